Background: an optimization exercise with open tools, aiming at small area and a short achievable clock period. Do not read the settings as production practice. At most, simulation tests tie the RTL to the original design; equivalence was not proved. Runs are listed by start time; runs that overlapped did not see each other's results, and the first one shown may already differ from the original design. Not every run is shown, and edits may drop behaviour that the tests do not exercise. No functional check of the RTL was part of runs 1, 3 and 4. Power is estimated from default activity; no workload was simulated.

### design/flow/config.mk
export PLATFORM = sky130hd
export DESIGN_NAME = hfp8_codec
export DESIGN_NICKNAME = hfp8_codec
export VERILOG_FILES = /design/flow/design.v
export SDC_FILE = /design/flow/constraint.sdc
export NUM_CORES = 4
export LEC_CHECK = 0
export CAP_MARGIN = 20
export CORE_MARGIN = 2
export CORE_UTILIZATION = 40
export SLEW_MARGIN = 20
### design/flow/constraint.sdc
create_clock -name core_clock -period 12.0 [get_ports {clk}]
set_input_delay 2.4000 -clock core_clock [delete_from_list [all_inputs] [get_ports {clk}]]
set_output_delay 2.4000 -clock core_clock [all_outputs]
set_load 0.01 [all_outputs]
### design/flow/design.v
module hfp8_enc_lane (
    input  wire [31:0] x,
    input  wire [2:0]  mbits,    
    input  wire [7:0]  ebias,    
    input  wire [30:0] maxmag,   
    output wire [7:0]  code
);
    wire        sign = x[31];
    wire [30:0] a    = (x[30:0] > maxmag) ? maxmag : x[30:0];
    wire [7:0]  ea_field = a[30:23];
    wire [7:0]  ea       = (ea_field == 8'd0) ? 8'd1 : ea_field;
    wire [23:0] sig      = {ea_field != 8'd0, a[22:0]};
    wire signed [10:0] d = $signed({3'b000, ea}) + $signed({3'b000, ebias}) - 11'sd128;
    wire        is_normal = (d > 11'sd0);
    wire [7:0]  k         = is_normal ? d[7:0] : 8'd0;
    wire [10:0] extra     = is_normal ? 11'd0 : (11'd0 - d);
    wire [10:0] sh_full = 11'd23 - {8'd0, mbits} + extra;
    wire [4:0]  sh      = (sh_full > 11'd25) ? 5'd25 : sh_full[4:0];
    wire [49:0] ext    = {sig, 26'd0} >> sh;
    wire [23:0] n      = ext[49:26];
    wire        guard  = ext[25];
    wire        sticky = |ext[24:0];
    wire        up     = guard & (sticky | n[0]);
    wire [7:0]  n_r    = n[7:0] + {7'd0, up};
    wire [7:0]  q = (k << mbits) + n_r;
    assign code = {sign, q[6:0]};
endmodule
module hfp8_dec_lane (
    input  wire [7:0]  b,
    input  wire [2:0]  mbits,    
    input  wire [7:0]  ebias,    
    output reg  [31:0] f
);
    wire       sign = b[7];
    wire [6:0] mmask = (7'd1 << mbits) - 7'd1;
    wire [6:0] E     = b[6:0] >> mbits;
    wire [6:0] M     = b[6:0] & mmask;
    reg [2:0] p;
    integer j;
    always @(*) begin
        p = 3'd0;
        for (j = 0; j < 7; j = j + 1)
            if (M[j]) p = j[2:0];
    end
    wire [8:0]        norm_exp = {2'b00, E} + 9'd127 - {1'b0, ebias};
    wire signed [9:0] sub_exp  = $signed({7'd0, p}) + 10'sd128
                               - $signed({2'b00, ebias}) - $signed({7'd0, mbits});
    wire [6:0]        m_rest   = M & ~(7'd1 << p);
    wire [7:0]        sub_sh   = 8'd150 - ebias - {5'd0, mbits};
    always @(*) begin
        if (E != 7'd0) begin
            f = {sign, norm_exp[7:0], {16'd0, M} << (5'd23 - {2'b0, mbits})};
        end else if (M == 7'd0) begin
            f = {sign, 31'd0};
        end else if (sub_exp > 10'sd0) begin
            f = {sign, sub_exp[7:0], {16'd0, m_rest} << (5'd23 - {2'b0, p})};
        end else begin
            f = {sign, 8'd0, {16'd0, M} << sub_sh};
        end
    end
endmodule
module hfp8_codec (
    input  wire         clk,
    input  wire         rst,         
    input  wire         in_valid,
    input  wire         mode,        
    input  wire [2:0]   ebits,
    input  wire [7:0]   ebias,
    input  wire [31:0]  maxpos,      
    input  wire [127:0] din,
    output reg          out_valid,
    output reg          err,
    output reg  [127:0] dout
);
    reg         s1_valid;
    reg         s1_mode;
    reg [2:0]   s1_ebits;
    reg [7:0]   s1_ebias;
    reg [31:0]  s1_maxpos;
    reg [127:0] s1_din;
    always @(posedge clk) begin
        if (rst) begin
            s1_valid <= 1'b0;
        end else begin
            s1_valid <= in_valid;
        end
        s1_mode   <= mode;
        s1_ebits  <= ebits;
        s1_ebias  <= ebias;
        s1_maxpos <= maxpos;
        s1_din    <= din;
    end
    wire [2:0] mbits = 3'd7 - s1_ebits;
    wire ebits_ok = (s1_ebits >= 3'd1) && (s1_ebits <= 3'd6);
    wire ebias_ok = (s1_ebias >= 8'd1) && (s1_ebias <= 8'd127);
    wire [8:0]  maxval_exp  = (9'd1 << s1_ebits) + 9'd126 - {1'b0, s1_ebias};
    wire [22:0] maxval_frac = ((23'd1 << mbits) - 23'd1) << (5'd23 - {2'b0, mbits});
    wire [30:0] maxval      = {maxval_exp[7:0], maxval_frac};
    wire maxpos_ok = !s1_maxpos[31]
                  && (s1_maxpos[30:0] != 31'd0)
                  && (s1_maxpos[30:23] != 8'hFF)
                  && (s1_maxpos[30:0] <= maxval);
    wire param_err = !ebits_ok || !ebias_ok || (!s1_mode && !maxpos_ok);
    wire [31:0]  enc_out;
    wire [127:0] dec_out;
    genvar i;
    generate
        for (i = 0; i < 4; i = i + 1) begin : lane
            hfp8_enc_lane u_enc (
                .x      (s1_din[32*i +: 32]),
                .mbits  (mbits),
                .ebias  (s1_ebias),
                .maxmag (s1_maxpos[30:0]),
                .code   (enc_out[8*i +: 8])
            );
            hfp8_dec_lane u_dec (
                .b      (s1_din[8*i +: 8]),
                .mbits  (mbits),
                .ebias  (s1_ebias),
                .f      (dec_out[32*i +: 32])
            );
        end
    endgenerate
    always @(posedge clk) begin
        if (rst) begin
            out_valid <= 1'b0;
        end else begin
            out_valid <= s1_valid;
        end
        err <= param_err;
        if (param_err)
            dout <= 128'd0;
        else if (s1_mode)
            dout <= dec_out;
        else
            dout <= {96'd0, enc_out};
    end
endmodule
### design/flow/run.sh
#!/bin/bash
# synth_recipe.tcl (not shown) runs the flow's synth.tcl, then flattens the netlist and writes it again
# the make line also repeats each setting of config.mk as NAME=value (left out here)
make -C /OpenROAD-flow-scripts/flow DESIGN_CONFIG=/design/flow/config.mk WORK_HOME=/design/flow/orfs CLKGATE_MAP_FILE= SYNTH_SCRIPT=/design/flow/synth_recipe.tcl finish
==> out/qor.csv, run 1 <==
metric,value,unit
status,finished clean,
worst min-delay path category,flop to flop,
Power Density,205,nW/µm²
sequential cell area fraction in the yosys report,18.7,%
Slew headroom,25.6,%
Comb pwr share,72.1,%
number of max-cap violations,0,
CTS Hold Buffers Added,0,
post-DP HPWL,122000,µm
YS warnings,2,
slew of the pin with the lowest slew margin,1.12,ns
Setup CP Type,flop to flop,
vias,36476,
initial antenna violation count,2,
fin crit share,94.8,%
minimum clock period,11.37,ns
cells after synthesis,4294,
CP Max Fanout,7,
Worst Skew,0.0180,ns
PortBufs,304,
die area,83300,µm²
sw power,4.04,mW
core box area,80400,µm²
gr ovfl total,0,
CTS tree,done,
max incr delay on CP,0.53,ns
library cells used by synthesis,124,
register share of total power,13.5,%
first-pass GRT wire length,222000,µm
final RePlAce weighted congestion,1.02,
"Data arrival, critical path",11.86,ns
"commonest non-fill, non-tap cell in the layout",nor2_1,
Post-route DRC,0,
DRT Wirelength,153000,µm
internal power,4.30,mW
Antenna Nets Post-Route,0,
H-tree depth,2,
die height,289,µm
routed vias/inst,6.18,
hold path depth,1,
Final TNS setup,0,ns
Post-layout nets,5320,
final hold violation count,0,
Area Overhead vs Synth,25.3,%
Worst VDD drop,0.000137,V
final core area utilization,50.5,%
Main synth FF type,dfxtp_1,
Post-synth EDFFs,0,
drt first pass iters,6,
Startpoint Class,flop,
Static Leak,17.4,nW
drt wl/cell,25.9,µm
vias in the first global route,34358,
max-slew violations,0,
FF-to-FF path depth,52,
Die Wd,289,µm
Clock Power Share,14.4,%
clk sinks,303,
Synth async-reset ratio,0,%
CTS max path bufs,3,
DR iter-0 viols,3813,
most frequent cells in the layout,"445 x nor2_1, 434 x buf_4, 411 x nand2_1, 336 x a21oi_1, 304 x clkdlybuf4s50_1",
#FFs+latches synth,303,
Worst EP required,12.48,ns
fmax,87.9,MHz
Post-Place Setup Slack,0.562,ns
Sw Ratio,48.4,%
RSZ-0062 raised after global routing,no,
Critical-path top delay cell,or4_1,
Worst-Skew Late Latency,0.58,ns
Post-Syn Area,32400,µm²
Setup Viol. Count Final,0,
Synth Area per Inst,7.55,µm²
"Reg clk slew, reported paths",0.06,ns
share of cells above drive strength 1,14.7,%
GRT Overall Usage,35.5,%
largest net degree at the start of global routing,130,
setup slack after layout,0.627,ns
io pins,305,
Crit. End Element,flop,
Root Driver,clkbuf_16,
# rows,104,
Initial Util,40.3,%
Num CTS Buffers,36,
## area by class of cell
cell class / instances / area, µm²
well taps: 1060 / 1330
multi-input cells: 3559 / 24700
clock buffers: 44 / 982
inverters: 165 / 623
fillers: 7994 / 39800
repair buffers: 754 / 6620
flip-flops and latches: 303 / 6080
diodes: 1 / 2.50
clock inverters: 21 / 313
## state kept, by name (all words and copies together), names as in the netlist, 3 cells and up
register and flops:
s1_ebits 3, s1_ebias 8, s1_maxpos 32, dout 128, s1_din 128
## cell families (layout without fill, tap and decap cells)
logic type	Yosys count	count (layout)	synth area share (%)
xor gates and xnor gates	134	134	3.80
muxes	238	238	8.18
buffers and inverters	432	984	5.48
and+or+nand+nor	1475	1475	21.6
other	0	1	0
AOI/OAI and AO/OA	1386	1386	28.7
DFF	303	303	18.7
adders and majority gates	326	326	13.5
## power by group through the flow
stage / logic (mW) / registers [mW] / clock network [mW]
after detailed placement: 5.81 / 1.15 / 0
after floorplan: 3.48 / 1.13 / 0
final: 6.01 / 1.13 / 1.20
after global routing: 6.40 / 1.13 / 1.26
after global placement: 5.87 / 1.15 / 0
after CTS: 5.84 / 1.12 / 1.23
## timing repair
item                                    CTS  global route
setup buffers                             0             4
endpoints found under the setup margin    0             9
resized for setup                         0            19
## Yosys cell counts, types with 45 or more instances
cell type | count | area, µm²
xnor2_1 | 81 | 709
a211oi_1 | 70 | 526
o211ai_1 | 52 | 390
mux2_2 | 55 | 619
xor2_1 | 48 | 420
inv_1 | 162 | 608
dfxtp_1 | 303 | 6070
a22oi_1 | 86 | 646
o22ai_1 | 68 | 425
nand2b_1 | 46 | 288
nand3_1 | 114 | 571
ha_1 | 288 | 3600
nand2_1 | 412 | 1550
nor2b_1 | 65 | 407
nand4_1 | 49 | 307
clkbuf_1 | 183 | 687
nor2_1 | 445 | 1670
mux2i_1 | 167 | 1670
o21ai_0 | 276 | 1380
a21oi_1 | 338 | 1690
nor3_1 | 100 | 500
a21o_1 | 109 | 818
and2_1 | 45 | 282
## layer usage
| layer | share of wire [%] | up-vias | wire length, µm | track usage (%) |
|---|---|---|---|---|
| met5 | 0.018 | - | 28 | 0 |
| met4 | 8.0 | 4 | 12300 | 24.5 |
| met3 | 8.2 | 490 | 12500 | 5.76 |
| met2 | 45 | 1955 | 69000 | 57.9 |
| met1 | 39 | 17091 | 59300 | 42.7 |
| li1 | - | 16936 | - | - |
## critical path, delay by kind of cell (launching register included)
kind,cells,cell delay (ns)
AO/OA/AOI/OAI,18,3.95
flip-flops,1,0.50
AND/OR/NAND/NOR,18,3.12
XOR/XNOR,1,0.14
multiplexers,1,0.08
buffers and inverters,6,1.11
adder cells (fa/ha/maj),8,2.36
## final timing paths
kind	to	from	slack (ns)
worst max-delay path	dout[6]$_SDFF_PP0_	s1_maxpos[30]$_DFF_P_	0.63
worst min-delay path	out_valid$_SDFF_PP0_	s1_valid$_SDFF_PP0_	0.44
worst max register to register	dout[6]$_SDFF_PP0_	s1_maxpos[30]$_DFF_P_	0.63
worst min register to register	out_valid$_SDFF_PP0_	s1_valid$_SDFF_PP0_	0.44
## metrics by stage
stage	cells	hold slack (ns)	area [µm²]	power, mW
5_1_grt	5906	0.465	40600	8.79
4_1_cts	5902	0.441	40500	8.19
6_report	5907	0.439	40600	8.34
3_5_place_dp	5837	0.427	39200	6.96
3_3_place_gp	5836	0.418	39200	7.01
2_1_floorplan	4294	0.414	32400	4.60
==> inputs of run 2 (changes only) <==
==> design/flow/design.v (replaced) <==
module hfp8_enc_lane (
    input  wire [30:0] a,         
    input  wire [2:0]  ebits,     
    input  wire [6:0]  ebias,     
    output wire [6:0]  qp,        
    output wire        up,        
    output wire        ovf,       
    output wire        inexact    
);
    wire [7:0]  e   = a[30:23];
    wire        hid = |e;
    wire [23:0] sig = {hid, a[22:0]};
    wire [2:0]  r   = ebits - 3'd1;              
    wire [8:0]  s1 = {1'b0, e[7:1], e[0] | ~hid} + {2'b00, ebias} + 9'd1;
    wire        normal = (s1 >= 9'd130);         
    wire        big    = (s1 >= 9'd129);         
    wire        tmax   = (s1 <= 9'd121);         
    wire [3:0]  t      = big ? 4'd0 : tmax ? 4'd8 : (4'd1 - s1[3:0]);
    wire [28:0] b1 = {sig, 5'd0} >> r;
    wire [37:0] c1 = {b1, 9'd0} >> t;
    wire [6:0]  n      = c1[37:31];
    wire        guard  = c1[30];
    wire        sticky = |c1[29:0];
    wire [6:0]  mmask = 7'h7F >> ebits;          
    wire [6:0]  qp_n  = (s1[6:0] << (~ebits)) | (n & mmask);
    assign qp      = normal ? qp_n : n;
    assign up      = guard & (sticky | n[0]);
    assign inexact = guard | sticky;
    assign ovf     = s1[8] | (s1[7] & (|(s1[6:0] >> ebits)));
endmodule
module hfp8_dec_lane (
    input  wire [7:0]  b,
    input  wire [6:0]  emask,    
    input  wire [6:0]  nb,       
    input  wire        en,
    output wire [31:0] f
);
    wire [6:0] E  = b[6:0] & emask;
    wire [5:0] mt = b[6:1] & ~emask[6:1];
    wire       ez = (E == 7'd0);
    reg [2:0] lz;
    always @(*) begin
        casez (mt)
            6'b1?????: lz = 3'd0;
            6'b01????: lz = 3'd1;
            6'b001???: lz = 3'd2;
            6'b0001??: lz = 3'd3;
            6'b00001?: lz = 3'd4;
            6'b000001: lz = 3'd5;
            default:   lz = 3'd6;
        endcase
    end
    wire       sub_norm = ({4'd0, lz} < nb);         
    wire [7:0] exp_n    = {1'b0, E} + {1'b0, nb};
    wire [7:0] exp_s    = sub_norm ? ({1'b0, nb} - {5'd0, lz}) : 8'd0;
    wire [3:0] sh_s     = sub_norm ? ({1'b0, lz} + 4'd1) : nb[3:0];
    wire [5:0] fr_s     = mt << sh_s;
    wire       zero = !en || (ez && (mt == 6'd0));
    wire [7:0] expo = ez ? exp_s : exp_n;
    wire [5:0] fr   = ez ? fr_s : mt;
    assign f = zero ? {b[7] & en, 31'd0} : {b[7], expo, fr, 17'd0};
endmodule
module hfp8_codec (
    input  wire         clk,
    input  wire         rst,         
    input  wire         in_valid,
    input  wire         mode,        
    input  wire [2:0]   ebits,
    input  wire [7:0]   ebias,
    input  wire [31:0]  maxpos,      
    input  wire [127:0] din,
    output wire         out_valid,
    output wire         err,
    output wire [127:0] dout
);
    wire [6:0] mq;
    wire       mup, movf, minexact;
    hfp8_enc_lane u_encm (
        .a(maxpos[30:0]), .ebits(ebits), .ebias(ebias[6:0]),
        .qp(mq), .up(mup), .ovf(movf), .inexact(minexact)
    );
    wire [6:0] cm = mq + {6'd0, mup};
    wire ebits_ok  = (ebits != 3'd0) && (ebits != 3'd7);
    wire ebias_ok  = (ebias != 8'd0) && !ebias[7];
    wire maxpos_ok = !maxpos[31]
                  && (maxpos[30:0] != 31'd0)
                  && !movf
                  && !((mq == 7'h7F) && minexact);
    wire param_err = !ebits_ok || !ebias_ok || (!mode && !maxpos_ok);
    wire [31:0] code_d;
    genvar i;
    generate
        for (i = 0; i < 4; i = i + 1) begin : lane
            wire [31:0] x = din[32*i +: 32];
            wire [6:0]  qp;
            wire        up, ovf, inexact;
            hfp8_enc_lane u_enc (
                .a(x[30:0]), .ebits(ebits), .ebias(ebias[6:0]),
                .qp(qp), .up(up), .ovf(ovf), .inexact(inexact)
            );
            wire [6:0]  q   = qp + {6'd0, up};
            wire        sel = ovf || (up ? (qp >= cm) : (qp > cm));
            wire [6:0]  qc  = sel ? cm : q;
            wire [6:0]  c   = din[8*i +: 7];
            wire [13:0] cc  = {c, c} << ebits;
            assign code_d[8*i +: 8] = param_err ? 8'd0
                                    : mode ? {din[8*i+7], cc[13:7]}
                                    : {x[31], qc};
        end
    endgenerate
    reg        r_valid;
    reg        r_mode;
    reg        r_err;
    reg [31:0] r_code;
    reg [6:0]  r_emask;
    reg [6:0]  r_nb;
    always @(posedge clk) begin
        if (rst)
            r_valid <= 1'b0;
        else
            r_valid <= in_valid;
        r_mode  <= mode;
        r_err   <= param_err;
        r_code  <= code_d;
        r_emask <= ~(7'h7F << ebits);
        r_nb    <= ~ebias[6:0];
    end
    wire [127:0] dec_out;
    generate
        for (i = 0; i < 4; i = i + 1) begin : dlane
            hfp8_dec_lane u_dec (
                .b(r_code[8*i +: 8]), .emask(r_emask), .nb(r_nb), .en(r_mode),
                .f(dec_out[32*i +: 32])
            );
        end
    endgenerate
    assign out_valid = r_valid;
    assign err       = r_err;
    assign dout      = {dec_out[127:32], r_mode ? dec_out[31:0] : r_code};
endmodule
==> run 2 against run 1 <==
Hold slack improved by 2.2 ns. Global-route usage is 4.8 points lower. Critical path depth down 19. Combinational power down 68%. Total power decreased by 73%. Sequential cell count down 254. Largest cell class unchanged. Still clean on timing, DRC and antenna. Non-clock buffer count fell by 459.
==> out/qor.csv, run 2 <==
metric,value,unit
WP depth,33,
PortBufs,253,
vias,24116,
Setup CP Type,input port to flop,
Largest Register,r_code,
Final TNS setup,0,ns
post-synth top area cell,mux2i_1,
DP Area,23700,µm²
Worst path most repeated cell,ha_1,
Num CTS Buffers,5,
gr ovfl total,0,
Root Driver,clkbuf_16,
worst min-delay path category,input port to flop,
Power Density,96.0,nW/µm²
die area,54300,µm²
number of max-cap violations,0,
slew of the pin with the lowest slew margin,1.10,ns
Synth async-reset ratio,0,%
RSZ-0062 raised after global routing,no,
H-tree depth,2,
library cells used by synthesis,129,
# rows,83,
GRT Overall Usage,30.7,%
"count leader, synth",nor2_1,
fmax,91.1,MHz
fin crit share,91.5,%
Area Overhead vs Synth,13.8,%
Critical-path top delay cell,nor4_2,
Initial Util,40.7,%
Synth area leaders,"mux2i_1 8.6%, ha_1 7.0%, nor2_1 6.0%, mux4_2 5.7%, a21oi_1 5.6%",
Slew headroom,26.4,%
max incr delay on CP,0.59,ns
minimum clock period,10.98,ns
DRT Wirelength,86500,µm
final hold violation count,0,
"Reg clk slew, reported paths",0.08,ns
Crit. End Element,flop,
buffers and inverters on the worst path,4,
YS warnings,2,
max-slew violations,0,
"Data arrival, critical path",11.18,ns
drt wl/cell,22.8,µm
post-DP HPWL,70100,µm
Post-synth top cells,"333 x nor2_1, 293 x nand2_1, 233 x a21oi_1",
#FFs+latches synth,49,
Setup Viol. Count Final,0,
Synth Area per Inst,6.98,µm²
worst setup path end,r_code[18]$_SDFF_PP0_,
CTS tree,done,
routed vias/inst,6.35,
Worst VDD drop,0.0000589,V
die height,233,µm
# resized after CTS,0,
top-area cell type share of the netlist area,8.63,%
top flop regs,"r_code (32), r_emask (7), r_nb (7)",
Total Power,2.29,mW
CP top delay family,simple AND/OR/NAND/NOR gates,
drt first pass iters,5,
initial antenna violation count,0,
io pins,305,
setup bufs post-CTS,0,
ant diodes,0,
Main synth FF type,dfxtp_1,
core box area,51600,µm²
Antenna Nets Post-Route,0,
largest net degree at the start of global routing,77,
final core area utilization,46.2,%
Startpoint Class,input port,
most frequent cells in the layout,"332 x nor2_1, 293 x nand2_1, 249 x clkdlybuf4s50_1, 233 x a21oi_1, 181 x mux2i_1",
clk sinks,49,
Worst EP required,12.20,ns
DR iter-0 viols,2315,
final RePlAce weighted congestion,0.974,
Post-layout nets,3420,
cells after synthesis,3007,
vias in the first global route,22870,
Static Leak,9.65,nW
CP Max Fanout,12,
first-pass GRT wire length,132000,µm
status,finished clean,
Die Wd,233,µm
CTS max path bufs,2,
Post-route DRC,0,
share of cells above drive strength 1,7.93,%
crit path from,maxpos[24],
final instance area,23900,µm²
CTS Hold Buffers Added,0,
sequential cell area fraction in the yosys report,4.68,%
Post-Syn Area,21000,µm²
Post-synth EDFFs,0,
max reg flops,32,
"commonest non-fill, non-tap cell in the layout",nor2_1,
-- run 2: cell types whose count changed after synthesis, sizes merged, moves of 110 or more --
cell and delta:
nand2 -121, dfxtp -254, nor2 -112, o21ai -130
a21oi -110, ha -171
-- run 2: report_power, final --
group          internal (mW)  switching [mW]
clock                 0.0806          0.0744
sequential             0.179          0.0192
combinational          0.765            1.17
total                   1.03            1.27
-- run 2: kinds of logic (layout without fill, tap and decap cells) --
kind of cell	count (synthesis)	count (layout)	synth area share, %
AND/OR/NAND/NOR	1149	1149	26.7
AO/OA/AOI/OAI	925	925	30.5
buffers and inverters	360	419	7.77
multiplexers	296	296	17.7
adder cells (fa/ha/maj)	134	134	8.41
XOR/XNOR	93	93	4.14
flip-flops	49	49	4.68
other	1	51	0.0179
-- run 2: worst min path at each step --
| stage | start | endpoint | slack [ns] | cells after the start |
|---|---|---|---|---|
| floorplan | ebits[2] | r_emask[3]$_DFF_P_ | 2.43 | 0 |
| global route | rst | r_valid$_SDFF_PP0_ | 2.63 | 2 |
| CTS | rst | r_valid$_SDFF_PP0_ | 2.62 | 2 |
| detailed placement | rst | r_valid$_SDFF_PP0_ | 2.95 | 2 |
| global placement | rst | r_valid$_SDFF_PP0_ | 2.93 | 2 |
| finish | rst | r_valid$_SDFF_PP0_ | 2.62 | 2 |
-- run 2: metrics by stage --
stage | hold slack (ns) | setup slack, ns | std cells
after floorplan | 2.43 | 0.860 | 3057
after global placement | 2.93 | 1.16 | 3788
after detailed placement | 2.95 | 0.874 | 3788
after CTS | 2.62 | 1.17 | 3796
after global routing | 2.63 | 0.356 | 3796
final | 2.62 | 1.02 | 3796
-- run 2: area by class of cell --
type | instances | area (µm²)
clock buffer | 5 | 125
clock inverter | 3 | 28.8
fill | 5278 | 27700
inverter | 116 | 437
multi-input combinational | 2648 | 18600
sequential | 49 | 981
tap | 680 | 851
timing repair buffer | 295 | 2830
-- run 2: metal layers --
metal | vias up | routed length (µm) | global-route usage (%)
met2 | 1049 | 40600 | 52.7
met1 | 11541 | 36800 | 39.4
met4 | 0 | 3840 | 13.0
met5 | - | 0 | 0
met3 | 162 | 5210 | 2.18
li1 | 11364 | - | -
==> inputs of run 3 (changes only) <==
--- a/design/flow/design.v
+++ b/design/flow/design.v
@@ -2,5 +2,6 @@
     input  wire [30:0] a,         
     input  wire [2:0]  ebits,     
-    input  wire [6:0]  ebias,     
+    input  wire [8:0]  c,         
+    input  wire [8:0]  k,         
     output wire [6:0]  qp,        
     output wire        up,        
@@ -10,33 +11,38 @@
     wire [7:0]  e   = a[30:23];
     wire        hid = |e;
-    wire [23:0] sig = {hid, a[22:0]};
-    wire [2:0]  r   = ebits - 3'd1;              
-    wire [8:0]  s1 = {1'b0, e[7:1], e[0] | ~hid} + {2'b00, ebias} + 9'd1;
-    wire        normal = (s1 >= 9'd130);         
-    wire        big    = (s1 >= 9'd129);         
-    wire        tmax   = (s1 <= 9'd121);         
-    wire [3:0]  t      = big ? 4'd0 : tmax ? 4'd8 : (4'd1 - s1[3:0]);
-    wire [28:0] b1 = {sig, 5'd0} >> r;
-    wire [37:0] c1 = {b1, 9'd0} >> t;
-    wire [6:0]  n      = c1[37:31];
-    wire        guard  = c1[30];
-    wire        sticky = |c1[29:0];
+    wire [8:0]  ea  = {1'b0, e[7:1], e[0] | ~hid};
+    wire [8:0]  E = ea + c;                      
+    wire [8:0]  v = k - ea;                      
+    wire        e_ge1  = !E[8] && (E[7:0] != 8'd0);
+    wire        normal = !E[8] && (E[7:1] != 7'd0);
+    wire        zero   = !v[8] && (v[7:3] != 5'd0);    
+    wire [2:0]  r = ebits - 3'd1;                
+    wire [2:0]  u = e_ge1 ? r : v[2:0];
+    wire [7:0]  top = sig_top(a[22:16], hid);
+    wire [14:0] sh  = {top, 7'd0} >> u;
+    wire [6:0]  n      = zero ? 7'd0 : sh[14:8];
+    wire        guard  = zero ? 1'b0 : sh[7];
+    wire        sticky = (|sh[6:0]) || (|a[15:0]) || (zero && (|top));
     wire [6:0]  mmask = 7'h7F >> ebits;          
-    wire [6:0]  qp_n  = (s1[6:0] << (~ebits)) | (n & mmask);
+    wire [6:0]  qp_n  = (E[6:0] << (~ebits)) | (n & mmask);
     assign qp      = normal ? qp_n : n;
     assign up      = guard & (sticky | n[0]);
     assign inexact = guard | sticky;
-    assign ovf     = s1[8] | (s1[7] & (|(s1[6:0] >> ebits)));
+    assign ovf     = !E[8] && ((E[7:0] >> ebits) != 8'd0);
+    function [7:0] sig_top(input [6:0] f, input h);
+        sig_top = {h, f};
+    endfunction
 endmodule
 module hfp8_dec_lane (
     input  wire [7:0]  b,
-    input  wire [6:0]  emask,    
+    input  wire [2:0]  r,        
     input  wire [6:0]  nb,       
     input  wire        en,
     output wire [31:0] f
 );
-    wire [6:0] E  = b[6:0] & emask;
-    wire [5:0] mt = b[6:1] & ~emask[6:1];
-    wire       ez = (E == 7'd0);
+    wire [11:0] al = {5'd0, b[6:0]} << r;
+    wire [5:0]  E  = al[11:6];
+    wire [5:0]  mt = al[5:0];
+    wire        ez = (E == 6'd0);
     reg [2:0] lz;
     always @(*) begin
@@ -52,5 +58,5 @@
     end
     wire       sub_norm = ({4'd0, lz} < nb);         
-    wire [7:0] exp_n    = {1'b0, E} + {1'b0, nb};
+    wire [7:0] exp_n    = {2'b0, E} + {1'b0, nb};
     wire [7:0] exp_s    = sub_norm ? ({1'b0, nb} - {5'd0, lz}) : 8'd0;
     wire [3:0] sh_s     = sub_norm ? ({1'b0, lz} + 4'd1) : nb[3:0];
@@ -76,6 +82,8 @@
     wire [6:0] mq;
     wire       mup, movf, minexact;
+    wire [8:0] pc = {2'b11, ebias[6:0]} + 9'd1;                      
+    wire [8:0] pk = {6'd0, ebits} + {2'b00, ~ebias[6:0]};            
     hfp8_enc_lane u_encm (
-        .a(maxpos[30:0]), .ebits(ebits), .ebias(ebias[6:0]),
+        .a(maxpos[30:0]), .ebits(ebits), .c(pc), .k(pk),
         .qp(mq), .up(mup), .ovf(movf), .inexact(minexact)
     );
@@ -96,5 +104,5 @@
             wire        up, ovf, inexact;
             hfp8_enc_lane u_enc (
-                .a(x[30:0]), .ebits(ebits), .ebias(ebias[6:0]),
+                .a(x[30:0]), .ebits(ebits), .c(pc), .k(pk),
                 .qp(qp), .up(up), .ovf(ovf), .inexact(inexact)
             );
@@ -102,8 +110,6 @@
             wire        sel = ovf || (up ? (qp >= cm) : (qp > cm));
             wire [6:0]  qc  = sel ? cm : q;
-            wire [6:0]  c   = din[8*i +: 7];
-            wire [13:0] cc  = {c, c} << ebits;
             assign code_d[8*i +: 8] = param_err ? 8'd0
-                                    : mode ? {din[8*i+7], cc[13:7]}
+                                    : mode ? din[8*i +: 8]
                                     : {x[31], qc};
         end
@@ -113,5 +119,5 @@
     reg        r_err;
     reg [31:0] r_code;
-    reg [6:0]  r_emask;
+    reg [2:0]  r_r;
     reg [6:0]  r_nb;
     always @(posedge clk) begin
@@ -123,5 +129,5 @@
         r_err   <= param_err;
         r_code  <= code_d;
-        r_emask <= ~(7'h7F << ebits);
+        r_r     <= ebits - 3'd1;
         r_nb    <= ~ebias[6:0];
     end
@@ -130,5 +136,5 @@
         for (i = 0; i < 4; i = i + 1) begin : dlane
             hfp8_dec_lane u_dec (
-                .b(r_code[8*i +: 8]), .emask(r_emask), .nb(r_nb), .en(r_mode),
+                .b(r_code[8*i +: 8]), .r(r_r), .nb(r_nb), .en(r_mode),
                 .f(dec_out[32*i +: 32])
             );
--- a/design/flow/config.mk
+++ b/design/flow/config.mk
@@ -6,4 +6,5 @@
 export NUM_CORES = 4
 export LEC_CHECK = 0
+export ABC_CLOCK_PERIOD_IN_PS = 5000
 export CAP_MARGIN = 20
 export CORE_MARGIN = 2
==> run 3 against run 2 <==
Sequential cell count down 4. Wire length decreased by 23%. Via count decreased by 20%. Worst setup slack better by 0.64 ns. Final cell count down 18%. Design area fell by 17%. Sequential share of layout area up 0.41 points. Synthesized area decreased by 19%.
==> out/qor.csv, run 3 <==
metric,value,unit
final hold violation count,0,
Worst VDD drop,0.0000637,V
fin crit share,86.2,%
drt first pass iters,8,
first-pass GRT wire length,102000,µm
"Reg clk slew, reported paths",0.07,ns
Synth Area per Inst,7.11,µm²
Post-synth top cells,"206 x nor2_1, 182 x a21oi_1, 163 x ha_1",
Post-Place Setup Slack,1.49,ns
max incr delay on CP,0.73,ns
routed vias/inst,6.20,
Post-route DRC,0,
minimum clock period,10.34,ns
ant diodes,0,
WP depth,32,
Synth async-reset ratio,0,%
Power Density,110,nW/µm²
Worst EP required,12.24,ns
Largest Register,r_code,
Num CTS Buffers,5,
hold path depth,2,
core box area,41900,µm²
DR iter-0 viols,1562,
CTS tree,done,
"count leader, synth",nor2_1,
io pins,305,
die area,44000,µm²
vias in the first global route,18446,
Startpoint Class,input port,
DRT Wirelength,66300,µm
#FFs+latches synth,45,
Synth area leaders,"ha_1 12%, mux2i_1 6.1%, a21oi_1 5.4%, dfxtp_1 5.3%, nor2_1 4.6%",
Post-synth EDFFs,0,
PortBufs,253,
max-slew violations,0,
vias,19296,
Main synth FF type,dfxtp_1,
YS warnings,3,
fmax,96.7,MHz
Area Overhead vs Synth,17.5,%
sequential cell area fraction in the yosys report,5.32,%
Static Leak,8.19,nW
most frequent cells in the layout,"251 x clkdlybuf4s50_1, 206 x nor2_1, 182 x a21oi_1, 163 x ha_1, 155 x nand2_1",
"Data arrival, critical path",10.58,ns
Post-layout nets,2927,
setup slack after layout,1.66,ns
filler cell count,4245,
worst min-delay path category,input port to flop,
top flop regs,"r_code (32), r_nb (7), r_r (3)",
Critical-path top delay cell,xnor2_1,
final instance area,19900,µm²
Final TNS setup,0,ns
GRT Overall Usage,29.1,%
Setup CP Type,input port to flop,
buffers and inverters on the worst path,3,
CTS Hold Buffers Added,0,
initial antenna violation count,0,
Post-Syn Area,16900,µm²
CP Max Fanout,8,
clk sinks,45,
setup bufs post-CTS,0,
RSZ-0062 raised after global routing,no,
library cells used by synthesis,119,
gr ovfl total,0,
final RePlAce weighted congestion,1.01,
drt wl/cell,21.3,µm
cells after synthesis,2385,
DP Area,19700,µm²
CP top delay family,compound AO/OA/AOI/OAI gates,
Die Wd,210,µm
CTS max path bufs,2,
share of cells above drive strength 1,5.91,%
post-DP HPWL,54900,µm
status,finished clean,
slew of the pin with the lowest slew margin,1.09,ns
H-tree depth,2,
Antenna Nets Post-Route,0,
largest net degree at the start of global routing,51,
post-synth top area cell,ha_1,
Slew headroom,27.0,%
Initial Util,40.5,%
Setup Viol. Count Final,0,
# rows,75,
die height,210,µm
max reg flops,32,
Crit. End Element,flop,
Total Power,2.19,mW
"commonest non-fill, non-tap cell in the layout",clkdlybuf4s50_1,
Root Driver,clkbuf_16,
# resized after CTS,0,
number of max-cap violations,0,
top-area cell type share of the netlist area,12.0,%
[run 3: cell types whose count changed after synthesis, moves of 22 or more]
cell	change
a21oi_1	-51
nand2_1	-138
clkbuf_1	-42
mux2_2	-25
nor2_1	-127
inv_1	+26
mux2i_1	-78
nor4_1	+31
mux4_2	-48
ha_1	+46
nand3_1	-22
buf_2	-26
and2_1	-23
buf_1	-29
[run 3: worst paths after layout]
kind / slack (ns) / endpoint / start
setup / recovery: 1.66 / r_code[3]$_SDFF_PP0_ / ebias[3]
hold / removal: 2.39 / r_r[0]$_DFF_P_ / ebits[0]
[run 3: cell families (layout without fill, tap and decap cells)]
kind of cell	Yosys count	after routing	share of synthesized area, %
AOI/OAI and AO/OA	757	757	31.5
xor gates and xnor gates	101	101	5.22
adders and majority gates	185	185	14.5
buffers and inverters	287	423	7.77
DFF	45	45	5.32
muxes	146	146	9.38
other	1	51	0.0221
and+or+nand+nor	863	863	26.3
[run 3: report_power, final]
group          switching, mW  internal (mW)  total (mW)  leakage (nW)
clock                 0.0726         0.0991       0.172        0.0810
combinational           1.10          0.735        1.84          7.74
sequential            0.0200          0.163       0.183         0.371
[run 3: layer usage]
metal	vias up	share of wire (%)	global-route usage (%)
met5	-	0	0
met4	0	4.0	12.6
met3	127	5.8	2.66
met2	779	48	51.3
met1	9111	42	35.9
li1	9279	-	-
[run 3: cell type report]
cell class	count	area, µm²	share of cell area (%)
clock buffers	6	129	0.647
clock inverters	2	38.8	0.195
inverters	141	529	2.66
multi-input cells	2103	15000	75.1
flip-flops and latches	45	901	4.52
well taps	539	674	3.39
repair buffers	274	2680	13.5
[run 3: stage by stage]
stage / hold WS (ns) / util (%) / cells
after global placement: 2.72 / 47.1 / 3102
after CTS: 2.39 / 47.6 / 3110
final: 2.39 / 47.6 / 3110
after detailed placement: 2.72 / 47.2 / 3102
after global routing: 2.40 / 47.6 / 3110
after floorplan: 2.43 / - / 2435
==> inputs of run 4 (changes only) <==
--- a/design/flow/config.mk
+++ b/design/flow/config.mk
@@ -6,7 +6,8 @@
 export NUM_CORES = 4
 export LEC_CHECK = 0
-export ABC_CLOCK_PERIOD_IN_PS = 5000
+export ABC_CLOCK_PERIOD_IN_PS = 3000
 export CAP_MARGIN = 20
 export CORE_MARGIN = 2
 export CORE_UTILIZATION = 40
+export SETUP_SLACK_MARGIN = 5
 export SLEW_MARGIN = 20
==> run 4 against run 3 <==
Hold slack got worse by 0.079 ns. Critical endpoint is now r_code[5]$_SDFF_PP0_. Via count up 11%. Wire length increased by 15%. Non-clock buffer count rose by 276. Core utilization is 12 points higher. Largest cell class unchanged. Global-route usage is 3.5 points higher. Clock power down 11%. Combinational power increased by about 40%. Worst setup slack gained 2.0 ns. Critical path type unchanged. Final cell count increased by 8.9%. Synthesized area unchanged.
==> out/qor.csv, run 4 <==
metric,value,unit
status,finished clean,
vias in the first global route,20452,
Worst Hold Launch,ebias[1],
worst min-delay path category,input port to flop,
Post-route DRC,0,
CTS Hold Buffers Added,0,
Total Power,2.91,mW
# rows,75,
die height,210,µm
Slew headroom,29.5,%
H-tree depth,2,
io pins,305,
final instance area,25100,µm²
CP Max Fanout,7,
Post-synth EDFFs,0,
final RePlAce weighted congestion,0.988,
routed vias/inst,6.34,
Setup Viol. Count Final,0,
setup slack after layout,3.67,ns
Num CTS Buffers,5,
Hold Crit Endpoint,r_nb[1]$_DFF_P_,
Critical-path top delay cell,a2111oi_4,
Initial Util,40.5,%
GRT Overall Usage,32.5,%
largest net degree at the start of global routing,54,
hold path depth,2,
DR iter-0 viols,2049,
post-synth top area cell,ha_1,
die area,44000,µm²
post-DP HPWL,56200,µm
first-pass GRT wire length,114000,µm
max reg flops,32,
Top Usage Layer GRT,met2,
top flop regs,"r_code (32), r_nb (7), r_r (3)",
Post-layout nets,3205,
minimum clock period,8.33,ns
sw power,1.51,mW
share of cells above drive strength 1,28.7,%
"commonest non-fill, non-tap cell in the layout",buf_4,
Post-Place Setup Slack,2.02,ns
"Data arrival, critical path",8.54,ns
Clock Power Share,5.3,%
sequential cell area fraction in the yosys report,5.32,%
Antenna Nets Post-Route,0,
routing usage on met3,4.01,%
fin crit share,69.4,%
CTS tree,done,
Sw Ratio,51.7,%
PortBufs,253,
max incr delay on CP,0.48,ns
"Reg clk slew, reported paths",0.08,ns
"count leader, synth",nor2_1,
Die Wd,210,µm
slew of the pin with the lowest slew margin,1.05,ns
ant diodes,0,
drt first pass iters,5,
DP Area,20100,µm²
Synth Area per Inst,7.11,µm²
Crit. End Element,flop,
drt wl/cell,22.6,µm
number of max-cap violations,0,
Main synth FF type,dfxtp_1,
Post-synth top cells,"206 x nor2_1, 182 x a21oi_1, 163 x ha_1",
vias,21493,
Synth area leaders,"ha_1 12%, mux2i_1 6.1%, a21oi_1 5.4%, dfxtp_1 5.3%, nor2_1 4.6%",
DRT Wirelength,76600,µm
Post-Syn Area,16900,µm²
RSZ-0062 raised after global routing,yes,
YS warnings,3,
gr ovfl total,0,
Fin Hold WS,2.31,ns
register share of total power,6.5,%
met1 Use GR,38.8,%
library cells used by synthesis,119,
Worst EP required,12.21,ns
final hold violation count,0,
most frequent cells in the layout,"258 x buf_4, 187 x nor2_1, 181 x clkdlybuf4s50_1, 143 x a21oi_1, 141 x nand2_1",
fmax,120,MHz
top-area cell type share of the netlist area,12.0,%
Static Leak,10.5,nW
Area Overhead vs Synth,48.2,%
Comb pwr share,88.2,%
#FFs+latches synth,45,
Power Density,116,nW/µm²
Largest Register,r_code,
initial antenna violation count,0,
Synth async-reset ratio,0,%
Setup CP Type,input port to flop,
Root Driver,clkbuf_16,
Startpoint Class,input port,
CTS max path bufs,2,
clk sinks,45,
cells after synthesis,2385,
core box area,41900,µm²
internal power,1.40,mW
met2 usage in global routing,57.1,%
Worst path most repeated cell,ha_4,
Worst VDD drop,0.0000756,V
Final TNS setup,0,ns
max-slew violations,0,
run 4: critical path, delay by kind of cell:
kind | cells | cell delay, ns
xor gates and xnor gates | 1 | 0.20
adders and majority gates | 5 | 1.21
AOI/OAI and AO/OA | 13 | 2.71
and+or+nand+nor | 8 | 1.55
buffers and inverters | 4 | 0.46
run 4: layout make-up:
cell class	instances	area [µm²]
Multi-Input combinational cell	2105	17800
Fill cell	3715	16700
Timing Repair Buffer	550	5050
Sequential cell	45	911
Tap cell	539	674
Inverter	141	554
Clock buffer	5	125
Clock inverter	3	25.0
run 4: what timing repair did:
action	in CTS	in global routing
cloned	5	3
endpoints found under the hold margin	0	0
resized for setup	478	164
pin swaps	154	107
setup buffers	196	77
setup endpoints to repair	80	69
run 4: cells by family after synthesis:
kind of cell	Yosys count	share of synthesized area (%)
other cells	1	0.0221
simple gates	863	26.3
compound gates	757	31.5
fa+ha+maj	185	14.5
mux	146	9.38
buf+inv	287	7.77
xor+xnor	101	5.22
flops	45	5.32
run 4: power by group through the flow:
stage | logic, mW | clock network, mW | registers [mW]
after floorplan | 1.35 | 0 | 0.176
after global placement | 1.83 | 0 | 0.188
final | 2.57 | 0.153 | 0.189
after CTS | 2.32 | 0.153 | 0.186
after detailed placement | 1.85 | 0 | 0.188
after global routing | 2.74 | 0.157 | 0.190
run 4: worst max-delay path by stage:
stage,cells past startpoint,from,slack [ns],to
final,31,ebias[0],3.67,r_code[5]$_SDFF_PP0_
after global routing,35,din[25],3.39,r_code[4]$_SDFF_PP0_
after CTS,33,ebias[0],3.83,r_code[1]$_SDFF_PP0_
after detailed placement,28,ebias[0],2.02,r_code[22]$_SDFF_PP0_
after global placement,31,ebias[0],2.19,r_code[5]$_SDFF_PP0_
after floorplan,32,ebias[3],3.95,r_code[22]$_SDFF_PP0_
run 4: routing by layer:
layer  up-vias  part of all wire [%]
met3       260                   7.1
met4         0                   5.9
li1       9844                     -
met5         -                     0
met1     10296                    39
met2      1093                    48
run 4: metrics by stage:
step / instances / util (%)
floorplan: 2435 / -
global placement: 3099 / 48.0
detailed placement: 3099 / 48.0
CTS: 3308 / 56.9
global route: 3388 / 60.0
finish: 3388 / 60.0
==> inputs of run 5 (changes only) <==
==> design/flow/design.v (replaced) <==
module hfp8_enc_lane (
    input  wire [30:0] a,         
    input  wire        low,       
    input  wire [2:0]  ebits,     
    input  wire [6:0]  ebias,     
    output wire [6:0]  qp,        
    output wire        up,        
    output wire        ovf,       
    output wire        inexact    
);
    wire [7:0]  e   = a[30:23];
    wire        hid = |e;
    wire [7:0]  top = {hid, a[22:16]};           
    wire [8:0]  s1 = {1'b0, e[7:1], e[0] | ~hid} + {2'b00, ebias} + 9'd1;
    wire        e_ge1  = (s1 >= 9'd129);
    wire        normal = (s1 >= 9'd130);
    wire        zero   = (s1 <= {2'b00, 4'b1111, ebits});     
    assign      ovf    = s1[8] | (s1[7] & (|(s1[6:0] >> ebits)));
    wire [2:0]  r   = ebits - 3'd1;
    wire [14:0] wn  = {top, 7'd0} >> r;
    wire [2:0]  v   = ebits - s1[2:0];
    wire [14:0] ws  = {top, 7'd0} >> v;
    wire [6:0]  n      = e_ge1 ? wn[14:8] : zero ? 7'd0 : ws[14:8];
    wire        guard  = e_ge1 ? wn[7]    : !zero && ws[7];
    wire        sticky = low || (e_ge1 ? (|wn[6:0]) : zero ? (|top) : (|ws[6:0]));
    wire [6:0]  mmask = 7'h7F >> ebits;          
    wire [6:0]  qp_n  = (s1[6:0] << (~ebits)) | (wn[14:8] & mmask);
    assign qp      = normal ? qp_n : n;
    assign up      = guard & (sticky | n[0]);
    assign inexact = guard | sticky;
endmodule
module hfp8_dec_lane (
    input  wire [7:0]  b,
    input  wire [5:0]  rh,       
    input  wire [6:0]  nb,       
    output wire [14:0] f
);
    reg [11:0] al;
    integer k;
    always @(*) begin
        al = 12'd0;
        for (k = 0; k < 6; k = k + 1)
            al = al | ({5'd0, b[6:0]} << k) & {12{rh[k]}};
    end
    wire [5:0]  E  = al[11:6];
    wire [5:0]  mt = al[5:0];
    wire        ez = (E == 6'd0);
    reg [2:0] lz;
    always @(*) begin
        casez (mt)
            6'b1?????: lz = 3'd0;
            6'b01????: lz = 3'd1;
            6'b001???: lz = 3'd2;
            6'b0001??: lz = 3'd3;
            6'b00001?: lz = 3'd4;
            6'b000001: lz = 3'd5;
            default:   lz = 3'd6;
        endcase
    end
    wire       sub_norm = ({4'd0, lz} < nb);         
    wire [7:0] exp_n    = {2'b0, E} + {1'b0, nb};
    wire [7:0] exp_s    = sub_norm ? ({1'b0, nb} - {5'd0, lz}) : 8'd0;
    wire [3:0] sh_s     = sub_norm ? ({1'b0, lz} + 4'd1) : nb[3:0];
    wire [5:0] fr_s     = mt << sh_s;
    wire       zero = ez && (mt == 6'd0);
    wire [7:0] expo = ez ? exp_s : exp_n;
    wire [5:0] fr   = ez ? fr_s : mt;
    assign f = zero ? {b[7], 14'd0} : {b[7], expo, fr};
endmodule
module hfp8_codec (
    input  wire         clk,
    input  wire         rst,         
    input  wire         in_valid,
    input  wire         mode,        
    input  wire [2:0]   ebits,
    input  wire [7:0]   ebias,
    input  wire [31:0]  maxpos,      
    input  wire [127:0] din,
    output wire         out_valid,
    output wire         err,
    output wire [127:0] dout
);
    genvar i;
    reg         s1_valid;
    reg         s1_mode;
    reg [2:0]   s1_ebits;
    reg [7:0]   s1_ebias;
    reg [16:0]  s1_max;          
    reg [31:0]  s1_x0;           
    reg [50:0]  s1_x;            
    always @(posedge clk) begin
        if (rst)
            s1_valid <= 1'b0;
        else
            s1_valid <= in_valid;
        s1_mode  <= mode;
        s1_ebits <= ebits;
        s1_ebias <= ebias;
        s1_max   <= {maxpos[31:16], |maxpos[15:0]};
        s1_x0    <= din[31:0];
    end
    generate
        for (i = 1; i < 4; i = i + 1) begin : s1lane
            always @(posedge clk)
                s1_x[17*(i-1) +: 17] <= {din[32*i+16 +: 16], |din[32*i +: 16]};
        end
    endgenerate
    wire [6:0] mq;
    wire       mup, movf, minexact;
    hfp8_enc_lane u_encm (
        .a({s1_max[15:1], 16'd0}), .low(s1_max[0]), .ebits(s1_ebits), .ebias(s1_ebias[6:0]),
        .qp(mq), .up(mup), .ovf(movf), .inexact(minexact)
    );
    wire ebits_ok  = (s1_ebits != 3'd0) && (s1_ebits != 3'd7);
    wire ebias_ok  = (s1_ebias != 8'd0) && !s1_ebias[7];
    wire maxpos_ok = !s1_max[16]
                  && (s1_max[15:0] != 16'd0)
                  && !movf
                  && !((mq == 7'h7F) && minexact);
    wire param_err = !ebits_ok || !ebias_ok || (!s1_mode && !maxpos_ok);
    wire [39:0] s2_d;        
    generate
        for (i = 0; i < 4; i = i + 1) begin : s2lane
            wire [16:0] x = (i == 0) ? {s1_x0[31:16], |s1_x0[15:0]} : s1_x[17*(i-1) +: 17];
            wire [6:0]  qp;
            wire        up, ovf;
            hfp8_enc_lane u_enc (
                .a({x[15:1], 16'd0}), .low(x[0]), .ebits(s1_ebits), .ebias(s1_ebias[6:0]),
                .qp(qp), .up(up), .ovf(ovf), .inexact()
            );
            assign s2_d[10*i +: 10] = s1_mode ? {s1_x0[8*i +: 8], 2'b00} : {x[16], qp, up, ovf};
        end
    endgenerate
    reg         s2_valid;
    reg         s2_mode;
    reg         s2_err;
    reg [5:0]   s2_rh;       
    reg [6:0]   s2_nb;       
    reg [6:0]   s2_mq;
    reg         s2_mup;
    reg [39:0]  s2_lane;
    always @(posedge clk) begin
        if (rst)
            s2_valid <= 1'b0;
        else
            s2_valid <= s1_valid;
        s2_mode  <= s1_mode;
        s2_err   <= param_err;
        s2_rh    <= 6'd1 << (s1_ebits - 3'd1);
        s2_nb    <= ~s1_ebias[6:0];
        s2_mq    <= mq;
        s2_mup   <= mup;
        s2_lane  <= s2_d;
    end
    wire [6:0]  mq1 = s2_mq + 7'd1;
    wire [6:0]  cm  = s2_mup ? mq1 : s2_mq;
    wire [31:0] codes;
    wire [59:0] dec;
    generate
        for (i = 0; i < 4; i = i + 1) begin : s3lane
            wire [9:0] l   = s2_lane[10*i +: 10];
            wire [6:0] qp  = l[8:2];
            wire       up  = l[1];
            wire       ovf = l[0];
            wire [6:0] q   = qp + {6'd0, up};
            wire       gt  = (qp > s2_mq);
            wire       ge  = (qp >= s2_mq);
            wire       gt1 = (qp > mq1);
            wire       sel = ovf || ((up == s2_mup) ? gt : up ? ge : gt1);
            assign codes[8*i +: 8] = {l[9], sel ? cm : q};
            hfp8_dec_lane u_dec (
                .b(l[9:2]), .rh(s2_rh), .nb(s2_nb), .f(dec[15*i +: 15])
            );
        end
    endgenerate
    reg          s3_valid;
    reg          s3_err;
    reg [31:0]   s3_lo;      
    reg [44:0]   s3_hi;      
    always @(posedge clk) begin
        if (rst)
            s3_valid <= 1'b0;
        else
            s3_valid <= s2_valid;
        s3_err <= s2_err;
        s3_lo  <= s2_err ? 32'd0 : s2_mode ? {dec[14:0], 17'd0} : codes;
        s3_hi  <= (s2_mode && !s2_err) ? dec[59:15] : 45'd0;
    end
    assign out_valid = s3_valid;
    assign err       = s3_err;
    assign dout      = {s3_hi[44:30], 17'd0, s3_hi[29:15], 17'd0, s3_hi[14:0], 17'd0, s3_lo};
endmodule
--- a/design/flow/config.mk
+++ b/design/flow/config.mk
@@ -6,5 +6,5 @@
 export NUM_CORES = 4
 export LEC_CHECK = 0
-export ABC_CLOCK_PERIOD_IN_PS = 3000
+export ABC_AREA = 1
 export CAP_MARGIN = 20
 export CORE_MARGIN = 2
==> run 5 against run 4 <==
Via count rose by 5.5%. Total power rose by 28%. Hold slack got worse by 1.9 ns. Wire length is 2.6% lower. Maximum frequency increased by 98%. First-iteration DRC count fell by 13%. Clock power rose to 6.2 times the previous value. Critical path type is now flop to flop.
==> out/qor.csv, run 5 <==
metric,value,unit
GRT Overall Usage,26.0,%
cells after synthesis,3286,
most frequent cells in the layout,"840 x nand2_1, 332 x o21ai_0, 319 x inv_1, 254 x dfxtp_1, 253 x clkdlybuf4s50_1",
register share of total power,27.9,%
# rows,84,
Synth async-reset ratio,0,%
fmax,238,MHz
Comb pwr share,46.6,%
DR iter-0 viols,1786,
DP Area,24200,µm²
YS warnings,2,
post-DP HPWL,58900,µm
Post-synth EDFFs,0,
top-area cell type share of the netlist area,23.9,%
"commonest non-fill, non-tap cell in the layout",nand2_1,
Post-synth top cells,"840 x nand2_1, 332 x o21ai_0, 319 x inv_1",
Post-Syn Area,21500,µm²
Post-route DRC,0,
slew of the pin with the lowest slew margin,1.04,ns
Crit. End Element,flop,
max-slew violations,0,
Root Driver,clkbuf_16,
# resized after CTS,0,
io pins,305,
sequential cell area fraction in the yosys report,23.9,%
critical-path cell list,inv_4 -> o22ai_1 -> o21ai_0 -> nand2_1 -> a21oi_2 -> ha_1 -> fa_1 -> or2_2 -> nand2_1 -> o21ai_0 -> nand2_2 -> o21ai_2 -> o21ai_0 -> nand2_1 -> a21oi_1 -> o21ai_1 -> a21oi_1,
share of cells above drive strength 1,5.81,%
Largest Register,s1_x,
Slew headroom,30.1,%
largest net degree at the start of global routing,92,
CP Max Fanout,16,
Post-Place Setup Slack,7.91,ns
die height,236,µm
CTS max path bufs,3,
RSZ-0062 raised after global routing,no,
vias,22666,
"count leader, synth",nand2_1,
final hold violation count,0,
setup bufs post-CTS,0,
Die Wd,236,µm
post-synth top area cell,dfxtp_1,
Setup CP Type,flop to flop,
Power Density,148,nW/µm²
drt wl/cell,17.8,µm
Antenna Nets Post-Route,0,
fin crit share,35.0,%
"Reg clk slew, reported paths",0.06,ns
Critical-path top delay cell,dfxtp_1,
number of max-cap violations,0,
initial antenna violation count,0,
Final TNS setup,0,ns
final RePlAce weighted congestion,0.975,
CP top delay family,compound AO/OA/AOI/OAI gates,
setup slack after layout,7.80,ns
DRT Wirelength,74600,µm
Setup Viol. Count Final,0,
H-tree depth,1,
Total Power,3.73,mW
max reg flops,51,
library cells used by synthesis,77,
Worst-Skew Late Latency,0.60,ns
first-pass GRT wire length,116000,µm
"Data arrival, critical path",4.73,ns
top flop regs,"s1_x (51), s3_hi (45), s2_lane (40)",
Main synth FF type,dfxtp_1,
Worst VDD drop,0.000121,V
Sw Ratio,43.5,%
CTS Hold Buffers Added,0,
vias in the first global route,21708,
status,finished clean,
minimum clock period,4.20,ns
Num CTS Buffers,30,
clk sinks,256,
Synth area leaders,"dfxtp_1 24%, nand2_1 15%, ha_1 10%, o21ai_0 7.7%, inv_1 5.6%",
Initial Util,40.7,%
Startpoint Class,flop,
die area,55500,µm²
routed vias/inst,5.42,
Synth Area per Inst,6.53,µm²
Worst EP required,12.52,ns
drt first pass iters,6,
core box area,52800,µm²
worst min-delay path category,flop to flop,
CTS tree,done,
#FFs+latches synth,256,
ant diodes,0,
PortBufs,253,
Post-layout nets,3835,
final core area utilization,47.8,%
sw power,1.62,mW
buffers and inverters on the worst path,1,
Worst Skew,0.0200,ns
final instance area,25200,µm²
max incr delay on CP,0.76,ns
Clock Power Share,25.6,%
R2R Setup Slk,7.80,ns
internal power,2.11,mW
gr ovfl total,0,
Static Leak,11.5,nW
Area Overhead vs Synth,17.5,%
run 5: worst register-to-register path, delay by kind of cell (launching register included):
kind,cells,cell delay (ns)
DFF,1,0.76
AOI/OAI and AO/OA,9,1.82
adders and majority gates,2,0.59
and+or+nand+nor,5,0.76
buffers and inverters,1,0.19
run 5: layer usage:
layer / track usage, % / share of wire (%)
met2: 46.6 / 48
met4: 12.0 / 5.1
met5: 0 / 0
met3: 2.59 / 4.7
met1: 31.1 / 42
run 5: stage by stage:
step	std cells	hold WS (ns)
after floorplan	3336	0.329
after global placement	4127	0.397
after global routing	4181	0.425
after CTS	4181	0.412
after detailed placement	4127	0.401
final	4181	0.405
run 5: cells by family after synthesis:
group	count (synthesis)	synth area share, %
adders and majority gates	189	11.7
muxes	10	0.467
DFF	256	23.9
buffers and inverters	527	11.0
xor gates and xnor gates	59	2.51
AOI/OAI and AO/OA	780	21.0
and+or+nand+nor	1464	29.4
other	1	0.0175
run 5: final cells by class:
| class | instances | area (µm²) |
|---|---|---|
| Timing Repair Buffer | 272 | 2680 |
| Inverter | 358 | 1350 |
| Multi-Input combinational cell | 2553 | 14200 |
| Sequential cell | 256 | 5130 |
| Fill cell | 5410 | 27600 |
| Tap cell | 688 | 861 |
| Clock buffer | 39 | 867 |
| Clock inverter | 15 | 171 |
run 5: power groups by stage:
stage	registers (mW)	logic [mW]	clock network [mW]
2_1_floorplan	1.01	1.26	0
3_3_place_gp	1.05	1.68	0
3_5_place_dp	1.06	1.71	0
4_1_cts	1.04	1.71	0.982
5_1_grt	1.05	1.96	1.01
6_report	1.04	1.74	0.954
run 5: final timing paths:
kind         depth (start not counted)                 from                    to
min                                  2  s1_valid$_SDFF_PP0_   s2_valid$_SDFF_PP0_
max                                 17  s2_rh[0]$_SDFF_PN0_  s3_hi[35]$_SDFF_PP0_
max reg2reg                         17  s2_rh[0]$_SDFF_PN0_  s3_hi[35]$_SDFF_PP0_
min reg2reg                          2  s1_valid$_SDFF_PP0_   s2_valid$_SDFF_PP0_
==> inputs of run 6 (changes only) <==
--- a/design/flow/design.v
+++ b/design/flow/design.v
@@ -1,7 +1,11 @@
 module hfp8_enc_lane (
-    input  wire [30:0] a,         
+    input  wire [15:0] a,         
     input  wire        low,       
     input  wire [2:0]  ebits,     
     input  wire [6:0]  ebias,     
+    input  wire [2:0]  r,         
+    input  wire [5:0]  mh,        
+    input  wire [6:0]  mmask,     
+    input  wire [6:0]  hm,        
     output wire [6:0]  qp,        
     output wire        up,        
@@ -9,22 +13,26 @@
     output wire        inexact    
 );
-    wire [7:0]  e   = a[30:23];
+    wire [7:0]  e   = a[15:8];
     wire        hid = |e;
-    wire [7:0]  top = {hid, a[22:16]};           
+    wire [7:0]  top = {hid, a[7:1]};             
+    wire        lo  = a[0] | low;                
     wire [8:0]  s1 = {1'b0, e[7:1], e[0] | ~hid} + {2'b00, ebias} + 9'd1;
-    wire        e_ge1  = (s1 >= 9'd129);
-    wire        normal = (s1 >= 9'd130);
-    wire        zero   = (s1 <= {2'b00, 4'b1111, ebits});     
-    assign      ovf    = s1[8] | (s1[7] & (|(s1[6:0] >> ebits)));
-    wire [2:0]  r   = ebits - 3'd1;
-    wire [14:0] wn  = {top, 7'd0} >> r;
-    wire [2:0]  v   = ebits - s1[2:0];
-    wire [14:0] ws  = {top, 7'd0} >> v;
-    wire [6:0]  n      = e_ge1 ? wn[14:8] : zero ? 7'd0 : ws[14:8];
-    wire        guard  = e_ge1 ? wn[7]    : !zero && ws[7];
-    wire        sticky = low || (e_ge1 ? (|wn[6:0]) : zero ? (|top) : (|ws[6:0]));
-    wire [6:0]  mmask = 7'h7F >> ebits;          
-    wire [6:0]  qp_n  = (s1[6:0] << (~ebits)) | (wn[14:8] & mmask);
-    assign qp      = normal ? qp_n : n;
+    wire        e_ge1  = s1[8] | (s1[7] & (|s1[6:0]));       
+    wire        normal = s1[8] | (s1[7] & (|s1[6:1]));       
+    wire        zero   = !s1[8] && !s1[7] && ((s1[6:3] != 4'hF) || (s1[2:0] <= ebits));
+    assign      ovf    = s1[8] | (s1[7] & (|(s1[6:0] & hm)));
+    wire [2:0]  u  = e_ge1 ? r : (ebits - s1[2:0]);
+    wire [14:0] w  = {top, 7'd0} >> u;
+    wire [6:0]  n      = zero ? 7'd0 : w[14:8];
+    wire        guard  = !zero && w[7];
+    wire        sticky = lo || (zero ? (|top) : (|w[6:0]));
+    reg  [6:0]  eh;                              
+    integer k;
+    always @(*) begin
+        eh = 7'd0;
+        for (k = 0; k < 6; k = k + 1)
+            eh = eh | ((s1[6:0] << (k + 1)) & {7{mh[k]}});
+    end
+    assign qp      = normal ? (eh | (n & mmask)) : n;
     assign up      = guard & (sticky | n[0]);
     assign inexact = guard | sticky;
@@ -87,6 +95,5 @@
     reg [7:0]   s1_ebias;
     reg [16:0]  s1_max;          
-    reg [31:0]  s1_x0;           
-    reg [50:0]  s1_x;            
+    reg [67:0]  s1_x;            
     always @(posedge clk) begin
         if (rst)
@@ -98,16 +105,24 @@
         s1_ebias <= ebias;
         s1_max   <= {maxpos[31:16], |maxpos[15:0]};
-        s1_x0    <= din[31:0];
     end
     generate
-        for (i = 1; i < 4; i = i + 1) begin : s1lane
+        for (i = 0; i < 4; i = i + 1) begin : s1lane
             always @(posedge clk)
-                s1_x[17*(i-1) +: 17] <= {din[32*i+16 +: 16], |din[32*i +: 16]};
+                if (i == 1 && mode)
+                    s1_x[17*i +: 17] <= {1'b0, din[15:0]};
+                else
+                    s1_x[17*i +: 17] <= {din[32*i+16 +: 16], |din[32*i +: 16]};
         end
     endgenerate
+    wire [31:0] s1_codes = {s1_x[16:1], s1_x[32:17]};    
+    wire [2:0] p_r     = s1_ebits - 3'd1;
+    wire [5:0] p_mh    = 6'd1 << (3'd6 - s1_ebits);
+    wire [6:0] p_mmask = 7'h7F >> s1_ebits;
+    wire [6:0] p_hm    = 7'h7F << s1_ebits;
     wire [6:0] mq;
     wire       mup, movf, minexact;
     hfp8_enc_lane u_encm (
-        .a({s1_max[15:1], 16'd0}), .low(s1_max[0]), .ebits(s1_ebits), .ebias(s1_ebias[6:0]),
+        .a(s1_max[15:0]), .low(1'b0), .ebits(s1_ebits), .ebias(s1_ebias[6:0]),
+        .r(p_r), .mh(p_mh), .mmask(p_mmask), .hm(p_hm),
         .qp(mq), .up(mup), .ovf(movf), .inexact(minexact)
     );
@@ -122,12 +137,13 @@
     generate
         for (i = 0; i < 4; i = i + 1) begin : s2lane
-            wire [16:0] x = (i == 0) ? {s1_x0[31:16], |s1_x0[15:0]} : s1_x[17*(i-1) +: 17];
+            wire [16:0] x = s1_x[17*i +: 17];
             wire [6:0]  qp;
             wire        up, ovf;
             hfp8_enc_lane u_enc (
-                .a({x[15:1], 16'd0}), .low(x[0]), .ebits(s1_ebits), .ebias(s1_ebias[6:0]),
+                .a(x[15:0]), .low(1'b0), .ebits(s1_ebits), .ebias(s1_ebias[6:0]),
+                .r(p_r), .mh(p_mh), .mmask(p_mmask), .hm(p_hm),
                 .qp(qp), .up(up), .ovf(ovf), .inexact()
             );
-            assign s2_d[10*i +: 10] = s1_mode ? {s1_x0[8*i +: 8], 2'b00} : {x[16], qp, up, ovf};
+            assign s2_d[10*i +: 10] = s1_mode ? {s1_codes[8*i +: 8], 2'b00} : {x[16], qp, up, ovf};
         end
     endgenerate
@@ -164,7 +180,8 @@
             wire       ovf = l[0];
             wire [6:0] q   = qp + {6'd0, up};
-            wire       gt  = (qp > s2_mq);
-            wire       ge  = (qp >= s2_mq);
-            wire       gt1 = (qp > mq1);
+            wire [7:0] d   = {1'b0, qp} - {1'b0, s2_mq};
+            wire       ge  = !d[7];
+            wire       gt  = ge && (d[6:0] != 7'd0);
+            wire       gt1 = ge && (d[6:1] != 6'd0);
             wire       sel = ovf || ((up == s2_mup) ? gt : up ? ge : gt1);
             assign codes[8*i +: 8] = {l[9], sel ? cm : q};
==> design/flow/flow/run.sh (new file) <==
#!/bin/bash
set -euo pipefail
bash standard.sh SETUP_SLACK_MARGIN=8.5 finish > standard_flow.log 2>&1
==> design/flow/standard.sh (new file) <==
#!/bin/bash
# synth_recipe.tcl (not shown) runs the flow's synth.tcl, then flattens the netlist and writes it again
# the make line also repeats each setting of config.mk as NAME=value (left out here)
make -C /OpenROAD-flow-scripts/flow DESIGN_CONFIG=/design/flow/config.mk WORK_HOME=/design/flow/orfs CLKGATE_MAP_FILE= SYNTH_SCRIPT=/design/flow/synth_recipe.tcl "${@:-finish}"
--- a/design/flow/config.mk
+++ b/design/flow/config.mk
@@ -10,4 +10,3 @@
 export CORE_MARGIN = 2
 export CORE_UTILIZATION = 40
-export SETUP_SLACK_MARGIN = 5
 export SLEW_MARGIN = 20
removed: design/flow/run.sh
==> run 6 against run 5 <==
Global-route usage is 1.1 points higher. Maximum frequency is 14% higher. Total power is 4.6% higher. Largest power group unchanged. Critical endpoint is now s2_err$_DFF_P_. Critical path depth is 6 higher. Sequential power is 5% lower. Synthesized cell count is 17% lower. Design area is 1.2% higher.
==> out/qor.csv, run 6 <==
metric,value,unit
Final TNS setup,0,ns
final core area utilization,56.0,%
Post-Syn Area,18500,µm²
R2R Setup Slk,8.31,ns
RSZ-0062 raised after global routing,yes,
H-tree depth,1,
max-slew violations,0,
routed length on met3,4960,µm
routed vias/inst,5.55,
Initial Util,40.6,%
core box area,45600,µm²
#FFs+latches synth,241,
metal2 WL,33800,µm
first-pass GRT wire length,103000,µm
Startpoint Class,flop,
post-DP HPWL,51400,µm
DP Cell Count,3519,
top-area cell type share of the netlist area,26.0,%
drt first pass iters,6,
Post-route DRC,0,
number of max-cap violations,0,
Worst EP required,12.52,ns
reg2reg end,s2_err$_DFF_P_,
ant diodes,0,
Worst path most repeated cell,nand2_2,
max reg flops,68,
CTS Hold Buffers Added,0,
initial antenna violation count,1,
Crit. End Element,flop,
most frequent cells in the layout,"480 x nand2_1, 323 x inv_1, 210 x dfxtp_1, 181 x nor2_1, 174 x clkdlybuf4s50_1",
Critical-path top delay cell,fa_1,
library cells used by synthesis,68,
"commonest non-fill, non-tap cell in the layout",nand2_1,
vias,20896,
Num CTS Buffers,29,
Root Driver,clkbuf_16,
Setup Viol. Count Final,0,
DR iter-0 viols,1770,
Setup CP Type,flop to flop,
CTS tree,done,
Worst Hold Launch,s2_err$_DFF_P_,
Worst-Skew Late Latency,0.58,ns
minimum clock period,3.69,ns
worst reg2reg startpoint,s1_max[13]$_DFF_P_,
Largest Register,s1_x,
gr ovfl total,0,
final hold violation count,0,
vias in the first global route,19517,
fin crit share,30.8,%
Power Density,153,nW/µm²
Antenna Nets Post-Route,0,
Hold Crit Endpoint,s3_err$_DFF_P_,
final RePlAce weighted congestion,0.972,
YS warnings,3,
GRT Overall Usage,27.1,%
PortBufs,253,
die area,48000,µm²
filler cell count,4303,
"count leader, synth",nand2_1,
Synth async-reset ratio,0,%
CP Max Fanout,7,
die height,219,µm
Post-layout nets,3482,
Met1 Wirelength,27400,µm
worst min-delay path category,flop to flop,
Die Wd,219,µm
Area Overhead vs Synth,37.7,%
Post-synth top cells,"552 x nand2_1, 377 x inv_1, 241 x dfxtp_1",
Synth area leaders,"dfxtp_1 26%, nand2_1 11%, ha_1 9.3%, inv_1 7.6%, nand3_1 5.3%",
"Data arrival, critical path",4.22,ns
critical-path cell list,nor4_2 -> nand2_2 -> inv_2 -> nor2_2 -> ha_2 -> inv_2 -> fa_2 -> buf_4 -> fa_1 -> inv_1 -> nand2_4 -> o21ai_4 -> nor2_4 -> nand2_1 -> nand2_2 -> nand2_1 -> clkinv_1 -> nand3_2 -> nor3_2 -> nand2_2 -> nand2_2 -> nand2_2 -> nand2_2,
cells after synthesis,2715,
Synth Area per Inst,6.82,µm²
final instance area,25500,µm²
clk sinks,241,
Worst Skew,0.0269,ns
Main synth FF type,dfxtp_1,
FF-to-FF path depth,23,
DP Area,21400,µm²
io pins,305,
share of cells above drive strength 1,25.1,%
top flop regs,"s1_x (68), s3_hi (45), s2_lane (40)",
slew of the pin with the lowest slew margin,1.11,ns
Slew headroom,25.6,%
fin cells,3767,
"Reg clk slew, reported paths",0.07,ns
hold path depth,0,
Static Leak,11.9,nW
Total Power,3.91,mW
max incr delay on CP,0.63,ns
drt wl/cell,18.7,µm
fmax,271,MHz
Worst VDD drop,0.000139,V
Post-synth EDFFs,0,
# rows,78,
status,finished clean,
post-synth top area cell,dfxtp_1,
sequential cell area fraction in the yosys report,26.0,%
DRT Wirelength,70400,µm
CTS max path bufs,3,
uppermost layer routed,met5,
largest net degree at the start of global routing,44,
run 6: cell type report:
type	count	area, µm²	area share (%)
inverters	401	1590	6.23
flip-flops and latches	241	4890	19.2
clock buffers	39	813	3.19
well taps	600	751	2.94
repair inverters	2	11.3	0.0441
multi-input cells	2017	13500	52.9
repair buffers	456	3810	14.9
clock inverters	11	153	0.598
run 6: per-layer routing:
| layer | vias up | track usage (%) |
|---|---|---|
| li1 | 9965 | - |
| met1 | 9692 | 32.4 |
| met2 | 964 | 47.1 |
| met3 | 273 | 3.62 |
| met4 | 2 | 14.3 |
| met5 | - | 0 |
run 6: logic make-up (layout without fill, tap and decap cells):
logic type      Yosys count  count (layout)  share of synthesized area, %
compound gates          561             564                          18.7
buf+inv                 513             909                          11.7
simple gates           1163            1166                          28.1
other cells               1              51                        0.0202
xor+xnor                 75              75                          3.63
fa+ha+maj               159             159                          11.6
flops                   241             241                          26.0
mux                       2               2                         0.108
run 6: worst max path at each step:
stage | slack, ns | startpoint | end | depth (start not counted)
after CTS | 8.44 | s1_max[8]$_DFF_P_ | s2_err$_DFF_P_ | 26
after floorplan | 8.54 | s1_max[9]$_DFF_P_ | s2_err$_DFF_P_ | 27
after global placement | 7.55 | s2_rh[1]$_SDFF_PN0_ | s3_hi[35]$_SDFF_PP0_ | 17
final | 8.31 | s1_max[13]$_DFF_P_ | s2_err$_DFF_P_ | 23
after global routing | 8.10 | s1_max[13]$_DFF_P_ | s2_err$_DFF_P_ | 24
after detailed placement | 7.43 | s2_rh[1]$_SDFF_PN0_ | s3_hi[35]$_SDFF_PP0_ | 17
run 6: critical path: cells and delay by family, from the launching register on:
kind,cells,cell delay (ns)
flops,1,0.32
fa+ha+maj,3,1.26
compound gates,1,0.11
buf+inv,5,0.51
simple gates,14,1.42
run 6: per-stage QoR:
step                worst slack [ns]  hold slack (ns)
floorplan                       8.54            0.351
global placement                7.55            0.367
detailed placement              7.43            0.367
CTS                             8.44            0.368
global route                    8.10            0.383
finish                          8.31            0.369
run 6: power by group:
part	internal, mW	leakage (nW)	switching [mW]
combinational	0.790	9.42	1.24
clock	0.537	0.457	0.357
sequential	0.881	2.01	0.103
run 6: timing repair:
action | CTS | global route
setup buffers | 86 | 104
endpoints found under the setup margin | 175 | 72
gates resized for setup | 538 | 334
pin swaps | 70 | 148
gates cloned | 2 | 6
==> inputs of run 7 (changes only) <==
==> design/flow/flow/run.sh (replaced) <==
#!/bin/bash
set -euo pipefail
bash standard.sh SETUP_SLACK_MARGIN=8.5 "BUFFER_PORTS_ARGS=-buffer_cell sky130_fd_sc_hd__buf_1" finish \
    > standard_flow.log 2>&1
--- a/design/flow/config.mk
+++ b/design/flow/config.mk
@@ -9,4 +9,4 @@
 export CAP_MARGIN = 20
 export CORE_MARGIN = 2
-export CORE_UTILIZATION = 40
+export CORE_UTILIZATION = 60
 export SLEW_MARGIN = 20
==> run 7 against run 6 <==
Wire length is 3.5% lower. Clock skew is 0.0055 ns lower. Critical path depth is 10 higher. Worst setup slack worse by 0.19 ns. Hold slack better by 0.043 ns. Count of clock-buffer cells in the layout is 4 lower. Non-clock buffer count is 47 lower. Final cell count is 6.7% lower. Combinational power is 6% lower. Die area is 33% lower. Sequential power hardly changed. Register-to-register slack worse by 0.19 ns. Largest power group unchanged.
==> out/qor.csv, run 7 <==
metric,value,unit
CTS max path bufs,3,
DR iter-0 viols,1944,
minimum clock period,3.88,ns
library cells used by synthesis,68,
max reg flops,68,
max incr delay on CP,0.34,ns
largest net degree at the start of global routing,44,
Slew headroom,32.9,%
Post-synth top cells,"552 x nand2_1, 377 x inv_1, 241 x dfxtp_1",
Post-Syn Area,18500,µm²
"Data arrival, critical path",4.34,ns
Die Wd,180,µm
fin crit share,32.4,%
share of cells above drive strength 1,19.5,%
Synth async-reset ratio,0,%
CP Max Fanout,3,
die height,180,µm
Post-route DRC,0,
sequential cell area fraction in the yosys report,26.0,%
Startpoint Class,flop,
slew of the pin with the lowest slew margin,0.996,ns
max-slew violations,0,
drt first pass iters,8,
Worst path most repeated cell,buf_6,
top-area cell type share of the netlist area,26.0,%
routed vias/inst,6.13,
number of max-cap violations,0,
status,finished clean,
PortBufs,253,
GRT Overall Usage,36.9,%
Power Density,161,nW/µm²
fmax,257,MHz
Final TNS setup,0,ns
Setup Viol. Count Final,0,
Initial Util,60.7,%
vias in the first global route,19537,
Post-synth EDFFs,0,
final hold violation count,0,
H-tree depth,1,
Area Overhead vs Synth,25.7,%
final RePlAce weighted congestion,1.04,
post-DP HPWL,45900,µm
Worst Skew,0.0214,ns
most frequent cells in the layout,"483 x nand2_1, 340 x inv_1, 253 x buf_1, 208 x dfxtp_1, 190 x nor2_1",
# rows,64,
first-pass GRT wire length,97500,µm
Post-layout nets,3432,
Setup CP Type,flop to flop,
Synth area leaders,"dfxtp_1 26%, nand2_1 11%, ha_1 9.3%, inv_1 7.6%, nand3_1 5.3%",
cells after synthesis,2715,
Num CTS Buffers,26,
Static Leak,10.8,nW
worst min-delay path category,flop to flop,
"commonest non-fill, non-tap cell in the layout",nand2_1,
"Reg clk slew, reported paths",0.07,ns
Crit. End Element,flop,
gr ovfl total,0,
Worst-Skew Late Latency,0.58,ns
Critical-path top delay cell,dfxtp_1,
vias,21551,
Synth Area per Inst,6.82,µm²
Worst EP required,12.45,ns
FF/Latch Area,4890,µm²
Main synth FF type,dfxtp_1,
CTS tree,done,
Worst VDD drop,0.000183,V
ant diodes,0,
multi-input logic area,13200,µm²
post-synth top area cell,dfxtp_1,
final core area utilization,76.3,%
Root Driver,clkbuf_16,
clk sinks,241,
Largest Register,s1_x,
"count leader, synth",nand2_1,
RSZ-0062 raised after global routing,yes,
top flop regs,"s1_x (68), s3_hi (45), s2_lane (40)",
Antenna Nets Post-Route,0,
CTS Hold Buffers Added,0,
initial antenna violation count,0,
io pins,305,
YS warnings,3,
drt wl/cell,19.3,µm
DRT Wirelength,67900,µm
die area,32300,µm²
#FFs+latches synth,241,
core box area,30500,µm²
filler cell count,2285,
==> run 7: cell types whose count changed in the layout (fill, tap and decap cells not counted), sizes merged <==
cell / delta
o21ai: +1
nand2: -1
clkinv: +8
inv: -2
clkbuf: -5
buf: +128
clkdlybuf4s50: -174
clkinvlp: -5
==> run 7: repair_timing <==
action	in CTS	in global routing
cloned	2	6
setup buffers	70	73
pin swaps	48	119
resized for setup	154	321
endpoints found under the setup margin	93	75
==> run 7: layer usage <==
layer | wire [µm] | vias to the layer above | track usage, % | share of wire (%)
li1 | - | 9869 | - | -
met1 | 24400 | 9776 | 43.4 | 36
met2 | 31400 | 1440 | 62.6 | 46
met3 | 6640 | 466 | 6.20 | 9.8
met4 | 5500 | 0 | 22.7 | 8.1
met5 | 0 | - | 0 | 0
==> run 7: metrics by stage <==
step	cell area (µm²)	power [mW]	hold WS, ns	std cells	setup slack [ns]
detailed placement	19600	2.49	0.406	3315	7.50
finish	23300	3.75	0.412	3513	8.12
global route	23300	3.95	0.434	3513	7.94
global placement	19600	2.45	0.402	3315	7.52
CTS	21600	3.42	0.416	3434	8.46
floorplan	18700	2.12	0.351	2765	8.54
==> run 7: cell type report <==
cell class	instances	area share (%)
clock buffer	35	3.15
clock inverter	12	0.720
inverter	401	6.81
multi-input combinational	2017	56.5
sequential	241	21.0
tap	396	2.13
timing repair buffer	409	9.66
timing repair inverter	2	0.0537
==> run 7: where the power goes <==
| part | internal (mW) | switching (mW) |
|---|---|---|
| combinational | 0.692 | 1.22 |
| sequential | 0.880 | 0.106 |
| clock | 0.496 | 0.353 |
==> run 7: cells by family (layout without fill, tap and decap cells) <==
group,Yosys count,count (layout),synth area share (%)
AND/OR/NAND/NOR,1163,1165,28.1
multiplexers,2,2,0.108
AO/OA/AOI/OAI,561,565,18.7
adder cells (fa/ha/maj),159,159,11.6
other,1,51,0.0202
XOR/XNOR,75,75,3.63
buffers and inverters,513,859,11.7
flip-flops,241,241,26.0
==> run 7: critical path, delay by kind of cell (launching register included) <==
| family | cells | cell delay [ns] |
|---|---|---|
| AND/OR/NAND/NOR | 13 | 1.27 |
| buffers and inverters | 20 | 2.13 |
| flip-flops | 1 | 0.34 |
==> run 7: path summary, 6_finish.rpt <==
check | cells after the start | from | to | slack [ns]
worst min register to register | 2 | s2_valid$_SDFF_PP0_ | s3_valid$_SDFF_PP0_ | 0.41
worst max register to register | 33 | s1_max[13]$_DFF_P_ | s2_err$_DFF_P_ | 8.12
worst max-delay path | 33 | s1_max[13]$_DFF_P_ | s2_err$_DFF_P_ | 8.12
worst min-delay path | 2 | s2_valid$_SDFF_PP0_ | s3_valid$_SDFF_PP0_ | 0.41
==> inputs of run 8 (changes only) <==
==> design/flow/flow/run.sh (replaced) <==
#!/bin/bash
set -euo pipefail
bash standard.sh SETUP_SLACK_MARGIN=8.0 "BUFFER_PORTS_ARGS=-buffer_cell sky130_fd_sc_hd__buf_1" finish \
    > standard_flow.log 2>&1
==> run 8 against run 7 <==
Synthesized cell count unchanged. Final cell count down 3.8%. Combinational power down 17%. Critical path type unchanged. Largest cell class unchanged.
==> out/qor.csv, run 8 <==
metric,value,unit
RSZ-0062 raised after global routing,yes,
CTS max path bufs,3,
Crit. End Element,flop,
Antenna Nets Post-Route,0,
"count leader, synth",nand2_1,
final RePlAce weighted congestion,1.04,
worst min-delay path category,flop to flop,
library cells used by synthesis,68,
Final TNS setup,0,ns
worst reg2reg startpoint,s1_ebits[0]$_DFF_P_,
PortBufs,253,
drt first pass iters,8,
Worst Hold Launch,s2_valid$_SDFF_PP0_,
drt wl/cell,17.9,µm
vias,20029,
setup slack after layout,7.99,ns
Post-layout nets,3297,
Startpoint Class,flop,
slew of the pin with the lowest slew margin,0.983,ns
Initial Util,60.7,%
Worst VDD drop,0.000173,V
io pins,305,
fmax,250,MHz
number of max-cap violations,0,
final hold violation count,0,
share of cells above drive strength 1,7.95,%
Synth async-reset ratio,0,%
first-pass GRT wire length,93600,µm
CP Max Fanout,22,
Slew headroom,33.8,%
Hold Crit Endpoint,s3_valid$_SDFF_PP0_,
H-tree depth,1,
ant diodes,0,
Post-synth top cells,"552 x nand2_1, 377 x inv_1, 241 x dfxtp_1",
top-area cell type share of the netlist area,26.0,%
R2R Setup Slk,7.99,ns
"Reg clk slew, reported paths",0.07,ns
Post-Syn Area,18500,µm²
die height,180,µm
GRT Overall Usage,35.4,%
most frequent cells in the layout,"545 x nand2_1, 368 x inv_1, 253 x buf_1, 231 x dfxtp_1, 217 x nor2_1",
Post-route DRC,0,
CTS tree,done,
sequential cell area fraction in the yosys report,26.0,%
DRT Wirelength,60400,µm
"commonest non-fill, non-tap cell in the layout",nand2_1,
max reg flops,68,
# rows,64,
Fin Hold WS,0.412,ns
Num CTS Buffers,26,
Area Overhead vs Synth,13.2,%
Root Driver,clkbuf_16,
Synth area leaders,"dfxtp_1 26%, nand2_1 11%, ha_1 9.3%, inv_1 7.6%, nand3_1 5.3%",
post-DP HPWL,45900,µm
Setup CP Type,flop to flop,
gr ovfl total,0,
CTS Hold Buffers Added,0,
Power Density,163,nW/µm²
initial antenna violation count,0,
Worst Skew,0.0247,ns
die area,32300,µm²
max-slew violations,0,
routed vias/inst,5.93,
"Data arrival, critical path",4.36,ns
Main synth FF type,dfxtp_1,
Die Wd,180,µm
FF-to-FF path depth,7,
DR iter-0 viols,1972,
clk sinks,241,
Worst-Skew Late Latency,0.58,ns
Worst EP required,12.35,ns
Post-Place Setup Slack,7.50,ns
Setup Viol. Count Final,0,
#FFs+latches synth,241,
status,finished clean,
top flop regs,"s1_x (68), s3_hi (45), s2_lane (40)",
hold path depth,2,
YS warnings,3,
filler cell count,2686,
Post-synth EDFFs,0,
post-synth top area cell,dfxtp_1,
Largest Register,s1_x,
cells after synthesis,2715,
core box area,30500,µm²
reg2reg end,s2_lane[27]$_DFF_P_,
fin cells,3378,
vias in the first global route,18717,
fin crit share,33.4,%
largest net degree at the start of global routing,44,
minimum clock period,4.01,ns
DP Cell Count,3315,
Synth Area per Inst,6.82,µm²
Static Leak,9.89,nW
-- run 8: cell counts after synthesis --
Identical to the previous run, type by type.
-- run 8: where the power goes --
group | switching, mW | internal [mW] | leakage (nW)
logic | 1.05 | 0.542 | 7.45
clock network | 0.343 | 0.496 | 0.433
registers | 0.101 | 0.879 | 2.00
-- run 8: cell type report --
class / instances / area (µm²) / share of cell area [%]
multi-input combinational: 2012 / 12000 / 57.4
sequential: 241 / 4840 / 23.1
inverter: 401 / 1540 / 7.36
timing repair buffer: 280 / 1150 / 5.49
clock buffer: 35 / 734 / 3.50
tap: 396 / 495 / 2.36
clock inverter: 12 / 168 / 0.799
timing repair inverter: 1 / 5.00 / 0.0239
-- run 8: cell families after synthesis --
| kind of cell | count (synthesis) | synth area share (%) |
|---|---|---|
| AO/OA/AOI/OAI | 561 | 18.7 |
| XOR/XNOR | 75 | 3.63 |
| adder cells (fa/ha/maj) | 159 | 11.6 |
| buffers and inverters | 513 | 11.7 |
| flip-flops | 241 | 26.0 |
| multiplexers | 2 | 0.108 |
| other | 1 | 0.0202 |
| AND/OR/NAND/NOR | 1163 | 28.1 |
-- run 8: layer usage --
| layer | wire length [µm] | track usage, % | vias to the layer above |
|---|---|---|---|
| met3 | 4950 | 5.21 | 255 |
| met1 | 23400 | 42.4 | 9106 |
| met5 | 0 | 0 | - |
| li1 | - | - | 9585 |
| met4 | 3580 | 17.9 | 0 |
| met2 | 28500 | 61.6 | 1083 |
-- run 8: worst max-delay path, cell delays in order (launching register included) --
cell	delay [ns]
dfxtp_1	0.87
ha_1	0.32
inv_1	0.06
ha_1	0.37
nand2_2	0.47
clkinv_1	0.55
a2111oi_0	0.75
o311ai_0	0.36
-- run 8: worst max-delay path by stage --
| stage | startpoint | to | slack (ns) | depth (start not counted) |
|---|---|---|---|---|
| after floorplan | s1_max[9]$_DFF_P_ | s2_err$_DFF_P_ | 8.54 | 27 |
| after global placement | s2_rh[4]$_SDFF_PP0_ | s3_hi[5]$_SDFF_PP0_ | 7.52 | 19 |
| after detailed placement | s2_rh[4]$_SDFF_PP0_ | s3_hi[5]$_SDFF_PP0_ | 7.50 | 19 |
| after CTS | s1_max[9]$_DFF_P_ | s2_err$_DFF_P_ | 7.95 | 26 |
| after global routing | s1_max[8]$_DFF_P_ | s2_err$_DFF_P_ | 7.78 | 26 |
| final | s1_ebits[0]$_DFF_P_ | s2_lane[27]$_DFF_P_ | 7.99 | 7 |
-- run 8: timing repair --
item,CTS,global route
cloned,0,2
resized for setup,28,78
setup buffers,2,12
endpoints found under the setup margin,31,59
pin swaps,0,13
-- run 8: metrics by stage --
stage | utilization, % | power, mW | instance area (µm²)
CTS | 67.5 | 3.33 | 20600
detailed placement | 64.2 | 2.49 | 19600
global route | 68.7 | 3.64 | 21000
floorplan | - | 2.12 | 18700
finish | 68.7 | 3.41 | 21000
global placement | 64.2 | 2.45 | 19600
==> inputs of run 9 (changes only) <==
==> design/flow/design.v (replaced) <==
module hfp8_enc_pre (
    input  wire [30:0] a,         
    input  wire [6:0]  ebias,     
    output wire [8:0]  s1,        
    output wire [7:0]  top,       
    output wire        lo         
);
    wire [7:0] e   = a[30:23];
    wire       hid = |e;
    assign s1  = {1'b0, e} + {2'b00, ebias} + 9'd1;
    assign top = hid ? {1'b1, a[22:16]} : a[22:15];
    assign lo  = (|a[14:0]) | (hid & a[15]);
endmodule
module hfp8_enc_lane (
    input  wire [8:0]  s1,        
    input  wire [7:0]  top,       
    input  wire        lo,        
    input  wire [2:0]  ebits,     
    input  wire [2:0]  r,         
    input  wire [5:0]  mh,        
    input  wire [6:0]  mmask,     
    input  wire [6:0]  hm,        
    output wire [6:0]  qp,        
    output wire        up,        
    output wire        ovf,       
    output wire        inexact    
);
    wire        e_ge1  = s1[8] | (s1[7] & (|s1[6:0]));       
    wire        normal = s1[8] | (s1[7] & (|s1[6:1]));       
    wire        zero   = !s1[8] && !s1[7] && ((s1[6:3] != 4'hF) || (s1[2:0] <= ebits));
    assign      ovf    = s1[8] | (s1[7] & (|(s1[6:0] & hm)));
    wire [2:0]  u  = e_ge1 ? r : (ebits - s1[2:0]);
    wire [14:0] w  = {top, 7'd0} >> u;
    wire [6:0]  n      = zero ? 7'd0 : w[14:8];
    wire        guard  = !zero && w[7];
    wire        sticky = lo || (zero ? (|top) : (|w[6:0]));
    reg  [6:0]  eh;                              
    integer k;
    always @(*) begin
        eh = 7'd0;
        for (k = 0; k < 6; k = k + 1)
            eh = eh | ((s1[6:0] << (k + 1)) & {7{mh[k]}});
    end
    assign qp      = normal ? (eh | (n & mmask)) : n;
    assign up      = guard & (sticky | n[0]);
    assign inexact = guard | sticky;
endmodule
module hfp8_dec_lane (
    input  wire        sign,
    input  wire [11:0] al,
    input  wire [6:0]  nb,       
    output wire [14:0] f
);
    wire [5:0]  E  = al[11:6];
    wire [5:0]  mt = al[5:0];
    wire        ez = (E == 6'd0);
    reg [2:0] lz;
    always @(*) begin
        casez (mt)
            6'b1?????: lz = 3'd0;
            6'b01????: lz = 3'd1;
            6'b001???: lz = 3'd2;
            6'b0001??: lz = 3'd3;
            6'b00001?: lz = 3'd4;
            6'b000001: lz = 3'd5;
            default:   lz = 3'd6;
        endcase
    end
    wire       sub_norm = ({4'd0, lz} < nb);         
    wire [7:0] exp_n    = {2'b0, E} + {1'b0, nb};
    wire [7:0] exp_s    = sub_norm ? ({1'b0, nb} - {5'd0, lz}) : 8'd0;
    wire [3:0] sh_s     = sub_norm ? ({1'b0, lz} + 4'd1) : nb[3:0];
    wire [5:0] fr_s     = mt << sh_s;
    wire       zero = ez && (mt == 6'd0);
    wire [7:0] expo = ez ? exp_s : exp_n;
    wire [5:0] fr   = ez ? fr_s : mt;
    assign f = zero ? {sign, 14'd0} : {sign, expo, fr};
endmodule
module hfp8_codec (
    input  wire         clk,
    input  wire         rst,         
    input  wire         in_valid,
    input  wire         mode,        
    input  wire [2:0]   ebits,
    input  wire [7:0]   ebias,
    input  wire [31:0]  maxpos,      
    input  wire [127:0] din,
    output wire         out_valid,
    output wire         err,
    output wire [127:0] dout
);
    genvar i;
    wire [94:0] pre;             
    wire [39:0] dcodes = {din[31:0], 8'd0};
    generate
        for (i = 0; i < 5; i = i + 1) begin : s1pre
            wire [31:0] x = (i == 4) ? maxpos : din[32*i +: 32];
            wire [8:0]  s1;
            wire [7:0]  top;
            wire        lo;
            hfp8_enc_pre u_pre (.a(x[30:0]), .ebias(ebias[6:0]), .s1(s1), .top(top), .lo(lo));
            if (i == 4) begin : m
                assign pre[19*i +: 19] = {x[31], s1, top, lo};
            end else begin : l
                wire [9:0] dc = dcodes[39 - 10*i -: 10];
                assign pre[19*i +: 19] = mode ? {dc[9], s1, dc[8:0]} : {x[31], s1, top, lo};
            end
        end
    endgenerate
    reg         s1_valid;
    reg         s1_mode;
    reg [2:0]   s1_ebits;
    reg [7:0]   s1_ebias;
    reg [94:0]  s1_x;
    always @(posedge clk) begin
        if (rst)
            s1_valid <= 1'b0;
        else
            s1_valid <= in_valid;
        s1_mode  <= mode;
        s1_ebits <= ebits;
        s1_ebias <= ebias;
        s1_x     <= pre;
    end
    wire [31:0] s1_codes = {s1_x[18], s1_x[8:0], s1_x[37], s1_x[27:19],
                            s1_x[56], s1_x[46:38], s1_x[75], s1_x[65]};
    wire [2:0] p_r     = s1_ebits - 3'd1;
    wire [5:0] p_mh    = 6'd1 << (3'd6 - s1_ebits);
    wire [6:0] p_mmask = 7'h7F >> s1_ebits;
    wire [6:0] p_hm    = 7'h7F << s1_ebits;
    wire [5:0] p_rh    = 6'd1 << p_r;
    wire [6:0] mq;
    wire       mup, movf, minexact;
    hfp8_enc_lane u_encm (
        .s1(s1_x[93:85]), .top(s1_x[84:77]), .lo(s1_x[76]),
        .ebits(s1_ebits), .r(p_r), .mh(p_mh), .mmask(p_mmask), .hm(p_hm),
        .qp(mq), .up(mup), .ovf(movf), .inexact(minexact)
    );
    wire perr = (s1_ebits == 3'd0) || (s1_ebits == 3'd7) || (s1_ebias == 8'd0) || s1_ebias[7]
             || (!s1_mode && (s1_x[94] || ((s1_x[84:77] == 8'd0) && !s1_x[76])));
    wire [51:0] s2_d;        
    generate
        for (i = 0; i < 4; i = i + 1) begin : s2lane
            wire [18:0] x = s1_x[19*i +: 19];
            wire [6:0]  qp;
            wire        up, ovf;
            hfp8_enc_lane u_enc (
                .s1(x[17:9]), .top(x[8:1]), .lo(x[0]),
                .ebits(s1_ebits), .r(p_r), .mh(p_mh), .mmask(p_mmask), .hm(p_hm),
                .qp(qp), .up(up), .ovf(ovf), .inexact()
            );
            wire [7:0] c = s1_codes[8*i +: 8];
            reg [11:0] al;
            integer k;
            always @(*) begin
                al = 12'd0;
                for (k = 0; k < 6; k = k + 1)
                    al = al | (({5'd0, c[6:0]} << k) & {12{p_rh[k]}});
            end
            assign s2_d[13*i +: 13] = s1_mode ? {c[7], al} : {x[18], qp, up, ovf, 3'b000};
        end
    endgenerate
    reg         s2_valid;
    reg         s2_mode;
    reg         s2_perr;
    reg         s2_movf;
    reg         s2_minexact;
    reg [6:0]   s2_nb;       
    reg [6:0]   s2_mq;
    reg         s2_mup;
    reg [51:0]  s2_lane;
    always @(posedge clk) begin
        if (rst)
            s2_valid <= 1'b0;
        else
            s2_valid <= s1_valid;
        s2_mode     <= s1_mode;
        s2_perr     <= perr;
        s2_movf     <= movf;
        s2_minexact <= minexact;
        s2_nb       <= ~s1_ebias[6:0];
        s2_mq       <= mq;
        s2_mup      <= mup;
        s2_lane     <= s2_d;
    end
    wire param_err = s2_perr || (!s2_mode && (s2_movf || ((s2_mq == 7'h7F) && s2_minexact)));
    wire [6:0]  mq1 = s2_mq + 7'd1;
    wire [6:0]  cm  = s2_mup ? mq1 : s2_mq;
    wire [31:0] codes;
    wire [59:0] dec;
    generate
        for (i = 0; i < 4; i = i + 1) begin : s3lane
            wire [12:0] l   = s2_lane[13*i +: 13];
            wire [6:0]  qp  = l[11:5];
            wire        up  = l[4];
            wire        ovf = l[3];
            wire [6:0]  q   = qp + {6'd0, up};
            wire [7:0]  d   = {1'b0, qp} - {1'b0, s2_mq};
            wire        ge  = !d[7];
            wire        gt  = ge && (d[6:0] != 7'd0);
            wire        gt1 = ge && (d[6:1] != 6'd0);
            wire        sel = ovf || ((up == s2_mup) ? gt : up ? ge : gt1);
            assign codes[8*i +: 8] = {l[12], sel ? cm : q};
            hfp8_dec_lane u_dec (.sign(l[12]), .al(l[11:0]), .nb(s2_nb), .f(dec[15*i +: 15]));
        end
    endgenerate
    reg          s3_valid;
    reg          s3_err;
    reg [31:0]   s3_lo;      
    reg [44:0]   s3_hi;      
    always @(posedge clk) begin
        if (rst)
            s3_valid <= 1'b0;
        else
            s3_valid <= s2_valid;
        s3_err <= param_err;
        s3_lo  <= param_err ? 32'd0 : s2_mode ? {dec[14:0], 17'd0} : codes;
        s3_hi  <= (s2_mode && !param_err) ? dec[59:15] : 45'd0;
    end
    assign out_valid = s3_valid;
    assign err       = s3_err;
    assign dout      = {s3_hi[44:30], 17'd0, s3_hi[29:15], 17'd0, s3_hi[14:0], 17'd0, s3_lo};
endmodule
==> design/flow/flow/run.sh (replaced) <==
#!/bin/bash
set -euo pipefail
bash standard.sh SETUP_SLACK_MARGIN=8.5 "BUFFER_PORTS_ARGS=-buffer_cell sky130_fd_sc_hd__buf_1" finish \
    > standard_flow.log 2>&1
==> run 9 against run 8 <==
Still clean on timing, DRC and antenna. Maximum frequency grew 9.8%. Core utilization increased by 1.3 points. Worst setup slack better by 0.36 ns. Synthesized area increased by 4.4%. Final cell count up 4.2%. Critical path depth did not move. Critical endpoint is now s2_lane[37]$_DFF_P_. Largest cell class unchanged.
==> out/qor.csv, run 9 <==
metric,value,unit
minimum clock period,3.65,ns
Critical-path top delay cell,a2111oi_0,
Die Wd,184,µm
CTS Hold Buffers Added,0,
post-synth top area cell,dfxtp_1,
Worst EP required,12.39,ns
Antenna Nets Post-Route,0,
"count leader, synth",nand2_1,
Setup CP Type,flop to flop,
cells after synthesis,2834,
Fin Hold WS,0.384,ns
sequential cell area fraction in the yosys report,26.8,%
Static Leak,10.1,nW
Startpoint Class,flop,
first-pass GRT wire length,102000,µm
"commonest non-fill, non-tap cell in the layout",nand2_1,
Post-route DRC,0,
Worst Skew,0.0275,ns
Worst-Skew Late Latency,0.59,ns
YS warnings,3,
share of cells above drive strength 1,8.70,%
CTS tree,done,
clk sinks,259,
H-tree depth,1,
final hold violation count,0,
fin crit share,30.4,%
Num CTS Buffers,28,
worst min-delay path category,flop to flop,
Area Overhead vs Synth,14.6,%
top flop regs,"s1_x (95), s2_lane (52), s3_hi (45)",
DRT Wirelength,65800,µm
number of max-cap violations,0,
core box area,31600,µm²
DR iter-0 viols,2215,
"Reg clk slew, reported paths",0.06,ns
Final TNS setup,0,ns
GRT Overall Usage,37.8,%
filler cell count,2695,
max-slew violations,0,
Synth area leaders,"dfxtp_1 27%, nand2_1 11%, ha_1 9.4%, inv_1 7.2%, a21oi_1 5.4%",
Post-layout nets,3437,
RSZ-0062 raised after global routing,yes,
die area,33700,µm²
# rows,65,
Slew headroom,15.9,%
slew of the pin with the lowest slew margin,1.26,ns
vias in the first global route,19598,
Post-synth EDFFs,0,
Total Power,3.81,mW
io pins,305,
final RePlAce weighted congestion,1.01,
Setup Viol. Count Final,0,
#FFs+latches synth,259,
routed vias/inst,6.01,
drt wl/cell,18.7,µm
"Data arrival, critical path",4.04,ns
Worst path most repeated cell,inv_1,
Crit. End Element,flop,
initial antenna violation count,2,
library cells used by synthesis,62,
Post-synth top cells,"583 x nand2_1, 369 x inv_1, 262 x nor2_1",
vias,21162,
post-DP HPWL,50500,µm
gr ovfl total,0,
top-area cell type share of the netlist area,26.8,%
CTS max path bufs,3,
status,finished clean,
largest net degree at the start of global routing,47,
max reg flops,95,
die height,184,µm
fmax,274,MHz
Initial Util,61.1,%
Largest Register,s1_x,
Post-Syn Area,19300,µm²
max incr delay on CP,0.88,ns
Worst VDD drop,0.000127,V
Synth Area per Inst,6.82,µm²
PortBufs,253,
CP Max Fanout,23,
Power Density,172,nW/µm²
Root Driver,clkbuf_16,
Synth async-reset ratio,0,%
most frequent cells in the layout,"577 x nand2_1, 350 x inv_1, 259 x nor2_1, 248 x dfxtp_1, 244 x buf_1",
critical-path cell list,buf_4 -> inv_1 -> ha_1 -> nand2_1 -> inv_1 -> a2111oi_0 -> o221ai_1,
drt first pass iters,6,
Main synth FF type,dfxtp_1,
## run 9: repair_timing
action / 4_1_cts / 5_1_grt
pin swaps: 3 / 9
gates cloned: 0 / 1
gates resized for setup: 32 / 60
endpoints found under the setup margin: 72 / 58
setup buffers: 14 / 14
## run 9: power by group
part           switching, mW  internal, mW
logic                   1.15         0.624
clock network          0.374         0.557
registers              0.133         0.968
## run 9: per-layer routing
metal / wire length [µm] / part of all wire [%] / global-route usage (%)
met1: 24600 / 37 / 44.9
met2: 30400 / 46 / 64.2
met3: 5990 / 9.1 / 5.31
met4: 4780 / 7.3 / 23.7
met5: 10 / 0.015 / 0
## run 9: worst paths after layout
check | startpoint | end | slack, ns | depth (start not counted)
worst min register to register | s1_ebias[5]$_DFF_P_ | s2_nb[5]$_DFF_P_ | 0.38 | 1
worst max register to register | s1_ebits[2]$_DFF_P_ | s2_lane[37]$_DFF_P_ | 8.35 | 7
worst min-delay path | s1_ebias[5]$_DFF_P_ | s2_nb[5]$_DFF_P_ | 0.38 | 1
worst max-delay path | s1_ebits[2]$_DFF_P_ | s2_lane[37]$_DFF_P_ | 8.35 | 7
## run 9: metrics by stage
step / instance area (µm²) / instances / setup slack [ns] / util [%]
floorplan: 19800 / 2884 / 8.37 / -
detailed placement: 20700 / 3437 / 7.39 / 65.3
global placement: 20700 / 3437 / 7.57 / 65.3
CTS: 21800 / 3502 / 8.50 / 69.1
finish: 22200 / 3519 / 8.35 / 70.1
global route: 22200 / 3518 / 8.41 / 70.1
## run 9: logic make-up (layout without fill, tap and decap cells)
group	after synthesis	count (layout)	share of synthesized area, %
fa+ha+maj	167	167	11.7
compound gates	622	622	19.7
other cells	1	52	0.0194
buf+inv	506	737	11.0
simple gates	1184	1185	26.5
xor+xnor	95	95	4.30
flops	259	259	26.8
## run 9: worst max-delay path, delay by kind of cell (launching register included)
kind | cells | cell delay, ns
compound gates | 2 | 1.17
buf+inv | 3 | 0.90
simple gates | 1 | 0.64
flops | 1 | 0.31
fa+ha+maj | 1 | 0.44
## run 9: area by class of cell
type | count | area [µm²] | area share (%)
Clock buffer | 35 | 757 | 3.41
Multi-Input combinational cell | 2120 | 12600 | 56.7
Timing Repair Buffer | 294 | 1340 | 6.04
Sequential cell | 259 | 5210 | 23.5
Clock inverter | 16 | 239 | 1.08
Tap cell | 402 | 503 | 2.27
Antenna cell | 1 | 2.50 | 0.0113
Inverter | 392 | 1540 | 6.95
==> inputs of run 10 (changes only) <==
==> design/flow/flow/run.sh (replaced) <==
#!/bin/bash
set -euo pipefail
bash standard.sh SETUP_SLACK_MARGIN=8.0 "BUFFER_PORTS_ARGS=-buffer_cell sky130_fd_sc_hd__buf_1" finish \
    > standard_flow.log 2>&1
==> run 10 against run 9 <==
Clock skew is 0.020 ns lower. First-iteration DRC count is 16% lower. Design area decreased by 3.1%. Hold slack worse by 0.0080 ns. Non-clock buffer count down 28. Clock power about the same. Combinational power shrank 4%.
==> out/qor.csv, run 10 <==
metric,value,unit
Die Wd,184,µm
gr ovfl total,0,
setup bufs post-CTS,0,
"count leader, synth",nand2_1,
number of max-cap violations,0,
Post-layout nets,3408,
final instance area,21500,µm²
most frequent cells in the layout,"581 x nand2_1, 368 x inv_1, 261 x nor2_1, 253 x dfxtp_1, 251 x buf_1",
sw power,1.61,mW
Final TNS setup,0,ns
GRT Overall Usage,36.5,%
Setup CP Type,flop to flop,
post-synth top area cell,dfxtp_1,
clk sinks,259,
worst min-delay path category,flop to flop,
CTS max path bufs,3,
FF/Latch Area,5190,µm²
post-DP HPWL,49800,µm
fmax,248,MHz
top-area cell type share of the netlist area,26.8,%
Worst-Skew Late Latency,0.56,ns
DP Area,20400,µm²
Initial Util,61.1,%
Setup Viol. Count Final,0,
die area,33700,µm²
Worst EP required,12.35,ns
top flop regs,"s1_x (95), s2_lane (52), s3_hi (45)",
H-tree depth,1,
internal power,2.12,mW
Synth async-reset ratio,0,%
drt wl/cell,18.2,µm
vias in the first global route,19058,
filler cell count,2890,
Crit. End Element,flop,
die height,184,µm
core box area,31600,µm²
final hold violation count,0,
cells after synthesis,2834,
Area Overhead vs Synth,11.1,%
"Data arrival, critical path",4.39,ns
RSZ-0062 raised after global routing,yes,
# rows,65,
CTS Hold Buffers Added,0,
Power Density,174,nW/µm²
initial antenna violation count,1,
largest net degree at the start of global routing,47,
"commonest non-fill, non-tap cell in the layout",nand2_1,
final RePlAce weighted congestion,1.03,
DR iter-0 viols,1863,
CP Max Fanout,19,
YS warnings,3,
Main synth FF type,dfxtp_1,
library cells used by synthesis,62,
PortBufs,253,
register share of total power,29.5,%
Clock Power Share,24.9,%
status,finished clean,
slew of the pin with the lowest slew margin,1.11,ns
Root Driver,clkbuf_16,
max-slew violations,0,
Largest Register,s1_x,
sequential cell area fraction in the yosys report,26.8,%
drt first pass iters,6,
Comb pwr share,45.6,%
"Reg clk slew, reported paths",0.06,ns
FF-to-FF path depth,6,
Post-Syn Area,19300,µm²
Sw Ratio,43.2,%
vias,20665,
Slew headroom,24.0,%
CTS tree,done,
hold path depth,1,
max reg flops,95,
multi-input logic area,12200,µm²
Antenna Nets Post-Route,0,
Post-synth top cells,"583 x nand2_1, 369 x inv_1, 262 x nor2_1",
Num CTS Buffers,28,
Post-route DRC,0,
Synth Area per Inst,6.82,µm²
#FFs+latches synth,259,
Static Leak,9.98,nW
minimum clock period,4.04,ns
share of cells above drive strength 1,4.99,%
Worst Skew,0.00698,ns
fin crit share,33.7,%
Startpoint Class,flop,
first-pass GRT wire length,98400,µm
Post-synth EDFFs,0,
DRT Wirelength,63600,µm
routed vias/inst,5.92,
io pins,305,
Worst VDD drop,0.000142,V
Synth area leaders,"dfxtp_1 27%, nand2_1 11%, ha_1 9.4%, inv_1 7.2%, a21oi_1 5.4%",
## run 10: cells by family (layout without fill, tap and decap cells)
group	after synthesis	count (layout)	share of synthesized area [%]
AND/OR/NAND/NOR	1184	1184	26.5
buffers and inverters	506	710	11.0
other	1	52	0.0194
adder cells (fa/ha/maj)	167	167	11.7
XOR/XNOR	95	95	4.30
flip-flops	259	259	26.8
AO/OA/AOI/OAI	622	622	19.7
## run 10: cell type report
cell class,instances,area share [%]
multi-input combinational,2119,57.0
clock inverter,14,0.891
timing repair buffer,266,4.88
antenna,1,0.0116
inverter,392,6.88
sequential,259,24.2
clock buffer,38,3.86
tap,402,2.34
## run 10: worst max-delay path, cell delays in order (launching register included)
cell	delay [ns]
dfxtp_1	0.78
inv_1	0.44
ha_1	0.35
nand2_1	0.51
inv_1	0.32
a2111oi_0	1.05
o221ai_1	0.38
## run 10: power by group through the flow
stage	clock network, mW	logic (mW)	registers [mW]
floorplan	0	1.27	1.06
global placement	0	1.60	1.11
detailed placement	0	1.64	1.11
CTS	0.941	1.66	1.09
global route	0.972	1.90	1.11
finish	0.929	1.70	1.10
## run 10: worst paths after layout
kind | end | slack (ns) | startpoint
max reg2reg | s2_lane[11]$_DFF_P_ | 7.96 | s1_ebits[1]$_DFF_P_
min | s2_nb[5]$_DFF_P_ | 0.38 | s1_ebias[5]$_DFF_P_
max | s2_lane[11]$_DFF_P_ | 7.96 | s1_ebits[1]$_DFF_P_
min reg2reg | s2_nb[5]$_DFF_P_ | 0.38 | s1_ebias[5]$_DFF_P_
## run 10: metrics by stage
stage / hold slack [ns] / util (%) / power [mW] / instances / worst slack (ns)
after floorplan: 0.329 / - / 2.34 / 2884 / 8.21
after global placement: 0.362 / 64.5 / 2.71 / 3438 / 7.56
after detailed placement: 0.361 / 64.5 / 2.75 / 3438 / 7.36
after CTS: 0.376 / 67.8 / 3.69 / 3490 / 8.08
after global routing: 0.401 / 67.9 / 3.98 / 3490 / 7.97
final: 0.376 / 67.9 / 3.73 / 3491 / 7.96
## run 10: what timing repair did
action,CTS,global route
gates resized for setup,2,18
setup endpoints to repair,2,26
cloned,0,0
## run 10: layer usage
metal	share of wire [%]	vias to the layer above	track usage, %
li1	-	9931	-
met2	46	1093	62.7
met1	39	9414	44.7
met3	8.0	227	4.04
met4	6.2	0	20.3
met5	0	-	0
==> inputs of run 11 (changes only) <==
--- a/design/flow/design.v
+++ b/design/flow/design.v
@@ -112,4 +112,9 @@
     reg [2:0]   s1_ebits;
     reg [7:0]   s1_ebias;
+    reg [2:0]   p_r;         
+    reg [5:0]   p_mh;        
+    reg [6:0]   p_mmask;     
+    reg [6:0]   p_hm;        
+    reg [5:0]   p_rh;        
     reg [94:0]  s1_x;
     always @(posedge clk) begin
@@ -121,13 +126,13 @@
         s1_ebits <= ebits;
         s1_ebias <= ebias;
+        p_r      <= ebits - 3'd1;
+        p_mh     <= 6'd1 << (3'd6 - ebits);
+        p_mmask  <= 7'h7F >> ebits;
+        p_hm     <= 7'h7F << ebits;
+        p_rh     <= 6'd1 << (ebits - 3'd1);
         s1_x     <= pre;
     end
     wire [31:0] s1_codes = {s1_x[18], s1_x[8:0], s1_x[37], s1_x[27:19],
                             s1_x[56], s1_x[46:38], s1_x[75], s1_x[65]};
-    wire [2:0] p_r     = s1_ebits - 3'd1;
-    wire [5:0] p_mh    = 6'd1 << (3'd6 - s1_ebits);
-    wire [6:0] p_mmask = 7'h7F >> s1_ebits;
-    wire [6:0] p_hm    = 7'h7F << s1_ebits;
-    wire [5:0] p_rh    = 6'd1 << p_r;
     wire [6:0] mq;
     wire       mup, movf, minexact;
==> design/flow/flow/run.sh (replaced) <==
#!/bin/bash
set -euo pipefail
bash standard.sh SETUP_SLACK_MARGIN=8.5 "BUFFER_PORTS_ARGS=-buffer_cell sky130_fd_sc_hd__buf_1" finish \
    > standard_flow.log 2>&1
==> run 11 against run 10 <==
Still clean. Sequential cell count grew 22. Via count grew 2.8%. Core utilization grew 1.6 points. Sequential share of layout area grew 0.85 points. Non-clock buffer count grew 18. Register-to-register slack gained 0.61 ns. Maximum frequency grew 16%. Largest power group unchanged.
==> out/qor.csv, run 11 <==
metric,value,unit
Num CTS Buffers,30,
internal power,2.31,mW
"commonest non-fill, non-tap cell in the layout",nand2_1,
fin cells,3526,
CP top delay family,compound AO/OA/AOI/OAI gates,
Synth area leaders,"dfxtp_1 29%, nand2_1 11%, ha_1 8.8%, inv_1 6.8%, a21oi_1 5.1%",
library cells used by synthesis,70,
Post-synth EDFFs,0,
DR iter-0 viols,2136,
worst setup path end,s1_x[35]$_DFF_P_,
max incr delay on CP,0.33,ns
R2R Setup Slk,8.57,ns
most frequent cells in the layout,"586 x nand2_1, 337 x inv_1, 273 x dfxtp_1, 246 x buf_1, 222 x nor2_1",
#FFs+latches synth,281,
final core area utilization,69.6,%
FF-to-FF path depth,19,
routed vias/inst,6.02,
Worst VDD drop,0.000141,V
Crit. End Element,flop,
DP Cell Count,3447,
H-tree depth,1,
fmax,287,MHz
largest net degree at the start of global routing,41,
CTS max path bufs,3,
Post-synth top cells,"591 x nand2_1, 356 x inv_1, 281 x dfxtp_1",
max-slew violations,0,
buffers and inverters on the worst path,2,
share of cells above drive strength 1,9.31,%
Sw Ratio,42.4,%
Worst-Skew Late Latency,0.57,ns
Fin Hold WS,0.406,ns
final hold violation count,0,
"count leader, synth",nand2_1,
setup slack after layout,8.51,ns
critical-path cell list,buf_6 -> ha_1 -> nand3_1 -> nand2_1 -> a21oi_1 -> inv_1 -> a21oi_4 -> nor2_1 -> o21ai_1 -> nand2_1 -> xor2_1,
worst reg2reg startpoint,s2_lane[17]$_DFF_P_,
top-area cell type share of the netlist area,28.6,%
initial antenna violation count,2,
gr ovfl total,0,
number of max-cap violations,0,
Largest Register,s1_x,
Total Power,4.01,mW
first-pass GRT wire length,104000,µm
crit path from,ebias[1],
Setup Viol. Count Final,0,
Startpoint Class,input port,
die height,185,µm
die area,34300,µm²
Die Wd,185,µm
sw power,1.70,mW
Final TNS setup,0,ns
Main synth FF type,dfxtp_1,
Root Driver,clkbuf_16,
RSZ-0062 raised after global routing,no,
YS warnings,3,
drt wl/cell,19.6,µm
Post-route DRC,0,
DRT Wirelength,69200,µm
Area Overhead vs Synth,14.7,%
status,finished clean,
Synth Area per Inst,7.00,µm²
drt first pass iters,7,
CP Max Fanout,11,
Post-layout nets,3398,
Power Density,178,nW/µm²
PortBufs,253,
io pins,305,
Antenna Nets Post-Route,0,
CTS tree,done,
core box area,32500,µm²
Synth async-reset ratio,0,%
final instance area,22600,µm²
max reg flops,95,
cells after synthesis,2812,
reg2reg end,s3_hi[4]$_SDFF_PP0_,
Worst Skew,0.0148,ns
ant diodes,0,
Clock Power Share,25.6,%
register share of total power,30.1,%
Initial Util,60.6,%
Critical-path top delay cell,ha_1,
vias in the first global route,19767,
DP Area,21000,µm²
# rows,66,
Setup CP Type,input port to flop,
minimum clock period,3.49,ns
Post-Place Setup Slack,7.36,ns
final RePlAce weighted congestion,1.05,
Worst EP required,12.47,ns
sequential cell area fraction in the yosys report,28.6,%
WP depth,11,
"Reg clk slew, reported paths",0.07,ns
Slew headroom,16.5,%
post-DP HPWL,53100,µm
fin crit share,29.1,%
"Data arrival, critical path",3.95,ns
Static Leak,10.3,nW
top flop regs,"s1_x (95), s2_lane (52), s3_hi (45)",
Post-Syn Area,19700,µm²
post-synth top area cell,dfxtp_1,
worst min-delay path category,flop to flop,
CTS Hold Buffers Added,0,
slew of the pin with the lowest slew margin,1.22,ns
clk sinks,281,
Worst path most repeated cell,nand2_1,
GRT Overall Usage,38.6,%
Comb pwr share,44.2,%
vias,21236,
run 11: area by class of cell:
type	instances	area (µm²)
fillers	2742	9870
clock buffers	37	828
repair buffers	284	1220
multi-input cells	2078	12500
clock inverters	17	279
well taps	442	553
inverters	387	1510
flip-flops and latches	281	5650
run 11: cells by family after synthesis:
group,Yosys count,share of synthesized area [%]
adders and majority gates,161,11.1
xor gates and xnor gates,87,3.87
other,1,0.0191
and+or+nand+nor,1158,25.6
DFF,281,28.6
AOI/OAI and AO/OA,621,19.8
buffers and inverters,503,11.0
run 11: worst min path at each step:
| stage | slack, ns | to | cells after the start | from |
|---|---|---|---|---|
| floorplan | 0.33 | s2_mode$_DFF_P_ | 0 | s1_mode$_DFF_P_ |
| global placement | 0.39 | s3_valid$_SDFF_PP0_ | 2 | s2_valid$_SDFF_PP0_ |
| detailed placement | 0.40 | s2_nb[5]$_DFF_P_ | 1 | s1_ebias[5]$_DFF_P_ |
| CTS | 0.41 | s2_nb[5]$_DFF_P_ | 1 | s1_ebias[5]$_DFF_P_ |
| global route | 0.43 | s2_nb[5]$_DFF_P_ | 1 | s1_ebias[5]$_DFF_P_ |
| finish | 0.41 | s3_valid$_SDFF_PP0_ | 2 | s2_valid$_SDFF_PP0_ |
run 11: routing by layer:
layer  global-route usage [%]  up-vias  share of wire [%]
li1                         -     9946                  -
met1                     45.6     9649                 37
met2                     64.6     1280                 46
met3                     5.90      359                8.7
met4                     26.8        2                7.9
met5                        0        -              0.019
run 11: power groups by stage:
stage	logic [mW]	registers (mW)	clock network, mW
after floorplan	1.28	1.15	0
after detailed placement	1.65	1.21	0
after CTS	1.68	1.20	1.04
final	1.77	1.21	1.03
after global placement	1.60	1.21	0
after global routing	1.97	1.22	1.07
run 11: tightest hold or removal path: cells and delay by family (launching register included):
kind | cells | cell delay, ns
flops | 1 | 0.29
simple gates | 1 | 0.03
buf+inv | 1 | 0.04
run 11: what timing repair did:
item,4_1_cts,5_1_grt
setup buffers,7,18
resized for setup,25,63
pin swaps,1,12
setup endpoints to repair,39,55
==> inputs of run 12 (changes only) <==
==> design/flow/flow/run.sh (replaced) <==
#!/bin/bash
set -euo pipefail
bash standard.sh SETUP_SLACK_MARGIN=8.8 "BUFFER_PORTS_ARGS=-buffer_cell sky130_fd_sc_hd__buf_1" finish \
    > standard_flow.log 2>&1
==> run 12 against run 11 <==
Still clean on timing, DRC and antenna. Register-to-register slack improved by 0.09 ns. Total power rose by 2.7%. Sequential cell count did not move. Design area rose by 6.4%. Die area did not move. Critical path depth fell by 10. First-iteration DRC count rose by 12%. Global-route usage rose by 2.0 points. Count of clock-buffer cells in the layout rose by 2. Final cell count rose by 1.9%. Critical endpoint is now dout[124]. Largest power group unchanged.
==> out/qor.csv, run 12 <==
metric,value,unit
first-pass GRT wire length,108000,µm
max incr delay on CP,0.48,ns
Root Driver,clkbuf_16,
number of max-cap violations,0,
Hold Crit Endpoint,s3_valid$_SDFF_PP0_,
PortBufs,253,
critical-path cell list,buf_2,
minimum clock period,3.66,ns
CP Max Fanout,1,
routed vias/inst,6.24,
Worst Hold Launch,s2_valid$_SDFF_PP0_,
max reg flops,95,
Worst Skew,0.0151,ns
Final TNS setup,0,ns
Static Leak,11.1,nW
post-synth top area cell,dfxtp_1,
post-DP HPWL,53900,µm
DP Cell Count,3450,
largest net degree at the start of global routing,38,
io pins,305,
fmax,273,MHz
vias in the first global route,20196,
Fin Hold WS,0.415,ns
Startpoint Class,flop,
GRT Overall Usage,40.6,%
buffers and inverters on the worst path,1,
Post-route DRC,0,
most frequent cells in the layout,"566 x nand2_1, 323 x inv_1, 237 x dfxtp_1, 220 x nor2_1, 178 x nand3_1",
Antenna Nets Post-Route,0,
drt first pass iters,7,
ant diodes,0,
CP top delay family,flip-flops,
DR iter-0 viols,2394,
die area,34300,µm²
Worst-Skew Late Latency,0.59,ns
clk sinks,281,
library cells used by synthesis,70,
fin cells,3594,
final RePlAce weighted congestion,1.02,
"Data arrival, critical path",1.26,ns
top flop regs,"s1_x (95), s2_lane (52), s3_hi (45)",
Crit. End Element,output port,
# rows,66,
Setup Viol. Count Final,0,
Critical-path top delay cell,dfxtp_1,
CTS max path bufs,3,
R2R Setup Slk,8.66,ns
fin crit share,30.5,%
RSZ-0062 raised after global routing,yes,
core box area,32500,µm²
drt wl/cell,21.4,µm
gr ovfl total,0,
"commonest non-fill, non-tap cell in the layout",nand2_1,
Initial Util,60.6,%
YS warnings,3,
hold path depth,2,
status,finished clean,
vias,22432,
Num CTS Buffers,29,
Post-layout nets,3469,
Synth area leaders,"dfxtp_1 29%, nand2_1 11%, ha_1 8.8%, inv_1 6.8%, a21oi_1 5.1%",
reg2reg end,s3_hi[41]$_SDFF_PP0_,
Area Overhead vs Synth,22.1,%
top-area cell type share of the netlist area,28.6,%
slew of the pin with the lowest slew margin,1.15,ns
initial antenna violation count,0,
Synth Area per Inst,7.00,µm²
Power Density,171,nW/µm²
Main synth FF type,dfxtp_1,
cells after synthesis,2812,
DRT Wirelength,77100,µm
Worst VDD drop,0.000125,V
share of cells above drive strength 1,18.1,%
H-tree depth,1,
Post-Syn Area,19700,µm²
Largest Register,s1_x,
worst reg2reg startpoint,s2_lane[43]$_DFF_P_,
Synth async-reset ratio,0,%
#FFs+latches synth,281,
Slew headroom,22.6,%
max-slew violations,0,
Post-synth EDFFs,0,
worst min-delay path category,flop to flop,
CTS tree,done,
die height,185,µm
filler cell count,2420,
sequential cell area fraction in the yosys report,28.6,%
final hold violation count,0,
"Reg clk slew, reported paths",0.06,ns
Post-synth top cells,"591 x nand2_1, 356 x inv_1, 281 x dfxtp_1",
"count leader, synth",nand2_1,
FF-to-FF path depth,15,
Die Wd,185,µm
Worst EP required,9.60,ns
Setup CP Type,flop to output port,
run 12: cell counts after synthesis:
Identical to the previous run, type by type.
run 12: report_power, final:
part | internal (mW) | total [mW] | switching (mW)
clock network | 0.521 | 0.912 | 0.391
registers | 1.05 | 1.22 | 0.166
logic | 0.734 | 1.99 | 1.26
run 12: through the flow:
step,total power [mW],util [%],setup WS [ns],instance area (µm²)
2_1_floorplan,2.43,-,8.36,20200
3_3_place_gp,2.82,65.0,7.56,21100
3_5_place_dp,2.87,65.0,7.36,21100
4_1_cts,3.84,70.3,8.55,22800
5_1_grt,4.34,74.1,8.32,24000
6_report,4.12,74.1,8.34,24000
run 12: cells by family after synthesis:
| logic type | share of synthesized area, % |
|---|---|
| other cells | 0.0191 |
| xor+xnor | 3.87 |
| compound gates | 19.8 |
| buf+inv | 11.0 |
| simple gates | 25.6 |
| fa+ha+maj | 11.1 |
| flops | 28.6 |
run 12: worst max path at each step:
| stage | slack [ns] | startpoint | cells past startpoint | endpoint |
|---|---|---|---|---|
| 2_1_floorplan | 8.36 | ebias[2] | 10 | s1_x[16]$_DFF_P_ |
| 3_3_place_gp | 7.56 | ebias[1] | 11 | s1_x[92]$_DFF_P_ |
| 3_5_place_dp | 7.36 | ebias[1] | 11 | s1_x[92]$_DFF_P_ |
| 4_1_cts | 8.55 | s3_lo[3]$_SDFF_PP0_ | 1 | dout[3] |
| 5_1_grt | 8.32 | s3_hi[41]$_SDFF_PP0_ | 1 | dout[124] |
| 6_report | 8.34 | s3_hi[41]$_SDFF_PP0_ | 1 | dout[124] |
run 12: cell type report:
| cell class | instances | area [µm²] | share of cell area [%] |
|---|---|---|---|
| Timing Repair Buffer | 351 | 2180 | 9.09 |
| Sequential cell | 281 | 5700 | 23.7 |
| Clock buffer | 39 | 823 | 3.43 |
| Tap cell | 442 | 553 | 2.30 |
| Multi-Input combinational cell | 2081 | 13100 | 54.4 |
| Timing Repair inverter | 2 | 15.0 | 0.0625 |
| Inverter | 387 | 1560 | 6.50 |
| Clock inverter | 11 | 119 | 0.495 |
run 12: per-layer routing:
layer	up-vias	global-route usage [%]	part of all wire, %
met2	1528	68.6	46
met5	-	0	0
li1	10077	-	-
met3	451	6.37	9.2
met4	0	27.9	8.4
met1	10376	47.4	36
run 12: what timing repair did:
item                                    in CTS  in global routing
setup buffers                               40                 49
hold buffers                                 0                  0
endpoints found under the setup margin     198                152
gates cloned                                 1                  4
resized for setup                          189                208
pin swaps                                   29                 77
run 12: worst reg2reg max path: cells and delay by family (launching register included):
| kind | cells | cell delay (ns) |
|---|---|---|
| DFF | 1 | 0.40 |
| and+or+nand+nor | 4 | 0.68 |
| buffers and inverters | 3 | 0.35 |
| AOI/OAI and AO/OA | 5 | 0.97 |
| adders and majority gates | 3 | 0.79 |
==> inputs of run 13 (changes only) <==
==> design/flow/flow/run.sh (replaced) <==
#!/bin/bash
set -euo pipefail
bash standard.sh SETUP_SLACK_MARGIN=8.6 "BUFFER_PORTS_ARGS=-buffer_cell sky130_fd_sc_hd__buf_1" finish \
    > standard_flow.log 2>&1
==> run 13 against run 12 <==
Still clean. Sequential power hardly changed. Final cell count is 1.6% lower. Register-to-register slack better by 0.04 ns.
==> out/qor.csv, run 13 <==
metric,value,unit
Largest Register,s1_x,
Die Wd,185,µm
Setup Viol. Count Final,0,
clk sinks,281,
#FFs+latches synth,281,
worst min-delay path category,flop to flop,
Crit. End Element,output port,
first-pass GRT wire length,101000,µm
largest net degree at the start of global routing,41,
"count leader, synth",nand2_1,
minimum clock period,3.42,ns
Post-layout nets,3409,
drt wl/cell,19.2,µm
core box area,32500,µm²
filler cell count,2705,
Synth async-reset ratio,0,%
Area Overhead vs Synth,17.0,%
cells after synthesis,2812,
post-DP HPWL,52500,µm
ant diodes,0,
Worst Skew,0.0252,ns
buffers and inverters on the worst path,1,
Main synth FF type,dfxtp_1,
library cells used by synthesis,70,
YS warnings,3,
Power Density,170,nW/µm²
drt first pass iters,8,
DR iter-0 viols,2070,
Synth area leaders,"dfxtp_1 29%, nand2_1 11%, ha_1 8.8%, inv_1 6.8%, a21oi_1 5.1%",
slew of the pin with the lowest slew margin,1.12,ns
Slew headroom,23.7,%
Startpoint Class,flop,
die height,185,µm
initial antenna violation count,1,
Initial Util,60.6,%
vias,21204,
max reg flops,95,
critical-path cell list,buf_2,
top-area cell type share of the netlist area,28.6,%
Worst EP required,9.60,ns
Antenna Nets Post-Route,0,
fmax,292,MHz
multi-input logic area,12600,µm²
Post-synth EDFFs,0,
WP depth,1,
Final TNS setup,0,ns
io pins,305,
R2R Setup Slk,8.70,ns
final hold violation count,0,
fin crit share,28.5,%
status,finished clean,
CP Max Fanout,1,
"Reg clk slew, reported paths",0.06,ns
RSZ-0062 raised after global routing,yes,
CTS Hold Buffers Added,0,
die area,34300,µm²
CP top delay family,flip-flops,
sequential cell area fraction in the yosys report,28.6,%
final instance area,23000,µm²
Worst-Skew Late Latency,0.58,ns
# rows,66,
CTS max path bufs,3,
FF-to-FF path depth,18,
final RePlAce weighted congestion,1.01,
Post-synth top cells,"591 x nand2_1, 356 x inv_1, 281 x dfxtp_1",
share of cells above drive strength 1,14.1,%
PortBufs,253,
FF/Latch Area,5710,µm²
Root Driver,clkbuf_16,
vias in the first global route,19394,
DP Area,21000,µm²
Post-route DRC,0,
Post-Syn Area,19700,µm²
Worst VDD drop,0.000131,V
GRT Overall Usage,37.9,%
DRT Wirelength,68000,µm
routed vias/inst,6.00,
H-tree depth,1,
most frequent cells in the layout,"583 x nand2_1, 333 x inv_1, 229 x dfxtp_1, 221 x nor2_1, 188 x nand3_1",
Synth Area per Inst,7.00,µm²
post-synth top area cell,dfxtp_1,
max incr delay on CP,0.32,ns
Setup CP Type,flop to output port,
Num CTS Buffers,28,
CTS tree,done,
number of max-cap violations,0,
Static Leak,10.7,nW
gr ovfl total,0,
top flop regs,"s1_x (95), s2_lane (52), s3_hi (45)",
hold path depth,1,
max-slew violations,0,
"commonest non-fill, non-tap cell in the layout",nand2_1,
Critical-path top delay cell,dfxtp_1,
"Data arrival, critical path",1.02,ns
-- run 13: cell counts after synthesis --
No cell type changed its count.
-- run 13: path summary, 6_finish.rpt --
check / end / start
setup / recovery: dout[92] / s3_hi[26]$_SDFF_PP0_
hold / removal: s2_nb[5]$_DFF_P_ / s1_ebias[5]$_DFF_P_
setup reg to reg: s3_lo[18]$_SDFF_PP0_ / s2_nb[0]$_DFF_P_
hold reg to reg: s2_nb[5]$_DFF_P_ / s1_ebias[5]$_DFF_P_
-- run 13: logic make-up (layout without fill, tap and decap cells) --
| kind of cell | after synthesis | after routing | synth area share, % |
|---|---|---|---|
| simple gates | 1158 | 1159 | 25.6 |
| compound gates | 621 | 622 | 19.8 |
| buf+inv | 503 | 732 | 11.0 |
| flops | 281 | 281 | 28.6 |
| fa+ha+maj | 161 | 161 | 11.1 |
| xor+xnor | 87 | 87 | 3.87 |
| other cells | 1 | 51 | 0.0191 |
-- run 13: area by class of cell --
type,instances,share of cell area [%]
Clock buffer,38,3.47
Clock inverter,12,0.712
Inverter,387,6.57
Multi-Input combinational cell,2080,54.7
Sequential cell,281,24.8
Tap cell,442,2.40
Timing Repair Buffer,294,7.30
Timing Repair inverter,1,0.0326
-- run 13: where the power goes --
group | switching [mW] | leakage [nW] | internal, mW
Sequential | 0.163 | 2.36 | 1.05
Clock | 0.377 | 0.473 | 0.531
Combinational | 1.14 | 7.84 | 0.654
-- run 13: per-stage QoR --
step / hold WS [ns] / utilization [%] / power (mW) / cells / setup slack [ns]
after floorplan: 0.329 / - / 2.43 / 2862 / 8.35
after global placement: 0.377 / 64.8 / 2.81 / 3449 / 7.53
after detailed placement: 0.379 / 64.8 / 2.86 / 3449 / 7.39
after CTS: 0.388 / 68.7 / 3.79 / 3506 / 8.55
after global routing: 0.423 / 71.0 / 4.17 / 3535 / 8.54
final: 0.392 / 71.0 / 3.91 / 3535 / 8.58
-- run 13: repair_timing --
| item | CTS | global route |
|---|---|---|
| endpoints found under the setup margin | 136 | 126 |
| resized for setup | 132 | 150 |
| setup buffers | 7 | 26 |
| gates cloned | 0 | 3 |
| pin swaps | 4 | 21 |
-- run 13: metal layers --
metal / GRT usage (%) / vias to the layer above / wire, µm
met1: 44.7 / 9723 / 25500
met5: 0 / - / 0
met4: 23.0 / 0 / 4500
met2: 65.3 / 1228 / 32200
met3: 5.21 / 317 / 5900
li1: - / 9936 / -
==> inputs of run 14 (changes only) <==
--- a/design/flow/design.v
+++ b/design/flow/design.v
@@ -128,6 +128,6 @@
         p_r      <= ebits - 3'd1;
         p_mh     <= 6'd1 << (3'd6 - ebits);
-        p_mmask  <= 7'h7F >> ebits;
-        p_hm     <= 7'h7F << ebits;
+        p_mmask  <= {1'b0, 5'h1F >> (ebits - 3'd1), 1'b1};    
+        p_hm     <= {1'b1, 5'h1F << (ebits - 3'd1), 1'b0};
         p_rh     <= 6'd1 << (ebits - 3'd1);
         s1_x     <= pre;
==> design/flow/flow/run.sh (replaced) <==
#!/bin/bash
set -euo pipefail
bash standard.sh SETUP_SLACK_MARGIN=8.5 "BUFFER_PORTS_ARGS=-buffer_cell sky130_fd_sc_hd__buf_1" finish \
    > standard_flow.log 2>&1
==> run 14 against run 13 <==
Still clean on timing, DRC and antenna. Synthesized area up 0.45%. Maximum frequency is 1.4% lower. Design area down 1.7%. Total power is 0.52% higher. Critical endpoint is now dout[27]. Largest power group unchanged.
==> out/qor.csv, run 14 <==
metric,value,unit
status,finished clean,
Worst-Skew Late Latency,0.59,ns
post-DP HPWL,52500,µm
max incr delay on CP,0.33,ns
critical-path cell list,buf_1,
PortBufs,253,
sequential cell area fraction in the yosys report,28.1,%
die height,186,µm
first-pass GRT wire length,103000,µm
Worst EP required,9.60,ns
"Reg clk slew, reported paths",0.07,ns
Synth area leaders,"dfxtp_1 28%, nand2_1 11%, ha_1 8.9%, nand3_1 7.2%, inv_1 6.7%",
clk sinks,278,
Post-route DRC,0,
Largest Register,s1_x,
Post-layout nets,3459,
Crit. End Element,output port,
fin crit share,28.9,%
"count leader, synth",nand2_1,
Antenna Nets Post-Route,0,
fmax,288,MHz
gr ovfl total,0,
Num CTS Buffers,29,
initial antenna violation count,3,
YS warnings,3,
Final TNS setup,0,ns
# rows,66,
"commonest non-fill, non-tap cell in the layout",nand2_1,
CTS tree,done,
Startpoint Class,flop,
Die Wd,186,µm
io pins,305,
max-slew violations,0,
Total Power,3.93,mW
share of cells above drive strength 1,9.73,%
most frequent cells in the layout,"564 x nand2_1, 333 x inv_1, 278 x nand3_1, 270 x dfxtp_1, 225 x buf_1",
Critical-path top delay cell,dfxtp_1,
Post-synth top cells,"569 x nand2_1, 354 x inv_1, 284 x nand3_1",
Worst Skew,0.0222,ns
Area Overhead vs Synth,14.5,%
Power Density,174,nW/µm²
DRT Wirelength,67400,µm
CTS Hold Buffers Added,0,
register share of total power,29.9,%
drt wl/cell,18.8,µm
CTS max path bufs,3,
cells after synthesis,2873,
Synth Area per Inst,6.88,µm²
vias in the first global route,19931,
largest net degree at the start of global routing,47,
core box area,32500,µm²
CP Max Fanout,1,
#FFs+latches synth,278,
final RePlAce weighted congestion,1.01,
H-tree depth,1,
Static Leak,10.4,nW
Synth async-reset ratio,0,%
Initial Util,60.9,%
Clock Power Share,24.7,%
vias,21328,
Root Driver,clkbuf_16,
worst min-delay path category,flop to flop,
max reg flops,95,
die area,34400,µm²
drt first pass iters,6,
DR iter-0 viols,2061,
number of max-cap violations,0,
internal power,2.24,mW
final hold violation count,0,
RSZ-0062 raised after global routing,yes,
top-area cell type share of the netlist area,28.1,%
Setup CP Type,flop to output port,
Main synth FF type,dfxtp_1,
DP Area,21200,µm²
Post-Syn Area,19800,µm²
library cells used by synthesis,62,
Comb pwr share,45.4,%
Post-synth EDFFs,0,
Sw Ratio,43.1,%
GRT Overall Usage,38.1,%
Setup Viol. Count Final,0,
minimum clock period,3.47,ns
Slew headroom,17.2,%
Fin Hold WS,0.379,ns
buffers and inverters on the worst path,1,
routed vias/inst,5.94,
slew of the pin with the lowest slew margin,1.21,ns
post-synth top area cell,dfxtp_1,
final instance area,22600,µm²
top flop regs,"s1_x (95), s2_lane (52), s3_hi (45)",
sw power,1.69,mW
Worst VDD drop,0.000130,V
"Data arrival, critical path",1.07,ns
CP top delay family,flip-flops,
==> run 14: cell families (layout without fill, tap and decap cells) <==
kind of cell               after synthesis  after routing  share of synthesized area (%)
AOI/OAI and AO/OA                      592            592                           17.7
DFF                                    278            278                           28.1
other                                    1             53                         0.0190
adders and majority gates              162            162                           11.1
buffers and inverters                  497            718                           10.6
and+or+nand+nor                       1259           1259                           28.7
xor gates and xnor gates                84             84                           3.72
==> run 14: metal layers <==
| metal | vias to the layer above | GRT usage [%] | share of wire (%) |
|---|---|---|---|
| met5 | - | 0 | 0.016 |
| met4 | 2 | 25.9 | 7.6 |
| met3 | 305 | 5.97 | 9.0 |
| met2 | 1194 | 63.4 | 46 |
| met1 | 9704 | 45.2 | 38 |
| li1 | 10123 | - | - |
==> run 14: power by group through the flow <==
stage / logic (mW) / registers, mW / clock network, mW
after CTS: 1.69 / 1.17 / 0.979
after detailed placement: 1.67 / 1.19 / 0
after floorplan: 1.28 / 1.13 / 0
after global placement: 1.61 / 1.18 / 0
after global routing: 1.99 / 1.18 / 1.02
final: 1.79 / 1.18 / 0.971
==> run 14: what timing repair did <==
item | CTS | global route
pin swaps | 0 | 11
setup buffers | 0 | 17
cloned | 0 | 0
endpoints found under the setup margin | 74 | 82
gates resized for setup | 27 | 73
==> run 14: worst register-to-register path, cell delays in order, from the launching register on <==
cell	delay, ns
dfxtp_4	0.39
clkinvlp_4	0.16
ha_4	0.21
nand3_1	0.10
nand2_1	0.07
inv_1	0.10
nand3_1	0.12
and2_1	0.18
ha_1	0.22
fa_2	0.37
or2_1	0.27
nand2_2	0.11
nand2_1	0.10
nand2_4	0.12
inv_2	0.06
nand2_2	0.10
nand2_4	0.10
nand2_1	0.09
nand3_1	0.10
nor3_1	0.20
a21oi_1	0.07
nor2_1	0.10
==> run 14: final timing paths <==
path | start | to | slack (ns) | cells past startpoint
hold / removal | s1_ebias[4]$_DFF_P_ | s2_nb[4]$_DFF_P_ | 0.38 | 1
setup / recovery | s3_lo[27]$_SDFF_PP0_ | dout[27] | 8.53 | 1
setup reg to reg | s2_lane[44]$_DFF_P_ | s3_hi[31]$_SDFF_PP0_ | 8.61 | 21
hold reg to reg | s1_ebias[4]$_DFF_P_ | s2_nb[4]$_DFF_P_ | 0.38 | 1
==> run 14: cell type report <==
cell class,count,area [µm²]
multi-input cells,2148,12700
fillers,2766,9820
flip-flops and latches,278,5590
inverters,385,1510
repair buffers,280,1220
clock buffers,37,836
well taps,442,553
clock inverters,16,210
diodes,2,5.00
==> run 14: per-stage QoR <==
stage | util [%] | worst slack (ns) | instances
2_1_floorplan | - | 8.27 | 2923
3_3_place_gp | 65.3 | 7.53 | 3516
3_5_place_dp | 65.3 | 7.41 | 3516
4_1_cts | 68.7 | 8.51 | 3569
5_1_grt | 69.7 | 8.33 | 3586
6_report | 69.7 | 8.53 | 3588
==> inputs of run 15 (changes only) <==
--- a/design/flow/design.v
+++ b/design/flow/design.v
@@ -128,6 +128,6 @@
         p_r      <= ebits - 3'd1;
         p_mh     <= 6'd1 << (3'd6 - ebits);
-        p_mmask  <= {1'b0, 5'h1F >> (ebits - 3'd1), 1'b1};    
-        p_hm     <= {1'b1, 5'h1F << (ebits - 3'd1), 1'b0};
+        p_mmask  <= 7'h7F >> ebits;
+        p_hm     <= 7'h7F << ebits;
         p_rh     <= 6'd1 << (ebits - 3'd1);
         s1_x     <= pre;
==> design/flow/flow/run.sh (replaced) <==
#!/bin/bash
set -euo pipefail
bash standard.sh SETUP_SLACK_MARGIN=8.6 "BUFFER_PORTS_ARGS=-buffer_cell sky130_fd_sc_hd__buf_1" finish \
    > standard_flow.log 2>&1
--- a/design/flow/config.mk
+++ b/design/flow/config.mk
@@ -6,5 +6,5 @@
 export NUM_CORES = 4
 export LEC_CHECK = 0
-export ABC_AREA = 1
+export ABC_AREA = 0
 export CAP_MARGIN = 20
 export CORE_MARGIN = 2
==> run 15 against run 14 <==
Critical path type is now input port to flop. Still clean. Via count shrank 10%. Count of clock-buffer cells in the layout increased by 1. Critical path depth increased by 11. Sequential cell count is 3 higher. Core utilization grew 4.0 points. Wire length decreased by 3.3%. Global-route usage is 2.4 points lower. Sequential power up 5%. Total power shrank 0.33%.
==> out/qor.csv, run 15 <==
metric,value,unit
Setup CP Type,input port to flop,
CTS tree,done,
Worst VDD drop,0.000106,V
initial antenna violation count,3,
Area Overhead vs Synth,20.4,%
H-tree depth,1,
reg2reg end,s3_lo[20]$_SDFF_PP0_,
Setup Viol. Count Final,0,
"count leader, synth",dfxtp_1,
Startpoint Class,input port,
vias,19130,
PortBufs,253,
"Reg clk slew, reported paths",0.06,ns
Comb pwr share,44.8,%
YS warnings,3,
"Data arrival, critical path",4.04,ns
internal power,2.39,mW
Die Wd,184,µm
first-pass GRT wire length,95500,µm
vias in the first global route,17560,
status,finished clean,
gr ovfl total,0,
GRT Overall Usage,35.7,%
hold path depth,1,
worst reg2reg startpoint,s2_lane[1]$_SDFF_PN0_,
slew of the pin with the lowest slew margin,1.09,ns
final RePlAce weighted congestion,1.03,
Post-synth EDFFs,0,
Clock Power Share,23.7,%
clk sinks,281,
Worst EP required,12.47,ns
final hold violation count,0,
post-synth top area cell,dfxtp_1,
die height,184,µm
Main synth FF type,dfxtp_1,
Total Power,3.92,mW
fmax,280,MHz
CP top delay family,adder cells,
Slew headroom,27.0,%
max reg flops,95,
Synth async-reset ratio,0,%
sw power,1.53,mW
Largest Register,s1_x,
drt wl/cell,21.6,µm
cells after synthesis,2306,
die area,33900,µm²
FF-to-FF path depth,16,
Initial Util,61.3,%
max-slew violations,0,
register share of total power,31.6,%
Worst Skew,0.0144,ns
R2R Setup Slk,8.47,ns
routed vias/inst,6.34,
largest net degree at the start of global routing,69,
minimum clock period,3.57,ns
Hold Crit Endpoint,s2_nb[6]$_DFF_P_,
Sw Ratio,39.1,%
DR iter-0 viols,2232,
fin crit share,29.8,%
drt first pass iters,12,
Static Leak,9.83,nW
post-DP HPWL,46300,µm
Antenna Nets Post-Route,0,
core box area,31800,µm²
Power Density,167,nW/µm²
sequential cell area fraction in the yosys report,28.9,%
Post-layout nets,2896,
critical-path cell list,buf_1 -> inv_4 -> ha_4 -> inv_2 -> fa_2 -> nand2_1 -> nand2_1 -> a21oi_2 -> o21bai_1 -> a21oi_2 -> buf_4 -> xnor2_2,
worst min-delay path category,flop to flop,
number of max-cap violations,0,
Critical-path top delay cell,fa_2,
Worst Hold Launch,s1_ebias[6]$_DFF_P_,
#FFs+latches synth,281,
DRT Wirelength,65200,µm
"commonest non-fill, non-tap cell in the layout",dfxtp_1,
Synth Area per Inst,8.45,µm²
filler cell count,2417,
RSZ-0062 raised after global routing,yes,
Final TNS setup,0,ns
top-area cell type share of the netlist area,28.9,%
Num CTS Buffers,28,
top flop regs,"s1_x (95), s2_lane (52), s3_hi (45)",
Post-synth top cells,"281 x dfxtp_1, 188 x nor2_1, 148 x a21oi_1",
CTS max path bufs,3,
Worst-Skew Late Latency,0.55,ns
Crit. End Element,flop,
buffers and inverters on the worst path,4,
Synth area leaders,"dfxtp_1 29%, ha_1 8.9%, mux2i_1 7.1%, a21oi_1 3.8%, a22oi_1 3.7%",
Post-Syn Area,19500,µm²
CP Max Fanout,2,
io pins,305,
max incr delay on CP,0.37,ns
share of cells above drive strength 1,19.5,%
# rows,65,
Post-route DRC,0,
most frequent cells in the layout,"229 x dfxtp_1, 186 x nor2_1, 160 x buf_1, 140 x nand2_1, 128 x a21oi_1",
library cells used by synthesis,89,
Root Driver,clkbuf_16,
==> run 15: changes by cell type after synthesis, moves of 27 or more <==
cell and change:
inv_1 -237, mux2_2 +32, xnor2_1 +27, a22oi_1 +93, a222oi_1 +38, a21oi_1 -59, nand3_1 -232, nand2_1 -427
clkbuf_1 +53, nand2_2 -30, mux2i_1 +138, nor2b_1 +72, o21ai_0 -45, o22ai_1 -81
==> run 15: power by group through the flow <==
stage	Sequential (mW)	Clock (mW)	Combinational [mW]
after floorplan	1.15	0	1.16
after global placement	1.24	0	1.41
after detailed placement	1.24	0	1.44
after CTS	1.22	0.939	1.57
after global routing	1.25	0.983	1.90
final	1.24	0.928	1.76
==> run 15: kinds of logic (layout without fill, tap and decap cells) <==
logic type / count (synthesis) / count (layout) / synth area share (%)
and+or+nand+nor: 648 / 648 / 16.5
AOI/OAI and AO/OA: 629 / 629 / 21.8
buffers and inverters: 306 / 532 / 7.22
DFF: 281 / 281 / 28.9
muxes: 180 / 180 / 9.82
adders and majority gates: 164 / 164 / 11.3
xor gates and xnor gates: 97 / 97 / 4.36
other: 1 / 52 / 0.0192
==> run 15: worst max path at each step <==
stage	start	end	slack, ns	cells past startpoint
2_1_floorplan	ebias[0]	s1_x[36]$_DFF_P_	8.21	11
3_3_place_gp	ebias[1]	s1_x[92]$_DFF_P_	7.31	10
3_5_place_dp	ebias[1]	s1_x[92]$_DFF_P_	7.19	10
4_1_cts	ebias[1]	s1_x[92]$_DFF_P_	8.53	10
5_1_grt	s2_lane[1]$_SDFF_PN0_	s3_lo[20]$_SDFF_PP0_	8.40	16
6_report	din[55]	s1_x[34]$_DFF_P_	8.43	12
==> run 15: final cells by class <==
| class | instances | area, µm² | share of cell area [%] |
|---|---|---|---|
| antenna | 1 | 2.50 | 0.0107 |
| clock inverter | 14 | 180 | 0.768 |
| sequential | 281 | 5720 | 24.4 |
| multi-input combinational | 1769 | 13500 | 57.4 |
| inverter | 118 | 488 | 2.08 |
| timing repair buffer | 362 | 2240 | 9.53 |
| tap | 435 | 544 | 2.32 |
| clock buffer | 38 | 820 | 3.49 |
==> run 15: through the flow <==
stage / worst slack [ns] / utilization [%] / cells / instance area (µm²) / hold slack [ns]
after detailed placement: 7.19 / 64.7 / 2873 / 20600 / 0.397
final: 8.43 / 73.8 / 3018 / 23500 / 0.419
after global routing: 8.40 / 73.8 / 3018 / 23500 / 0.424
after global placement: 7.31 / 64.7 / 2873 / 20600 / 0.395
after CTS: 8.53 / 70.7 / 2982 / 22500 / 0.410
after floorplan: 8.21 / - / 2356 / 19900 / 0.329
==> run 15: routing by layer <==
layer | track usage, % | part of all wire [%]
met4 | 19.3 | 6.2
met1 | 44.6 | 38
met3 | 4.80 | 8.4
met5 | 0 | 0.035
met2 | 59.6 | 47
==> run 15: repair_timing <==
action                                  CTS  global route
endpoints found under the setup margin  157           140
resized for setup                       183           166
gates cloned                              0             1
pin swaps                                41            64
hold buffers                              0             0
setup buffers                            57            34
==> run 15: worst register-to-register path, cell delays in order (launching register included) <==
cell      delay (ns)
dfxtp_4         0.40
nor2_1          0.22
o31ai_4         0.09
a222oi_1        0.30
buf_4           0.18
inv_4           0.04
ha_4            0.15
fa_2            0.34
nor2b_2         0.15
o21ai_2         0.08
nor3b_4         0.16
buf_12          0.16
buf_6           0.12
and3_4          0.16
a221o_1         0.30
mux2i_1         0.33
o221ai_1        0.17
==> inputs of run 16 (changes only) <==
--- a/design/flow/config.mk
+++ b/design/flow/config.mk
@@ -6,7 +6,7 @@
 export NUM_CORES = 4
 export LEC_CHECK = 0
-export ABC_AREA = 0
+export ABC_AREA = 1
 export CAP_MARGIN = 20
 export CORE_MARGIN = 2
-export CORE_UTILIZATION = 60
+export CORE_UTILIZATION = 50
 export SLEW_MARGIN = 20
==> run 16 against run 15 <==
Design area fell by 1.5%. First-iteration DRC count fell by 23%. Still clean on timing, DRC and antenna. Synthesized cell count rose by 22%. Critical endpoint is now dout[24]. Maximum frequency rose by 4.3%.
==> out/qor.csv, run 16 <==
metric,value,unit
Static Leak,10.7,nW
gr ovfl total,0,
Slew headroom,26.0,%
routed vias/inst,5.68,
Final TNS setup,0,ns
first-pass GRT wire length,103000,µm
DR iter-0 viols,1724,
"Reg clk slew, reported paths",0.07,ns
"count leader, synth",nand2_1,
Worst VDD drop,0.000137,V
fmax,292,MHz
die height,202,µm
vias in the first global route,19085,
share of cells above drive strength 1,14.0,%
Synth area leaders,"dfxtp_1 29%, nand2_1 11%, ha_1 8.8%, inv_1 6.8%, a21oi_1 5.1%",
vias,20592,
die area,41000,µm²
max-slew violations,0,
Largest Register,s1_x,
Synth Area per Inst,7.00,µm²
most frequent cells in the layout,"583 x nand2_1, 333 x inv_1, 250 x dfxtp_1, 221 x nor2_1, 186 x nand3_1",
CP Max Fanout,1,
Main synth FF type,dfxtp_1,
RSZ-0062 raised after global routing,yes,
Crit. End Element,output port,
Post-Place Setup Slack,7.44,ns
H-tree depth,1,
initial antenna violation count,2,
Worst Skew,0.0301,ns
max reg flops,95,
reg2reg end,s3_hi[3]$_SDFF_PP0_,
post-DP HPWL,53500,µm
drt wl/cell,18.7,µm
Initial Util,50.8,%
minimum clock period,3.42,ns
top flop regs,"s1_x (95), s2_lane (52), s3_hi (45)",
"Data arrival, critical path",1.02,ns
critical-path cell list,buf_6,
core box area,38700,µm²
FF-to-FF path depth,18,
Post-synth top cells,"591 x nand2_1, 356 x inv_1, 281 x dfxtp_1",
Setup Viol. Count Final,0,
Die Wd,202,µm
drt first pass iters,6,
Power Density,168,nW/µm²
top-area cell type share of the netlist area,28.6,%
CTS max path bufs,3,
Post-layout nets,3419,
Worst-Skew Late Latency,0.58,ns
YS warnings,3,
Synth async-reset ratio,0,%
Antenna Nets Post-Route,0,
Worst EP required,9.60,ns
Hold Crit Endpoint,s2_valid$_SDFF_PP0_,
Post-route DRC,0,
fin crit share,28.5,%
Root Driver,clkbuf_16,
Num CTS Buffers,30,
DRT Wirelength,67800,µm
final hold violation count,0,
Setup CP Type,flop to output port,
worst min-delay path category,flop to flop,
setup slack after layout,8.58,ns
sequential cell area fraction in the yosys report,28.6,%
R2R Setup Slk,8.72,ns
hold path depth,2,
slew of the pin with the lowest slew margin,1.10,ns
status,finished clean,
Area Overhead vs Synth,17.4,%
buffers and inverters on the worst path,1,
ant diodes,0,
CP top delay family,flip-flops,
Critical-path top delay cell,dfxtp_2,
largest net degree at the start of global routing,41,
Post-Syn Area,19700,µm²
"commonest non-fill, non-tap cell in the layout",nand2_1,
number of max-cap violations,0,
max incr delay on CP,0.33,ns
final RePlAce weighted congestion,1.01,
library cells used by synthesis,70,
Post-synth EDFFs,0,
worst reg2reg startpoint,s2_lane[18]$_DFF_P_,
post-synth top area cell,dfxtp_1,
io pins,305,
cells after synthesis,2812,
PortBufs,253,
Worst Hold Launch,s1_valid$_SDFF_PP0_,
CTS tree,done,
#FFs+latches synth,281,
clk sinks,281,
GRT Overall Usage,31.8,%
# rows,72,
Startpoint Class,flop,
## run 16: cell type report
type	instances	area, µm²
Timing Repair Buffer	301	1630
Fill cell	3700	15600
Inverter	387	1520
Clock buffer	43	890
Multi-Input combinational cell	2081	12600
Tap cell	518	648
Sequential cell	281	5680
Clock inverter	13	90.1
Timing Repair inverter	1	7.51
## run 16: how the worst max path moves through the flow
| stage | cells after the start | to | start | slack, ns |
|---|---|---|---|---|
| floorplan | 10 | s1_x[16]$_DFF_P_ | ebias[2] | 8.35 |
| global placement | 11 | s1_x[16]$_DFF_P_ | ebias[1] | 7.47 |
| detailed placement | 11 | s1_x[54]$_DFF_P_ | ebias[2] | 7.44 |
| CTS | 1 | dout[24] | s3_lo[24]$_SDFF_PP0_ | 8.55 |
| global route | 11 | s1_x[35]$_DFF_P_ | ebias[2] | 8.54 |
| finish | 1 | dout[24] | s3_lo[24]$_SDFF_PP0_ | 8.58 |
## run 16: where the power goes
group | internal, mW | leakage, nW | switching, mW
logic | 0.651 | 7.86 | 1.12
clock network | 0.516 | 0.490 | 0.379
registers | 1.05 | 2.35 | 0.165
total | 2.22 | 10.7 | 1.66
## run 16: cell families (layout without fill, tap and decap cells)
logic type	after synthesis	count (layout)	synth area share, %
simple gates	1158	1160	25.6
xor+xnor	87	87	3.87
other cells	1	51	0.0191
compound gates	621	622	19.8
buf+inv	503	745	11.0
flops	281	281	28.6
fa+ha+maj	161	161	11.1
## run 16: repair_timing
item                                    in CTS  in global routing
endpoints found under the setup margin     128                133
hold buffers                                 0                  0
gates cloned                                 0                  4
setup buffers                                9                 27
resized for setup                          128                125
pin swaps                                    2                 34
## run 16: metal layers
layer	global-route usage (%)	up-vias	wire length, µm
li1	-	9959	-
met1	39.2	9451	27300
met2	52.7	941	30900
met3	4.27	239	4910
met4	19.5	2	4630
met5	0	-	13
## run 16: per-stage QoR
stage	hold WS (ns)	util, %	power, mW	area, µm²	instances
after floorplan	0.329	-	2.43	20200	2862
after global placement	0.386	54.6	2.82	21100	3529
after detailed placement	0.392	54.6	2.86	21100	3529
after CTS	0.401	57.9	3.78	22400	3594
after global routing	0.419	59.6	4.16	23100	3625
final	0.400	59.6	3.88	23100	3625
==> inputs of run 17 (changes only) <==
--- a/design/flow/design.v
+++ b/design/flow/design.v
@@ -18,6 +18,4 @@
     input  wire [2:0]  ebits,     
     input  wire [2:0]  r,         
-    input  wire [5:0]  mh,        
-    input  wire [6:0]  mmask,     
     input  wire [6:0]  hm,        
     output wire [6:0]  qp,        
@@ -31,16 +29,10 @@
     assign      ovf    = s1[8] | (s1[7] & (|(s1[6:0] & hm)));
     wire [2:0]  u  = e_ge1 ? r : (ebits - s1[2:0]);
-    wire [14:0] w  = {top, 7'd0} >> u;
+    wire [13:0] y  = normal ? {s1[6:0], top[6:0]} : {6'd0, top};
+    wire [20:0] w  = {y, 7'd0} >> u;
     wire [6:0]  n      = zero ? 7'd0 : w[14:8];
     wire        guard  = !zero && w[7];
     wire        sticky = lo || (zero ? (|top) : (|w[6:0]));
-    reg  [6:0]  eh;                              
-    integer k;
-    always @(*) begin
-        eh = 7'd0;
-        for (k = 0; k < 6; k = k + 1)
-            eh = eh | ((s1[6:0] << (k + 1)) & {7{mh[k]}});
-    end
-    assign qp      = normal ? (eh | (n & mmask)) : n;
+    assign qp      = n;
     assign up      = guard & (sticky | n[0]);
     assign inexact = guard | sticky;
@@ -113,6 +105,4 @@
     reg [7:0]   s1_ebias;
     reg [2:0]   p_r;         
-    reg [5:0]   p_mh;        
-    reg [6:0]   p_mmask;     
     reg [6:0]   p_hm;        
     reg [5:0]   p_rh;        
@@ -127,6 +117,4 @@
         s1_ebias <= ebias;
         p_r      <= ebits - 3'd1;
-        p_mh     <= 6'd1 << (3'd6 - ebits);
-        p_mmask  <= 7'h7F >> ebits;
         p_hm     <= 7'h7F << ebits;
         p_rh     <= 6'd1 << (ebits - 3'd1);
@@ -139,5 +127,5 @@
     hfp8_enc_lane u_encm (
         .s1(s1_x[93:85]), .top(s1_x[84:77]), .lo(s1_x[76]),
-        .ebits(s1_ebits), .r(p_r), .mh(p_mh), .mmask(p_mmask), .hm(p_hm),
+        .ebits(s1_ebits), .r(p_r), .hm(p_hm),
         .qp(mq), .up(mup), .ovf(movf), .inexact(minexact)
     );
@@ -152,5 +140,5 @@
             hfp8_enc_lane u_enc (
                 .s1(x[17:9]), .top(x[8:1]), .lo(x[0]),
-                .ebits(s1_ebits), .r(p_r), .mh(p_mh), .mmask(p_mmask), .hm(p_hm),
+                .ebits(s1_ebits), .r(p_r), .hm(p_hm),
                 .qp(qp), .up(up), .ovf(ovf), .inexact()
             );
==> design/flow/flow/run.sh (replaced) <==
#!/bin/bash
set -euo pipefail
bash standard.sh SETUP_SLACK_MARGIN=8.5 "BUFFER_PORTS_ARGS=-buffer_cell sky130_fd_sc_hd__buf_1" finish \
    > standard_flow.log 2>&1
--- a/design/flow/config.mk
+++ b/design/flow/config.mk
@@ -9,4 +9,4 @@
 export CAP_MARGIN = 20
 export CORE_MARGIN = 2
-export CORE_UTILIZATION = 50
+export CORE_UTILIZATION = 60
 export SLEW_MARGIN = 20
==> run 17 against run 16 <==
Still clean on timing, DRC and antenna. Register-to-register slack worse by 0.13 ns. First-iteration DRC count up 20%. Global-route usage up 4.1 points. Synthesized cell count up 1.6%. Clock power up 13%. Die area down 17%. Count of clock-buffer cells in the layout down 6. Sequential share of layout area about the same. Sequential cell count down 6. Sequential power about the same. Final cell count down 1.3%. Largest cell class unchanged.
==> out/qor.csv, run 17 <==
metric,value,unit
CTS tree,done,
max-slew violations,0,
critical-path cell list,buf_1,
clk sinks,275,
first-pass GRT wire length,97400,µm
vias,20836,
Synth Area per Inst,6.86,µm²
Worst Skew,0.0162,ns
Worst EP required,9.60,ns
max reg flops,95,
status,finished clean,
Startpoint Class,flop,
drt wl/cell,18.0,µm
most frequent cells in the layout,"597 x nand2_1, 327 x inv_1, 268 x dfxtp_1, 238 x buf_1, 233 x nor2_1",
Crit. End Element,output port,
Setup CP Type,flop to output port,
Final TNS setup,0,ns
max incr delay on CP,0.32,ns
"count leader, synth",nand2_1,
Power Density,189,nW/µm²
Initial Util,60.5,%
DP Area,20800,µm²
ant diodes,0,
hold path depth,2,
Static Leak,10.4,nW
post-synth top area cell,dfxtp_1,
fin crit share,28.9,%
cells after synthesis,2856,
largest net degree at the start of global routing,44,
CP Max Fanout,1,
share of cells above drive strength 1,9.28,%
Synth area leaders,"dfxtp_1 28%, nand2_1 12%, ha_1 8.9%, inv_1 6.6%, nand3_1 5.9%",
FF/Latch Area,5530,µm²
vias in the first global route,19164,
CP top delay family,flip-flops,
Num CTS Buffers,31,
drt first pass iters,9,
#FFs+latches synth,275,
io pins,305,
routed vias/inst,5.82,
FF-to-FF path depth,22,
top flop regs,"s1_x (95), s2_lane (52), s3_hi (45)",
final RePlAce weighted congestion,1.04,
DP Cell Count,3491,
die height,185,µm
post-DP HPWL,49200,µm
Slew headroom,37.6,%
number of max-cap violations,0,
"Reg clk slew, reported paths",0.06,ns
Root Driver,clkbuf_16,
die area,34100,µm²
CTS max path bufs,3,
fmax,289,MHz
fin cells,3578,
Post-layout nets,3447,
library cells used by synthesis,66,
top-area cell type share of the netlist area,28.1,%
Antenna Nets Post-Route,0,
filler cell count,2845,
DR iter-0 viols,2065,
DRT Wirelength,64300,µm
core box area,32400,µm²
Post-Place Setup Slack,7.46,ns
Setup Viol. Count Final,0,
gr ovfl total,0,
PortBufs,253,
worst min-delay path category,flop to flop,
Die Wd,185,µm
Synth async-reset ratio,0,%
Post-synth EDFFs,0,
Post-synth top cells,"606 x nand2_1, 346 x inv_1, 275 x dfxtp_1",
"Data arrival, critical path",1.06,ns
Post-Syn Area,19600,µm²
# rows,66,
final hold violation count,0,
multi-input logic area,12500,µm²
setup slack after layout,8.54,ns
sequential cell area fraction in the yosys report,28.1,%
H-tree depth,1,
WP depth,1,
Largest Register,s1_x,
RSZ-0062 raised after global routing,no,
GRT Overall Usage,35.9,%
minimum clock period,3.46,ns
YS warnings,2,
Critical-path top delay cell,dfxtp_1,
Post-route DRC,0,
slew of the pin with the lowest slew margin,0.927,ns
Area Overhead vs Synth,14.9,%
"commonest non-fill, non-tap cell in the layout",nand2_1,
Main synth FF type,dfxtp_1,
Worst-Skew Late Latency,0.59,ns
Worst VDD drop,0.000147,V
final instance area,22500,µm²
buffers and inverters on the worst path,1,
initial antenna violation count,0,
run 17: cell types whose count changed after synthesis, sizes merged, moves of 12 or more:
cell,delta
o21ai,+48
inv,-14
a221oi,-13
o22ai,-13
a21oi,-16
buf,+12
nand3,+41
nand2,+21
run 17: worst paths after layout:
kind / from / endpoint / slack (ns)
hold / removal: s2_valid$_SDFF_PP0_ / s3_valid$_SDFF_PP0_ / 0.41
setup reg to reg: s2_lane[44]$_DFF_P_ / s3_hi[34]$_SDFF_PP0_ / 8.59
hold reg to reg: s2_valid$_SDFF_PP0_ / s3_valid$_SDFF_PP0_ / 0.41
setup / recovery: s3_lo[11]$_SDFF_PP0_ / dout[11] / 8.54
run 17: kinds of logic (layout without fill, tap and decap cells):
logic type                 after synthesis  in the layout  share of synthesized area (%)
AOI/OAI and AO/OA                      600            601                           18.2
xor gates and xnor gates                84             84                           3.76
adders and majority gates              161            161                           11.1
buffers and inverters                  495            723                           11.1
DFF                                    275            275                           28.1
other                                    1             51                         0.0191
and+or+nand+nor                       1240           1241                           27.7
run 17: tightest hold or removal path, stage by stage (launching register included):
cell	delay [ns]
dfxtp_1	0.30
inv_1	0.04
nor2_1	0.03
run 17: layer usage:
| metal | GRT usage (%) | wire, µm | vias to the layer above |
|---|---|---|---|
| met4 | 21.9 | 4240 | 0 |
| met2 | 60.9 | 29800 | 1077 |
| met5 | 0 | 0 | - |
| li1 | - | - | 9989 |
| met3 | 5.16 | 5390 | 268 |
| met1 | 43.0 | 24900 | 9502 |
run 17: final cells by class:
type / instances / area share [%]
repair buffers: 288 / 5.73
well taps: 442 / 2.46
repair inverters: 1 / 0.0222
flip-flops and latches: 275 / 24.6
multi-input cells: 2138 / 55.7
clock inverters: 21 / 1.16
inverters: 376 / 6.59
clock buffers: 37 / 3.77
run 17: power by group:
part	total [mW]	internal (mW)	switching (mW)
clock network	1.01	0.599	0.412
registers	1.20	1.04	0.160
logic	2.04	0.744	1.30
total	4.25	2.38	1.87
run 17: through the flow:
step	power (mW)	hold WS, ns	util (%)
2_1_floorplan	2.62	0.329	-
3_3_place_gp	3.03	0.390	64.4
3_5_place_dp	3.08	0.399	64.4
4_1_cts	4.11	0.407	68.0
5_1_grt	4.54	0.425	69.5
6_report	4.25	0.405	69.5
run 17: timing repair:
action | 4_1_cts | 5_1_grt
gates cloned | 0 | 3
hold buffers | 0 | 0
pin swaps | 1 | 9
setup endpoints to repair | 47 | 69
gates resized for setup | 28 | 77
setup buffers | 2 | 24
==> inputs of run 18 (changes only) <==
==> design/flow/flow/run.sh (replaced) <==
#!/bin/bash
set -euo pipefail
bash standard.sh SETUP_SLACK_MARGIN=8.6 "BUFFER_PORTS_ARGS=-buffer_cell sky130_fd_sc_hd__buf_1" finish \
    > standard_flow.log 2>&1
--- a/design/flow/config.mk
+++ b/design/flow/config.mk
@@ -9,4 +9,4 @@
 export CAP_MARGIN = 20
 export CORE_MARGIN = 2
-export CORE_UTILIZATION = 60
+export CORE_UTILIZATION = 50
 export SLEW_MARGIN = 20
==> run 18 against run 17 <==
Worst setup slack improved by 0.042 ns. Clock skew decreased by 0.0031 ns. Count of clock-buffer cells in the layout increased by 7. Global-route usage decreased by 5.1 points. Die area is 20% higher. Largest power group unchanged.
==> out/qor.csv, run 18 <==
metric,value,unit
Power Density,185,nW/µm²
clk sinks,275,
Synth area leaders,"dfxtp_1 28%, nand2_1 12%, ha_1 8.9%, inv_1 6.6%, nand3_1 5.9%",
Antenna Nets Post-Route,0,
"Data arrival, critical path",1.02,ns
status,finished clean,
Worst Skew,0.0130,ns
sequential cell area fraction in the yosys report,28.1,%
DP Cell Count,3570,
number of max-cap violations,0,
critical-path cell list,buf_2,
#FFs+latches synth,275,
Worst EP required,9.60,ns
Die Wd,202,µm
Slew headroom,35.6,%
vias,20291,
CTS max path bufs,3,
minimum clock period,3.42,ns
Total Power,4.23,mW
max incr delay on CP,0.31,ns
YS warnings,2,
filler cell count,3754,
Num CTS Buffers,31,
cells after synthesis,2856,
Post-synth EDFFs,0,
Synth Area per Inst,6.86,µm²
ant diodes,0,
CP top delay family,flip-flops,
Worst-Skew Late Latency,0.59,ns
Initial Util,50.7,%
Top Usage Layer GRT,met2,
die height,202,µm
die area,40800,µm²
max reg flops,95,
largest net degree at the start of global routing,43,
RSZ-0062 raised after global routing,yes,
worst min-delay path category,flop to flop,
max-slew violations,0,
fin cells,3663,
most frequent cells in the layout,"595 x nand2_1, 325 x inv_1, 240 x dfxtp_1, 233 x nor2_1, 226 x nand3_1",
routing usage on met3,3.63,%
routed vias/inst,5.54,
core box area,38600,µm²
gr ovfl total,0,
CP Max Fanout,1,
met1 Use GR,38.5,%
Post-layout nets,3456,
DRT Wirelength,65600,µm
Setup Viol. Count Final,0,
drt first pass iters,5,
CTS tree,done,
# rows,72,
Post-Place Setup Slack,7.44,ns
first-pass GRT wire length,100000,µm
Critical-path top delay cell,dfxtp_1,
io pins,305,
share of cells above drive strength 1,12.8,%
Area Overhead vs Synth,16.9,%
post-synth top area cell,dfxtp_1,
CTS Hold Buffers Added,0,
top flop regs,"s1_x (95), s2_lane (52), s3_hi (45)",
"commonest non-fill, non-tap cell in the layout",nand2_1,
Post-route DRC,0,
Synth async-reset ratio,0,%
top-area cell type share of the netlist area,28.1,%
Crit. End Element,output port,
buffers and inverters on the worst path,1,
GRT Overall Usage,30.8,%
Largest Register,s1_x,
H-tree depth,1,
initial antenna violation count,1,
final RePlAce weighted congestion,0.959,
PortBufs,253,
Worst VDD drop,0.000108,V
fin crit share,28.5,%
slew of the pin with the lowest slew margin,0.962,ns
met2 usage in global routing,52.1,%
Setup CP Type,flop to output port,
"count leader, synth",nand2_1,
DR iter-0 viols,1260,
drt wl/cell,17.9,µm
fmax,292,MHz
Final TNS setup,0,ns
vias in the first global route,18812,
library cells used by synthesis,66,
Post-synth top cells,"606 x nand2_1, 346 x inv_1, 275 x dfxtp_1",
setup slack after layout,8.58,ns
post-DP HPWL,51500,µm
Main synth FF type,dfxtp_1,
final core area utilization,59.3,%
final hold violation count,0,
Root Driver,clkbuf_16,
"Reg clk slew, reported paths",0.06,ns
Static Leak,10.8,nW
Post-Syn Area,19600,µm²
Startpoint Class,flop,
-- run 18: path summary, 6_finish.rpt --
kind | start | depth (start not counted) | end | slack (ns)
worst min-delay path | s2_valid$_SDFF_PP0_ | 2 | s3_valid$_SDFF_PP0_ | 0.41
worst min register to register | s2_valid$_SDFF_PP0_ | 2 | s3_valid$_SDFF_PP0_ | 0.41
worst max-delay path | s3_lo[29]$_SDFF_PP0_ | 1 | dout[29] | 8.58
worst max register to register | s2_lane[31]$_DFF_P_ | 21 | s3_hi[20]$_SDFF_PP0_ | 8.71
-- run 18: layer usage --
metal  wire [µm]  up-vias
met4        3630        0
met2       30500      779
met5           0        -
li1            -    10022
met3        4330      174
met1       27100     9316
-- run 18: cell families (layout without fill, tap and decap cells) --
family | Yosys count | in the layout | share of synthesized area [%]
and+or+nand+nor | 1240 | 1242 | 27.7
AOI/OAI and AO/OA | 600 | 601 | 18.2
buffers and inverters | 495 | 731 | 11.1
DFF | 275 | 275 | 28.1
adders and majority gates | 161 | 161 | 11.1
xor gates and xnor gates | 84 | 84 | 3.76
other | 1 | 51 | 0.0191
-- run 18: final cells by class --
| cell class | count | area [µm²] | area share, % |
|---|---|---|---|
| flip-flops and latches | 275 | 5560 | 24.3 |
| repair inverters | 1 | 7.51 | 0.0328 |
| multi-input cells | 2139 | 12500 | 54.7 |
| inverters | 376 | 1480 | 6.44 |
| clock inverters | 14 | 173 | 0.754 |
| clock buffers | 44 | 925 | 4.04 |
| repair buffers | 296 | 1580 | 6.91 |
| well taps | 518 | 648 | 2.83 |
-- run 18: stage by stage --
step | hold slack, ns | cell area, µm²
final | 0.405 | 22900
after global placement | 0.390 | 21000
after detailed placement | 0.381 | 21000
after CTS | 0.406 | 22400
after global routing | 0.412 | 22900
after floorplan | 0.329 | 20000
-- run 18: where the power goes --
group / internal [mW] / switching [mW] / total [mW]
clock: 0.601 / 0.398 / 1.00
combinational: 0.753 / 1.29 / 2.04
sequential: 1.04 / 0.155 / 1.19
-- run 18: what timing repair did --
action	in CTS	in global routing
setup endpoints to repair	147	125
gates cloned	2	2
pin swaps	6	15
resized for setup	143	91
setup buffers	11	20
==> inputs of run 19 (changes only) <==
==> design/flow/flow/run.sh (replaced) <==
#!/bin/bash
set -euo pipefail
bash standard.sh SETUP_SLACK_MARGIN=8.6 \
    "BUFFER_PORTS_ARGS=-buffer_cell sky130_fd_sc_hd__buf_1" \
    "CTS_ARGS=-sink_clustering_enable -repair_clock_nets -dont_use_dummy_load" \
    finish > standard_flow.log 2>&1
==> run 19 against run 18 <==
Design area fell by 0.97%. Final cell count fell by 0.66%. Wire length fell by 0.18%. Maximum frequency rose by 0.32%. Die area did not move. Sequential share of layout area rose by 0.23 points. Count of clock-buffer cells in the layout fell by 13. Global-route usage fell by 0.13 points. Total power fell by 4.4%. Sequential power barely moved. Critical endpoint is now dout[58]. Highest routed layer unchanged.
==> out/qor.csv, run 19 <==
metric,value,unit
library cells used by synthesis,66,
CP Max Fanout,1,
DR iter-0 viols,1251,
most frequent cells in the layout,"594 x nand2_1, 324 x inv_1, 241 x dfxtp_1, 233 x nor2_1, 223 x nand3_1",
status,finished clean,
worst reg2reg startpoint,s2_lane[31]$_DFF_P_,
max incr delay on CP,0.32,ns
Main synth FF type,dfxtp_1,
Num CTS Buffers,31,
Worst-Skew Late Latency,0.59,ns
reg2reg end,s3_hi[20]$_SDFF_PP0_,
final hold violation count,0,
"commonest non-fill, non-tap cell in the layout",nand2_1,
Initial Util,50.7,%
max reg flops,95,
#FFs+latches synth,275,
Synth area leaders,"dfxtp_1 28%, nand2_1 12%, ha_1 8.9%, inv_1 6.6%, nand3_1 5.9%",
Static Leak,10.7,nW
post-synthesis simple-gate area fraction,27.7,%
io pins,305,
Setup CP Type,flop to output port,
critical-path cell list,buf_6,
fin crit share,28.4,%
YS warnings,2,
Root Driver,clkbuf_16,
RSZ-0062 raised after global routing,yes,
worst min-delay path category,flop to flop,
Antenna Nets Post-Route,0,
hold path depth,2,
top-area cell type share of the netlist area,28.1,%
Post-layout nets,3459,
clk sinks,275,
drt wl/cell,18.0,µm
Post-route DRC,0,
PortBufs,253,
Post-synth EDFFs,0,
Synth Area per Inst,6.86,µm²
"count leader, synth",nand2_1,
FF-to-FF path depth,21,
share of cells above drive strength 1,12.4,%
minimum clock period,3.41,ns
fin cells,3639,
CTS tree,done,
setup slack after layout,8.59,ns
final RePlAce weighted congestion,0.959,
DP Cell Count,3570,
DRT Wirelength,65500,µm
number of max-cap violations,0,
buffers and inverters on the worst path,1,
Final TNS setup,0,ns
"Reg clk slew, reported paths",0.06,ns
Post-Place Setup Slack,7.44,ns
Crit. End Element,output port,
filler cell count,3769,
Post-Syn Area,19600,µm²
Startpoint Class,flop,
fmax,293,MHz
Die Wd,202,µm
adder-cell area share of the yosys netlist,11.1,%
first-pass GRT wire length,99700,µm
Setup Viol. Count Final,0,
CTS max path bufs,3,
slew of the pin with the lowest slew margin,0.947,ns
Critical-path top delay cell,dfxtp_2,
worst setup path end,dout[58],
largest family of logic cells by synthesized area,simple AND/OR/NAND/NOR gates,
"Data arrival, critical path",1.01,ns
die height,202,µm
crit path from,s3_hi[9]$_SDFF_PP0_,
Synth async-reset ratio,0,%
Power Density,179,nW/µm²
WP depth,1,
initial antenna violation count,1,
Area Overhead vs Synth,15.8,%
largest net degree at the start of global routing,43,
CP top delay family,flip-flops,
ant diodes,0,
mux contribution to synthesized area,0,%
die area,40800,µm²
Worst Skew,0.0378,ns
sequential cell area fraction in the yosys report,28.1,%
core box area,38600,µm²
H-tree depth,1,
Worst VDD drop,0.000104,V
drt first pass iters,5,
Post-synth top cells,"606 x nand2_1, 346 x inv_1, 275 x dfxtp_1",
max-slew violations,0,
vias,20189,
Worst EP required,9.60,ns
post-DP HPWL,51500,µm
XOR/XNOR Fraction of Synth Area,3.76,%
vias in the first global route,18746,
Slew headroom,36.6,%
post-synth top area cell,dfxtp_1,
gr ovfl total,0,
compound-gate portion of the synthesized area,18.2,%
top flop regs,"s1_x (95), s2_lane (52), s3_hi (45)",
Largest Register,s1_x,
cells after synthesis,2856,
# rows,72,
routed vias/inst,5.55,
R2R Setup Slk,8.65,ns
GRT Overall Usage,30.7,%
run 19: cell types whose count changed in the layout (fill, tap and decap cells not counted), moves of 3 or more:
| cell | change |
|---|---|
| ha_2 | -3 |
| nand3_1 | -3 |
| o21ai_2 | -3 |
| clkinv_2 | -3 |
| clkinvlp_4 | -4 |
| bufinv_16 | -3 |
| clkbuf_8 | -10 |
| clkbuf_1 | -3 |
run 19: cell type report:
| class | count | area (µm²) | share of cell area, % |
|---|---|---|---|
| clock buffers | 31 | 776 | 3.42 |
| inverters | 376 | 1480 | 6.52 |
| multi-input cells | 2139 | 12600 | 55.5 |
| flip-flops and latches | 275 | 5560 | 24.5 |
| well taps | 518 | 648 | 2.86 |
| repair buffers | 299 | 1620 | 7.13 |
| repair inverters | 1 | 7.51 | 0.0331 |
run 19: cell families after synthesis:
family	count (synthesis)
and+or+nand+nor	1240
AOI/OAI and AO/OA	600
buffers and inverters	495
DFF	275
adders and majority gates	161
xor gates and xnor gates	84
other	1
run 19: worst min path at each step:
stage | startpoint | endpoint | slack, ns
2_1_floorplan | s1_mode$_DFF_P_ | s2_mode$_DFF_P_ | 0.33
3_3_place_gp | s1_valid$_SDFF_PP0_ | s2_valid$_SDFF_PP0_ | 0.39
3_5_place_dp | s1_ebias[5]$_DFF_P_ | s2_nb[5]$_DFF_P_ | 0.38
4_1_cts | s1_ebias[5]$_DFF_P_ | s2_nb[5]$_DFF_P_ | 0.40
5_1_grt | s1_valid$_SDFF_PP0_ | s2_valid$_SDFF_PP0_ | 0.41
6_report | s2_valid$_SDFF_PP0_ | s3_valid$_SDFF_PP0_ | 0.40
run 19: metal layers:
metal / GRT usage (%) / up-vias / wire [µm]
li1: - / 9991 / -
met1: 38.4 / 9287 / 27400
met2: 51.8 / 751 / 30500
met3: 3.71 / 160 / 4000
met4: 16.2 / 0 / 3490
met5: 0 / - / 0
run 19: power by group:
| group | internal, mW | switching (mW) | leakage [nW] |
|---|---|---|---|
| registers | 1.04 | 0.155 | 2.30 |
| logic | 0.765 | 1.30 | 8.01 |
| clock network | 0.447 | 0.345 | 0.382 |
run 19: repair_timing:
action	in CTS	in global routing
cloned	1	3
setup buffers	9	25
pin swaps	6	18
gates resized for setup	142	104
hold buffers	0	0
setup endpoints to repair	148	118
run 19: per-stage QoR:
stage / hold slack [ns] / power [mW] / cell area [µm²] / util, %
3_5_place_dp: 0.381 / 3.10 / 21000 / 54.2
2_1_floorplan: 0.329 / 2.62 / 20000 / -
6_report: 0.402 / 4.05 / 22700 / 58.7
4_1_cts: 0.402 / 3.93 / 22100 / 57.1
5_1_grt: 0.411 / 4.36 / 22700 / 58.7
3_3_place_gp: 0.390 / 3.06 / 21000 / 54.2
==> inputs of run 20 (changes only) <==
==> design/flow/flow/run.sh (replaced) <==
#!/bin/bash
set -euo pipefail
bash standard.sh SETUP_SLACK_MARGIN=8.5 \
    "BUFFER_PORTS_ARGS=-buffer_cell sky130_fd_sc_hd__buf_1" \
    "CTS_ARGS=-sink_clustering_enable -repair_clock_nets -dont_use_dummy_load" \
    finish > standard_flow.log 2>&1
==> run 20 against run 19 <==
Worst setup slack worse by 0.044 ns. Synthesized cell count unchanged. Final cell count is 0.30% lower. Combinational power shrank 2%. Highest routed layer unchanged.
==> out/qor.csv, run 20 <==
metric,value,unit
slew of the pin with the lowest slew margin,0.885,ns
Post-synth EDFFs,0,
Area Overhead vs Synth,13.2,%
R2R Setup Slk,8.66,ns
post-synth top area cell,dfxtp_1,
Top Usage Layer GRT,met2,
Setup CP Type,flop to output port,
Antenna Nets Post-Route,0,
first-pass GRT wire length,102000,µm
number of max-cap violations,0,
Power Density,180,nW/µm²
Post-synth top cells,"606 x nand2_1, 346 x inv_1, 275 x dfxtp_1",
Setup Viol. Count Final,0,
"Data arrival, critical path",1.05,ns
routing usage on met3,3.64,%
Synth area leaders,"dfxtp_1 28%, nand2_1 12%, ha_1 8.9%, inv_1 6.6%, nand3_1 5.9%",
fin crit share,28.8,%
Main synth FF type,dfxtp_1,
Comb pwr share,50.3,%
Sw Ratio,44.6,%
max incr delay on CP,0.31,ns
die height,202,µm
Post-Place Setup Slack,7.41,ns
io pins,305,
# rows,72,
Slew headroom,40.3,%
Clock Power Share,19.8,%
Worst VDD drop,0.000122,V
die area,40800,µm²
Static Leak,10.2,nW
CTS Hold Buffers Added,0,
buffers and inverters on the worst path,1,
drt first pass iters,6,
share of cells above drive strength 1,8.04,%
Synth async-reset ratio,0,%
Num CTS Buffers,31,
Largest Register,s1_x,
GRT Overall Usage,31.3,%
fmax,289,MHz
Worst EP required,9.60,ns
met2 usage in global routing,52.9,%
largest net degree at the start of global routing,44,
most frequent cells in the layout,"598 x nand2_1, 327 x inv_1, 267 x dfxtp_1, 245 x buf_1, 233 x nor2_1",
"count leader, synth",nand2_1,
Startpoint Class,flop,
minimum clock period,3.45,ns
max-slew violations,0,
Post-layout nets,3448,
met1 Use GR,39.0,%
#FFs+latches synth,275,
sequential cell area fraction in the yosys report,28.1,%
post-DP HPWL,52000,µm
Post-Syn Area,19600,µm²
RSZ-0062 raised after global routing,yes,
max reg flops,95,
ant diodes,0,
Post-route DRC,0,
worst min-delay path category,flop to flop,
Final TNS setup,0,ns
Initial Util,50.7,%
routed vias/inst,5.60,
drt wl/cell,18.2,µm
Worst-Skew Late Latency,0.59,ns
top-area cell type share of the netlist area,28.1,%
critical-path cell list,buf_1,
clk sinks,275,
Worst Skew,0.0477,ns
vias in the first global route,19114,
Root Driver,clkbuf_16,
cells after synthesis,2856,
status,finished clean,
"commonest non-fill, non-tap cell in the layout",nand2_1,
filler cell count,3803,
final hold violation count,0,
CP Max Fanout,1,
DR iter-0 viols,1341,
vias,20329,
Synth Area per Inst,6.86,µm²
CTS max path bufs,3,
sw power,1.78,mW
CP top delay family,flip-flops,
YS warnings,2,
gr ovfl total,0,
"Reg clk slew, reported paths",0.06,ns
final RePlAce weighted congestion,0.969,
initial antenna violation count,1,
register share of total power,29.9,%
internal power,2.21,mW
Critical-path top delay cell,dfxtp_1,
top flop regs,"s1_x (95), s2_lane (52), s3_hi (45)",
CTS tree,done,
PortBufs,253,
Die Wd,202,µm
H-tree depth,1,
setup slack after layout,8.55,ns
library cells used by synthesis,66,
Crit. End Element,output port,
DRT Wirelength,65900,µm
core box area,38600,µm²
run 20: worst paths after layout:
path / start / end / cells past startpoint
setup / recovery: s3_hi[11]$_SDFF_PP0_ / dout[60] / 1
hold / removal: s1_valid$_SDFF_PP0_ / s2_valid$_SDFF_PP0_ / 2
setup reg to reg: s2_lane[31]$_DFF_P_ / s3_hi[20]$_SDFF_PP0_ / 21
hold reg to reg: s1_valid$_SDFF_PP0_ / s2_valid$_SDFF_PP0_ / 2
run 20: repair_timing:
item / 4_1_cts / 5_1_grt
gates resized for setup: 40 / 47
pin swaps: 2 / 7
endpoints found under the hold margin: 0 / 0
setup buffers: 6 / 15
cloned: 1 / 5
endpoints found under the setup margin: 49 / 61
run 20: cell families (layout without fill, tap and decap cells):
family,Yosys count,in the layout,synth area share [%]
other,1,51,0.0191
AOI/OAI and AO/OA,600,601,18.2
and+or+nand+nor,1240,1243,27.7
xor gates and xnor gates,84,84,3.76
adders and majority gates,161,161,11.1
buffers and inverters,495,695,11.1
DFF,275,275,28.1
run 20: power groups by stage:
stage / Clock, mW / Combinational (mW) / Sequential (mW)
after floorplan: 0 / 1.48 / 1.15
after global placement: 0 / 1.86 / 1.20
after detailed placement: 0 / 1.90 / 1.20
after CTS: 0.805 / 1.92 / 1.19
after global routing: 0.840 / 2.26 / 1.20
final: 0.788 / 2.01 / 1.19
run 20: area by class of cell:
type                       instances  area (µm²)  area share, %
clock buffer                      31         776           3.50
inverter                         376        1480           6.65
multi-input combinational       2140       12500           56.3
sequential                       275        5530           24.9
tap                              518         648           2.92
timing repair buffer             286        1240           5.61
timing repair inverter             2        10.0         0.0451
run 20: metal layers:
metal	routed length, µm	share of wire (%)	vias to the layer above
li1	-	-	9980
met1	27500	42	9377
met2	30500	46	797
met3	4290	6.5	175
met4	3640	5.5	0
met5	0	0	-
run 20: stage by stage:
stage,total power [mW],instance area [µm²],hold WS (ns),util (%),std cells
4_1_cts,3.92,21900,0.403,56.6,3608
3_3_place_gp,3.07,21000,0.392,54.2,3570
5_1_grt,4.30,22200,0.426,57.4,3628
6_report,3.99,22200,0.403,57.4,3628
3_5_place_dp,3.10,21000,0.396,54.2,3570
2_1_floorplan,2.62,20000,0.329,-,2906
==> inputs of run 21 (changes only) <==
==> design/flow/flow/run.sh (replaced) <==
#!/bin/bash
set -euo pipefail
bash standard.sh SETUP_SLACK_MARGIN=8.4 \
    "BUFFER_PORTS_ARGS=-buffer_cell sky130_fd_sc_hd__buf_1" \
    "CTS_ARGS=-sink_clustering_enable -repair_clock_nets -dont_use_dummy_load" \
    finish > standard_flow.log 2>&1
==> run 21 against run 20 <==
Sequential cell count unchanged. Worst setup slack got worse by 0.032 ns. Clock power decreased by 2.9%. First-iteration DRC count increased by 16%. Via count decreased by 0.91%. Critical endpoint is now s1_x[15]$_DFF_P_. Largest power group unchanged.
==> out/qor.csv, run 21 <==
metric,value,unit
status,finished clean,
gr ovfl total,0,
internal power,2.18,mW
Num CTS Buffers,30,
Slew headroom,44.0,%
ant diodes,0,
Post-synth top cells,"606 x nand2_1, 346 x inv_1, 275 x dfxtp_1",
Antenna Nets Post-Route,0,
RSZ-0062 raised after global routing,yes,
Crit. End Element,flop,
Comb pwr share,50.2,%
crit path from,din[23],
fmax,287,MHz
"count leader, synth",nand2_1,
drt wl/cell,17.8,µm
first-pass GRT wire length,99200,µm
#FFs+latches synth,275,
Synth area leaders,"dfxtp_1 28%, nand2_1 12%, ha_1 8.9%, inv_1 6.6%, nand3_1 5.9%",
# rows,72,
"Reg clk slew, reported paths",0.06,ns
library cells used by synthesis,66,
register share of total power,30.3,%
Root Driver,clkbuf_16,
vias,20144,
R2R Setup Slk,8.55,ns
clk sinks,275,
worst min-delay path category,flop to flop,
DP Area,20900,µm²
worst setup path end,s1_x[15]$_DFF_P_,
Post-synth EDFFs,0,
largest net degree at the start of global routing,44,
Area Overhead vs Synth,11.9,%
"commonest non-fill, non-tap cell in the layout",nand2_1,
DR iter-0 viols,1553,
most frequent cells in the layout,"599 x nand2_1, 335 x inv_1, 269 x dfxtp_1, 249 x buf_1, 233 x nor2_1",
FF-to-FF path depth,15,
Sw Ratio,44.5,%
Largest Register,s1_x,
Worst EP required,12.41,ns
vias in the first global route,18684,
initial antenna violation count,0,
Post-route DRC,0,
"Data arrival, critical path",3.90,ns
Final TNS setup,0,ns
die height,202,µm
io pins,305,
routed vias/inst,5.57,
Main synth FF type,dfxtp_1,
DRT Wirelength,64300,µm
Synth Area per Inst,6.86,µm²
final RePlAce weighted congestion,0.971,
Die Wd,202,µm
Worst Skew,0.0625,ns
sequential cell area fraction in the yosys report,28.1,%
number of max-cap violations,0,
Setup CP Type,input port to flop,
Initial Util,50.7,%
Startpoint Class,input port,
Synth async-reset ratio,0,%
YS warnings,2,
fin crit share,29.1,%
Post-Syn Area,19600,µm²
CTS tree,done,
sw power,1.75,mW
CTS Hold Buffers Added,0,
Power Density,179,nW/µm²
filler cell count,3846,
minimum clock period,3.49,ns
Worst-Skew Late Latency,0.59,ns
GRT Overall Usage,30.5,%
post-synth top area cell,dfxtp_1,
reg2reg end,s3_hi[35]$_SDFF_PP0_,
Worst VDD drop,0.000119,V
max-slew violations,0,
final instance area,21900,µm²
Setup Viol. Count Final,0,
post-DP HPWL,51300,µm
CTS max path bufs,3,
slew of the pin with the lowest slew margin,0.835,ns
Clock Power Share,19.5,%
core box area,38600,µm²
worst reg2reg startpoint,s2_nb[0]$_DFF_P_,
share of cells above drive strength 1,6.87,%
Static Leak,10.1,nW
final hold violation count,0,
max reg flops,95,
cells after synthesis,2856,
top flop regs,"s1_x (95), s2_lane (52), s3_hi (45)",
drt first pass iters,10,
H-tree depth,1,
top-area cell type share of the netlist area,28.1,%
CP Max Fanout,3,
die area,40800,µm²
Post-layout nets,3438,
PortBufs,253,
run 21: power groups by stage:
stage	clock [mW]	sequential, mW	combinational, mW
after floorplan	0	1.15	1.48
after global placement	0	1.20	1.85
after detailed placement	0	1.20	1.89
after CTS	0.782	1.19	1.90
after global routing	0.817	1.20	2.23
final	0.765	1.19	1.97
run 21: layer usage:
metal  share of wire [%]  up-vias  GRT usage (%)
met5                   0        -              0
met4                 5.6        0           15.2
met3                 5.8      174           3.48
met2                  47      754           52.1
met1                  42     9274           38.2
li1                    -     9942              -
run 21: logic make-up (layout without fill, tap and decap cells):
kind of cell,after synthesis,count (layout),share of synthesized area [%]
compound gates,600,601,18.2
xor+xnor,84,84,3.76
fa+ha+maj,161,161,11.1
buf+inv,495,687,11.1
flops,275,275,28.1
other cells,1,51,0.0191
simple gates,1240,1241,27.7
run 21: how the worst min path moves through the flow:
stage / start / endpoint / slack (ns) / depth (start not counted)
4_1_cts: s1_ebias[5]$_DFF_P_ / s2_nb[5]$_DFF_P_ / 0.38 / 1
3_5_place_dp: s1_valid$_SDFF_PP0_ / s2_valid$_SDFF_PP0_ / 0.39 / 2
2_1_floorplan: s1_mode$_DFF_P_ / s2_mode$_DFF_P_ / 0.33 / 0
3_3_place_gp: s1_valid$_SDFF_PP0_ / s2_valid$_SDFF_PP0_ / 0.39 / 2
5_1_grt: s1_ebias[5]$_DFF_P_ / s2_nb[5]$_DFF_P_ / 0.39 / 1
6_report: s1_ebias[5]$_DFF_P_ / s2_nb[5]$_DFF_P_ / 0.38 / 1
run 21: worst max-delay path, cell delays in order:
cell and delay (ns):
buf_1 0.07, inv_1 0.17, ha_1 0.19, inv_1 0.06, fa_2 0.36, a31oi_1 0.32, o21ai_1 0.17, xor2_1 0.16
run 21: what timing repair did:
item / 4_1_cts / 5_1_grt
setup endpoints to repair: 40 / 41
setup buffers: 4 / 12
pin swaps: 0 / 3
resized for setup: 23 / 42
cloned: 0 / 2
run 21: stage by stage:
step / power, mW / utilization (%) / worst slack [ns] / std cells / hold WS, ns
after global placement: 3.06 / 54.0 / 7.45 / 3570 / 0.388
after floorplan: 2.62 / - / 8.37 / 2906 / 0.329
after global routing: 4.25 / 56.7 / 8.35 / 3618 / 0.394
after detailed placement: 3.09 / 54.0 / 7.41 / 3570 / 0.395
final: 3.93 / 56.7 / 8.51 / 3618 / 0.383
after CTS: 3.87 / 56.1 / 8.32 / 3604 / 0.381
run 21: final cells by class:
| class | instances | area [µm²] | share of cell area [%] |
|---|---|---|---|
| clock buffer | 30 | 751 | 3.42 |
| inverter | 376 | 1450 | 6.61 |
| multi-input combinational | 2138 | 12400 | 56.5 |
| sequential | 275 | 5530 | 25.2 |
| tap | 518 | 648 | 2.96 |
| timing repair buffer | 281 | 1170 | 5.34 |
==> inputs of run 22 (changes only) <==
==> design/flow/flow/run.sh (replaced) <==
#!/bin/bash
set -euo pipefail
bash standard.sh SETUP_SLACK_MARGIN=8.3 \
    "BUFFER_PORTS_ARGS=-buffer_cell sky130_fd_sc_hd__buf_1" \
    "CTS_ARGS=-sink_clustering_enable -repair_clock_nets -dont_use_dummy_load" \
    finish > standard_flow.log 2>&1
==> run 22 against run 21 <==
Combinational power about the same. Clock skew is 0.024 ns lower. Final cell count down 0.17%. Maximum frequency down 3.3%. Clock power up 2.7%. Total power rose by 0.33%. Sequential cell count unchanged. Core utilization down 0.35 points. Count of clock-buffer cells in the layout rose by 1. Wire length grew 0.22%.
==> out/qor.csv, run 22 <==
metric,value,unit
core box area,38600,µm²
"Data arrival, critical path",4.02,ns
H-tree depth,1,
number of max-cap violations,0,
Total Power,3.94,mW
die area,40800,µm²
"count leader, synth",nand2_1,
Post-synth top cells,"606 x nand2_1, 346 x inv_1, 275 x dfxtp_1",
first-pass GRT wire length,100000,µm
Final TNS setup,0,ns
"Reg clk slew, reported paths",0.06,ns
ant diodes,0,
Largest Register,s1_x,
fin crit share,30.0,%
initial antenna violation count,0,
Fin Hold WS,0.401,ns
Worst EP required,12.42,ns
CTS tree,done,
share of cells above drive strength 1,5.82,%
met1 Use GR,38.2,%
die height,202,µm
largest net degree at the start of global routing,44,
DR iter-0 viols,1432,
Slew headroom,33.1,%
DP Area,20800,µm²
vias,20047,
GRT Overall Usage,30.8,%
max-slew violations,0,
Setup CP Type,input port to flop,
fmax,277,MHz
# rows,72,
Post-layout nets,3432,
Worst path most repeated cell,o21ai_0,
final hold violation count,0,
final instance area,21800,µm²
DRT Wirelength,64400,µm
Setup Viol. Count Final,0,
cells after synthesis,2856,
Synth Area per Inst,6.86,µm²
Synth area leaders,"dfxtp_1 28%, nand2_1 12%, ha_1 8.9%, inv_1 6.6%, nand3_1 5.9%",
register share of total power,30.4,%
top flop regs,"s1_x (95), s2_lane (52), s3_hi (45)",
PortBufs,253,
Main synth FF type,dfxtp_1,
sequential cell area fraction in the yosys report,28.1,%
Area Overhead vs Synth,11.2,%
#FFs+latches synth,275,
vias in the first global route,18784,
setup slack after layout,8.40,ns
multi-input logic area,12300,µm²
Worst-Skew Late Latency,0.58,ns
clk sinks,275,
Worst VDD drop,0.000128,V
Antenna Nets Post-Route,0,
CTS max path bufs,3,
internal power,2.18,mW
"commonest non-fill, non-tap cell in the layout",nand2_1,
Power Density,181,nW/µm²
Post-route DRC,0,
critical-path cell list,buf_1 -> or4_1 -> nor2_2 -> clkinv_2 -> o21ai_0 -> o21ai_0,
Sw Ratio,44.6,%
RSZ-0062 raised after global routing,yes,
most frequent cells in the layout,"603 x nand2_1, 339 x inv_1, 269 x dfxtp_1, 251 x buf_1, 235 x nor2_1",
sw power,1.76,mW
Startpoint Class,input port,
CP Max Fanout,9,
library cells used by synthesis,66,
final RePlAce weighted congestion,0.977,
Die Wd,202,µm
Synth async-reset ratio,0,%
Num CTS Buffers,31,
status,finished clean,
Root Driver,clkbuf_16,
Clock Power Share,19.9,%
Static Leak,10.1,nW
post-synth top area cell,dfxtp_1,
worst min-delay path category,flop to flop,
fin cells,3612,
Worst Skew,0.0387,ns
max reg flops,95,
met2 usage in global routing,52.8,%
filler cell count,3849,
max incr delay on CP,0.53,ns
top-area cell type share of the netlist area,28.1,%
CTS Hold Buffers Added,0,
Crit. End Element,flop,
Initial Util,50.7,%
minimum clock period,3.60,ns
slew of the pin with the lowest slew margin,0.993,ns
post-DP HPWL,51700,µm
Post-Syn Area,19600,µm²
Critical-path top delay cell,or4_1,
Comb pwr share,49.7,%
Post-synth EDFFs,0,
DP Cell Count,3568,
FF/Latch Area,5520,µm²
drt wl/cell,17.8,µm
Top Usage Layer GRT,met2,
routed vias/inst,5.55,
final core area utilization,56.4,%
drt first pass iters,8,
io pins,305,
routing usage on met3,3.95,%
Post-Place Setup Slack,7.45,ns
YS warnings,2,
gr ovfl total,0,
[run 22: power by group through the flow]
stage	Clock [mW]	Combinational (mW)	Sequential, mW
global route	0.839	2.22	1.21
floorplan	0	1.47	1.15
global placement	0	1.86	1.21
detailed placement	0	1.89	1.21
CTS	0.805	1.90	1.19
finish	0.786	1.96	1.20
[run 22: layer usage]
metal	part of all wire, %	wire [µm]
met1	42	27100
met2	46	29900
met3	6.3	4040
met4	5.3	3400
met5	0	0
[run 22: cells by family (layout without fill, tap and decap cells)]
group | Yosys count | count (layout) | synth area share, %
AND/OR/NAND/NOR | 1240 | 1240 | 27.7
adder cells (fa/ha/maj) | 161 | 161 | 11.1
flip-flops | 275 | 275 | 28.1
buffers and inverters | 495 | 683 | 11.1
AO/OA/AOI/OAI | 600 | 600 | 18.2
other | 1 | 51 | 0.0191
XOR/XNOR | 84 | 84 | 3.76
[run 22: final timing paths]
kind	start	slack [ns]	cells past startpoint	to
setup / recovery	din[58]	8.40	6	s1_x[27]$_DFF_P_
hold / removal	s1_valid$_SDFF_PP0_	0.40	2	s2_valid$_SDFF_PP0_
setup reg to reg	s2_lane[31]$_DFF_P_	8.54	19	s3_hi[19]$_SDFF_PP0_
hold reg to reg	s1_valid$_SDFF_PP0_	0.40	2	s2_valid$_SDFF_PP0_
[run 22: area by class of cell]
class                      instances  share of cell area [%]
clock buffer                      31                    3.56
tap                              518                    2.97
timing repair buffer             276                    5.25
inverter                         376                    6.57
multi-input combinational       2136                    56.3
sequential                       275                    25.3
[run 22: timing repair]
action / CTS / global route
pin swaps: 0 / 2
setup buffers: 0 / 12
endpoints found under the setup margin: 18 / 37
gates resized for setup: 14 / 32
[run 22: worst max-delay path, delay by kind of cell]
family	cells	cell delay, ns
buffers and inverters	2	0.34
AOI/OAI and AO/OA	2	0.31
and+or+nand+nor	2	0.97
==> inputs of run 23 (changes only) <==
==> design/flow/run.sh (new file) <==
#!/bin/bash
# synth_recipe.tcl (not shown) runs the flow's synth.tcl, then flattens the netlist and writes it again
# the make line also repeats each setting of config.mk as NAME=value (left out here)
make -C /OpenROAD-flow-scripts/flow DESIGN_CONFIG=/design/flow/config.mk WORK_HOME=/design/flow/orfs CLKGATE_MAP_FILE= SYNTH_SCRIPT=/design/flow/synth_recipe.tcl finish
--- a/design/flow/config.mk
+++ b/design/flow/config.mk
@@ -10,3 +10,4 @@
 export CORE_MARGIN = 2
 export CORE_UTILIZATION = 50
+export SETUP_SLACK_MARGIN = 5
 export SLEW_MARGIN = 20
removed: design/flow/flow/run.sh
removed: design/flow/standard.sh
==> run 23 against run 22 <==
Sequential share of layout area decreased by 1.8 points. Hold slack improved by 0.0058 ns. Critical path type unchanged. Combinational power about the same. Still clean on timing, DRC and antenna. Sequential cell count unchanged. Global-route usage increased by 0.41 points. Clock power increased by 31%. Worst setup slack got worse by 0.68 ns. Wire length increased by 0.92%. Highest routed layer unchanged. First-iteration DRC count decreased by 2.5%. Via count increased by 0.85%. Maximum frequency decreased by 16%. Sequential power about the same.
==> out/qor.csv, run 23 <==
metric,value,unit
minimum clock period,4.29,ns
YS warnings,2,
max reg flops,95,
Static Leak,10.8,nW
post-synth top area cell,dfxtp_1,
DR iter-0 viols,1396,
clk sinks,275,
Setup Viol. Count Final,0,
worst min-delay path category,flop to flop,
Crit. End Element,flop,
initial antenna violation count,1,
max-slew violations,0,
share of cells above drive strength 1,4.92,%
vias in the first global route,19294,
library cells used by synthesis,66,
XOR/XNOR Fraction of Synth Area,3.76,%
Synth async-reset ratio,0,%
filler cell count,3641,
mux contribution to synthesized area,0,%
FF/Latch Area,5510,µm²
io pins,305,
RSZ-0062 raised after global routing,no,
sequential cell area fraction in the yosys report,28.1,%
vias,20218,
post-synthesis simple-gate area fraction,27.7,%
Num CTS Buffers,31,
Post-route DRC,0,
fin crit share,35.7,%
status,finished clean,
Startpoint Class,input port,
PortBufs,253,
Worst VDD drop,0.000119,V
Sw Ratio,42.7,%
largest net degree at the start of global routing,44,
Worst Skew,0.0179,ns
CTS max path bufs,3,
final hold violation count,0,
multi-input logic area,12100,µm²
Worst EP required,12.46,ns
Largest Register,s1_x,
internal power,2.41,mW
Comb pwr share,47.3,%
Slew headroom,36.9,%
Post-synth top cells,"606 x nand2_1, 346 x inv_1, 275 x dfxtp_1",
CP Max Fanout,11,
drt wl/cell,17.9,µm
ant diodes,0,
Root Driver,clkbuf_16,
final core area utilization,60.6,%
# rows,72,
setup bufs post-CTS,0,
H-tree depth,1,
routed vias/inst,5.58,
adder-cell area share of the yosys netlist,11.1,%
sw power,1.80,mW
die height,202,µm
largest family of logic cells by synthesized area,simple AND/OR/NAND/NOR gates,
"count leader, synth",nand2_1,
cells after synthesis,2856,
number of max-cap violations,0,
compound-gate portion of the synthesized area,18.2,%
Post-layout nets,3419,
most frequent cells in the layout,"606 x nand2_1, 345 x inv_1, 275 x dfxtp_1, 253 x clkdlybuf4s50_1, 236 x nor2_1",
Power Density,180,nW/µm²
Clock Power Share,24.4,%
Initial Util,50.7,%
Synth Area per Inst,6.86,µm²
Setup CP Type,input port to flop,
# resized after CTS,0,
gr ovfl total,0,
die area,40800,µm²
Post-Syn Area,19600,µm²
Antenna Nets Post-Route,0,
drt first pass iters,6,
Area Overhead vs Synth,19.6,%
first-pass GRT wire length,102000,µm
Die Wd,202,µm
final RePlAce weighted congestion,0.959,
#FFs+latches synth,275,
Worst-Skew Late Latency,0.58,ns
GRT Overall Usage,31.2,%
CTS tree,done,
CTS Hold Buffers Added,0,
"Data arrival, critical path",4.75,ns
top-area cell type share of the netlist area,28.1,%
register share of total power,28.3,%
"Reg clk slew, reported paths",0.06,ns
Total Power,4.21,mW
core box area,38600,µm²
Fin Hold WS,0.407,ns
top flop regs,"s1_x (95), s2_lane (52), s3_hi (45)",
Post-synth EDFFs,0,
"commonest non-fill, non-tap cell in the layout",nand2_1,
Final TNS setup,0,ns
Synth area leaders,"dfxtp_1 28%, nand2_1 12%, ha_1 8.9%, inv_1 6.6%, nand3_1 5.9%",
fmax,233,MHz
post-DP HPWL,52100,µm
slew of the pin with the lowest slew margin,0.941,ns
Main synth FF type,dfxtp_1,
DRT Wirelength,65000,µm
-- run 23: worst paths after layout --
kind / slack [ns] / endpoint / startpoint / cells after the start
max: 7.71 / s1_x[16]$_DFF_P_ / ebias[1] / 11
min: 0.41 / s2_valid$_SDFF_PP0_ / s1_valid$_SDFF_PP0_ / 2
max reg2reg: 8.07 / s3_hi[20]$_SDFF_PP0_ / s2_lane[31]$_DFF_P_ / 21
min reg2reg: 0.41 / s2_valid$_SDFF_PP0_ / s1_valid$_SDFF_PP0_ / 2
-- run 23: kinds of logic after synthesis --
kind of cell | after synthesis
AND/OR/NAND/NOR | 1240
AO/OA/AOI/OAI | 600
buffers and inverters | 495
flip-flops | 275
adder cells (fa/ha/maj) | 161
XOR/XNOR | 84
other | 1
-- run 23: power groups by stage --
stage / clock network (mW) / logic (mW) / registers (mW)
after floorplan: 0 / 1.47 / 1.15
after global placement: 0 / 1.92 / 1.21
after detailed placement: 0 / 1.95 / 1.21
after CTS: 1.05 / 1.96 / 1.19
after global routing: 1.08 / 2.24 / 1.20
final: 1.03 / 1.99 / 1.19
-- run 23: metal layers --
metal	vias to the layer above	GRT usage [%]	part of all wire [%]
met1	9334	38.4	41
met5	-	0	0
met3	162	3.76	6.5
li1	9918	-	-
met4	0	15.4	5.0
met2	804	54.1	47
-- run 23: area by class of cell --
class,count,share of cell area [%]
Clock buffer,36,3.61
Clock inverter,21,1.25
Inverter,376,6.04
Multi-Input combinational cell,2136,51.7
Sequential cell,275,23.5
Tap cell,518,2.77
Timing Repair Buffer,263,11.1
-- run 23: worst max-delay path, stage by stage --
cell,delay (ns)
clkdlybuf4s50_1,0.96
ha_1,0.36
nand3_1,0.09
nand2_1,0.08
a21oi_1,0.13
inv_1,0.05
a21oi_1,0.21
inv_1,0.08
a21oi_1,0.12
o21ai_0,0.10
xor2_1,0.15
-- run 23: stage by stage --
step / cell area, µm² / std cells / setup slack [ns]
after global routing: 23400 / 3625 / 7.46
after CTS: 23400 / 3625 / 7.70
final: 23400 / 3625 / 7.71
after detailed placement: 22300 / 3568 / 7.09
after global placement: 22300 / 3568 / 7.19
after floorplan: 19800 / 2906 / 8.21

==> re-timing with driven ports <==
The flow's constraints put no driver on any port. The routed layouts listed below were extracted and timed again, unchanged, in two steps.
Step 1 sets driving cells, clkbuf_16 on the clock port and buf_2 on the other inputs (assumed; they add their load-dependent delay and slew).
Step 2 moves the port delays by t, midway between the first and last clock arrival at a register: inputs arrive t later, outputs are due t later. That takes back most of the time a late clock gives input paths.
a / b / c = ideal / step 1 / step 2; a / b = the first two.
run	t (ns)	slack for setup (ns)	worst register clock-pin slew, ns
run 1	0.647	0.627 / 0.627 / 0.627	0.07 / 0.07
run 2	0.345	1.021 / 1.042 / 0.697	0.08 / 0.08
run 3	0.366	1.661 / 1.687 / 1.321	0.07 / 0.07
run 4	0.362	3.670 / 3.667 / 3.305	0.08 / 0.08
run 5	0.651	7.795 / 7.795 / 7.795	0.07 / 0.07
run 6	0.621	8.307 / 8.307 / 8.021	0.07 / 0.07
run 7	0.617	8.115 / 8.115 / 8.115	0.07 / 0.07
run 8	0.613	7.994 / 7.994 / 7.994	0.07 / 0.07
run 9	0.624	8.351 / 8.351 / 7.893	0.07 / 0.07
run 10	0.609	7.961 / 7.961 / 7.663	0.06 / 0.06
run 11	0.619	8.512 / 8.476 / 7.914	0.07 / 0.07
run 12	0.639	8.343 / 8.290 / 7.818	0.07 / 0.07
run 13	0.623	8.581 / 8.523 / 8.040	0.07 / 0.07
run 14	0.633	8.531 / 8.476 / 7.942	0.07 / 0.07
run 15	0.600	8.429 / 8.442 / 7.842	0.06 / 0.06
run 16	0.628	8.577 / 8.519 / 8.060	0.07 / 0.07
run 17	0.629	8.537 / 8.489 / 8.028	0.07 / 0.07
run 18	0.639	8.579 / 8.521 / 8.053	0.06 / 0.06
run 19	0.623	8.590 / 8.533 / 8.068	0.06 / 0.06
run 20	0.629	8.545 / 8.486 / 7.990	0.06 / 0.06
run 21	0.623	8.514 / 8.468 / 7.931	0.06 / 0.06
run 22	0.617	8.396 / 8.433 / 7.816	0.06 / 0.06
run 23	0.633	7.712 / 7.749 / 7.116	0.07 / 0.07
After both steps setup and hold are still met in every run listed. The setup slack of run 11, which loses most, moves by -0.036 ns with the drivers and by -0.598 ns with both steps.
